From an optimization exercise on the open Yosys and OpenROAD flow, aimed at small area, a short achievable clock period and few clock cycles; shortcuts taken in it are not production practice. Only simulation tests tie the RTL to the original design; equivalence was not proved. Runs are listed by start time; runs that overlapped did not see each other's results, and the first one shown may already differ from the original design. Not every run is shown, and edits may drop behaviour that the tests do not exercise.

<file path="flow/config.mk">
export PLATFORM = sky130hd
export DESIGN_NAME = cgfc
export DESIGN_NICKNAME = cgfc
export VERILOG_FILES = /design/flow/design.v
export SDC_FILE = /design/flow/constraint.sdc
export NUM_CORES = 4
export LEC_CHECK = 0
export CAP_MARGIN = 20
export CELL_PAD_IN_SITES_DETAIL_PLACEMENT = 2
export CELL_PAD_IN_SITES_GLOBAL_PLACEMENT = 2
export CORE_MARGIN = 2
export CORE_UTILIZATION = 30
export PLACE_DENSITY = 0.5
export SLEW_MARGIN = 20
</file>
<file path="flow/constraint.sdc">
create_clock -name core_clock -period 10.0 [get_ports {clk}]
set_input_delay 2.0000 -clock core_clock [delete_from_list [all_inputs] [get_ports {clk}]]
set_output_delay 2.0000 -clock core_clock [all_outputs]
set_load 0.01 [all_outputs]
</file>
<file path="flow/design.v">
module cgfc #(
    parameter RAM_SIZE = 256,
    parameter AW       = 8           
) (
    input             clk,
    input             rst,           
    input             req,
    input             we,
    input      [16:0] addr,
    input      [1:0]  size,
    input      [31:0] wdata,
    output reg        ack,
    output reg [31:0] rdata,
    output reg        berr
);
    localparam [7:0] C_OK        = 8'h00, C_ENC_BYTE  = 8'h01, C_ENC_END  = 8'h02,
                     C_DEC_START = 8'h03, C_DEC_DATA  = 8'h04, C_DEC_CMPL = 8'h05,
                     E_ILLEGAL   = 8'h80, E_CONFIG    = 8'h81, E_BOUNDS   = 8'h82,
                     E_CRC       = 8'h83, E_MALFORMED = 8'h84, E_OVERFLOW = 8'h85,
                     E_OVF_END   = 8'h86;
    localparam [1:0] ENC_DONE = 2'd0, ENC_CODE = 2'd1, ENC_DATA = 2'd2, ENC_TERM = 2'd3;
    localparam [1:0] DEC_IDLE = 2'd0, DEC_BLOCK = 2'd1, DEC_PBLOCK = 2'd2;
    localparam [3:0] S_IDLE  = 4'd0,   
                     S_CRC   = 4'd1,   
                     S_SCAN  = 4'd2,   
                     S_BDATA = 4'd3,   
                     S_BTAIL = 4'd4,   
                     S_VDATA = 4'd5,   
                     S_VCRC0 = 4'd6,   
                     S_VCRC1 = 4'd7,   
                     S_WORD  = 4'd8;   
    reg [7:0]  mem [0:RAM_SIZE-1];
    reg [7:0]  st_code;
    reg        st_err;
    reg        st_fvalid;
    reg [2:0]  cfg_w;
    reg [7:0]  cfg_n;
    reg [31:0] arg0, arg1, arg2, arg3;
    reg [15:0] crc_acc;
    reg [1:0]  enc_st;
    reg [7:0]  enc_blk;
    reg        enc_zero;
    reg [AW:0] enc_ptr, enc_rem;
    reg [7:0]  enc_out;
    reg [1:0]  dec_st;
    reg [7:0]  dec_cnt;
    reg        dec_ovf;
    reg [AW:0] dec_base, dec_cap, dec_len;
    reg [AW:0] frm_len;
    reg [15:0] frm_crc, frm_resp, frm_wval;
    reg [31:0] frm_sval;
    reg [3:0]  state;
    reg [AW:0] ptr;         
    reg [10:0] cnt;         
    reg [15:0] acc;         
    reg [8:0]  wj;          
    reg [2:0]  wp;          
    reg [1:0]  shape;       
    reg        cflag;       
    reg [7:0]  k;           
    reg [8:0]  m;           
    reg [15:0] resp;        
    reg [7:0]  rhi;         
    reg [23:0] wbuf;        
    function [15:0] crc_step(input [15:0] a, input [7:0] b);
        integer i;
        reg [15:0] c;
        begin
            c = a ^ {b, 8'h00};
            for (i = 0; i < 8; i = i + 1)
                c = c[15] ? ({c[14:0], 1'b0} ^ 16'h1021) : {c[14:0], 1'b0};
            crc_step = c;
        end
    endfunction
    wire        ram_win  = addr[16];
    wire        reg_ok   = !ram_win && size == 2'd2 && addr[1:0] == 2'b00;
    wire        ram_ok   = ram_win && size == 2'd0;
    wire        ram_in   = ram_win && (addr[15:0] < RAM_SIZE);
    wire        is_cmd   = reg_ok && we && addr[15:0] == 16'h0000;
    wire [7:0]  op   = wdata[31:24];
    wire [7:0]  fl   = wdata[23:16];
    wire [7:0]  rsv  = wdata[15:8];
    wire [7:0]  imm  = wdata[7:0];
    wire        z_f  = fl == 8'h00;
    wire        z_f1 = fl[7:1] == 7'h00;
    wire        z_r  = rsv == 8'h00;
    wire        z_i  = imm == 8'h00;
    wire        w_ok     = cfg_w == 3'd2 || cfg_w == 3'd3 || cfg_w == 3'd4;
    wire [1:0]  cmd_shape = op[1:0];
    wire [8:0]  kd       = (cmd_shape == 2'd0) ? 9'd1 :
                           (cmd_shape == 2'd1) ? 9'd2 : ({1'b0, cfg_n} + 9'd1);
    wire        b_tail   = fl[0] || cmd_shape == 2'd2;          
    wire [10:0] data_len = kd * cfg_w;
    wire [10:0] b_len    = data_len + (b_tail ? {8'd0, cfg_w} : 11'd0);
    wire [10:0] v_len    = data_len + {8'd0, cfg_w};
    wire [33:0] b_end    = {2'b00, arg0} + {23'd0, b_len};
    wire [33:0] v_end    = {2'b00, arg0} + {23'd0, v_len};
    wire [33:0] span_end = {2'b00, arg0} + {2'b00, arg1};
    wire [33:0] word_end = {2'b00, arg0} + ({26'd0, imm} + 34'd1) * cfg_w;
    wire [33:0] word_beg = {2'b00, arg0} + {26'd0, imm} * cfg_w;
    wire        b_oob    = b_end > RAM_SIZE;
    wire        v_oob    = v_end > RAM_SIZE;
    wire        span_oob = span_end > RAM_SIZE;
    wire        word_oob = word_end > RAM_SIZE;
    reg  [AW-1:0] ra;
    always @* begin
        case (state)
            S_IDLE:  ra = ram_win ? addr[AW-1:0] : enc_ptr[AW-1:0];
            S_SCAN:  ra = enc_ptr[AW-1:0] + k;
            default: ra = ptr[AW-1:0];
        endcase
    end
    wire [7:0] rd = mem[ra];
    wire [8:0] enc_m = (enc_rem > 254) ? 9'd254 : enc_rem[8:0];
    wire [15:0] b_word = (wj == 9'd0) ? arg2[15:0] :
                         (shape == 2'd1 && wj == 9'd1) ? arg3[15:0] : 16'h0000;
    wire [7:0]  b_byte = (wp == 3'd0) ? b_word[15:8] : (wp == 3'd1) ? b_word[7:0] : 8'h00;
    wire [15:0] t_word = cflag ? acc : 16'h0000;
    wire [7:0]  t_byte = (wp == 3'd0) ? t_word[15:8] : (wp == 3'd1) ? t_word[7:0] : 8'h00;
    wire [31:0] wfull = {wbuf, rd};
    reg [31:0] reg_rd;
    always @* begin
        case (addr[15:0])
            16'h0004: reg_rd = {22'd0, st_fvalid, st_err, st_code};
            16'h0008: reg_rd = {16'd0, cfg_n, 5'd0, cfg_w};
            16'h0010: reg_rd = arg0;
            16'h0014: reg_rd = arg1;
            16'h0018: reg_rd = arg2;
            16'h001C: reg_rd = arg3;
            16'h0020: reg_rd = {16'd0, crc_acc};
            16'h0030: reg_rd = {15'd0, enc_zero, enc_blk, 6'd0, enc_st};
            16'h0034: reg_rd = {{(31-AW){1'b0}}, enc_ptr};
            16'h0038: reg_rd = {{(31-AW){1'b0}}, enc_rem};
            16'h003C: reg_rd = {24'd0, enc_out};
            16'h0040: reg_rd = {15'd0, dec_ovf, dec_cnt, 6'd0, dec_st};
            16'h0044: reg_rd = {{(31-AW){1'b0}}, dec_base};
            16'h0048: reg_rd = {{(31-AW){1'b0}}, dec_cap};
            16'h004C: reg_rd = {{(31-AW){1'b0}}, dec_len};
            16'h0050: reg_rd = {{(31-AW){1'b0}}, frm_len};
            16'h0054: reg_rd = {16'd0, frm_crc};
            16'h0058: reg_rd = {16'd0, frm_resp};
            16'h005C: reg_rd = {16'd0, frm_wval};
            16'h0060: reg_rd = frm_sval;
            default:  reg_rd = 32'd0;
        endcase
    end
    reg [7:0] code;    
    reg       fin;     
    reg          mw_en;   
    reg [AW-1:0] mw_a;
    reg [7:0]    mw_d;
    always @(posedge clk) begin
        ack   <= 1'b0;
        fin   = 1'b0;
        code  = C_OK;
        mw_en = 1'b0;
        mw_a  = {AW{1'b0}};
        mw_d  = 8'h00;
        if (rst) begin
            state     <= S_IDLE;
            rdata     <= 32'd0;
            berr      <= 1'b0;
            st_code   <= C_OK;  st_err  <= 1'b0; st_fvalid <= 1'b0;
            cfg_w     <= 3'd0;  cfg_n   <= 8'd0;
            arg0      <= 32'd0; arg1    <= 32'd0; arg2 <= 32'd0; arg3 <= 32'd0;
            crc_acc   <= 16'hFFFF;
            enc_st    <= ENC_DONE; enc_blk <= 8'd0; enc_zero <= 1'b0;
            enc_ptr   <= 0; enc_rem <= 0; enc_out <= 8'd0;
            dec_st    <= DEC_IDLE; dec_cnt <= 8'd0; dec_ovf <= 1'b0;
            dec_base  <= 0; dec_cap <= 0; dec_len <= 0;
            frm_len   <= 0; frm_crc <= 16'd0; frm_resp <= 16'd0; frm_wval <= 16'd0;
            frm_sval  <= 32'd0;
            ptr <= 0; cnt <= 11'd0; acc <= 16'd0; wj <= 9'd0; wp <= 3'd0;
            shape <= 2'd0; cflag <= 1'b0; k <= 8'd0; m <= 9'd0;
            resp <= 16'd0; rhi <= 8'd0; wbuf <= 24'd0;
        end else begin
            case (state)
            S_IDLE: if (req && !ack) begin
                rdata <= 32'd0;
                berr  <= 1'b0;
                if (!reg_ok && !ram_ok) begin
                    berr <= 1'b1;                        
                    ack  <= 1'b1;
                end else if (ram_ok) begin
                    if (ram_in) begin
                        if (we) begin mw_en = 1'b1; mw_a = addr[AW-1:0]; mw_d = wdata[7:0]; end
                        else    rdata <= {24'd0, rd};
                    end
                    ack <= 1'b1;
                end else if (!we) begin
                    rdata <= reg_rd;
                    ack   <= 1'b1;
                end else if (!is_cmd) begin
                    case (addr[15:0])
                        16'h0008: begin cfg_w <= wdata[2:0]; cfg_n <= wdata[15:8]; end
                        16'h0010: arg0 <= wdata;
                        16'h0014: arg1 <= wdata;
                        16'h0018: arg2 <= wdata;
                        16'h001C: arg3 <= wdata;
                        16'h0020: crc_acc <= wdata[15:0];
                        default: ;
                    endcase
                    ack <= 1'b1;
                end else begin
                    fin = 1'b1;
                    case (op)
                    8'h00: if (!(z_f && z_r && z_i)) code = E_ILLEGAL;
                    8'h01: if (z_f && z_r && z_i) begin                 
                        st_err <= 1'b0; st_fvalid <= 1'b0;
                        cfg_w <= 3'd0; cfg_n <= 8'd0;
                        arg0 <= 32'd0; arg1 <= 32'd0; arg2 <= 32'd0; arg3 <= 32'd0;
                        crc_acc <= 16'hFFFF;
                        enc_st <= ENC_DONE; enc_blk <= 8'd0; enc_zero <= 1'b0;
                        enc_ptr <= 0; enc_rem <= 0; enc_out <= 8'd0;
                        dec_st <= DEC_IDLE; dec_cnt <= 8'd0; dec_ovf <= 1'b0;
                        dec_base <= 0; dec_cap <= 0; dec_len <= 0;
                        frm_len <= 0; frm_crc <= 16'd0; frm_resp <= 16'd0;
                        frm_wval <= 16'd0; frm_sval <= 32'd0;
                    end else code = E_ILLEGAL;
                    8'h02: if (z_f && z_r && z_i) st_err <= 1'b0;    
                           else code = E_ILLEGAL;
                    8'h10: if (z_f && z_r && z_i) crc_acc <= 16'hFFFF;
                           else code = E_ILLEGAL;
                    8'h11: if (z_f && z_r) crc_acc <= crc_step(crc_acc, imm);
                           else code = E_ILLEGAL;
                    8'h12: if (z_f1 && z_r && z_i) begin                 
                        if (span_oob) code = E_BOUNDS;
                        else begin
                            fin   = 1'b0;
                            acc   <= fl[0] ? 16'hFFFF : crc_acc;
                            ptr   <= arg0[AW:0];
                            cnt   <= {2'b00, arg1[AW:0]};
                            state <= S_CRC;
                        end
                    end else code = E_ILLEGAL;
                    8'h20: if (z_f && z_r && z_i) begin                  
                        if (span_oob) code = E_BOUNDS;
                        else begin
                            enc_ptr <= arg0[AW:0]; enc_rem <= arg1[AW:0];
                            enc_st <= ENC_CODE; enc_blk <= 8'd0; enc_zero <= 1'b0;
                        end
                    end else code = E_ILLEGAL;
                    8'h21: if (z_f && z_r && z_i) begin                  
                        case (enc_st)
                        ENC_DONE: code = C_ENC_END;
                        ENC_TERM: begin
                            code = C_ENC_BYTE; enc_out <= 8'h00; enc_st <= ENC_DONE;
                        end
                        ENC_CODE: begin
                            fin   = 1'b0;
                            k     <= 8'd0;
                            m     <= enc_m;
                            state <= S_SCAN;
                        end
                        default: begin                                  
                            code = C_ENC_BYTE;
                            enc_out <= rd;
                            enc_blk <= enc_blk - 8'd1;
                            if (enc_blk == 8'd1) begin                  
                                enc_blk <= 8'd0;
                                if (enc_zero) begin
                                    enc_ptr <= enc_ptr + 9'd2; enc_rem <= enc_rem - 9'd2;
                                    enc_zero <= 1'b0; enc_st <= ENC_CODE;
                                end else begin
                                    enc_ptr <= enc_ptr + 1'b1; enc_rem <= enc_rem - 1'b1;
                                    enc_st <= (enc_rem == 1) ? ENC_TERM : ENC_CODE;
                                end
                            end else begin
                                enc_ptr <= enc_ptr + 1'b1; enc_rem <= enc_rem - 1'b1;
                            end
                        end
                        endcase
                    end else code = E_ILLEGAL;
                    8'h30: if (z_f && z_r && z_i) begin                  
                        if (span_oob) code = E_BOUNDS;
                        else begin
                            dec_base <= arg0[AW:0]; dec_cap <= arg1[AW:0];
                            dec_st <= DEC_IDLE; dec_cnt <= 8'd0; dec_ovf <= 1'b0;
                            dec_len <= 0;
                        end
                    end else code = E_ILLEGAL;
                    8'h31: if (z_f && z_r) begin                         
                        if (dec_st == DEC_IDLE) begin
                            if (imm != 8'h00) begin                     
                                dec_len <= 0; dec_ovf <= 1'b0;
                                dec_st  <= (imm == 8'hFF) ? DEC_PBLOCK : DEC_BLOCK;
                                dec_cnt <= (imm == 8'hFF) ? 8'd254 : imm - 8'd1;
                                code = C_DEC_START;
                            end
                        end else if (dec_cnt == 8'd0) begin
                            if (imm == 8'h00) begin                     
                                dec_st <= DEC_IDLE; dec_cnt <= 8'd0;
                                if (dec_ovf) begin
                                    code = E_OVF_END; dec_len <= 0; dec_ovf <= 1'b0;
                                end else code = C_DEC_CMPL;
                            end else begin                              
                                dec_st  <= (imm == 8'hFF) ? DEC_PBLOCK : DEC_BLOCK;
                                dec_cnt <= (imm == 8'hFF) ? 8'd254 : imm - 8'd1;
                                if (dec_st == DEC_BLOCK) begin          
                                    if (!dec_ovf && dec_len < dec_cap) begin
                                        mw_en = 1'b1; mw_a = dec_base[AW-1:0] + dec_len[AW-1:0]; mw_d = 8'h00;
                                        dec_len <= dec_len + 1'b1;
                                        code = C_DEC_DATA;
                                    end else begin
                                        dec_ovf <= 1'b1; code = E_OVERFLOW;
                                    end
                                end
                            end
                        end else begin
                            if (imm == 8'h00) begin                     
                                dec_st <= DEC_IDLE; dec_cnt <= 8'd0;
                                dec_len <= 0; dec_ovf <= 1'b0;
                                code = E_MALFORMED;
                            end else begin                              
                                dec_cnt <= dec_cnt - 8'd1;
                                if (!dec_ovf && dec_len < dec_cap) begin
                                    mw_en = 1'b1; mw_a = dec_base[AW-1:0] + dec_len[AW-1:0]; mw_d = imm;
                                    dec_len <= dec_len + 1'b1;
                                    code = C_DEC_DATA;
                                end else begin
                                    dec_ovf <= 1'b1; code = E_OVERFLOW;
                                end
                            end
                        end
                    end else code = E_ILLEGAL;
                    8'h40, 8'h41, 8'h42: if (z_f1 && z_r && z_i) begin   
                        if (!w_ok) code = E_CONFIG;
                        else if (b_oob) code = E_BOUNDS;
                        else begin
                            fin   = 1'b0;
                            shape <= cmd_shape;
                            cflag <= fl[0];
                            acc   <= 16'hFFFF;
                            ptr   <= arg0[AW:0];
                            cnt   <= data_len;
                            wj    <= 9'd0;
                            wp    <= 3'd0;
                            state <= S_BDATA;
                        end
                    end else code = E_ILLEGAL;
                    8'h48, 8'h49, 8'h4A: if (z_f && z_r && z_i) begin    
                        if (!w_ok || v_oob) begin
                            code = w_ok ? E_BOUNDS : E_CONFIG;
                            st_fvalid <= 1'b0; frm_resp <= 16'd0;
                        end else begin
                            fin   = 1'b0;
                            acc   <= 16'hFFFF;
                            ptr   <= arg0[AW:0];
                            cnt   <= data_len;
                            wj    <= 9'd0;
                            wp    <= 3'd0;
                            state <= S_VDATA;
                        end
                    end else code = E_ILLEGAL;
                    8'h50: if (z_f && z_r) begin                         
                        if (!w_ok) code = E_CONFIG;
                        else if (word_oob) code = E_BOUNDS;
                        else begin
                            fin   = 1'b0;
                            ptr   <= word_beg[AW:0];
                            cnt   <= {8'd0, cfg_w};
                            wbuf  <= 24'd0;
                            state <= S_WORD;
                        end
                    end else code = E_ILLEGAL;
                    default: code = E_ILLEGAL;
                    endcase
                end
            end
            S_CRC: begin
                if (cnt == 11'd0) begin
                    crc_acc <= acc;
                    fin = 1'b1;
                end else begin
                    acc <= crc_step(acc, rd);
                    ptr <= ptr + 1'b1;
                    cnt <= cnt - 11'd1;
                end
            end
            S_SCAN: begin
                if ({1'b0, k} == m || rd == 8'h00) begin
                    fin  = 1'b1;
                    code = C_ENC_BYTE;
                    enc_out  <= k + 8'd1;
                    enc_blk  <= k;
                    enc_zero <= ({1'b0, k} != m);
                    if (k == 8'd0) begin                                
                        enc_blk <= 8'd0;
                        if ({1'b0, k} != m) begin
                            enc_ptr <= enc_ptr + 1'b1; enc_rem <= enc_rem - 1'b1;
                            enc_zero <= 1'b0; enc_st <= ENC_CODE;
                        end else begin
                            enc_st <= (enc_rem == 0) ? ENC_TERM : ENC_CODE;
                        end
                    end else begin
                        enc_st <= ENC_DATA;
                    end
                end else begin
                    k <= k + 8'd1;
                end
            end
            S_BDATA: begin
                if (cnt == 11'd0) begin
                    frm_crc <= acc;
                    wp      <= 3'd0;
                    if (shape == 2'd2 || cflag) begin
                        cnt   <= {8'd0, cfg_w};
                        state <= S_BTAIL;
                    end else begin
                        frm_len <= b_len[AW:0];
                        fin = 1'b1;
                    end
                end else begin
                    mw_en = 1'b1; mw_a = ptr[AW-1:0]; mw_d = b_byte;
                    acc <= crc_step(acc, b_byte);
                    ptr <= ptr + 1'b1;
                    cnt <= cnt - 11'd1;
                    if (wp == cfg_w - 3'd1) begin
                        wp <= 3'd0; wj <= wj + 9'd1;
                    end else wp <= wp + 3'd1;
                end
            end
            S_BTAIL: begin
                if (cnt == 11'd0) begin
                    frm_len <= b_len[AW:0];
                    fin = 1'b1;
                end else begin
                    mw_en = 1'b1; mw_a = ptr[AW-1:0]; mw_d = t_byte;
                    ptr <= ptr + 1'b1;
                    cnt <= cnt - 11'd1;
                    wp  <= wp + 3'd1;
                end
            end
            S_VDATA: begin
                if (cnt == 11'd0) begin
                    state <= S_VCRC0;
                end else begin
                    acc <= crc_step(acc, rd);
                    if (wj == 9'd0 && wp == 3'd0) resp[15:8] <= rd;
                    if (wj == 9'd0 && wp == 3'd1) resp[7:0]  <= rd;
                    ptr <= ptr + 1'b1;
                    cnt <= cnt - 11'd1;
                    if (wp == cfg_w - 3'd1) begin
                        wp <= 3'd0; wj <= wj + 9'd1;
                    end else wp <= wp + 3'd1;
                end
            end
            S_VCRC0: begin
                rhi   <= rd;
                ptr   <= ptr + 1'b1;
                state <= S_VCRC1;
            end
            S_VCRC1: begin
                fin = 1'b1;
                frm_crc <= acc;
                frm_len <= v_len[AW:0];
                if ({rhi, rd} == acc) begin
                    frm_resp  <= resp;
                    st_fvalid <= 1'b1;
                end else begin
                    frm_resp  <= 16'd0;
                    st_fvalid <= 1'b0;
                    code = E_CRC;
                end
            end
            S_WORD: begin
                wbuf <= wfull[23:0];
                ptr  <= ptr + 1'b1;
                cnt  <= cnt - 11'd1;
                if (cnt == 11'd1) begin
                    fin = 1'b1;
                    case (cfg_w)
                        3'd2: begin
                            frm_wval <= wfull[15:0];
                            frm_sval <= {{16{wfull[15]}}, wfull[15:0]};
                        end
                        3'd3: begin
                            frm_wval <= wfull[23:8];
                            frm_sval <= {{8{wfull[23]}}, wfull[23:0]};
                        end
                        default: begin
                            frm_wval <= wfull[31:16];
                            frm_sval <= wfull;
                        end
                    endcase
                end
            end
            default: state <= S_IDLE;
            endcase
            if (mw_en) mem[mw_a] <= mw_d;
            if (fin) begin
                st_code <= code;
                if (code[7]) st_err <= 1'b1;
                ack   <= 1'b1;
                state <= S_IDLE;
            end
        end
    end
endmodule
</file>
<file path="flow/run.sh">
#!/bin/bash
# synth_recipe.tcl (not shown) runs the flow's synth.tcl, then flattens the netlist and writes it again
# the make line also repeats each setting of config.mk as NAME=value (left out here)
make -C /OpenROAD-flow-scripts/flow DESIGN_CONFIG=/design/flow/config.mk WORK_HOME=/design/flow/orfs CLKGATE_MAP_FILE= SYNTH_SCRIPT=/design/flow/synth_recipe.tcl finish
</file>
==> run summary, run 1 <==
* Setup violations, final at 0
* Max H-tree Level at 5
* Final instance area at roughly 0.14 mm2
* Area growth syn-to-layout at 19.5%
* CP most frequent cell: buf_4
* Mapped Cells at 10600
* HP Start: frm_sval[5]
* FP Rows at 229
* Largest net degree at the start of global routing at 177
* Hold slack at 0.457 ns
* Ys async rst share at 0%
* Post-synth top flop: edfxtp_1
* Area share of and/or/nand/nor cells after synthesis at between 10 and 15%
* Clk Latency, worst-skew pair at 0.96 ns
* CP Class: input port to register
* Final antenna-violating net count at 0
* Critical path launch point type: input port
* DR iter-0 viols at a little under 9000
* Die Wd at 630 um
* Max FO, Critical Path at 12
* Worst-path clk slew at 0.06 ns
* Core Area at around 0.39 mm2
* Worst path required time at 10.81 ns
* Hold Vio Cnt, Final at 0
* FF-to-FF setup slack at 1.78 ns
* Worst r2r src: cfg_n[1]
* Boundary pin count at 89
* Period utilization at 95.3%
* Die Area at a little under 0.4 mm2
* Setup Buffers After CTS at 0
* Most frequent cells in the layout: edfxtp_1 (2048), nand2_1 (1610), buf_4 (906), nor2_1 (813), a21oi_1 (590)
* DRC at 0
* Clock sink total at 2525
* Slew Limit Fails at 0
* Xor and xnor fraction of the mapped netlist area at 1.71%
* Gr usage total at 30.5%
* Hold Path End: frm_sval[5]
* Post-synthesis adder-cell area fraction at under 10%
* Via count at 96800
* Initial antenna violation count at 47
* Compound-Gate Fraction of Synth Area at ~16%
* Critical path origin: wdata[25]
* Post-CTS resize count at 0
* DRT Wirelength at 621000 um
* Clk buf depth at 4
* Mux share of post-synthesis cell area at 2.06%
* Global-route wire length before repair at 857000 um
* Die outline height at 630 um
* Final Net Count at 11400
* Cell area after synthesis at 0.118 mm2
* Vias in the first global route at 100000
* Reg2Reg Depth at 35
* FF-to-FF End: ptr[5]
* Max transition margin at 17.7%
* Largest stage delay, worst path at 0.51 ns
* Synthesized flop and latch total at around 2500
* Crit-path leading delay family: compound AO/OA/AOI/OAI gates
* CP max stage cell: fa_1
* Placer Congestion at about 0.9
* Commonest non-fill, non-tap cell in the layout: edfxtp_1
* WP buf/inv at 7
* Max_cap viols at 0
* Wirelength per Cell at 37.4 um
* Clock Root Buffer: clkbuf_16
* CTS tree: built
* Min Tclk post-route at about 9.5 ns
* Outcome: timing/DRC/antenna clean
* I/O Buffers at 88
* DPL Wire Length at ~430000 um
* Number of synthesized flops with an enable pin at between 2000 and 2500
* Netlist cell types at 106
* Crit end category: register
* Hold_buf cts at 0
* CTS buffer count at roughly 320
* Yosys warns at 1
* Hold path depth at 2
* Detailed-router iteration count before antenna repair at 8
* Initial Util at between 30% and 40%
* HP Class: register to register
* Worst EP arrival at 10.34 ns
* Main combinational cell family by area after synthesis: compound AO/OA/AOI/OAI gates
* Synth Area per Inst at approximately 11 um2
* Actual slew at the worst max-slew pin at 1.23 ns
* Via density at 5.83
* Total gr overflow at 0
* Share of layout cells above drive strength 1 at 14.4%
* Worst Skew at around 0.066 ns
* F_max at 105 MHz
* DP Area at around 0.13 mm2
* RSZ-0062 raised after global routing: no
* Sequential fraction of the synthesis area at around three fifths
==> metrics by stage <==
stage,utilization (%),setup slack [ns],setup TNS [ns],std cells
2_1_floorplan,-,0.908,0,10600
3_3_place_gp,33.5,-0.360,-10.76,16000
3_5_place_dp,33.5,-0.457,-16.80,16000
4_1_cts,36.0,0.444,0,16600
5_1_grt,36.0,0.0104,0,16600
6_report,36.1,0.470,0,16600
==> state kept, by name, summed over array words and instances, names as in the netlist, 11 cells and up <==
name      count
acc          16
arg0         32
arg1         32
arg2         32
arg3         32
cnt          11
crc_acc      16
frm_crc      16
frm_resp     16
frm_sval     32
frm_wval     15
mem        2048
rdata        32
resp         16
wbuf         24
==> Yosys cell counts (25+ instances only) <==
| cell type | instances | area share, % |
|---|---|---|
| xor2_1 | 99 | 0.74 |
| ha_1 | 146 | 1.6 |
| clkbuf_1 | 557 | 1.8 |
| buf_1 | 74 | 0.24 |
| nor2b_1 | 31 | 0.16 |
| a22o_1 | 56 | 0.42 |
| mux2i_1 | 131 | 1.1 |
| o211ai_1 | 70 | 0.45 |
| xnor2_1 | 128 | 0.95 |
| nor4_1 | 60 | 0.32 |
| fa_1 | 43 | 0.73 |
| o31ai_1 | 40 | 0.26 |
| or3_1 | 28 | 0.15 |
| and2_1 | 43 | 0.23 |
| a211o_1 | 41 | 0.31 |
| a22oi_1 | 191 | 1.2 |
| a21o_1 | 52 | 0.33 |
| a211oi_1 | 419 | 2.7 |
| o22ai_1 | 63 | 0.34 |
| a31oi_1 | 257 | 1.4 |
| nor3_1 | 168 | 0.72 |
| nand3_1 | 313 | 1.3 |
| a222oi_1 | 34 | 0.29 |
| a221oi_1 | 85 | 0.63 |
| inv_1 | 146 | 0.47 |
| o21a_1 | 30 | 0.19 |
| mux4_2 | 39 | 0.75 |
| nand4_1 | 79 | 0.42 |
| or4_1 | 25 | 0.16 |
| and3_1 | 428 | 2.3 |
| buf_2 | 164 | 0.70 |
| o21ai_0 | 344 | 1.5 |
| a311oi_1 | 86 | 0.64 |
| a21oi_1 | 591 | 2.5 |
| nand2_1 | 1633 | 5.2 |
| nor2_1 | 836 | 2.7 |
| a32oi_1 | 30 | 0.22 |
| dfxtp_1 | 477 | 8.1 |
| o221ai_1 | 26 | 0.19 |
| edfxtp_1 | 2048 | 52 |
==> worst reg2reg max path, delay by kind of cell, from the launching register on <==
kind | cells | cell delay (ns)
fa+ha+maj | 5 | 1.83
compound gates | 13 | 2.76
xor+xnor | 3 | 0.54
flops | 1 | 0.41
simple gates | 9 | 1.78
buf+inv | 5 | 0.79
==> per-layer routing <==
metal  wire length (um)  track usage (%)  vias to the layer above
met5                 54                0                        -
met4              29900             12.8                        8
met3              28000             3.16                      879
met2             295000             50.9                     2811
met1             268000             40.4                    52000
li1                   -                -                    41000
==> final cells by class <==
| type | count | area [um2] |
|---|---|---|
| clock inverter | 140 | 1120 |
| tap | 5197 | 6500 |
| sequential | 2525 | 71000 |
| inverter | 147 | 552 |
| timing repair buffer | 1084 | 9470 |
| clock buffer | 425 | 8630 |
| antenna | 20 | 50.0 |
| fill | 40800 | 249000 |
| multi-input combinational | 7052 | 43100 |
==> cell families (layout without fill, tap and decap cells) <==
| family | Yosys count | after routing |
|---|---|---|
| buf+inv | 973 | 1796 |
| fa+ha+maj | 189 | 189 |
| simple gates | 3745 | 3745 |
| other cells | 0 | 20 |
| mux | 191 | 191 |
| flops | 2525 | 2525 |
| xor+xnor | 228 | 228 |
| compound gates | 2699 | 2699 |
==> how the worst max path moves through the flow <==
stage / to / slack (ns) / cells after the start
after detailed placement: ptr[5] / -0.46 / 36
after CTS: ptr[5] / 0.44 / 36
after global routing: state[1] / 0.01 / 37
after global placement: ptr[6] / -0.36 / 36
after floorplan: ptr[4] / 0.91 / 33
final: ptr[5] / 0.47 / 36
Testbench counts, summed over its fixed seeds: cycles 84,457.
Power of run 1 is not shown: the default activity estimate is doubtful for this run.
==> run 2, diff against run 1 <==
==> flow/design.v (replaced) <==
module cgfc #(
    parameter RAM_SIZE = 256,
    parameter AW       = 8           
) (
    input             clk,
    input             rst,           
    input             req,
    input             we,
    input      [16:0] addr,
    input      [1:0]  size,
    input      [31:0] wdata,
    output            ack,
    output     [31:0] rdata,
    output            berr
);
    localparam [7:0] C_OK        = 8'h00, C_ENC_BYTE  = 8'h01, C_ENC_END  = 8'h02,
                     C_DEC_START = 8'h03, C_DEC_DATA  = 8'h04, C_DEC_CMPL = 8'h05,
                     E_ILLEGAL   = 8'h80, E_CONFIG    = 8'h81, E_BOUNDS   = 8'h82,
                     E_CRC       = 8'h83, E_MALFORMED = 8'h84, E_OVERFLOW = 8'h85,
                     E_OVF_END   = 8'h86;
    localparam [1:0] ENC_DONE = 2'd0, ENC_CODE = 2'd1, ENC_DATA = 2'd2, ENC_TERM = 2'd3;
    localparam [1:0] DEC_IDLE = 2'd0, DEC_BLOCK = 2'd1, DEC_PBLOCK = 2'd2;
    localparam [3:0] S_IDLE  = 4'd0,   
                     S_DONE  = 4'd1,   
                     S_CRC   = 4'd2,   
                     S_SCAN  = 4'd3,   
                     S_BDATA = 4'd4,   
                     S_BTAIL = 4'd5,   
                     S_VDATA = 4'd6,   
                     S_VCRC  = 4'd7,   
                     S_WORD  = 4'd8;   
    reg [7:0]  st_code;
    reg        st_err;
    reg        st_fvalid;
    reg [2:0]  cfg_w;
    reg [7:0]  cfg_n;
    reg [31:0] arg0, arg1, arg2, arg3;
    reg [15:0] crc_acc;
    reg [1:0]  enc_st;
    reg [7:0]  enc_blk;
    reg        enc_zero;
    reg [AW:0] enc_ptr, enc_rem;
    reg [7:0]  enc_out;
    reg [1:0]  dec_st;
    reg [7:0]  dec_cnt;
    reg        dec_ovf;
    reg [AW:0] dec_base, dec_cap, dec_len;
    reg [AW:0] frm_len;
    reg [15:0] frm_crc, frm_resp, frm_wval;
    reg [31:0] frm_sval;
    reg [3:0]  state;
    reg [AW:0] ptr;         
    reg [AW:0] cnt;         
    reg [15:0] acc;         
    reg        first;       
    reg        ptr_off4;    
    reg        cflag;       
    reg        btail;       
    reg        bs1;         
    reg [AW:0] flen;        
    reg [AW:0] k;           
    reg [AW:0] m;           
    reg [15:0] resp;        
    reg        woob;        
    reg [7:0]  out_q;       
    function [15:0] crc_step(input [15:0] a, input [7:0] b);
        integer i;
        reg [15:0] c;
        begin
            c = a ^ {b, 8'h00};
            for (i = 0; i < 8; i = i + 1)
                c = c[15] ? ({c[14:0], 1'b0} ^ 16'h1021) : {c[14:0], 1'b0};
            crc_step = c;
        end
    endfunction
    wire        idle     = state == S_IDLE;
    wire        ram_win  = addr[16];
    wire        reg_ok   = !ram_win && size == 2'd2 && addr[1:0] == 2'b00;
    wire        ram_ok   = ram_win && size == 2'd0;
    wire        ram_in   = ram_win && addr[15:AW] == 0;
    wire        is_cmd   = reg_ok && we && addr[15:2] == 14'd0;
    wire [7:0]  op   = wdata[31:24];
    wire [7:0]  fl   = wdata[23:16];
    wire [7:0]  rsv  = wdata[15:8];
    wire [7:0]  imm  = wdata[7:0];
    wire        z_f  = fl == 8'h00;
    wire        z_f1 = fl[7:1] == 7'h00;
    wire        z_r  = rsv == 8'h00;
    wire        z_i  = imm == 8'h00;
    wire op_multi = op == 8'h12 || op == 8'h40 || op == 8'h41 || op == 8'h42 ||
                    op == 8'h48 || op == 8'h49 || op == 8'h4A || op == 8'h50 ||
                    (op == 8'h21 && enc_st == ENC_CODE);
    wire two_cyc  = (ram_ok && !we) || (is_cmd && op_multi);
    wire        w_ok  = cfg_w == 3'd2 || cfg_w == 3'd3 || cfg_w == 3'd4;
    wire [10:0] w11   = {8'd0, cfg_w};
    wire [10:0] dl0   = w11;                                
    wire [10:0] dl1   = {w11[9:0], 1'b0};                   
    wire [10:0] dl2   = ({2'b00, cfg_n} + 11'd1) * w11;     
    wire        a0big = arg0[31:AW+1] != 0;                 
    wire [11:0] a0    = {3'd0, arg0[AW:0]};
    wire [11:0] e0a   = a0 + {1'b0, dl0};
    wire [11:0] e1a   = a0 + {1'b0, dl1};
    wire [11:0] e2a   = a0 + {1'b0, dl2};
    wire [11:0] e0b   = e0a + {1'b0, w11};
    wire [11:0] e1b   = e1a + {1'b0, w11};
    wire [11:0] e2b   = e2a + {1'b0, w11};
    wire        oob0a = a0big || e0a > RAM_SIZE;
    wire        oob1a = a0big || e1a > RAM_SIZE;
    wire        oob2a = a0big || e2a > RAM_SIZE;
    wire        oob0b = a0big || e0b > RAM_SIZE;
    wire        oob1b = a0big || e1b > RAM_SIZE;
    wire        oob2b = a0big || e2b > RAM_SIZE;
    wire [33:0] span_end = {2'b00, arg0} + {2'b00, arg1};
    wire        span_oob = span_end > RAM_SIZE;
    wire [1:0]  shp   = op[1:0];
    wire [10:0] dl_s  = (shp == 2'd0) ? dl0 : (shp == 2'd1) ? dl1 : dl2;
    wire        tail_s = fl[0] || shp == 2'd2;
    wire        oob_a = (shp == 2'd0) ? oob0a : (shp == 2'd1) ? oob1a : oob2a;
    wire        oob_b = (shp == 2'd0) ? oob0b : (shp == 2'd1) ? oob1b : oob2b;
    wire        b_oob = tail_s ? oob_b : oob_a;
    wire        v_oob = oob_b;
    wire [10:0] b_len = dl_s + (tail_s ? w11 : 11'd0);
    wire [10:0] v_len = dl_s + w11;
    wire [10:0] jw    = (cfg_w == 3'd2) ? {2'b00, imm, 1'b0} :
                        (cfg_w == 3'd3) ? ({3'b000, imm} + {2'b00, imm, 1'b0}) :
                                          {1'b0, imm, 2'b00};
    wire [11:0] wbeg  = a0 + {1'b0, jw};
    wire [11:0] wend  = wbeg + {1'b0, w11};
    wire [AW:0] enc_m = (enc_rem > 254) ? 9'd254 : enc_rem;
    wire [AW-1:0] rp = idle ? (ram_win ? addr[AW-1:0] : enc_ptr[AW-1:0]) : ptr[AW-1:0];
    wire [AW-3:0] rrow  = rp[AW-1:2];
    wire [AW-3:0] rrow1 = rp[AW-1:2] + 1'b1;
    reg  [3:0]    wm;       
    reg  [AW-1:0] wp;       
    reg  [7:0]    wd0, wd1, wd2, wd3;
    wire [AW-3:0] wrow  = wp[AW-1:2];
    wire [AW-3:0] wrow1 = wp[AW-1:2] + 1'b1;
    wire [31:0]   wdv   = {wd3, wd2, wd1, wd0};
    wire [31:0] bank_q;
    genvar gb;
    generate
        for (gb = 0; gb < 4; gb = gb + 1) begin : bank
            reg  [7:0]    mem [0:(RAM_SIZE/4)-1];
            wire [1:0]    bi  = gb;
            wire [1:0]    wl  = bi - wp[1:0];           
            wire [AW-3:0] wr  = (gb < wp[1:0]) ? wrow1 : wrow;
            wire [AW-3:0] rr  = (gb < rp[1:0]) ? rrow1 : rrow;
            always @(posedge clk)
                if (wm[wl]) mem[wr] <= wdv[8*wl +: 8];
            assign bank_q[8*gb +: 8] = mem[rr];
        end
    endgenerate
    wire [63:0] bq2 = {bank_q, bank_q};
    wire [31:0] win = bq2[8*rp[1:0] +: 32];
    wire [7:0]  r0 = win[7:0], r1 = win[15:8], r2 = win[23:16], r3 = win[31:24];
    wire [2:0]  nb    = (cnt > 4) ? 3'd4 : cnt[2:0];        
    wire        last4 = cnt <= 4;
    reg  [7:0] bb0, bb1, bb2, bb3;
    always @* begin
        bb0 = 8'h00; bb1 = 8'h00; bb2 = 8'h00; bb3 = 8'h00;
        if (first) begin
            bb0 = arg2[15:8];
            bb1 = arg2[7:0];
            if (bs1 && cfg_w == 3'd2) begin bb2 = arg3[15:8]; bb3 = arg3[7:0]; end
            if (bs1 && cfg_w == 3'd3) bb3 = arg3[15:8];
        end else if (bs1 && ptr_off4) begin
            if (cfg_w == 3'd3) bb0 = arg3[7:0];
            if (cfg_w == 3'd4) begin bb0 = arg3[15:8]; bb1 = arg3[7:0]; end
        end
    end
    wire        cb    = state == S_BDATA;
    wire [7:0]  c0 = cb ? bb0 : r0, c1 = cb ? bb1 : r1, c2 = cb ? bb2 : r2, c3 = cb ? bb3 : r3;
    wire [15:0] k1 = crc_step(acc, c0);
    wire [15:0] k2 = crc_step(k1, c1);
    wire [15:0] k3 = crc_step(k2, c2);
    wire [15:0] k4 = crc_step(k3, c3);
    wire [15:0] acc_n = (nb == 3'd1) ? k1 : (nb == 3'd2) ? k2 : (nb == 3'd3) ? k3 :
                        (nb == 3'd4) ? k4 : acc;
    wire [AW:0] sk = idle ? {AW+1{1'b0}} : k;
    wire [AW:0] sm = idle ? enc_m : m;
    wire h0 = (sk == sm) || r0 == 8'h00;
    wire h1 = (sk + 9'd1 == sm) || r1 == 8'h00;
    wire h2 = (sk + 9'd2 == sm) || r2 == 8'h00;
    wire h3 = (sk + 9'd3 == sm) || r3 == 8'h00;
    wire        shit = h0 || h1 || h2 || h3;
    wire [AW:0] skk  = h0 ? sk : h1 ? sk + 9'd1 : h2 ? sk + 9'd2 : sk + 9'd3;
    reg [31:0] reg_rd;
    always @* begin
        reg_rd = 32'd0;
        if (addr[15:7] == 9'd0)
            case (addr[6:2])
                5'h01: reg_rd = {22'd0, st_fvalid, st_err, st_code};
                5'h02: reg_rd = {16'd0, cfg_n, 5'd0, cfg_w};
                5'h04: reg_rd = arg0;
                5'h05: reg_rd = arg1;
                5'h06: reg_rd = arg2;
                5'h07: reg_rd = arg3;
                5'h08: reg_rd = {16'd0, crc_acc};
                5'h0C: reg_rd = {15'd0, enc_zero, enc_blk, 6'd0, enc_st};
                5'h0D: reg_rd = {{(31-AW){1'b0}}, enc_ptr};
                5'h0E: reg_rd = {{(31-AW){1'b0}}, enc_rem};
                5'h0F: reg_rd = {24'd0, enc_out};
                5'h10: reg_rd = {15'd0, dec_ovf, dec_cnt, 6'd0, dec_st};
                5'h11: reg_rd = {{(31-AW){1'b0}}, dec_base};
                5'h12: reg_rd = {{(31-AW){1'b0}}, dec_cap};
                5'h13: reg_rd = {{(31-AW){1'b0}}, dec_len};
                5'h14: reg_rd = {{(31-AW){1'b0}}, frm_len};
                5'h15: reg_rd = {16'd0, frm_crc};
                5'h16: reg_rd = {16'd0, frm_resp};
                5'h17: reg_rd = {16'd0, frm_wval};
                5'h18: reg_rd = frm_sval;
                default: reg_rd = 32'd0;
            endcase
    end
    wire fin_pred = (state == S_DONE) || (state == S_BTAIL) || (state == S_VCRC) ||
                    (state == S_WORD) || (state == S_CRC && last4) ||
                    (state == S_BDATA && last4 && !btail);
    assign ack   = req && (idle ? !two_cyc : fin_pred);
    assign berr  = !(reg_ok || ram_ok);
    assign rdata = (state == S_DONE) ? {24'd0, out_q} : (reg_ok ? reg_rd : 32'd0);
    wire [AW-1:0] dec_wa = dec_base[AW-1:0] + dec_len[AW-1:0];
    wire          dec_room = !dec_ovf && dec_len < dec_cap;
    wire          cmd_dec = idle && req && is_cmd && op == 8'h31 && z_f && z_r;
    wire dec_emit_lit = dec_st != DEC_IDLE && dec_cnt != 8'd0 && imm != 8'h00;
    wire dec_emit_zero = dec_st == DEC_BLOCK && dec_cnt == 8'd0 && imm != 8'h00;
    wire [3:0] lanes_n = (nb == 3'd1) ? 4'b0001 : (nb == 3'd2) ? 4'b0011 :
                         (nb == 3'd3) ? 4'b0111 : (nb == 3'd4) ? 4'b1111 : 4'b0000;
    wire [3:0] lanes_w = (cfg_w == 3'd2) ? 4'b0011 : (cfg_w == 3'd3) ? 4'b0111 : 4'b1111;
    wire [15:0] t_word = cflag ? acc : 16'h0000;
    always @* begin
        wm = 4'b0000; wp = ptr[AW-1:0];
        wd0 = 8'h00; wd1 = 8'h00; wd2 = 8'h00; wd3 = 8'h00;
        if (idle) begin
            if (req && ram_ok && ram_in && we) begin
                wm = 4'b0001; wp = addr[AW-1:0]; wd0 = wdata[7:0];
            end else begin
                wp = dec_wa;
                wd0 = dec_emit_lit ? imm : 8'h00;
                if (cmd_dec && (dec_emit_lit || dec_emit_zero) && dec_room) wm = 4'b0001;
            end
        end else if (state == S_BDATA) begin
            wm = lanes_n; wd0 = bb0; wd1 = bb1; wd2 = bb2; wd3 = bb3;
        end else if (state == S_BTAIL) begin
            wm = lanes_w; wd0 = t_word[15:8]; wd1 = t_word[7:0];
        end
    end
    reg [7:0] code;    
    reg       fin;     
    always @(posedge clk) begin
        fin  = 1'b0;
        code = C_OK;
        if (rst) begin
            state     <= S_IDLE;
            st_code   <= C_OK;  st_err  <= 1'b0; st_fvalid <= 1'b0;
            cfg_w     <= 3'd0;  cfg_n   <= 8'd0;
            arg0      <= 32'd0; arg1    <= 32'd0; arg2 <= 32'd0; arg3 <= 32'd0;
            crc_acc   <= 16'hFFFF;
            enc_st    <= ENC_DONE; enc_blk <= 8'd0; enc_zero <= 1'b0;
            enc_ptr   <= 0; enc_rem <= 0; enc_out <= 8'd0;
            dec_st    <= DEC_IDLE; dec_cnt <= 8'd0; dec_ovf <= 1'b0;
            dec_base  <= 0; dec_cap <= 0; dec_len <= 0;
            frm_len   <= 0; frm_crc <= 16'd0; frm_resp <= 16'd0; frm_wval <= 16'd0;
            frm_sval  <= 32'd0;
            ptr <= 0; cnt <= 0; acc <= 16'd0; first <= 1'b0; ptr_off4 <= 1'b0;
            cflag <= 1'b0; btail <= 1'b0; bs1 <= 1'b0; flen <= 0;
            k <= 0; m <= 0; resp <= 16'd0; woob <= 1'b0; out_q <= 8'd0;
        end else begin
            case (state)
            S_IDLE: if (req) begin
                if (ram_ok && !we) begin
                    out_q <= ram_in ? r0 : 8'h00;
                    state <= S_DONE;
                end else if (reg_ok && we && !is_cmd) begin
                    case (addr[15:0])
                        16'h0008: begin cfg_w <= wdata[2:0]; cfg_n <= wdata[15:8]; end
                        16'h0010: arg0 <= wdata;
                        16'h0014: arg1 <= wdata;
                        16'h0018: arg2 <= wdata;
                        16'h001C: arg3 <= wdata;
                        16'h0020: crc_acc <= wdata[15:0];
                        default: ;
                    endcase
                end else if (is_cmd) begin
                    fin = 1'b1;
                    if (op_multi) state <= S_DONE;
                    case (op)
                    8'h00: if (!(z_f && z_r && z_i)) code = E_ILLEGAL;
                    8'h01: if (z_f && z_r && z_i) begin                 
                        st_err <= 1'b0; st_fvalid <= 1'b0;
                        cfg_w <= 3'd0; cfg_n <= 8'd0;
                        arg0 <= 32'd0; arg1 <= 32'd0; arg2 <= 32'd0; arg3 <= 32'd0;
                        crc_acc <= 16'hFFFF;
                        enc_st <= ENC_DONE; enc_blk <= 8'd0; enc_zero <= 1'b0;
                        enc_ptr <= 0; enc_rem <= 0; enc_out <= 8'd0;
                        dec_st <= DEC_IDLE; dec_cnt <= 8'd0; dec_ovf <= 1'b0;
                        dec_base <= 0; dec_cap <= 0; dec_len <= 0;
                        frm_len <= 0; frm_crc <= 16'd0; frm_resp <= 16'd0;
                        frm_wval <= 16'd0; frm_sval <= 32'd0;
                    end else code = E_ILLEGAL;
                    8'h02: if (z_f && z_r && z_i) st_err <= 1'b0;    
                           else code = E_ILLEGAL;
                    8'h10: if (z_f && z_r && z_i) crc_acc <= 16'hFFFF;
                           else code = E_ILLEGAL;
                    8'h11: if (z_f && z_r) crc_acc <= crc_step(crc_acc, imm);
                           else code = E_ILLEGAL;
                    8'h12: if (z_f1 && z_r && z_i) begin                 
                        if (span_oob) code = E_BOUNDS;
                        else begin
                            fin   = 1'b0;
                            acc   <= fl[0] ? 16'hFFFF : crc_acc;
                            ptr   <= arg0[AW:0];
                            cnt   <= arg1[AW:0];
                            state <= S_CRC;
                        end
                    end else code = E_ILLEGAL;
                    8'h20: if (z_f && z_r && z_i) begin                  
                        if (span_oob) code = E_BOUNDS;
                        else begin
                            enc_ptr <= arg0[AW:0]; enc_rem <= arg1[AW:0];
                            enc_st <= ENC_CODE; enc_blk <= 8'd0; enc_zero <= 1'b0;
                        end
                    end else code = E_ILLEGAL;
                    8'h21: if (z_f && z_r && z_i) begin                  
                        case (enc_st)
                        ENC_DONE: code = C_ENC_END;
                        ENC_TERM: begin
                            code = C_ENC_BYTE; enc_out <= 8'h00; enc_st <= ENC_DONE;
                        end
                        ENC_CODE: begin
                            fin = 1'b0;
                            if (shit) begin
                                fin  = 1'b1;
                                code = C_ENC_BYTE;
                            end else begin
                                k     <= 9'd4;
                                m     <= enc_m;
                                ptr   <= enc_ptr + 9'd4;
                                state <= S_SCAN;
                            end
                        end
                        default: begin                                  
                            code = C_ENC_BYTE;
                            enc_out <= r0;
                            enc_blk <= enc_blk - 8'd1;
                            if (enc_blk == 8'd1) begin                  
                                enc_blk <= 8'd0;
                                if (enc_zero) begin
                                    enc_ptr <= enc_ptr + 9'd2; enc_rem <= enc_rem - 9'd2;
                                    enc_zero <= 1'b0; enc_st <= ENC_CODE;
                                end else begin
                                    enc_ptr <= enc_ptr + 1'b1; enc_rem <= enc_rem - 1'b1;
                                    enc_st <= (enc_rem == 1) ? ENC_TERM : ENC_CODE;
                                end
                            end else begin
                                enc_ptr <= enc_ptr + 1'b1; enc_rem <= enc_rem - 1'b1;
                            end
                        end
                        endcase
                    end else code = E_ILLEGAL;
                    8'h30: if (z_f && z_r && z_i) begin                  
                        if (span_oob) code = E_BOUNDS;
                        else begin
                            dec_base <= arg0[AW:0]; dec_cap <= arg1[AW:0];
                            dec_st <= DEC_IDLE; dec_cnt <= 8'd0; dec_ovf <= 1'b0;
                            dec_len <= 0;
                        end
                    end else code = E_ILLEGAL;
                    8'h31: if (z_f && z_r) begin                         
                        if (dec_st == DEC_IDLE) begin
                            if (imm != 8'h00) begin                     
                                dec_len <= 0; dec_ovf <= 1'b0;
                                dec_st  <= (imm == 8'hFF) ? DEC_PBLOCK : DEC_BLOCK;
                                dec_cnt <= (imm == 8'hFF) ? 8'd254 : imm - 8'd1;
                                code = C_DEC_START;
                            end
                        end else if (dec_cnt == 8'd0) begin
                            if (imm == 8'h00) begin                     
                                dec_st <= DEC_IDLE; dec_cnt <= 8'd0;
                                if (dec_ovf) begin
                                    code = E_OVF_END; dec_len <= 0; dec_ovf <= 1'b0;
                                end else code = C_DEC_CMPL;
                            end else begin                              
                                dec_st  <= (imm == 8'hFF) ? DEC_PBLOCK : DEC_BLOCK;
                                dec_cnt <= (imm == 8'hFF) ? 8'd254 : imm - 8'd1;
                                if (dec_st == DEC_BLOCK) begin          
                                    if (dec_room) begin
                                        dec_len <= dec_len + 1'b1;
                                        code = C_DEC_DATA;
                                    end else begin
                                        dec_ovf <= 1'b1; code = E_OVERFLOW;
                                    end
                                end
                            end
                        end else begin
                            if (imm == 8'h00) begin                     
                                dec_st <= DEC_IDLE; dec_cnt <= 8'd0;
                                dec_len <= 0; dec_ovf <= 1'b0;
                                code = E_MALFORMED;
                            end else begin                              
                                dec_cnt <= dec_cnt - 8'd1;
                                if (dec_room) begin
                                    dec_len <= dec_len + 1'b1;
                                    code = C_DEC_DATA;
                                end else begin
                                    dec_ovf <= 1'b1; code = E_OVERFLOW;
                                end
                            end
                        end
                    end else code = E_ILLEGAL;
                    8'h40, 8'h41, 8'h42: if (z_f1 && z_r && z_i) begin   
                        if (!w_ok) code = E_CONFIG;
                        else if (b_oob) code = E_BOUNDS;
                        else begin
                            fin      = 1'b0;
                            bs1      <= shp == 2'd1;
                            cflag    <= fl[0];
                            btail    <= tail_s;
                            flen     <= b_len[AW:0];
                            acc      <= 16'hFFFF;
                            ptr      <= arg0[AW:0];
                            cnt      <= dl_s[AW:0];
                            first    <= 1'b1;
                            ptr_off4 <= 1'b0;
                            state    <= S_BDATA;
                        end
                    end else code = E_ILLEGAL;
                    8'h48, 8'h49, 8'h4A: if (z_f && z_r && z_i) begin    
                        if (!w_ok || v_oob) begin
                            code = w_ok ? E_BOUNDS : E_CONFIG;
                            st_fvalid <= 1'b0; frm_resp <= 16'd0;
                        end else begin
                            fin   = 1'b0;
                            flen  <= v_len[AW:0];
                            acc   <= 16'hFFFF;
                            ptr   <= arg0[AW:0];
                            cnt   <= dl_s[AW:0];
                            first <= 1'b1;
                            state <= S_VDATA;
                        end
                    end else code = E_ILLEGAL;
                    8'h50: if (z_f && z_r) begin                         
                        if (!w_ok) code = E_CONFIG;
                        else begin
                            fin   = 1'b0;
                            ptr   <= wbeg[AW:0];
                            woob  <= a0big || wend > RAM_SIZE;
                            state <= S_WORD;
                        end
                    end else code = E_ILLEGAL;
                    default: code = E_ILLEGAL;
                    endcase
                end
            end
            S_DONE: state <= S_IDLE;
            S_CRC: begin
                acc <= acc_n;
                ptr <= ptr + 9'd4;
                cnt <= cnt - {6'd0, nb};
                if (last4) begin
                    crc_acc <= acc_n;
                    fin   = 1'b1;
                    state <= S_IDLE;
                end
            end
            S_SCAN: begin
                if (shit) begin
                    fin   = 1'b1;
                    code  = C_ENC_BYTE;
                    state <= S_DONE;
                end else begin
                    k   <= k + 9'd4;
                    ptr <= ptr + 9'd4;
                end
            end
            S_BDATA: begin
                acc      <= acc_n;
                ptr      <= ptr + {6'd0, nb};
                cnt      <= cnt - {6'd0, nb};
                first    <= 1'b0;
                ptr_off4 <= first;
                if (last4) begin
                    frm_crc <= acc_n;
                    if (btail) state <= S_BTAIL;
                    else begin
                        frm_len <= flen;
                        fin   = 1'b1;
                        state <= S_IDLE;
                    end
                end
            end
            S_BTAIL: begin
                frm_len <= flen;
                fin   = 1'b1;
                state <= S_IDLE;
            end
            S_VDATA: begin
                acc   <= acc_n;
                if (first) resp <= {r0, r1};
                first <= 1'b0;
                ptr   <= ptr + {6'd0, nb};
                cnt   <= cnt - {6'd0, nb};
                if (last4) state <= S_VCRC;
            end
            S_VCRC: begin
                fin = 1'b1;
                frm_crc <= acc;
                frm_len <= flen;
                if ({r0, r1} == acc) begin
                    frm_resp  <= resp;
                    st_fvalid <= 1'b1;
                end else begin
                    frm_resp  <= 16'd0;
                    st_fvalid <= 1'b0;
                    code = E_CRC;
                end
                state <= S_IDLE;
            end
            S_WORD: begin
                fin = 1'b1;
                if (woob) code = E_BOUNDS;
                else begin
                    frm_wval <= {r0, r1};
                    case (cfg_w)
                        3'd2:    frm_sval <= {{16{r0[7]}}, r0, r1};
                        3'd3:    frm_sval <= {{8{r0[7]}}, r0, r1, r2};
                        default: frm_sval <= {r0, r1, r2, r3};
                    endcase
                end
                state <= S_IDLE;
            end
            default: state <= S_IDLE;
            endcase
            if (((idle && req && is_cmd && op == 8'h21 && z_f && z_r && z_i &&
                  enc_st == ENC_CODE) || state == S_SCAN) && shit) begin
                enc_out  <= skk[7:0] + 8'd1;
                enc_blk  <= skk[7:0];
                enc_zero <= (skk != sm);
                if (skk == 0) begin                                    
                    enc_blk <= 8'd0;
                    if (skk != sm) begin
                        enc_ptr <= enc_ptr + 1'b1; enc_rem <= enc_rem - 1'b1;
                        enc_zero <= 1'b0; enc_st <= ENC_CODE;
                    end else begin
                        enc_st <= (enc_rem == 0) ? ENC_TERM : ENC_CODE;
                    end
                end else begin
                    enc_st <= ENC_DATA;
                end
            end
            if (fin) begin
                st_code <= code;
                if (code[7]) st_err <= 1'b1;
            end
        end
    end
endmodule
==> run summary, run 2 <==
* Outcome: timing/DRC/antenna clean
* Gr usage total at between 20% and 30%
* Slew Limit Fails at 0
* Worst EP arrival at 10.29 ns
* Ys async rst share at 0%
* Initial antenna violation count at 32
* Netlist cell types at 119
* Initial Util at 30.2%
* Via count at 98300
* Crit end category: register
* Cell area after synthesis at around 0.12 mm2
* HP Class: register to register
* Clock sink total at 2464
* Multi-input logic area at between 0.04 and 0.05 mm2
* CP max stage cell: a32oi_1
* DR iter-0 viols at 8460
* Max H-tree Level at 5
* Number of synthesized flops with an enable pin at 2048
* Core Area at 0.399 mm2
* Final Net Count at ~12000
* Setup Buffers After CTS at 0
* RSZ-0062 raised after global routing: no
* DRT Wirelength at 607000 um
* Post-synth top flop: edfxtp_1
* Worst path required time at 10.77 ns
* Boundary pin count at just under 90
* Total gr overflow at 0
* Actual slew at the worst max-slew pin at between 1 and 1.5 ns
* FF-to-FF End: enc_rem[5]
* Largest Register: bank.mem
* Yosys warns at 1
* Min Tclk post-route at 9.52 ns
* Detailed-router iteration count before antenna repair at 6
* CP Class: input port to register
* Placer Congestion at 0.907
* Reg2Reg Depth at 37
* Max_cap viols at 0
* Global-route wire length before repair at about 850000 um
* CP most frequent cell: buf_4
* Critical path origin: addr[3]
* Post-synth top cells: edfxtp_1 (2048), nand2_1 (1226), nor2_1 (988), a21oi_1 (763), clkbuf_1 (453)
* Die Wd at approximately 640 um
* I/O Buffers at 88
* DP Worst Slack at -0.359 ns
* Leading area contributor after synthesis: edfxtp_1
* Clock Root Buffer: clkbuf_16
* Via density at 5.84
* Synth top area share at 51.1%
* Vias in the first global route at between 100k and 150k
* Period utilization at 95.2%
* Largest register FFs at 2048
* Largest net degree at the start of global routing at between 150 and 200
* Post-CTS resize count at 0
* Commonest non-fill, non-tap cell in the layout: edfxtp_1
* Most frequent cells in the layout: edfxtp_1 (2048), nand2_1 (1218), nor2_1 (947), buf_4 (940), a21oi_1 (756)
* FF-to-FF setup slack at 0.91 ns
* CTS buffer count at 307
* Hold Vio Cnt, Final at 0
* Synth Area per Inst at around 11 um2
* Mapped Cells at 10600
* Die outline height at 638 um
* Setup violations, final at 0
* Worst-path clk slew at 0.06 ns
* Area growth syn-to-layout at 20.2%
* CTS tree: built
* DP Area at 0.135 mm2
* Worst r2r src: state[3]
* Synth area leaders: edfxtp_1 (51%), dfxtp_1 (6.9%), nand2_1 (3.8%), a21oi_1 (3.2%), mux2i_1 (3.1%)
* Share of layout cells above drive strength 1 at between 15 and 20%
* Setup slack after layout at about 0.48 ns
* Wirelength per Cell at 36.1 um
* FP Rows at about 230
* # fillers at a little over 40000
* Max FO, Critical Path at 12
* DPL Wire Length at 433000 um
* F_max at around 110 MHz
* Hold_buf cts at 0
* Critical path launch point type: input port
* Register area at between 0.06 and 0.07 mm2
* Clk buf depth at 4
* Max transition margin at 7.23%
* Sequential fraction of the synthesis area at 58.0%
* Largest stage delay, worst path at 0.54 ns
* Synthesized flop and latch total at roughly 2500
* Final antenna-violating net count at 0
* Die Area at 0.407 mm2
* Worst Skew at 0.0640 ns
* DRC at 0
* Final instance area at approximately 0.14 mm2
* Cell with the most instances after synthesis: edfxtp_1
* Clk Latency, worst-skew pair at 0.97 ns
* Final core utilization at 36.2%
* Worst setup path endpoint: enc_rem[5]
run 2: changes by cell type after synthesis, sizes merged, moves of 118 or more:
cell,change
a211oi,-238
a21oi,+175
a22oi,+118
and3,-296
mux2i,+246
nand2,-408
nor2,+152
run 2: worst max-delay path, delay by kind of cell:
kind | cells | cell delay (ns)
xor gates and xnor gates | 1 | 0.21
buffers and inverters | 14 | 2.62
adders and majority gates | 2 | 0.44
and+or+nand+nor | 10 | 2.64
muxes | 1 | 0.12
AOI/OAI and AO/OA | 10 | 2.21
run 2: cell families (layout without fill, tap and decap cells):
group | after synthesis | after routing | share of synthesized area, %
xor+xnor | 331 | 331 | 2.70
fa+ha+maj | 168 | 168 | 1.87
buf+inv | 901 | 1811 | 3.25
flops | 2464 | 2464 | 58.0
simple gates | 3378 | 3378 | 12.6
compound gates | 2879 | 2879 | 16.4
other cells | 2 | 11 | 0.00624
mux | 514 | 514 | 5.18
run 2: stage by stage:
| step | setup TNS (ns) | instances | hold slack [ns] |
|---|---|---|---|
| 4_1_cts | 0 | 16800 | 0.447 |
| 3_5_place_dp | -12.59 | 16300 | 0.437 |
| 2_1_floorplan | 0 | 10600 | 0.422 |
| 5_1_grt | 0 | 16800 | 0.473 |
| 3_3_place_gp | -22.53 | 16300 | 0.432 |
| 6_report | 0 | 16800 | 0.446 |
run 2: per-layer routing:
layer	vias up	GRT usage, %	wire length, um
met4	8	9.57	22500
met5	-	0	44
met3	762	2.61	24800
met1	52700	40.4	276000
li1	42200	-	-
met2	2653	47.8	284000
run 2: area by class of cell:
class	count	area share, %
inverters	122	0.322
flip-flops and latches	2464	48.2
diodes	6	0.0104
multi-input cells	7275	33.1
clock buffers	395	5.66
clock inverters	157	1.18
repair buffers	1137	6.97
well taps	5265	4.55
run 2: how the worst min path moves through the flow:
stage	start	endpoint	slack, ns	cells past startpoint
floorplan	m[8]	m[8]	0.42	2
global placement	m[8]	m[8]	0.43	2
detailed placement	m[8]	m[8]	0.44	2
CTS	m[8]	m[8]	0.45	2
global route	m[8]	m[8]	0.47	2
finish	m[8]	m[8]	0.45	2
Testbench counts for the RTL of run 2, summed over its fixed seeds: cycles 42,153.
Power of run 2 is not shown: the default activity estimate is doubtful for this run.
==> run 3, diff against run 2 <==
--- a/flow/design.v
+++ b/flow/design.v
@@ -29,5 +29,6 @@
                      S_VDATA = 4'd6,   
                      S_VCRC  = 4'd7,   
-                     S_WORD  = 4'd8;   
+                     S_WORD  = 4'd8,   
+                     S_RD    = 4'd9;   
     reg [7:0]  st_code;
     reg        st_err;
@@ -63,5 +64,4 @@
     reg [15:0] resp;        
     reg        woob;        
-    reg [7:0]  out_q;       
     function [15:0] crc_step(input [15:0] a, input [7:0] b);
         integer i;
@@ -128,13 +128,20 @@
     wire [11:0] wend  = wbeg + {1'b0, w11};
     wire [AW:0] enc_m = (enc_rem > 254) ? 9'd254 : enc_rem;
-    wire [AW-1:0] rp = idle ? (ram_win ? addr[AW-1:0] : enc_ptr[AW-1:0]) : ptr[AW-1:0];
-    wire [AW-3:0] rrow  = rp[AW-1:2];
-    wire [AW-3:0] rrow1 = rp[AW-1:2] + 1'b1;
-    reg  [3:0]    wm;       
-    reg  [AW-1:0] wp;       
-    reg  [7:0]    wd0, wd1, wd2, wd3;
-    wire [AW-3:0] wrow  = wp[AW-1:2];
-    wire [AW-3:0] wrow1 = wp[AW-1:2] + 1'b1;
-    wire [31:0]   wdv   = {wd3, wd2, wd1, wd0};
+    function [4*(AW-2)-1:0] rows_of(input [AW-1:0] a);
+        integer b;
+        begin
+            for (b = 0; b < 4; b = b + 1)
+                rows_of[(AW-2)*b +: (AW-2)] = a[AW-1:2] + ((b < a[1:0]) ? 1'b1 : 1'b0);
+        end
+    endfunction
+    reg  [4*(AW-2)-1:0] prow;
+    wire [AW-1:0] rp = ptr[AW-1:0];
+    wire [31:0]   bdv;      
+    wire [3:0]    bmask;
+    wire          host_w;
+    wire          dec_w;
+    wire          bld_w;
+    wire [AW-1:0] dec_wa;
+    wire [7:0]    dec_byte;
     wire [31:0] bank_q;
     genvar gb;
@@ -143,10 +150,13 @@
             reg  [7:0]    mem [0:(RAM_SIZE/4)-1];
             wire [1:0]    bi  = gb;
-            wire [1:0]    wl  = bi - wp[1:0];           
-            wire [AW-3:0] wr  = (gb < wp[1:0]) ? wrow1 : wrow;
-            wire [AW-3:0] rr  = (gb < rp[1:0]) ? rrow1 : rrow;
+            wire [1:0]    wl  = bi - rp[1:0];                
+            wire          we_b = host_w ? addr[1:0] == bi :
+                                 dec_w  ? dec_wa[1:0] == bi : bld_w && bmask[wl];
+            wire [AW-3:0] wr  = host_w ? addr[AW-1:2] :
+                                dec_w  ? dec_wa[AW-1:2] : prow[(AW-2)*gb +: (AW-2)];
+            wire [7:0]    wd  = host_w ? wdata[7:0] : dec_w ? dec_byte : bdv[8*wl +: 8];
             always @(posedge clk)
-                if (wm[wl]) mem[wr] <= wdv[8*wl +: 8];
-            assign bank_q[8*gb +: 8] = mem[rr];
+                if (we_b) mem[wr] <= wd;
+            assign bank_q[8*gb +: 8] = mem[prow[(AW-2)*gb +: (AW-2)]];
         end
     endgenerate
@@ -213,11 +223,11 @@
             endcase
     end
-    wire fin_pred = (state == S_DONE) || (state == S_BTAIL) || (state == S_VCRC) ||
+    wire fin_pred = (state == S_DONE) || (state == S_RD) || (state == S_BTAIL) || (state == S_VCRC) ||
                     (state == S_WORD) || (state == S_CRC && last4) ||
                     (state == S_BDATA && last4 && !btail);
     assign ack   = req && (idle ? !two_cyc : fin_pred);
     assign berr  = !(reg_ok || ram_ok);
-    assign rdata = (state == S_DONE) ? {24'd0, out_q} : (reg_ok ? reg_rd : 32'd0);
-    wire [AW-1:0] dec_wa = dec_base[AW-1:0] + dec_len[AW-1:0];
+    assign rdata = (state == S_RD) ? {24'd0, woob ? 8'h00 : r0} : (reg_ok ? reg_rd : 32'd0);
+    assign dec_wa = dec_base[AW-1:0] + dec_len[AW-1:0];
     wire          dec_room = !dec_ovf && dec_len < dec_cap;
     wire          cmd_dec = idle && req && is_cmd && op == 8'h31 && z_f && z_r;
@@ -228,28 +238,22 @@
     wire [3:0] lanes_w = (cfg_w == 3'd2) ? 4'b0011 : (cfg_w == 3'd3) ? 4'b0111 : 4'b1111;
     wire [15:0] t_word = cflag ? acc : 16'h0000;
-    always @* begin
-        wm = 4'b0000; wp = ptr[AW-1:0];
-        wd0 = 8'h00; wd1 = 8'h00; wd2 = 8'h00; wd3 = 8'h00;
-        if (idle) begin
-            if (req && ram_ok && ram_in && we) begin
-                wm = 4'b0001; wp = addr[AW-1:0]; wd0 = wdata[7:0];
-            end else begin
-                wp = dec_wa;
-                wd0 = dec_emit_lit ? imm : 8'h00;
-                if (cmd_dec && (dec_emit_lit || dec_emit_zero) && dec_room) wm = 4'b0001;
-            end
-        end else if (state == S_BDATA) begin
-            wm = lanes_n; wd0 = bb0; wd1 = bb1; wd2 = bb2; wd3 = bb3;
-        end else if (state == S_BTAIL) begin
-            wm = lanes_w; wd0 = t_word[15:8]; wd1 = t_word[7:0];
-        end
-    end
+    assign host_w   = idle && req && ram_ok && ram_in && we;
+    assign dec_w    = cmd_dec && (dec_emit_lit || dec_emit_zero) && dec_room;
+    assign dec_byte = dec_emit_lit ? imm : 8'h00;
+    assign bld_w    = state == S_BDATA || state == S_BTAIL;
+    assign bmask    = (state == S_BDATA) ? lanes_n : lanes_w;
+    assign bdv      = (state == S_BDATA) ? {bb3, bb2, bb1, bb0} : {16'h0000, t_word[7:0], t_word[15:8]};
     reg [7:0] code;    
     reg       fin;     
+    reg [3:0]  state_n;
+    reg [AW:0] ptr_n, encp_n;
     always @(posedge clk) begin
+        state_n = state;
+        ptr_n   = ptr;
+        encp_n  = enc_ptr;
         fin  = 1'b0;
         code = C_OK;
         if (rst) begin
-            state     <= S_IDLE;
+            state_n     = S_IDLE;
             st_code   <= C_OK;  st_err  <= 1'b0; st_fvalid <= 1'b0;
             cfg_w     <= 3'd0;  cfg_n   <= 8'd0;
@@ -257,18 +261,19 @@
             crc_acc   <= 16'hFFFF;
             enc_st    <= ENC_DONE; enc_blk <= 8'd0; enc_zero <= 1'b0;
-            enc_ptr   <= 0; enc_rem <= 0; enc_out <= 8'd0;
+            encp_n   = 0; enc_rem <= 0; enc_out <= 8'd0;
             dec_st    <= DEC_IDLE; dec_cnt <= 8'd0; dec_ovf <= 1'b0;
             dec_base  <= 0; dec_cap <= 0; dec_len <= 0;
             frm_len   <= 0; frm_crc <= 16'd0; frm_resp <= 16'd0; frm_wval <= 16'd0;
             frm_sval  <= 32'd0;
-            ptr <= 0; cnt <= 0; acc <= 16'd0; first <= 1'b0; ptr_off4 <= 1'b0;
+            ptr_n = 0; cnt <= 0; acc <= 16'd0; first <= 1'b0; ptr_off4 <= 1'b0;
             cflag <= 1'b0; btail <= 1'b0; bs1 <= 1'b0; flen <= 0;
-            k <= 0; m <= 0; resp <= 16'd0; woob <= 1'b0; out_q <= 8'd0;
+            k <= 0; m <= 0; resp <= 16'd0; woob <= 1'b0;
         end else begin
             case (state)
             S_IDLE: if (req) begin
                 if (ram_ok && !we) begin
-                    out_q <= ram_in ? r0 : 8'h00;
-                    state <= S_DONE;
+                    ptr_n   = {1'b0, addr[AW-1:0]};
+                    woob  <= !ram_in;
+                    state_n = S_RD;
                 end else if (reg_ok && we && !is_cmd) begin
                     case (addr[15:0])
@@ -283,5 +288,5 @@
                 end else if (is_cmd) begin
                     fin = 1'b1;
-                    if (op_multi) state <= S_DONE;
+                    if (op_multi) state_n = S_DONE;
                     case (op)
                     8'h00: if (!(z_f && z_r && z_i)) code = E_ILLEGAL;
@@ -292,5 +297,5 @@
                         crc_acc <= 16'hFFFF;
                         enc_st <= ENC_DONE; enc_blk <= 8'd0; enc_zero <= 1'b0;
-                        enc_ptr <= 0; enc_rem <= 0; enc_out <= 8'd0;
+                        encp_n = 0; enc_rem <= 0; enc_out <= 8'd0;
                         dec_st <= DEC_IDLE; dec_cnt <= 8'd0; dec_ovf <= 1'b0;
                         dec_base <= 0; dec_cap <= 0; dec_len <= 0;
@@ -309,7 +314,7 @@
                             fin   = 1'b0;
                             acc   <= fl[0] ? 16'hFFFF : crc_acc;
-                            ptr   <= arg0[AW:0];
+                            ptr_n   = arg0[AW:0];
                             cnt   <= arg1[AW:0];
-                            state <= S_CRC;
+                            state_n = S_CRC;
                         end
                     end else code = E_ILLEGAL;
@@ -317,5 +322,5 @@
                         if (span_oob) code = E_BOUNDS;
                         else begin
-                            enc_ptr <= arg0[AW:0]; enc_rem <= arg1[AW:0];
+                            encp_n = arg0[AW:0]; enc_rem <= arg1[AW:0];
                             enc_st <= ENC_CODE; enc_blk <= 8'd0; enc_zero <= 1'b0;
                         end
@@ -335,6 +340,6 @@
                                 k     <= 9'd4;
                                 m     <= enc_m;
-                                ptr   <= enc_ptr + 9'd4;
-                                state <= S_SCAN;
+                                ptr_n   = enc_ptr + 9'd4;
+                                state_n = S_SCAN;
                             end
                         end
@@ -346,12 +351,12 @@
                                 enc_blk <= 8'd0;
                                 if (enc_zero) begin
-                                    enc_ptr <= enc_ptr + 9'd2; enc_rem <= enc_rem - 9'd2;
+                                    encp_n = enc_ptr + 9'd2; enc_rem <= enc_rem - 9'd2;
                                     enc_zero <= 1'b0; enc_st <= ENC_CODE;
                                 end else begin
-                                    enc_ptr <= enc_ptr + 1'b1; enc_rem <= enc_rem - 1'b1;
+                                    encp_n = enc_ptr + 1'b1; enc_rem <= enc_rem - 1'b1;
                                     enc_st <= (enc_rem == 1) ? ENC_TERM : ENC_CODE;
                                 end
                             end else begin
-                                enc_ptr <= enc_ptr + 1'b1; enc_rem <= enc_rem - 1'b1;
+                                encp_n = enc_ptr + 1'b1; enc_rem <= enc_rem - 1'b1;
                             end
                         end
@@ -418,9 +423,9 @@
                             flen     <= b_len[AW:0];
                             acc      <= 16'hFFFF;
-                            ptr      <= arg0[AW:0];
+                            ptr_n      = arg0[AW:0];
                             cnt      <= dl_s[AW:0];
                             first    <= 1'b1;
                             ptr_off4 <= 1'b0;
-                            state    <= S_BDATA;
+                            state_n    = S_BDATA;
                         end
                     end else code = E_ILLEGAL;
@@ -433,8 +438,8 @@
                             flen  <= v_len[AW:0];
                             acc   <= 16'hFFFF;
-                            ptr   <= arg0[AW:0];
+                            ptr_n   = arg0[AW:0];
                             cnt   <= dl_s[AW:0];
                             first <= 1'b1;
-                            state <= S_VDATA;
+                            state_n = S_VDATA;
                         end
                     end else code = E_ILLEGAL;
@@ -443,7 +448,7 @@
                         else begin
                             fin   = 1'b0;
-                            ptr   <= wbeg[AW:0];
+                            ptr_n   = wbeg[AW:0];
                             woob  <= a0big || wend > RAM_SIZE;
-                            state <= S_WORD;
+                            state_n = S_WORD;
                         end
                     end else code = E_ILLEGAL;
@@ -452,13 +457,14 @@
                 end
             end
-            S_DONE: state <= S_IDLE;
+            S_DONE: state_n = S_IDLE;
+            S_RD:   state_n = S_IDLE;
             S_CRC: begin
                 acc <= acc_n;
-                ptr <= ptr + 9'd4;
+                ptr_n = ptr + 9'd4;
                 cnt <= cnt - {6'd0, nb};
                 if (last4) begin
                     crc_acc <= acc_n;
                     fin   = 1'b1;
-                    state <= S_IDLE;
+                    state_n = S_IDLE;
                 end
             end
@@ -467,13 +473,13 @@
                     fin   = 1'b1;
                     code  = C_ENC_BYTE;
-                    state <= S_DONE;
+                    state_n = S_DONE;
                 end else begin
                     k   <= k + 9'd4;
-                    ptr <= ptr + 9'd4;
+                    ptr_n = ptr + 9'd4;
                 end
             end
             S_BDATA: begin
                 acc      <= acc_n;
-                ptr      <= ptr + {6'd0, nb};
+                ptr_n      = ptr + {6'd0, nb};
                 cnt      <= cnt - {6'd0, nb};
                 first    <= 1'b0;
@@ -481,9 +487,9 @@
                 if (last4) begin
                     frm_crc <= acc_n;
-                    if (btail) state <= S_BTAIL;
+                    if (btail) state_n = S_BTAIL;
                     else begin
                         frm_len <= flen;
                         fin   = 1'b1;
-                        state <= S_IDLE;
+                        state_n = S_IDLE;
                     end
                 end
@@ -492,5 +498,5 @@
                 frm_len <= flen;
                 fin   = 1'b1;
-                state <= S_IDLE;
+                state_n = S_IDLE;
             end
             S_VDATA: begin
@@ -498,7 +504,7 @@
                 if (first) resp <= {r0, r1};
                 first <= 1'b0;
-                ptr   <= ptr + {6'd0, nb};
+                ptr_n   = ptr + {6'd0, nb};
                 cnt   <= cnt - {6'd0, nb};
-                if (last4) state <= S_VCRC;
+                if (last4) state_n = S_VCRC;
             end
             S_VCRC: begin
@@ -514,5 +520,5 @@
                     code = E_CRC;
                 end
-                state <= S_IDLE;
+                state_n = S_IDLE;
             end
             S_WORD: begin
@@ -527,7 +533,7 @@
                     endcase
                 end
-                state <= S_IDLE;
+                state_n = S_IDLE;
             end
-            default: state <= S_IDLE;
+            default: state_n = S_IDLE;
             endcase
             if (((idle && req && is_cmd && op == 8'h21 && z_f && z_r && z_i &&
@@ -539,5 +545,5 @@
                     enc_blk <= 8'd0;
                     if (skk != sm) begin
-                        enc_ptr <= enc_ptr + 1'b1; enc_rem <= enc_rem - 1'b1;
+                        encp_n = enc_ptr + 1'b1; enc_rem <= enc_rem - 1'b1;
                         enc_zero <= 1'b0; enc_st <= ENC_CODE;
                     end else begin
@@ -553,4 +559,9 @@
             end
         end
+        if (state_n == S_IDLE) ptr_n = encp_n;
+        state   <= state_n;
+        enc_ptr <= encp_n;
+        ptr     <= ptr_n;
+        prow    <= rows_of(ptr_n[AW-1:0]);
     end
 endmodule
==> flow/config.mk (replaced) <==
export PLATFORM = sky130hd
export DESIGN_NAME = cgfc
export DESIGN_NICKNAME = cgfc
export VERILOG_FILES = /design/flow/design.v
export SDC_FILE = /design/flow/constraint.sdc
export NUM_CORES = 4
export LEC_CHECK = 0
export CAP_MARGIN = 20
export CELL_PAD_IN_SITES_DETAIL_PLACEMENT = 1
export CELL_PAD_IN_SITES_GLOBAL_PLACEMENT = 1
export CORE_MARGIN = 2
export CORE_UTILIZATION = 45
export PLACE_DENSITY = 0.6
export SETUP_SLACK_MARGIN = 3.5
export SLEW_MARGIN = 20
export TNS_END_PERCENT = 5
==> run summary, run 3 <==
* Yosys warns at 1
* DR iter-0 viols at around 10000
* Gr usage total at 34.8%
* Hold Path End: m[8]
* Placer Congestion at 0.977
* Die Wd at 512 um
* Most frequent cells in the layout: edfxtp_1 (2048), nor2_1 (668), nand2_1 (622), a21oi_1 (577), mux2i_1 (522)
* FP Rows at 186
* CTS buffer count at 275
* Vias in the first global route at 84900
* FF-to-FF End: prow[4]
* Final Net Count at about 9600
* Area growth syn-to-layout at 17.3%
* Share of layout cells above drive strength 1 at 21.0%
* Actual slew at the worst max-slew pin at 1.22 ns
* Core Area at 0.257 mm2
* Ys async rst share at 0%
* Global routing usage on met1 at 47.3%
* Synth area leaders: edfxtp_1 (53%), dfxtp_1 (7.3%), mux4_2 (6.0%), mux2i_1 (4.6%), nor2_1 (3.0%)
* Final antenna-violating net count at 0
* Critical path launch point type: input port
* Worst path required time at 8.00 ns
* Post-synth top cells: edfxtp_1 (2048), nor2_1 (915), nand2_1 (642), a21oi_1 (616), mux2i_1 (530)
* Wirelength per Cell at 35.8 um
* Number of synthesized flops with an enable pin at 2048
* CP Class: input port to primary output
* Detailed-router iteration count before antenna repair at 8
* Commonest non-fill, non-tap cell in the layout: edfxtp_1
* Hold Vio Cnt, Final at 0
* Max H-tree Level at 5
* Max_cap viols at 0
* Largest net degree at the start of global routing at 92
* Worst-path clk slew at 0.06 ns
* RSZ-0062 raised after global routing: yes
* Hold path depth at 2
* Via density at between 6 and 7
* Min Tclk post-route at 7.24 ns
* Synth Area per Inst at approximately 13 um2
* Die Area at 0.263 mm2
* HP Start: m[8]
* F_max at 138 MHz
* Period utilization at 72.4%
* Clk Latency, worst-skew pair at between 0.9 and 1 ns
* Slew Limit Fails at 0
* Clock Root Buffer: clkbuf_16
* Worst r2r src: cfg_n[1]
* Crit end category: primary output
* # fillers at about 25000
* Cell with the most instances after synthesis: edfxtp_1
* Total gr overflow at 0
* Max FO, Critical Path at 11
* Grt met3 use at roughly 7.0%
* Worst Skew at 0.0609 ns
* Largest register FFs at a little over 2000
* I/O Buffers at 88
* Boundary pin count at roughly 90
* Reg2Reg Depth at 31
* Clock sink total at 2474
* Post-synth top flop: edfxtp_1
* Initial antenna violation count at 33
* Die outline height at 512 um
* Max transition margin at 18.6%
* Sequential fraction of the synthesis area at 60.2%
* DRC at 0
* Leading area contributor after synthesis: edfxtp_1
* Global-route wire length before repair at 656000 um
* HP Class: register to register
* Setup violations, final at 0
* Setup TNS at 0 ns
* Synthesized flop and latch total at between 2000 and 2500
* Via count at 84700
* DRT Wirelength at around 470000 um
* Clk buf depth at 4
* Largest Register: bank.mem
* Synth top area share at 52.9%
* GR Layer Usage met2 at 54.8%
* CTS tree: built
* Mapped Cells at 9064
* Gr busiest metal: met2
* FF-to-FF setup slack at ~3 ns
* Netlist cell types at 118
* Initial Util at 45.3%
* Outcome: timing/DRC/antenna clean
* Worst EP arrival at roughly 5.2 ns
* Cell area after synthesis at 0.116 mm2
* DPL Wire Length at about 320000 um
[run 3: kinds of logic (layout without fill, tap and decap cells)]
group | after synthesis | count (layout) | share of synthesized area, %
mux | 883 | 883 | 11.0
buf+inv | 712 | 1277 | 2.99
fa+ha+maj | 168 | 168 | 1.94
compound gates | 2072 | 2073 | 11.7
other cells | 2 | 15 | 0.00646
flops | 2474 | 2474 | 60.2
xor+xnor | 277 | 277 | 2.51
simple gates | 2476 | 2479 | 9.66
[run 3: how the worst max path moves through the flow]
stage                         end  depth (start not counted)     start
2_1_floorplan   bank[2].mem[0][7]                         11   addr[9]
3_3_place_gp             prow[10]                         29  cfg_n[0]
3_5_place_dp   bank[3].mem[22][2]                         16   addr[1]
4_1_cts                  rdata[5]                         12  prow[21]
5_1_grt                   prow[4]                         31  cfg_n[1]
6_report                rdata[10]                         11   addr[3]
[run 3: metrics by stage]
stage	utilization [%]	hold slack [ns]	setup slack, ns	cells	area [um2]
after floorplan	-	0.422	2.88	9067	117000
after global placement	47.6	0.431	0.559	12300	122000
after detailed placement	47.6	0.439	0.679	12300	122000
after CTS	52.7	0.448	2.92	13000	136000
after global routing	53.1	0.468	2.79	13000	136000
final	53.1	0.444	2.76	13000	136000
[run 3: cell type report]
type / instances / area [um2] / area share (%)
clock buffer: 340 / 7320 / 5.37
tap: 3384 / 4230 / 3.10
sequential: 2474 / 70100 / 51.4
timing repair buffer: 656 / 6220 / 4.56
clock inverter: 150 / 1470 / 1.08
antenna: 10 / 25.0 / 0.0183
multi-input combinational: 5885 / 46600 / 34.1
inverter: 131 / 500 / 0.367
[run 3: what timing repair did]
action	4_1_cts	5_1_grt
setup endpoints to repair	4312	3643
pin swaps	75	55
setup buffers	145	31
cloned	11	0
hold buffers	0	0
gates resized for setup	677	107
[run 3: routing by layer]
layer | routed length [um] | up-vias | part of all wire [%]
met4 | 20000 | 2 | 4.3
li1 | - | 35700 | -
met1 | 192000 | 44200 | 41
met3 | 38400 | 860 | 8.2
met5 | 9 | - | 0.0019
met2 | 216000 | 3911 | 46
[run 3: worst max-delay path, stage by stage]
cell and delay [ns]:
clkdlybuf4s50_1 0.56, buf_12 0.19, nand2b_4 0.19, nor4_4 0.32
buf_4 0.23, buf_4 0.24, nand2_1 0.16, o21ai_0 0.16
a221oi_1 0.17, a31oi_1 0.38, clkdlybuf4s50_1 0.61
Testbench counts for the RTL of run 3, summed over its fixed seeds: cycles 42,153.
Power of run 3 is not shown: the default activity estimate is doubtful for this run.
==> run 4, diff against run 3 <==
--- a/flow/design.v
+++ b/flow/design.v
@@ -227,4 +227,5 @@
                     (state == S_BDATA && last4 && !btail);
     assign ack   = req && (idle ? !two_cyc : fin_pred);
+    wire   idle_n = rst || (idle ? !(req && two_cyc) : fin_pred);
     assign berr  = !(reg_ok || ram_ok);
     assign rdata = (state == S_RD) ? {24'd0, woob ? 8'h00 : r0} : (reg_ok ? reg_rd : 32'd0);
@@ -290,4 +291,9 @@
                     if (op_multi) state_n = S_DONE;
                     case (op)
+                        8'h21:   ptr_n = enc_ptr + 9'd4;
+                        8'h50:   ptr_n = wbeg[AW:0];
+                        default: ptr_n = arg0[AW:0];
+                    endcase
+                    case (op)
                     8'h00: if (!(z_f && z_r && z_i)) code = E_ILLEGAL;
                     8'h01: if (z_f && z_r && z_i) begin                 
@@ -314,5 +320,4 @@
                             fin   = 1'b0;
                             acc   <= fl[0] ? 16'hFFFF : crc_acc;
-                            ptr_n   = arg0[AW:0];
                             cnt   <= arg1[AW:0];
                             state_n = S_CRC;
@@ -340,5 +345,4 @@
                                 k     <= 9'd4;
                                 m     <= enc_m;
-                                ptr_n   = enc_ptr + 9'd4;
                                 state_n = S_SCAN;
                             end
@@ -423,5 +427,4 @@
                             flen     <= b_len[AW:0];
                             acc      <= 16'hFFFF;
-                            ptr_n      = arg0[AW:0];
                             cnt      <= dl_s[AW:0];
                             first    <= 1'b1;
@@ -438,5 +441,4 @@
                             flen  <= v_len[AW:0];
                             acc   <= 16'hFFFF;
-                            ptr_n   = arg0[AW:0];
                             cnt   <= dl_s[AW:0];
                             first <= 1'b1;
@@ -448,5 +450,4 @@
                         else begin
                             fin   = 1'b0;
-                            ptr_n   = wbeg[AW:0];
                             woob  <= a0big || wend > RAM_SIZE;
                             state_n = S_WORD;
@@ -559,5 +560,5 @@
             end
         end
-        if (state_n == S_IDLE) ptr_n = encp_n;
+        if (idle_n) ptr_n = encp_n;
         state   <= state_n;
         enc_ptr <= encp_n;
==> flow/flow/run.sh (new file) <==
#!/bin/bash
# The standard layout (standard.sh: the standard flow's synthesis and ORFS steps, unchanged
# settings from config.mk), with two differences in how it sizes cells:
#  - the port buffers are buf_4 cells instead of the delay-cell buffer
#    buffer_ports picks by default;
#  - the resizer may swap a cell for one of another footprint
#    (MATCH_CELL_FOOTPRINT=0), so those buffers and the logic can be resized.
# ORFS writes each step's full log under orfs/logs/; make's own output goes to
# standard.log here.
set -euo pipefail
cd "$(dirname "$0")/.."
bash standard.sh MATCH_CELL_FOOTPRINT=0 \
    "BUFFER_PORTS_ARGS=-buffer_cell sky130_fd_sc_hd__buf_4" finish > standard.log 2>&1
==> flow/standard.sh (new file) <==
#!/bin/bash
# synth_recipe.tcl (not shown) runs the flow's synth.tcl, then flattens the netlist and writes it again
# the make line also repeats each setting of config.mk as NAME=value (left out here)
make -C /OpenROAD-flow-scripts/flow DESIGN_CONFIG=/design/flow/config.mk WORK_HOME=/design/flow/orfs CLKGATE_MAP_FILE= SYNTH_SCRIPT=/design/flow/synth_recipe.tcl "${@:-finish}"
--- a/flow/config.mk
+++ b/flow/config.mk
@@ -12,5 +12,5 @@
 export CORE_UTILIZATION = 45
 export PLACE_DENSITY = 0.6
-export SETUP_SLACK_MARGIN = 3.5
+export SETUP_SLACK_MARGIN = 4
 export SLEW_MARGIN = 20
 export TNS_END_PERCENT = 5
removed: flow/run.sh
==> run summary, run 4 <==
* Outcome: timing/DRC/antenna clean
* Hold Vio Cnt, Final at 0
* Mux share of post-synthesis cell area at between 10% and 20%
* Area growth syn-to-layout at 20.8%
* Max_cap viols at 0
* Fin cells at 13200
* Gr usage total at between 30% and 40%
* FP Rows at 186
* Compound-Gate Fraction of Synth Area at a little under an eighth
* Critical path launch point type: register
* Synth top area share at between 50% and 60%
* Vias in the first global route at about 85000
* Clock Root Buffer: clkbuf_16
* Setup TNS at 0 ns
* Largest register FFs at 2048
* Detailed-router iteration count before antenna repair at 7
* Setup slack after layout at 3.42 ns
* Area share of and/or/nand/nor cells after synthesis at 9.67%
* Max transition margin at approximately a fifth
* Slew Limit Fails at 0
* Total gr overflow at 0
* Min Tclk post-route at 6.58 ns
* Largest Register: bank.mem
* CP most frequent cell: buf_12
* Multi-input logic area at 0.0480 mm2
* F_max at 152 MHz
* Synthesized flop and latch total at ~2500
* Actual slew at the worst max-slew pin at 1.19 ns
* Setup violations, final at 0
* Max FO, Critical Path at 6
* Die Area at roughly 0.26 mm2
* Post-synth top flop: edfxtp_1
* DRC at 0
* Leading area contributor after synthesis: edfxtp_1
* Final antenna-violating net count at 0
* Die outline height at 512 um
* Cell with the most instances after synthesis: edfxtp_1
* Worst path required time at 10.76 ns
* DRT Wirelength at about 470000 um
* Via density at 6.51
* Largest stage delay, worst path at approximately 0.49 ns
* Mapped Cells at 9022
* Register area at about 0.070 mm2
* Synth Area per Inst at 12.9 um2
* Main combinational cell family by area after synthesis: compound AO/OA/AOI/OAI gates
* Initial Util at 45.2%
* Clk buf depth at 4
* Placed insts at 12200
* Cell area after synthesis at 0.116 mm2
* Worst-path clk slew at roughly 0.060 ns
* Hold slack at around 0.45 ns
* Initial antenna violation count at 20
* Netlist cell types at 112
* Number of synthesized flops with an enable pin at 2048
* Yosys warns at 1
* Boundary pin count at 89
* Sequential fraction of the synthesis area at 60.3%
* DPL Wire Length at 311000 um
* I/O Buffers at 88
* CP Class: register to register
* Placer Congestion at 0.995
* # fillers at roughly 25000
* Worst EP arrival at 7.34 ns
* DP Worst Slack at 0.900 ns
* Synth area leaders: edfxtp_1 (53%), dfxtp_1 (7.3%), mux4_2 (5.8%), mux2i_1 (4.5%), nor2_1 (3.1%)
* HP Class: register to register
* Final Net Count at 9805
* RSZ-0062 raised after global routing: yes
* CTS tree: built
* CTS buffer count at 284
* Share of layout cells above drive strength 1 at around a quarter
* Clock sink total at about 2500
* Max H-tree Level at 5
* Worst Skew at between 0.07 and 0.08 ns
* Largest net degree at the start of global routing at 104
* Commonest non-fill, non-tap cell in the layout: edfxtp_1
* Most frequent cells in the layout: edfxtp_1 (2048), nor2_1 (686), buf_4 (634), nand2_1 (579), a21oi_1 (546)
* Clk Latency, worst-skew pair at 0.89 ns
* Xor and xnor fraction of the mapped netlist area at 2.60%
* DR iter-0 viols at about 10000
* Hold_buf cts at 0
* Wirelength per Cell at 35.4 um
* Core Area at 0.257 mm2
* Post-synthesis adder-cell area fraction at between 1.5 and 2%
* Die Wd at 512 um
* Period utilization at 65.8%
* Ys async rst share at 0%
* CP max stage cell: or4b_4
* Global-route wire length before repair at between 600000 and 700000 um
* Crit end category: register
* Via count at 85900
* Post-synth top cells: edfxtp_1 (2048), nor2_1 (972), nand2_1 (616), a21oi_1 (599), mux2i_1 (526)
[run 4: final timing paths]
check | from | endpoint | slack [ns] | depth (start not counted)
worst max register to register | cfg_n[1] | cnt[4] | 3.42 | 30
worst min register to register | m[8] | m[8] | 0.45 | 2
worst max-delay path | cfg_n[1] | cnt[4] | 3.42 | 30
worst min-delay path | m[8] | m[8] | 0.45 | 2
[run 4: cells by family after synthesis]
group | count (synthesis)
adder cells (fa/ha/maj) | 167
flip-flops | 2474
buffers and inverters | 713
other | 2
AO/OA/AOI/OAI | 2020
AND/OR/NAND/NOR | 2485
multiplexers | 871
XOR/XNOR | 290
[run 4: cell type report]
cell class | instances | area share, %
Timing Repair Buffer | 842 | 5.92
Clock buffer | 356 | 5.43
Multi-Input combinational cell | 5844 | 34.2
Inverter | 137 | 0.391
Antenna cell | 6 | 0.0107
Sequential cell | 2474 | 50.0
Clock inverter | 148 | 1.09
Tap cell | 3384 | 3.02
[run 4: layer usage]
metal  routed length [um]  share of wire [%]  GRT usage, %  vias up
li1                     -                  -             -    35900
met1               196000                 42          49.0    44900
met2               210000                 45          53.3     4086
met3                36500                7.8          5.62     1025
met4                24100                5.2          15.4        6
met5                   35             0.0075             0        -
[run 4: timing repair]
action,4_1_cts,5_1_grt
cloned,27,5
resized for setup,1037,209
setup buffers,327,100
endpoints found under the setup margin,3997,2422
pin swaps,182,102
endpoints found under the hold margin,0,0
[run 4: critical path, delay by kind of cell, from the launching register on]
| kind | cells | cell delay (ns) |
|---|---|---|
| xor gates and xnor gates | 2 | 0.38 |
| adders and majority gates | 5 | 1.54 |
| AOI/OAI and AO/OA | 12 | 2.41 |
| buffers and inverters | 7 | 0.90 |
| and+or+nand+nor | 4 | 0.88 |
| DFF | 1 | 0.38 |
[run 4: metrics by stage]
step           util (%)  area, um2
2_1_floorplan         -     116000
3_3_place_gp       47.2     121000
3_5_place_dp       47.2     121000
4_1_cts            53.9     138000
5_1_grt            54.7     140000
6_report           54.7     140000
Testbench counts for the RTL of run 4, summed over its fixed seeds: cycles 42,153.
Power of run 4 is not shown: the default activity estimate is doubtful for this run.
==> run 5, diff against run 4 <==
--- a/flow/design.v
+++ b/flow/design.v
@@ -61,5 +61,5 @@
     reg [AW:0] flen;        
     reg [AW:0] k;           
-    reg [AW:0] m;           
+    reg        bs_done;     
     reg [15:0] resp;        
     reg        woob;        
@@ -90,27 +90,61 @@
     wire op_multi = op == 8'h12 || op == 8'h40 || op == 8'h41 || op == 8'h42 ||
                     op == 8'h48 || op == 8'h49 || op == 8'h4A || op == 8'h50 ||
-                    (op == 8'h21 && enc_st == ENC_CODE);
+                    (op == 8'h21 && enc_st == ENC_CODE && !bs_done);
     wire two_cyc  = (ram_ok && !we) || (is_cmd && op_multi);
+    function [10:0] dl2_of(input [7:0] n, input [2:0] w);
+        reg [10:0] n1;
+        begin
+            n1 = {3'd0, n} + 11'd1;
+            case (w)
+                3'd2:    dl2_of = {n1[9:0], 1'b0};
+                3'd3:    dl2_of = n1 + {n1[9:0], 1'b0};
+                default: dl2_of = {n1[8:0], 2'b00};
+            endcase
+        end
+    endfunction
+    reg  [10:0] dl2;         
+    reg         span_oob;    
+    reg  [5:0]  oobf;        
     wire        w_ok  = cfg_w == 3'd2 || cfg_w == 3'd3 || cfg_w == 3'd4;
     wire [10:0] w11   = {8'd0, cfg_w};
     wire [10:0] dl0   = w11;                                
     wire [10:0] dl1   = {w11[9:0], 1'b0};                   
-    wire [10:0] dl2   = ({2'b00, cfg_n} + 11'd1) * w11;     
     wire        a0big = arg0[31:AW+1] != 0;                 
     wire [11:0] a0    = {3'd0, arg0[AW:0]};
-    wire [11:0] e0a   = a0 + {1'b0, dl0};
-    wire [11:0] e1a   = a0 + {1'b0, dl1};
-    wire [11:0] e2a   = a0 + {1'b0, dl2};
-    wire [11:0] e0b   = e0a + {1'b0, w11};
-    wire [11:0] e1b   = e1a + {1'b0, w11};
-    wire [11:0] e2b   = e2a + {1'b0, w11};
-    wire        oob0a = a0big || e0a > RAM_SIZE;
-    wire        oob1a = a0big || e1a > RAM_SIZE;
-    wire        oob2a = a0big || e2a > RAM_SIZE;
-    wire        oob0b = a0big || e0b > RAM_SIZE;
-    wire        oob1b = a0big || e1b > RAM_SIZE;
-    wire        oob2b = a0big || e2b > RAM_SIZE;
-    wire [33:0] span_end = {2'b00, arg0} + {2'b00, arg1};
-    wire        span_oob = span_end > RAM_SIZE;
+    wire        wr_reg = idle && req && reg_ok && we;
+    wire        wr_cfg = wr_reg && addr[15:0] == 16'h0008;
+    wire        wr_a0  = wr_reg && addr[15:0] == 16'h0010;
+    wire        wr_a1  = wr_reg && addr[15:0] == 16'h0014;
+    wire        do_soft   = idle && req && is_cmd && wdata == 32'h01000000;
+    wire [31:0] a0_nx  = do_soft ? 32'd0 : wr_a0 ? wdata : arg0;
+    wire [31:0] a1_nx  = do_soft ? 32'd0 : wr_a1 ? wdata : arg1;
+    wire [2:0]  w_nx   = do_soft ? 3'd0 : wr_cfg ? wdata[2:0] : cfg_w;
+    wire [10:0] dl2_nx = do_soft ? 11'd0 : wr_cfg ? dl2_of(wdata[15:8], wdata[2:0]) : dl2;
+    wire        big0_nx = a0_nx[31:AW+1] != 0;
+    wire        big1_nx = a1_nx[31:AW+1] != 0;
+    wire [11:0] a0n     = {3'd0, a0_nx[AW:0]};
+    wire [11:0] wn      = {9'd0, w_nx};
+    wire [11:0] e0a_nx  = a0n + wn;
+    wire [11:0] e1a_nx  = a0n + {wn[10:0], 1'b0};
+    wire [11:0] e2a_nx  = a0n + {1'b0, dl2_nx};
+    wire [11:0] e0b_nx  = e0a_nx + wn;
+    wire [11:0] e1b_nx  = e1a_nx + wn;
+    wire [11:0] e2b_nx  = e2a_nx + wn;
+    wire [11:0] sp_nx   = a0n + {3'd0, a1_nx[AW:0]};
+    always @(posedge clk) begin
+        if (rst) begin
+            dl2      <= 11'd0;
+            span_oob <= 1'b0;
+            oobf     <= 6'b000000;
+        end else begin
+            dl2      <= dl2_nx;
+            span_oob <= big0_nx || big1_nx || sp_nx > RAM_SIZE;
+            oobf     <= {big0_nx || e2b_nx > RAM_SIZE, big0_nx || e1b_nx > RAM_SIZE,
+                         big0_nx || e0b_nx > RAM_SIZE, big0_nx || e2a_nx > RAM_SIZE,
+                         big0_nx || e1a_nx > RAM_SIZE, big0_nx || e0a_nx > RAM_SIZE};
+        end
+    end
+    wire oob0a = oobf[0], oob1a = oobf[1], oob2a = oobf[2];
+    wire oob0b = oobf[3], oob1b = oobf[4], oob2b = oobf[5];
     wire [1:0]  shp   = op[1:0];
     wire [10:0] dl_s  = (shp == 2'd0) ? dl0 : (shp == 2'd1) ? dl1 : dl2;
@@ -187,6 +221,6 @@
     wire [15:0] acc_n = (nb == 3'd1) ? k1 : (nb == 3'd2) ? k2 : (nb == 3'd3) ? k3 :
                         (nb == 3'd4) ? k4 : acc;
-    wire [AW:0] sk = idle ? {AW+1{1'b0}} : k;
-    wire [AW:0] sm = idle ? enc_m : m;
+    wire [AW:0] sk = k;
+    wire [AW:0] sm = enc_m;
     wire h0 = (sk == sm) || r0 == 8'h00;
     wire h1 = (sk + 9'd1 == sm) || r1 == 8'h00;
@@ -195,4 +229,5 @@
     wire        shit = h0 || h1 || h2 || h3;
     wire [AW:0] skk  = h0 ? sk : h1 ? sk + 9'd1 : h2 ? sk + 9'd2 : sk + 9'd3;
+    wire [AW:0] res_k = (idle && bs_done) ? k : skk;     
     reg [31:0] reg_rd;
     always @* begin
@@ -228,4 +263,7 @@
     assign ack   = req && (idle ? !two_cyc : fin_pred);
     wire   idle_n = rst || (idle ? !(req && two_cyc) : fin_pred);
+    wire   bs_keep = idle && !host_w && !dec_w &&
+                     !(req && is_cmd && (op == 8'h01 || op == 8'h20 || op == 8'h21));
+    wire   bs_adv  = bs_keep && enc_st == ENC_CODE && !bs_done;
     assign berr  = !(reg_ok || ram_ok);
     assign rdata = (state == S_RD) ? {24'd0, woob ? 8'h00 : r0} : (reg_ok ? reg_rd : 32'd0);
@@ -248,9 +286,10 @@
     reg       fin;     
     reg [3:0]  state_n;
-    reg [AW:0] ptr_n, encp_n;
+    reg [AW:0] ptr_n, encp_n, encp_i;
     always @(posedge clk) begin
         state_n = state;
         ptr_n   = ptr;
         encp_n  = enc_ptr;
+        encp_i  = enc_ptr;
         fin  = 1'b0;
         code = C_OK;
@@ -269,5 +308,5 @@
             ptr_n = 0; cnt <= 0; acc <= 16'd0; first <= 1'b0; ptr_off4 <= 1'b0;
             cflag <= 1'b0; btail <= 1'b0; bs1 <= 1'b0; flen <= 0;
-            k <= 0; m <= 0; resp <= 16'd0; woob <= 1'b0;
+            k <= 0; bs_done <= 1'b0; resp <= 16'd0; woob <= 1'b0;
         end else begin
             case (state)
@@ -291,5 +330,5 @@
                     if (op_multi) state_n = S_DONE;
                     case (op)
-                        8'h21:   ptr_n = enc_ptr + 9'd4;
+                        8'h21:   ptr_n = ptr + 9'd4;
                         8'h50:   ptr_n = wbeg[AW:0];
                         default: ptr_n = arg0[AW:0];
@@ -338,11 +377,8 @@
                         end
                         ENC_CODE: begin
-                            fin = 1'b0;
-                            if (shit) begin
-                                fin  = 1'b1;
-                                code = C_ENC_BYTE;
-                            end else begin
-                                k     <= 9'd4;
-                                m     <= enc_m;
+                            code = C_ENC_BYTE;
+                            if (!bs_done && !shit) begin
+                                fin     = 1'b0;
+                                k       <= k + 9'd4;
                                 state_n = S_SCAN;
                             end
@@ -476,5 +512,5 @@
                     state_n = S_DONE;
                 end else begin
-                    k   <= k + 9'd4;
+                    k     <= k + 9'd4;
                     ptr_n = ptr + 9'd4;
                 end
@@ -538,12 +574,16 @@
             default: state_n = S_IDLE;
             endcase
-            if (((idle && req && is_cmd && op == 8'h21 && z_f && z_r && z_i &&
-                  enc_st == ENC_CODE) || state == S_SCAN) && shit) begin
-                enc_out  <= skk[7:0] + 8'd1;
-                enc_blk  <= skk[7:0];
-                enc_zero <= (skk != sm);
-                if (skk == 0) begin                                    
+            encp_i = encp_n;
+            if (idle && req && is_cmd && op == 8'h21 && z_f && z_r && z_i &&
+                enc_st == ENC_CODE && bs_done && k == 0 && k != sm)
+                encp_i = enc_ptr + 1'b1;
+            if ((idle && req && is_cmd && op == 8'h21 && z_f && z_r && z_i &&
+                 enc_st == ENC_CODE && (bs_done || shit)) || (state == S_SCAN && shit)) begin
+                enc_out  <= res_k[7:0] + 8'd1;
+                enc_blk  <= res_k[7:0];
+                enc_zero <= (res_k != sm);
+                if (res_k == 0) begin                                  
                     enc_blk <= 8'd0;
-                    if (skk != sm) begin
+                    if (res_k != sm) begin
                         encp_n = enc_ptr + 1'b1; enc_rem <= enc_rem - 1'b1;
                         enc_zero <= 1'b0; enc_st <= ENC_CODE;
@@ -559,6 +599,20 @@
                 if (code[7]) st_err <= 1'b1;
             end
+            if (idle_n) begin
+                if (!bs_keep) begin
+                    k       <= 0;
+                    bs_done <= 1'b0;
+                end else if (enc_st == ENC_CODE && !bs_done) begin
+                    if (shit) begin
+                        k       <= skk;
+                        bs_done <= 1'b1;
+                    end else begin
+                        k       <= k + 9'd4;
+                    end
+                end
+            end
         end
-        if (idle_n) ptr_n = encp_n;
+        if (rst) ptr_n = 0;
+        else if (idle_n) ptr_n = bs_adv ? ptr + 9'd4 : encp_i;
         state   <= state_n;
         enc_ptr <= encp_n;
==> run summary, run 5 <==
* Vias in the first global route at 85200
* Worst EP arrival at 4.68 ns
* Clock sink total at 2486
* Leading area contributor after synthesis: edfxtp_1
* DRC at 0
* Synthesized flop and latch total at 2486
* Final antenna-violating net count at 0
* RSZ-0062 raised after global routing: yes
* Outcome: timing/DRC/antenna clean
* Number of synthesized flops with an enable pin at between 2000 and 2500
* FF-to-FF End: frm_crc[8]
* Clk buf depth at 4
* Sequential fraction of the synthesis area at 60.4%
* Largest net degree at the start of global routing at 172
* Ys async rst share at 0%
* Gr usage total at 33.8%
* DPL Wire Length at 300000 um
* Initial Util at 45.3%
* Via count at 84700
* DP Area at 0.121 mm2
* Boundary pin count at between 80 and 90
* Actual slew at the worst max-slew pin at 1.19 ns
* FP Rows at 186
* Max H-tree Level at 5
* Cell area after synthesis at 0.116 mm2
* Die outline height at 513 um
* CP Class: register to primary output
* Commonest non-fill, non-tap cell in the layout: edfxtp_1
* Setup violations, final at 0
* # fillers at 25000
* Period utilization at 66.8%
* Detailed-router iteration count before antenna repair at 8
* Hold Vio Cnt, Final at 0
* Clk Latency, worst-skew pair at 0.89 ns
* Synth area leaders: edfxtp_1 (53%), dfxtp_1 (7.5%), mux4_2 (6.3%), mux2i_1 (4.6%), nor2_1 (2.8%)
* Hold path depth at 2
* Clock Root Buffer: clkbuf_16
* Worst r2r src: prow[6]
* Mapped Cells at 9020
* Largest Register: bank.mem
* Worst Skew at between 0.07 and 0.08 ns
* Final instance area at 0.139 mm2
* Die Wd at around 500 um
* Largest register FFs at 2048
* Most frequent cells in the layout: edfxtp_1 (2048), buf_4 (609), nand2_1 (607), nor2_1 (575), mux2i_1 (522)
* FF-to-FF setup slack at between 3 and 4 ns
* Global routing usage on met1 at 47.9%
* Netlist cell types at 121
* Total gr overflow at 0
* Die Area at about 0.26 mm2
* HP Start: arg2[30]
* Final Net Count at 9690
* Crit end category: primary output
* Critical path launch point type: register
* Yosys warns at 1
* GR Layer Usage met2 at 52.2%
* F_max at approximately 150 MHz
* Post-synth top cells: edfxtp_1 (2048), nor2_1 (876), nand2_1 (647), a21oi_1 (551), mux2i_1 (536)
* Slew Limit Fails at 0
* Share of layout cells above drive strength 1 at between 20% and 30%
* Synth top area share at 52.8%
* Placer Congestion at 0.956
* Max FO, Critical Path at 5
* I/O Buffers at 88
* Synth Area per Inst at between 10 and 15 um2
* Min Tclk post-route at 6.68 ns
* Worst path required time at 8.00 ns
* Hold Path End: arg2[30]
* DR iter-0 viols at between 9000 and 10000
* Wirelength per Cell at around 35 um
* Via density at 6.46
* Max transition margin at 18.5%
* Post-synth top flop: edfxtp_1
* Cell with the most instances after synthesis: edfxtp_1
* Worst-path clk slew at 0.06 ns
* HP Class: register to register
* Gr busiest metal: met2
* CTS buffer count at 282
* Setup TNS at 0 ns
* Reg2Reg Depth at 25
* Area growth syn-to-layout at 19.4%
* Global-route wire length before repair at around 640000 um
* Initial antenna violation count at 18
* Grt met3 use at 4.75%
* DRT Wirelength at 454000 um
* Max_cap viols at 0
* CTS tree: built
* Core Area at 0.257 mm2
-- run 5: logic make-up (layout without fill, tap and decap cells) --
logic type | Yosys count | after routing | share of synthesized area (%)
adders and majority gates | 136 | 136 | 1.55
xor gates and xnor gates | 305 | 305 | 2.74
AOI/OAI and AO/OA | 2013 | 2015 | 11.5
and+or+nand+nor | 2458 | 2460 | 9.62
muxes | 911 | 911 | 11.4
DFF | 2486 | 2486 | 60.4
other | 1 | 9 | 0.00322
buffers and inverters | 710 | 1407 | 2.85
-- run 5: layout make-up --
class	count	area (um2)	area share, %
diodes	8	20.0	0.0144
clock buffers	375	7650	5.51
multi-input cells	5828	47500	34.2
repair buffers	791	7640	5.49
flip-flops and latches	2486	70300	50.6
inverters	111	439	0.316
clock inverters	130	1150	0.829
well taps	3384	4230	3.05
-- run 5: worst max-delay path: stages, from the launching register on --
cell	delay (ns)
dfxtp_4	0.40
buf_16	0.20
buf_16	0.16
buf_6	0.11
mux4_2	0.55
mux4_2	0.48
mux4_2	0.62
a221o_1	0.43
buf_4	0.14
and2_4	0.16
a21oi_4	0.13
buf_12	0.16
o22ai_4	0.10
buf_6	0.17
-- run 5: worst max-delay path by stage --
| stage | cells after the start | end | start | slack (ns) |
|---|---|---|---|---|
| 6_report | 13 | rdata[5] | prow[6] | 3.32 |
| 5_1_grt | 25 | frm_crc[8] | prow[6] | 3.27 |
| 4_1_cts | 14 | rdata[3] | prow[6] | 3.29 |
| 3_5_place_dp | 14 | bank[0].mem[3][2] | addr[9] | 1.30 |
| 3_3_place_gp | 24 | oobf[5] | addr[9] | 1.33 |
| 2_1_floorplan | 24 | oobf[5] | addr[9] | 3.08 |
-- run 5: metrics by stage --
stage	setup slack (ns)	hold WS [ns]	utilization (%)	cells
floorplan	3.08	0.431	-	9020
global placement	1.33	0.441	47.2	12200
detailed placement	1.30	0.450	47.3	12200
CTS	3.29	0.458	53.1	13000
global route	3.27	0.475	54.1	13100
finish	3.32	0.457	54.1	13100
-- run 5: metal layers --
layer	up-vias	routed length (um)
li1	35900	-
met1	44300	193000
met2	3585	205000
met3	1004	31500
met4	8	23400
met5	-	54
-- run 5: repair_timing --
action                     4_1_cts  5_1_grt
cloned                          23        4
gates resized for setup        816      280
setup endpoints to repair     4324     2803
hold buffers                     0        0
pin swaps                      160      138
setup buffers                  262      120
Testbench counts for the RTL of run 5, summed over its fixed seeds: cycles 41,416.
Power of run 5 is not shown: the default activity estimate is doubtful for this run.
==> run 6, diff against run 5 <==
--- a/flow/design.v
+++ b/flow/design.v
@@ -30,5 +30,6 @@
                      S_VCRC  = 4'd7,   
                      S_WORD  = 4'd8,   
-                     S_RD    = 4'd9;   
+                     S_RD    = 4'd9,   
+                     S_WAIT  = 4'd10;  
     reg [7:0]  st_code;
     reg        st_err;
@@ -90,5 +91,5 @@
     wire op_multi = op == 8'h12 || op == 8'h40 || op == 8'h41 || op == 8'h42 ||
                     op == 8'h48 || op == 8'h49 || op == 8'h4A || op == 8'h50 ||
-                    (op == 8'h21 && enc_st == ENC_CODE && !bs_done);
+                    (op == 8'h21 && ((enc_st == ENC_CODE && !bs_done) || pw_en));
     wire two_cyc  = (ram_ok && !we) || (is_cmd && op_multi);
     function [10:0] dl2_of(input [7:0] n, input [2:0] w);
@@ -117,30 +118,38 @@
     wire        wr_a1  = wr_reg && addr[15:0] == 16'h0014;
     wire        do_soft   = idle && req && is_cmd && wdata == 32'h01000000;
-    wire [31:0] a0_nx  = do_soft ? 32'd0 : wr_a0 ? wdata : arg0;
-    wire [31:0] a1_nx  = do_soft ? 32'd0 : wr_a1 ? wdata : arg1;
-    wire [2:0]  w_nx   = do_soft ? 3'd0 : wr_cfg ? wdata[2:0] : cfg_w;
-    wire [10:0] dl2_nx = do_soft ? 11'd0 : wr_cfg ? dl2_of(wdata[15:8], wdata[2:0]) : dl2;
-    wire        big0_nx = a0_nx[31:AW+1] != 0;
-    wire        big1_nx = a1_nx[31:AW+1] != 0;
-    wire [11:0] a0n     = {3'd0, a0_nx[AW:0]};
-    wire [11:0] wn      = {9'd0, w_nx};
-    wire [11:0] e0a_nx  = a0n + wn;
-    wire [11:0] e1a_nx  = a0n + {wn[10:0], 1'b0};
-    wire [11:0] e2a_nx  = a0n + {1'b0, dl2_nx};
-    wire [11:0] e0b_nx  = e0a_nx + wn;
-    wire [11:0] e1b_nx  = e1a_nx + wn;
-    wire [11:0] e2b_nx  = e2a_nx + wn;
-    wire [11:0] sp_nx   = a0n + {3'd0, a1_nx[AW:0]};
+    function [5:0] oob_of(input [31:0] a, input [2:0] w, input [10:0] d);
+        reg        big;
+        reg [11:0] an, wn, e0, e1, e2;
+        begin
+            big = a[31:AW+1] != 0;
+            an  = {3'd0, a[AW:0]};
+            wn  = {9'd0, w};
+            e0  = an + wn;
+            e1  = an + {wn[10:0], 1'b0};
+            e2  = an + {1'b0, d};
+            oob_of = {big || e2 + wn > RAM_SIZE, big || e1 + wn > RAM_SIZE,
+                      big || e0 + wn > RAM_SIZE, big || e2 > RAM_SIZE,
+                      big || e1 > RAM_SIZE, big || e0 > RAM_SIZE};
+        end
+    endfunction
+    function span_of(input [31:0] a, input [31:0] b);
+        reg [11:0] sum;
+        begin
+            sum     = {3'd0, a[AW:0]} + {3'd0, b[AW:0]};
+            span_of = a[31:AW+1] != 0 || b[31:AW+1] != 0 || sum > RAM_SIZE;
+        end
+    endfunction
+    wire [10:0] dl2_w = dl2_of(wdata[15:8], wdata[2:0]);
     always @(posedge clk) begin
-        if (rst) begin
+        if (rst || do_soft) begin
             dl2      <= 11'd0;
             span_oob <= 1'b0;
             oobf     <= 6'b000000;
         end else begin
-            dl2      <= dl2_nx;
-            span_oob <= big0_nx || big1_nx || sp_nx > RAM_SIZE;
-            oobf     <= {big0_nx || e2b_nx > RAM_SIZE, big0_nx || e1b_nx > RAM_SIZE,
-                         big0_nx || e0b_nx > RAM_SIZE, big0_nx || e2a_nx > RAM_SIZE,
-                         big0_nx || e1a_nx > RAM_SIZE, big0_nx || e0a_nx > RAM_SIZE};
+            if (wr_cfg) dl2 <= dl2_w;
+            if (wr_a0)  span_oob <= span_of(wdata, arg1);
+            if (wr_a1)  span_oob <= span_of(arg0, wdata);
+            if (wr_a0)  oobf <= oob_of(wdata, cfg_w, dl2);
+            if (wr_cfg) oobf <= oob_of(arg0, wdata[2:0], dl2_w);
         end
     end
@@ -176,4 +185,12 @@
     wire          dec_w;
     wire          bld_w;
+    reg           pw_en;
+    reg  [AW-1:0] pw_a;
+    reg  [7:0]    pw_d;
+    always @(posedge clk) begin
+        pw_en <= !rst && (host_w || dec_w);
+        pw_a  <= host_w ? addr[AW-1:0] : dec_wa;
+        pw_d  <= host_w ? wdata[7:0] : dec_byte;
+    end
     wire [AW-1:0] dec_wa;
     wire [7:0]    dec_byte;
@@ -185,9 +202,7 @@
             wire [1:0]    bi  = gb;
             wire [1:0]    wl  = bi - rp[1:0];                
-            wire          we_b = host_w ? addr[1:0] == bi :
-                                 dec_w  ? dec_wa[1:0] == bi : bld_w && bmask[wl];
-            wire [AW-3:0] wr  = host_w ? addr[AW-1:2] :
-                                dec_w  ? dec_wa[AW-1:2] : prow[(AW-2)*gb +: (AW-2)];
-            wire [7:0]    wd  = host_w ? wdata[7:0] : dec_w ? dec_byte : bdv[8*wl +: 8];
+            wire          we_b = pw_en ? pw_a[1:0] == bi : bld_w && bmask[wl];
+            wire [AW-3:0] wr  = pw_en ? pw_a[AW-1:2] : prow[(AW-2)*gb +: (AW-2)];
+            wire [7:0]    wd  = pw_en ? pw_d : bdv[8*wl +: 8];
             always @(posedge clk)
                 if (we_b) mem[wr] <= wd;
@@ -223,11 +238,20 @@
     wire [AW:0] sk = k;
     wire [AW:0] sm = enc_m;
-    wire h0 = (sk == sm) || r0 == 8'h00;
-    wire h1 = (sk + 9'd1 == sm) || r1 == 8'h00;
-    wire h2 = (sk + 9'd2 == sm) || r2 == 8'h00;
-    wire h3 = (sk + 9'd3 == sm) || r3 == 8'h00;
+    wire [AW:0] sk1 = sk + 9'd1, sk2 = sk + 9'd2, sk3 = sk + 9'd3, sk4 = sk + 9'd4;
+    wire l0 = sk == sm, l1 = sk1 == sm, l2 = sk2 == sm, l3 = sk3 == sm;    
+    wire h0 = l0 || r0 == 8'h00;
+    wire h1 = l1 || r1 == 8'h00;
+    wire h2 = l2 || r2 == 8'h00;
+    wire h3 = l3 || r3 == 8'h00;
+    wire s0 = h0, s1 = !h0 && h1, s2 = !h0 && !h1 && h2, s3 = !h0 && !h1 && !h2 && h3;
     wire        shit = h0 || h1 || h2 || h3;
-    wire [AW:0] skk  = h0 ? sk : h1 ? sk + 9'd1 : h2 ? sk + 9'd2 : sk + 9'd3;
-    wire [AW:0] res_k = (idle && bs_done) ? k : skk;     
+    wire [AW:0] skk  = ({AW+1{s0}} & sk) | ({AW+1{s1}} & sk1) |
+                       ({AW+1{s2}} & sk2) | ({AW+1{s3}} & sk3);
+    wire        bsr     = idle && bs_done;
+    wire [AW:0] res_k   = bsr ? k : skk;
+    wire [AW:0] res_k1  = bsr ? sk1 : (({AW+1{s0}} & sk1) | ({AW+1{s1}} & sk2) |
+                                       ({AW+1{s2}} & sk3) | ({AW+1{s3}} & sk4));
+    wire        res_lim = bsr ? l0 : ((s0 && l0) || (s1 && l1) || (s2 && l2) || (s3 && l3));
+    wire        res_ab  = (k == 0) && (bsr || s0);           
     reg [31:0] reg_rd;
     always @* begin
@@ -262,6 +286,6 @@
                     (state == S_BDATA && last4 && !btail);
     assign ack   = req && (idle ? !two_cyc : fin_pred);
-    wire   idle_n = rst || (idle ? !(req && two_cyc) : fin_pred);
-    wire   bs_keep = idle && !host_w && !dec_w &&
+    wire   idle_n = rst || (idle ? !(req && two_cyc) : (fin_pred || state == S_WAIT));
+    wire   bs_keep = idle && !pw_en &&
                      !(req && is_cmd && (op == 8'h01 || op == 8'h20 || op == 8'h21));
     wire   bs_adv  = bs_keep && enc_st == ENC_CODE && !bs_done;
@@ -370,5 +394,8 @@
                         end
                     end else code = E_ILLEGAL;
-                    8'h21: if (z_f && z_r && z_i) begin                  
+                    8'h21: if (pw_en) begin                              
+                        fin     = 1'b0;
+                        state_n = S_WAIT;
+                    end else if (z_f && z_r && z_i) begin
                         case (enc_st)
                         ENC_DONE: code = C_ENC_END;
@@ -496,4 +523,5 @@
             S_DONE: state_n = S_IDLE;
             S_RD:   state_n = S_IDLE;
+            S_WAIT: state_n = S_IDLE;
             S_CRC: begin
                 acc <= acc_n;
@@ -576,16 +604,15 @@
             encp_i = encp_n;
             if (idle && req && is_cmd && op == 8'h21 && z_f && z_r && z_i &&
-                enc_st == ENC_CODE && bs_done && k == 0 && k != sm)
+                enc_st == ENC_CODE && bs_done && !pw_en && k == 0 && k != sm)
                 encp_i = enc_ptr + 1'b1;
-            if ((idle && req && is_cmd && op == 8'h21 && z_f && z_r && z_i &&
+            if ((idle && req && is_cmd && op == 8'h21 && z_f && z_r && z_i && !pw_en &&
                  enc_st == ENC_CODE && (bs_done || shit)) || (state == S_SCAN && shit)) begin
-                enc_out  <= res_k[7:0] + 8'd1;
+                enc_out  <= res_k1[7:0];
                 enc_blk  <= res_k[7:0];
-                enc_zero <= (res_k != sm);
-                if (res_k == 0) begin                                  
-                    enc_blk <= 8'd0;
-                    if (res_k != sm) begin
+                enc_zero <= !res_lim && !res_ab;
+                if (res_ab) begin                                      
+                    if (!res_lim) begin
                         encp_n = enc_ptr + 1'b1; enc_rem <= enc_rem - 1'b1;
-                        enc_zero <= 1'b0; enc_st <= ENC_CODE;
+                        enc_st <= ENC_CODE;
                     end else begin
                         enc_st <= (enc_rem == 0) ? ENC_TERM : ENC_CODE;
==> run summary, run 6 <==
* Die Area at 0.269 mm2
* Die Wd at ~520 um
* CP Class: input port to primary output
* Worst Skew at 0.0558 ns
* Final instance area at 0.138 mm2
* Register area at 0.0707 mm2
* DPL Wire Length at roughly 330000 um
* Post-synth top flop: edfxtp_1
* Clock sink total at 2503
* DRT Wirelength at 487000 um
* Fin cells at 13300
* Largest net degree at the start of global routing at 160
* Core Area at ~0.26 mm2
* Worst-path clk slew at 0.06 ns
* # fillers at 26100
* Clk Latency, worst-skew pair at 0.93 ns
* Largest Register: bank.mem
* Sequential fraction of the synthesis area at 59.3%
* Netlist cell types at 123
* Via density at 6.56
* FF-to-FF End: prow[17]
* Worst EP arrival at around 4.5 ns
* Wirelength per Cell at 36.5 um
* Max FO, Critical Path at 17
* Worst r2r src: cnt[5]
* Post-synth top cells: edfxtp_1 (2048), nor2_1 (1146), nand2_1 (643), a21oi_1 (618), dfxtp_1 (455)
* Cell with the most instances after synthesis: edfxtp_1
* Boundary pin count at 89
* Initial antenna violation count at 22
* Reg2Reg Depth at 22
* Actual slew at the worst max-slew pin at 1.17 ns
* Hold Vio Cnt, Final at 0
* CTS buffer count at 280
* Period utilization at 64.6%
* Area growth syn-to-layout at 16.0%
* CTS tree: built
* CP max stage cell: a222oi_1
* Clk buf depth at 4
* DP Area at 0.124 mm2
* Synth Area per Inst at 12.8 um2
* Largest register FFs at 2048
* Min Tclk post-route at ~6.5 ns
* Hold path depth at 2
* Placer Congestion at 1.00
* FF-to-FF setup slack at 3.72 ns
* Max transition margin at 21.9%
* Hold Path End: resp[14]
* DRC at 0
* Mapped Cells at between 9000 and 10000
* Initial Util at between 40 and 50%
* Via count at ~90000
* Die outline height at a little over 500 um
* I/O Buffers at 88
* Share of layout cells above drive strength 1 at around 20%
* Most frequent cells in the layout: edfxtp_1 (2048), nor2_1 (1048), nand2_1 (627), a21oi_1 (600), buf_4 (442)
* Global-route wire length before repair at slightly below 700000 um
* HP Class: register to register
* Worst path required time at around 8 ns
* Max H-tree Level at 5
* DR iter-0 viols at 10600
* F_max at 155 MHz
* Crit end category: primary output
* Detailed-router iteration count before antenna repair at 9
* Final Net Count at approximately 9800
* Synth area leaders: edfxtp_1 (52%), dfxtp_1 (7.7%), mux4_2 (6.8%), nor2_1 (3.6%), mux2i_1 (3.4%)
* Largest stage delay, worst path at ~1.0 ns
* Max_cap viols at 0
* Synthesized flop and latch total at between 2000 and 3000
* Critical path launch point type: input port
* Clock Root Buffer: clkbuf_16
* Hold slack at around 0.47 ns
* Commonest non-fill, non-tap cell in the layout: edfxtp_1
* RSZ-0062 raised after global routing: yes
* Synth top area share at 51.7%
* Setup violations, final at 0
* Final antenna-violating net count at 0
* Number of synthesized flops with an enable pin at ~2000
* Slew Limit Fails at 0
* Worst-path cell chain: buf_4, nor4_2, buf_6, and2_4, buf_12, a222oi_1, a31oi_4, buf_6
* HP Start: resp[14]
* Yosys warns at 1
* Gr usage total at 35.4%
* Vias in the first global route at 86700
* Cell area after synthesis at 0.119 mm2
* Setup TNS at 0 ns
* Leading area contributor after synthesis: edfxtp_1
* Total gr overflow at 0
* Multi-input logic area at 0.0476 mm2
* CP most frequent cell: buf_6
* Placed insts at 12600
* FP Rows at 188
* Outcome: timing/DRC/antenna clean
* Ys async rst share at 0%
[run 6: timing repair]
action	in CTS	in global routing
gates resized for setup	485	131
hold buffers	0	0
pin swaps	62	25
gates cloned	21	1
setup buffers	183	34
setup endpoints to repair	666	699
[run 6: worst max-delay path by stage]
stage / from / endpoint / slack, ns / depth (start not counted)
floorplan: wdata[26] / ack / 3.75 / 10
global placement: wdata[0] / prow[2] / 0.56 / 16
detailed placement: prow[6] / prow[2] / 1.67 / 17
CTS: wdata[30] / ack / 3.67 / 10
global route: prow[18] / rdata[4] / 3.62 / 14
finish: addr[2] / rdata[15] / 3.54 / 8
[run 6: routing by layer]
metal	up-vias	routed length [um]	track usage, %
met1	45800	205000	49.9
met3	969	39500	6.09
met2	4150	218000	54.0
li1	36400	-	-
met5	-	185	0
met4	24	23600	15.0
[run 6: area by class of cell]
class / count / share of cell area [%]
inverter: 117 / 0.364
antenna: 8 / 0.0145
sequential: 2503 / 51.2
tap: 3515 / 3.19
timing repair buffer: 573 / 4.16
clock buffer: 349 / 5.39
multi-input combinational: 6115 / 34.5
clock inverter: 148 / 1.21
[run 6: logic make-up (layout without fill, tap and decap cells)]
family,after synthesis,count (layout),share of synthesized area (%)
flops,2503,2503,59.3
xor+xnor,345,345,3.07
compound gates,2122,2122,11.9
mux,834,834,11.0
fa+ha+maj,172,172,1.92
buf+inv,700,1187,2.82
other cells,1,9,0.00315
simple gates,2638,2641,9.92
[run 6: critical path: cells and delay by family]
family          cells  cell delay [ns]
compound gates      2             1.36
buf+inv             4             0.79
simple gates        2             0.27
[run 6: per-stage QoR]
| step | worst slack [ns] | utilization, % |
|---|---|---|
| final | 3.54 | 52.5 |
| after CTS | 3.67 | 52.2 |
| after detailed placement | 1.67 | 47.1 |
| after floorplan | 3.75 | - |
| after global placement | 0.563 | 47.0 |
| after global routing | 3.62 | 52.5 |
Testbench counts for the RTL of run 6, summed over its fixed seeds: cycles 41,416.
Power of run 6 is not shown: the default activity estimate is doubtful for this run.
==> run 7, diff against run 6 <==
--- a/flow/design.v
+++ b/flow/design.v
@@ -65,4 +65,5 @@
     reg [15:0] resp;        
     reg        woob;        
+    reg [3:0]  rd_sel;      
     function [15:0] crc_step(input [15:0] a, input [7:0] b);
         integer i;
@@ -107,4 +108,5 @@
     reg         span_oob;    
     reg  [5:0]  oobf;        
+    reg         cfg_dirty;   
     wire        w_ok  = cfg_w == 3'd2 || cfg_w == 3'd3 || cfg_w == 3'd4;
     wire [10:0] w11   = {8'd0, cfg_w};
@@ -150,7 +152,7 @@
             if (wr_a0)  span_oob <= span_of(wdata, arg1);
             if (wr_a1)  span_oob <= span_of(arg0, wdata);
-            if (wr_a0)  oobf <= oob_of(wdata, cfg_w, dl2);
-            if (wr_cfg) oobf <= oob_of(arg0, wdata[2:0], dl2_w);
+            oobf <= wr_a0 ? oob_of(wdata, cfg_w, dl2) : oob_of(arg0, cfg_w, dl2);
         end
+        cfg_dirty <= !rst && !do_soft && wr_cfg;
     end
     wire oob0a = oobf[0], oob1a = oobf[1], oob2a = oobf[2];
@@ -185,12 +187,6 @@
     wire          dec_w;
     wire          bld_w;
-    reg           pw_en;
-    reg  [AW-1:0] pw_a;
-    reg  [7:0]    pw_d;
-    always @(posedge clk) begin
-        pw_en <= !rst && (host_w || dec_w);
-        pw_a  <= host_w ? addr[AW-1:0] : dec_wa;
-        pw_d  <= host_w ? wdata[7:0] : dec_byte;
-    end
+    wire [3:0]    pw_bank;
+    wire          pw_en = |pw_bank;
     wire [AW-1:0] dec_wa;
     wire [7:0]    dec_byte;
@@ -202,9 +198,19 @@
             wire [1:0]    bi  = gb;
             wire [1:0]    wl  = bi - rp[1:0];                
-            wire          we_b = pw_en ? pw_a[1:0] == bi : bld_w && bmask[wl];
-            wire [AW-3:0] wr  = pw_en ? pw_a[AW-1:2] : prow[(AW-2)*gb +: (AW-2)];
-            wire [7:0]    wd  = pw_en ? pw_d : bdv[8*wl +: 8];
-            always @(posedge clk)
-                if (we_b) mem[wr] <= wd;
+            wire          we_b = host_w ? addr[1:0] == bi :
+                                 dec_w  ? dec_wa[1:0] == bi : bld_w && bmask[wl];
+            wire [AW-3:0] wr  = host_w ? addr[AW-1:2] :
+                                dec_w  ? dec_wa[AW-1:2] : prow[(AW-2)*gb +: (AW-2)];
+            wire [7:0]    wd  = host_w ? wdata[7:0] : dec_w ? dec_byte : bdv[8*wl +: 8];
+            reg           pwe;
+            reg  [AW-3:0] pwr;
+            reg  [7:0]    pwd;
+            always @(posedge clk) begin
+                pwe <= !rst && we_b;
+                pwr <= wr;
+                pwd <= wd;
+                if (pwe) mem[pwr] <= pwd;
+            end
+            assign pw_bank[gb] = pwe;
             assign bank_q[8*gb +: 8] = mem[prow[(AW-2)*gb +: (AW-2)]];
         end
@@ -291,5 +297,7 @@
     wire   bs_adv  = bs_keep && enc_st == ENC_CODE && !bs_done;
     assign berr  = !(reg_ok || ram_ok);
-    assign rdata = (state == S_RD) ? {24'd0, woob ? 8'h00 : r0} : (reg_ok ? reg_rd : 32'd0);
+    wire [7:0] ram_rd = ({8{rd_sel[0]}} & bank_q[7:0])   | ({8{rd_sel[1]}} & bank_q[15:8]) |
+                        ({8{rd_sel[2]}} & bank_q[23:16]) | ({8{rd_sel[3]}} & bank_q[31:24]);
+    assign rdata = {24'd0, ram_rd} | (reg_ok ? reg_rd : 32'd0);
     assign dec_wa = dec_base[AW-1:0] + dec_len[AW-1:0];
     wire          dec_room = !dec_ovf && dec_len < dec_cap;
@@ -332,5 +340,5 @@
             ptr_n = 0; cnt <= 0; acc <= 16'd0; first <= 1'b0; ptr_off4 <= 1'b0;
             cflag <= 1'b0; btail <= 1'b0; bs1 <= 1'b0; flen <= 0;
-            k <= 0; bs_done <= 1'b0; resp <= 16'd0; woob <= 1'b0;
+            rd_sel <= 4'b0000; k <= 0; bs_done <= 1'b0; resp <= 16'd0; woob <= 1'b0;
         end else begin
             case (state)
@@ -338,5 +346,5 @@
                 if (ram_ok && !we) begin
                     ptr_n   = {1'b0, addr[AW-1:0]};
-                    woob  <= !ram_in;
+                    rd_sel <= ram_in ? (4'b0001 << addr[1:0]) : 4'b0000;
                     state_n = S_RD;
                 end else if (reg_ok && we && !is_cmd) begin
@@ -480,5 +488,9 @@
                         end
                     end else code = E_ILLEGAL;
-                    8'h40, 8'h41, 8'h42: if (z_f1 && z_r && z_i) begin   
+                    8'h40, 8'h41, 8'h42, 8'h48, 8'h49, 8'h4A: if (cfg_dirty) begin
+                        fin     = 1'b0;                                  
+                        state_n = S_WAIT;
+                    end else if (op[3] == 1'b0) begin
+                      if (z_f1 && z_r && z_i) begin                      
                         if (!w_ok) code = E_CONFIG;
                         else if (b_oob) code = E_BOUNDS;
@@ -496,5 +508,6 @@
                         end
                     end else code = E_ILLEGAL;
-                    8'h48, 8'h49, 8'h4A: if (z_f && z_r && z_i) begin    
+                    end else begin
+                      if (z_f && z_r && z_i) begin                       
                         if (!w_ok || v_oob) begin
                             code = w_ok ? E_BOUNDS : E_CONFIG;
@@ -508,5 +521,6 @@
                             state_n = S_VDATA;
                         end
-                    end else code = E_ILLEGAL;
+                      end else code = E_ILLEGAL;
+                    end
                     8'h50: if (z_f && z_r) begin                         
                         if (!w_ok) code = E_CONFIG;
@@ -522,5 +536,8 @@
             end
             S_DONE: state_n = S_IDLE;
-            S_RD:   state_n = S_IDLE;
+            S_RD: begin
+                rd_sel  <= 4'b0000;
+                state_n = S_IDLE;
+            end
             S_WAIT: state_n = S_IDLE;
             S_CRC: begin
@@ -541,6 +558,6 @@
                 end else begin
                     k     <= k + 9'd4;
-                    ptr_n = ptr + 9'd4;
                 end
+                ptr_n = ptr + 9'd4;         
             end
             S_BDATA: begin
==> run summary, run 7 <==
* FF-to-FF setup slack at 3.82 ns
* DR iter-0 viols at 10600
* HP Start: arg3[30]
* Period utilization at 63.1%
* I/O Buffers at 88
* Max H-tree Level at 5
* DRC at 0
* Worst-path cell chain: buf_4, nor4_4, nand2_4, nor2_4, nand2_2, inv_2, nand4_1, buf_12, buf_4, a31oi_2, buf_4
* Via density at 6.50
* Post-synth top cells: edfxtp_1 (2048), nor2_1 (952), nand2_1 (747), a21oi_1 (611), dfxtp_1 (503)
* Boundary pin count at 89
* Synth Area per Inst at 12.8 um2
* FP Rows at 189
* Cell area after synthesis at 0.119 mm2
* Netlist cell types at 107
* F_max at about 160 MHz
* Die outline height at 519 um
* Actual slew at the worst max-slew pin at 1.17 ns
* Synth area leaders: edfxtp_1 (52%), dfxtp_1 (8.4%), mux4_2 (6.3%), mux2i_1 (4.1%), nor2_1 (3.0%)
* CP most frequent cell: buf_4
* RSZ-0062 raised after global routing: yes
* Most frequent cells in the layout: edfxtp_1 (2048), nor2_1 (900), nand2_1 (732), a21oi_1 (594), buf_4 (512)
* Multi-input logic area at 0.0469 mm2
* Ys async rst share at 0%
* Clock Root Buffer: clkbuf_16
* Worst EP arrival at 4.31 ns
* Setup violations, final at 0
* Slew Limit Fails at 0
* Worst Skew at 0.0498 ns
* Hold Vio Cnt, Final at 0
* Setup TNS at 0 ns
* # fillers at 26200
* Register area at 0.0717 mm2
* Synthesized flop and latch total at approximately 2600
* Min Tclk post-route at approximately 6.3 ns
* Commonest non-fill, non-tap cell in the layout: edfxtp_1
* Share of layout cells above drive strength 1 at around a fifth
* Total gr overflow at 0
* DRT Wirelength at 490000 um
* Clk Latency, worst-skew pair at between 0.9 and 1 ns
* Hold_buf cts at 0
* CTS buffer count at 286
* Worst path required time at 8.00 ns
* Wirelength per Cell at 36.5 um
* Yosys warns at 1
* CTS tree: built
* FF-to-FF End: enc_rem[1]
* Global-route wire length before repair at 682000 um
* Vias in the first global route at between 80000 and 90000
* Clk buf depth at 4
* Via count at 87200
* Max transition margin at 21.5%
* Gr usage total at 35.5%
* Crit end category: primary output
* Placer Congestion at 1.02
* Worst r2r src: prow[21]
* DPL Wire Length at 332000 um
* Area growth syn-to-layout at 16.3%
* Largest register FFs at ~2000
* Reg2Reg Depth at 20
* Sequential fraction of the synthesis area at 60.0%
* Clock sink total at between 2000 and 3000
* Initial antenna violation count at 39
* Die Wd at 519 um
* Cell with the most instances after synthesis: edfxtp_1
* CP max stage cell: a31oi_2
* Max FO, Critical Path at 8
* Initial Util at 45.1%
* Final Net Count at 9886
* Largest Register: bank.mem
* Synth top area share at 51.5%
* HP Class: register to register
* Post-synth top flop: edfxtp_1
* Outcome: timing/DRC/antenna clean
* Core Area at between 0.2 and 0.3 mm2
* Largest stage delay, worst path at 0.55 ns
* Critical path launch point type: input port
* Max_cap viols at 0
* Worst-path clk slew at 0.06 ns
* Detailed-router iteration count before antenna repair at 9
* Hold path depth at 2
* Mapped Cells at 9341
* Die Area at around 0.27 mm2
* Hold Path End: arg3[30]
* Final antenna-violating net count at 0
* Largest net degree at the start of global routing at 83
* Number of synthesized flops with an enable pin at 2048
* Leading area contributor after synthesis: edfxtp_1
* CP Class: input port to primary output
[run 7: cell count changes after synthesis, sizes merged, moves of 32 or more]
cell | previous run | this run
a22oi | 333 | 294
mux2i | 410 | 491
nand2 | 643 | 747
dfxtp | 455 | 503
mux4 | 368 | 336
clkbuf | 386 | 430
nand3 | 197 | 289
nor2 | 1146 | 952
[run 7: layout make-up]
type / instances / area share [%]
inverters: 117 / 0.345
clock buffers: 364 / 5.68
well taps: 3533 / 3.18
flip-flops and latches: 2551 / 51.6
diodes: 5 / 0.00901
multi-input cells: 6066 / 33.8
clock inverters: 148 / 0.948
repair buffers: 636 / 4.43
[run 7: kinds of logic (layout without fill, tap and decap cells)]
| logic type | count (synthesis) | after routing | synth area share [%] |
|---|---|---|---|
| compound gates | 2007 | 2008 | 11.2 |
| xor+xnor | 347 | 347 | 2.98 |
| fa+ha+maj | 173 | 173 | 1.93 |
| buf+inv | 726 | 1265 | 2.79 |
| flops | 2551 | 2551 | 60.0 |
| mux | 905 | 905 | 11.2 |
| other cells | 1 | 6 | 0.00314 |
| simple gates | 2631 | 2632 | 9.92 |
[run 7: worst max-delay path by stage]
stage,cells after the start,startpoint,endpoint,slack (ns)
floorplan,10,addr[5],rdata[2],3.97
global placement,21,prow[7],enc_blk[3],1.75
detailed placement,19,prow[18],enc_blk[3],1.63
CTS,10,addr[6],rdata[7],3.74
global route,13,addr[5],rdata[0],3.68
finish,11,addr[9],rdata[10],3.69
[run 7: critical path: cells and delay by family]
| kind | cells | cell delay (ns) |
|---|---|---|
| AND/OR/NAND/NOR | 5 | 0.96 |
| buffers and inverters | 5 | 0.79 |
| AO/OA/AOI/OAI | 1 | 0.55 |
[run 7: through the flow]
stage	std cells	setup slack [ns]	hold WS, ns	util (%)	instance area (um2)
global placement	12600	1.75	0.442	46.8	124000
finish	13400	3.69	0.455	52.5	139000
floorplan	9341	3.97	0.432	-	119000
detailed placement	12600	1.63	0.449	46.9	124000
global route	13400	3.68	0.479	52.5	139000
CTS	13300	3.74	0.456	51.7	137000
[run 7: routing by layer]
| metal | global-route usage (%) | part of all wire (%) | vias to the layer above |
|---|---|---|---|
| met4 | 14.4 | 4.7 | 26 |
| met2 | 53.9 | 45 | 4103 |
| met3 | 7.41 | 8.9 | 950 |
| li1 | - | - | 36400 |
| met5 | 0 | 0.036 | - |
| met1 | 49.7 | 42 | 45700 |
[run 7: timing repair]
item / in CTS / in global routing
cloned: 13 / 5
pin swaps: 56 / 73
resized for setup: 383 / 196
setup endpoints to repair: 211 / 212
setup buffers: 143 / 120
Testbench counts for the RTL of run 7, summed over its fixed seeds: cycles 41,416.
Power of run 7 is not shown: the default activity estimate is doubtful for this run.
==> run 8, diff against run 7 <==
--- a/flow/design.v
+++ b/flow/design.v
@@ -167,8 +167,14 @@
     wire [10:0] b_len = dl_s + (tail_s ? w11 : 11'd0);
     wire [10:0] v_len = dl_s + w11;
-    wire [10:0] jw    = (cfg_w == 3'd2) ? {2'b00, imm, 1'b0} :
-                        (cfg_w == 3'd3) ? ({3'b000, imm} + {2'b00, imm, 1'b0}) :
-                                          {1'b0, imm, 2'b00};
-    wire [11:0] wbeg  = a0 + {1'b0, jw};
+    wire [11:0] jA    = (cfg_w == 3'd4) ? {2'b00, imm, 2'b00} : {3'b000, imm, 1'b0};
+    wire [11:0] jB    = (cfg_w == 3'd3) ? {4'd0, imm} : 12'd0;
+    wire [11:0] wbeg  = a0 + jA + jB;
+    wire [11:0] wbeg4 = (a0 + 12'd4) + jA + jB;
+    reg  [4*(AW-2)-1:0] wrows;
+    integer wb;
+    always @* begin
+        for (wb = 0; wb < 4; wb = wb + 1)
+            wrows[(AW-2)*wb +: (AW-2)] = (wb < wbeg[1:0]) ? wbeg4[AW-1:2] : wbeg[AW-1:2];
+    end
     wire [11:0] wend  = wbeg + {1'b0, w11};
     wire [AW:0] enc_m = (enc_rem > 254) ? 9'd254 : enc_rem;
@@ -260,32 +266,27 @@
     wire        res_lim = bsr ? l0 : ((s0 && l0) || (s1 && l1) || (s2 && l2) || (s3 && l3));
     wire        res_ab  = (k == 0) && (bsr || s0);           
-    reg [31:0] reg_rd;
-    always @* begin
-        reg_rd = 32'd0;
-        if (addr[15:7] == 9'd0)
-            case (addr[6:2])
-                5'h01: reg_rd = {22'd0, st_fvalid, st_err, st_code};
-                5'h02: reg_rd = {16'd0, cfg_n, 5'd0, cfg_w};
-                5'h04: reg_rd = arg0;
-                5'h05: reg_rd = arg1;
-                5'h06: reg_rd = arg2;
-                5'h07: reg_rd = arg3;
-                5'h08: reg_rd = {16'd0, crc_acc};
-                5'h0C: reg_rd = {15'd0, enc_zero, enc_blk, 6'd0, enc_st};
-                5'h0D: reg_rd = {{(31-AW){1'b0}}, enc_ptr};
-                5'h0E: reg_rd = {{(31-AW){1'b0}}, enc_rem};
-                5'h0F: reg_rd = {24'd0, enc_out};
-                5'h10: reg_rd = {15'd0, dec_ovf, dec_cnt, 6'd0, dec_st};
-                5'h11: reg_rd = {{(31-AW){1'b0}}, dec_base};
-                5'h12: reg_rd = {{(31-AW){1'b0}}, dec_cap};
-                5'h13: reg_rd = {{(31-AW){1'b0}}, dec_len};
-                5'h14: reg_rd = {{(31-AW){1'b0}}, frm_len};
-                5'h15: reg_rd = {16'd0, frm_crc};
-                5'h16: reg_rd = {16'd0, frm_resp};
-                5'h17: reg_rd = {16'd0, frm_wval};
-                5'h18: reg_rd = frm_sval;
-                default: reg_rd = 32'd0;
-            endcase
-    end
+    wire [31:0] rsel = 32'd1 << addr[6:2];
+    wire [31:0] reg_mux =
+        ({32{rsel[5'h01]}} & {22'd0, st_fvalid, st_err, st_code}) |
+        ({32{rsel[5'h02]}} & {16'd0, cfg_n, 5'd0, cfg_w}) |
+        ({32{rsel[5'h04]}} & arg0) |
+        ({32{rsel[5'h05]}} & arg1) |
+        ({32{rsel[5'h06]}} & arg2) |
+        ({32{rsel[5'h07]}} & arg3) |
+        ({32{rsel[5'h08]}} & {16'd0, crc_acc}) |
+        ({32{rsel[5'h0C]}} & {15'd0, enc_zero, enc_blk, 6'd0, enc_st}) |
+        ({32{rsel[5'h0D]}} & {{(31-AW){1'b0}}, enc_ptr}) |
+        ({32{rsel[5'h0E]}} & {{(31-AW){1'b0}}, enc_rem}) |
+        ({32{rsel[5'h0F]}} & {24'd0, enc_out}) |
+        ({32{rsel[5'h10]}} & {15'd0, dec_ovf, dec_cnt, 6'd0, dec_st}) |
+        ({32{rsel[5'h11]}} & {{(31-AW){1'b0}}, dec_base}) |
+        ({32{rsel[5'h12]}} & {{(31-AW){1'b0}}, dec_cap}) |
+        ({32{rsel[5'h13]}} & {{(31-AW){1'b0}}, dec_len}) |
+        ({32{rsel[5'h14]}} & {{(31-AW){1'b0}}, frm_len}) |
+        ({32{rsel[5'h15]}} & {16'd0, frm_crc}) |
+        ({32{rsel[5'h16]}} & {16'd0, frm_resp}) |
+        ({32{rsel[5'h17]}} & {16'd0, frm_wval}) |
+        ({32{rsel[5'h18]}} & frm_sval);
+    wire        reg_rd_ok = reg_ok && addr[15:7] == 9'd0;
     wire fin_pred = (state == S_DONE) || (state == S_RD) || (state == S_BTAIL) || (state == S_VCRC) ||
                     (state == S_WORD) || (state == S_CRC && last4) ||
@@ -299,5 +300,5 @@
     wire [7:0] ram_rd = ({8{rd_sel[0]}} & bank_q[7:0])   | ({8{rd_sel[1]}} & bank_q[15:8]) |
                         ({8{rd_sel[2]}} & bank_q[23:16]) | ({8{rd_sel[3]}} & bank_q[31:24]);
-    assign rdata = {24'd0, ram_rd} | (reg_ok ? reg_rd : 32'd0);
+    assign rdata = {24'd0, ram_rd} | ({32{reg_rd_ok}} & reg_mux);
     assign dec_wa = dec_base[AW-1:0] + dec_len[AW-1:0];
     wire          dec_room = !dec_ovf && dec_len < dec_cap;
@@ -662,5 +663,5 @@
         enc_ptr <= encp_n;
         ptr     <= ptr_n;
-        prow    <= rows_of(ptr_n[AW-1:0]);
+        prow    <= (!rst && idle && req && is_cmd && op == 8'h50) ? wrows : rows_of(ptr_n[AW-1:0]);
     end
 endmodule
--- a/flow/config.mk
+++ b/flow/config.mk
@@ -14,3 +14,3 @@
 export SETUP_SLACK_MARGIN = 4
 export SLEW_MARGIN = 20
-export TNS_END_PERCENT = 5
+export TNS_END_PERCENT = 100
==> run summary, run 8 <==
* Mapped Cells at 9396
* Hold Vio Cnt, Final at 0
* CTS buffer count at around 290
* Max_cap viols at 0
* DR iter-0 viols at 10100
* CP most frequent cell: buf_6
* Reg2Reg Depth at 16
* Ys async rst share at 0%
* Share of layout cells above drive strength 1 at 21.1%
* FF-to-FF setup slack at between 4 and 5 ns
* Detailed-router iteration count before antenna repair at 9
* Initial antenna violation count at 20
* Synthesized flop and latch total at between 2000 and 3000
* Post-synth top cells: edfxtp_1 (2048), nor2_1 (852), nand2_1 (802), a21oi_1 (588), dfxtp_1 (509)
* Max H-tree Level at 5
* FP Rows at 189
* Worst-path cell chain: buf_6, nand3b_1, nor2_1, buf_6, a22o_1, a221oi_4, and3_4, a31oi_4, a21oi_2, o211ai_1, buf_4
* DP Worst Slack at 2.09 ns
* Boundary pin count at 89
* I/O Buffers at 88
* Largest stage delay, worst path at 0.33 ns
* Worst r2r src: prow[13]
* Slew Limit Fails at 0
* Synth top area share at 51.1%
* # fillers at 26000
* Final instance area at between 0.1 and 0.15 mm2
* Worst setup path endpoint: rdata[0]
* Xor and xnor fraction of the mapped netlist area at under 10%
* Die Wd at 521 um
* Actual slew at the worst max-slew pin at 1.21 ns
* Cell area after synthesis at 0.120 mm2
* Die outline height at roughly 520 um
* Total gr overflow at 0
* CP max stage cell: o211ai_1
* Period utilization at 64.0%
* Clock Root Buffer: clkbuf_16
* Core Area at 0.266 mm2
* Gr usage total at between 30% and 40%
* Final Net Count at 9994
* Critical path launch point type: input port
* Via count at 87900
* Initial Util at 45.3%
* Commonest non-fill, non-tap cell in the layout: edfxtp_1
* Vias in the first global route at 87200
* Post-synthesis adder-cell area fraction at 2.05%
* Final antenna-violating net count at 0
* Largest net degree at the start of global routing at between 150 and 200
* Post-synth top flop: edfxtp_1
* Largest Register: bank.mem
* Hold_buf cts at 0
* RSZ-0062 raised after global routing: yes
* Critical path origin: addr[4]
* Leading area contributor after synthesis: edfxtp_1
* DRT Wirelength at 492000 um
* Sequential fraction of the synthesis area at 59.6%
* Most frequent cells in the layout: edfxtp_1 (2048), nor2_1 (792), nand2_1 (788), a21oi_1 (571), buf_4 (546)
* Number of synthesized flops with an enable pin at 2048
* Synth Area per Inst at about 13 um2
* Netlist cell types at 122
* Die Area at 0.272 mm2
* Via density at 6.51
* Area growth syn-to-layout at 17.3%
* Clock sink total at 2557
* Mux share of post-synthesis cell area at 11.6%
* Crit end category: primary output
* FF-to-FF End: crc_acc[13]
* Wirelength per Cell at approximately 36 um
* Setup TNS at 0 ns
* HP Class: register to register
* Setup slack after layout at 3.60 ns
* DPL Wire Length at 329000 um
* Global-route wire length before repair at 683000 um
* Main combinational cell family by area after synthesis: multiplexers
* Yosys warns at 1
* Min Tclk post-route at 6.40 ns
* F_max at 156 MHz
* Worst Skew at 0.0507 ns
* Setup violations, final at 0
* Max transition margin at between 10% and 20%
* Worst EP arrival at 4.40 ns
* Compound-Gate Fraction of Synth Area at 10.8%
* Area share of and/or/nand/nor cells after synthesis at between 10% and 20%
* DP Area at 0.125 mm2
* Clk Latency, worst-skew pair at 0.92 ns
* CTS tree: built
* Worst path required time at around 8.0 ns
* CP Class: input port to primary output
* Largest register FFs at 2048
* Max FO, Critical Path at 8
* Placer Congestion at 0.968
* Worst-path clk slew at 0.06 ns
* Outcome: timing/DRC/antenna clean
* Synth area leaders: edfxtp_1 (51%), dfxtp_1 (8.5%), mux4_2 (6.9%), mux2i_1 (4.1%), nor2_1 (2.7%)
* Cell with the most instances after synthesis: edfxtp_1
* Clk buf depth at 4
* DRC at 0
-- run 8: cell count changes after synthesis, sizes merged, moves of 21 or more --
cell	delta
mux4	+45
o21ai	+26
a21oi	-21
a22oi	-33
mux2	-34
nand2	+55
nand2b	+27
xnor2	-26
nor3	+26
nor2	-96
-- run 8: what timing repair did --
item	in CTS	in global routing
gates cloned	12	9
gates resized for setup	504	222
pin swaps	85	95
setup buffers	199	126
setup endpoints to repair	237	144
-- run 8: kinds of logic (layout without fill, tap and decap cells) --
| group | Yosys count | count (layout) |
|---|---|---|
| adder cells (fa/ha/maj) | 179 | 179 |
| multiplexers | 914 | 914 |
| other | 1 | 5 |
| AO/OA/AOI/OAI | 1968 | 1968 |
| flip-flops | 2557 | 2557 |
| XOR/XNOR | 325 | 325 |
| AND/OR/NAND/NOR | 2687 | 2687 |
| buffers and inverters | 765 | 1339 |
-- run 8: critical path: cells and delay by family --
kind | cells | cell delay (ns)
AOI/OAI and AO/OA | 5 | 1.17
and+or+nand+nor | 3 | 0.61
buffers and inverters | 3 | 0.57
-- run 8: metrics by stage --
stage	utilization [%]	hold WS [ns]	instances
floorplan	-	0.432	9396
global placement	47.1	0.442	12700
detailed placement	47.1	0.448	12700
CTS	52.3	0.457	13400
global route	53.2	0.475	13500
finish	53.2	0.459	13500
-- run 8: layout make-up --
class	instances	area, um2	area share (%)
timing repair buffer	709	7000	4.96
inverter	134	553	0.392
tap	3533	4420	3.13
clock inverter	135	1370	0.973
sequential	2557	71800	50.9
multi-input combinational	6074	48200	34.2
clock buffer	361	7750	5.49
antenna	4	10.0	0.00709
-- run 8: layer usage --
layer / GRT usage, % / up-vias / routed length [um] / share of wire [%]
li1: - / 36800 / - / -
met1: 49.0 / 45900 / 204000 / 41
met2: 55.1 / 4201 / 224000 / 45
met3: 5.29 / 1046 / 38000 / 7.7
met4: 15.7 / 6 / 26400 / 5.4
met5: 0 / - / 40 / 0.0081
-- run 8: worst min path at each step --
stage / depth (start not counted) / start / to / slack [ns]
after floorplan: 2 / dec_base[8] / dec_base[8] / 0.43
after global placement: 2 / frm_wval[11] / frm_wval[11] / 0.44
after detailed placement: 2 / resp[1] / resp[1] / 0.45
after CTS: 2 / resp[1] / resp[1] / 0.46
after global routing: 2 / arg3[23] / arg3[23] / 0.47
final: 2 / arg2[17] / arg2[17] / 0.46
Testbench counts for the RTL of run 8, summed over its fixed seeds: cycles 41,416.
Power of run 8 is not shown: the default activity estimate is doubtful for this run.
==> run 9, diff against run 8 <==
--- a/flow/design.v
+++ b/flow/design.v
@@ -60,8 +60,6 @@
     reg        btail;       
     reg        bs1;         
-    reg [AW:0] flen;        
     reg [AW:0] k;           
     reg        bs_done;     
-    reg [15:0] resp;        
     reg        woob;        
     reg [3:0]  rd_sel;      
@@ -93,5 +91,10 @@
                     op == 8'h48 || op == 8'h49 || op == 8'h4A || op == 8'h50 ||
                     (op == 8'h21 && ((enc_st == ENC_CODE && !bs_done) || pw_en));
-    wire two_cyc  = (ram_ok && !we) || (is_cmd && op_multi);
+    reg  [2:0]    pf_v;     
+    reg  [AW-1:0] pf_a;     
+    reg  [23:0]   pf_d;
+    wire pf_hit   = ram_win && size == 2'd0 && !we && addr[15:AW] == 0 &&
+                    addr[AW-1:0] == pf_a && pf_v[0];
+    wire two_cyc  = (ram_ok && !we && !pf_hit) || (is_cmd && op_multi);
     function [10:0] dl2_of(input [7:0] n, input [2:0] w);
         reg [10:0] n1;
@@ -108,5 +111,4 @@
     reg         span_oob;    
     reg  [5:0]  oobf;        
-    reg         cfg_dirty;   
     wire        w_ok  = cfg_w == 3'd2 || cfg_w == 3'd3 || cfg_w == 3'd4;
     wire [10:0] w11   = {8'd0, cfg_w};
@@ -152,7 +154,7 @@
             if (wr_a0)  span_oob <= span_of(wdata, arg1);
             if (wr_a1)  span_oob <= span_of(arg0, wdata);
-            oobf <= wr_a0 ? oob_of(wdata, cfg_w, dl2) : oob_of(arg0, cfg_w, dl2);
+            if (wr_a0)  oobf <= oob_of(wdata, cfg_w, dl2);
+            if (wr_cfg) oobf <= oob_of(arg0, wdata[2:0], dl2_w);
         end
-        cfg_dirty <= !rst && !do_soft && wr_cfg;
     end
     wire oob0a = oobf[0], oob1a = oobf[1], oob2a = oobf[2];
@@ -193,6 +195,12 @@
     wire          dec_w;
     wire          bld_w;
-    wire [3:0]    pw_bank;
-    wire          pw_en = |pw_bank;
+    reg           pw_en;
+    reg  [AW-1:0] pw_a;
+    reg  [7:0]    pw_d;
+    always @(posedge clk) begin
+        pw_en <= !rst && (host_w || dec_w);
+        pw_a  <= host_w ? addr[AW-1:0] : dec_wa;
+        pw_d  <= host_w ? wdata[7:0] : dec_byte;
+    end
     wire [AW-1:0] dec_wa;
     wire [7:0]    dec_byte;
@@ -204,19 +212,9 @@
             wire [1:0]    bi  = gb;
             wire [1:0]    wl  = bi - rp[1:0];                
-            wire          we_b = host_w ? addr[1:0] == bi :
-                                 dec_w  ? dec_wa[1:0] == bi : bld_w && bmask[wl];
-            wire [AW-3:0] wr  = host_w ? addr[AW-1:2] :
-                                dec_w  ? dec_wa[AW-1:2] : prow[(AW-2)*gb +: (AW-2)];
-            wire [7:0]    wd  = host_w ? wdata[7:0] : dec_w ? dec_byte : bdv[8*wl +: 8];
-            reg           pwe;
-            reg  [AW-3:0] pwr;
-            reg  [7:0]    pwd;
-            always @(posedge clk) begin
-                pwe <= !rst && we_b;
-                pwr <= wr;
-                pwd <= wd;
-                if (pwe) mem[pwr] <= pwd;
-            end
-            assign pw_bank[gb] = pwe;
+            wire          we_b = pw_en ? pw_a[1:0] == bi : bld_w && bmask[wl];
+            wire [AW-3:0] wr  = pw_en ? pw_a[AW-1:2] : prow[(AW-2)*gb +: (AW-2)];
+            wire [7:0]    wd  = pw_en ? pw_d : bdv[8*wl +: 8];
+            always @(posedge clk)
+                if (we_b) mem[wr] <= wd;
             assign bank_q[8*gb +: 8] = mem[prow[(AW-2)*gb +: (AW-2)]];
         end
@@ -300,5 +298,5 @@
     wire [7:0] ram_rd = ({8{rd_sel[0]}} & bank_q[7:0])   | ({8{rd_sel[1]}} & bank_q[15:8]) |
                         ({8{rd_sel[2]}} & bank_q[23:16]) | ({8{rd_sel[3]}} & bank_q[31:24]);
-    assign rdata = {24'd0, ram_rd} | ({32{reg_rd_ok}} & reg_mux);
+    assign rdata = {24'd0, ram_rd | (pf_hit ? pf_d[7:0] : 8'h00)} | ({32{reg_rd_ok}} & reg_mux);
     assign dec_wa = dec_base[AW-1:0] + dec_len[AW-1:0];
     wire          dec_room = !dec_ovf && dec_len < dec_cap;
@@ -340,10 +338,11 @@
             frm_sval  <= 32'd0;
             ptr_n = 0; cnt <= 0; acc <= 16'd0; first <= 1'b0; ptr_off4 <= 1'b0;
-            cflag <= 1'b0; btail <= 1'b0; bs1 <= 1'b0; flen <= 0;
-            rd_sel <= 4'b0000; k <= 0; bs_done <= 1'b0; resp <= 16'd0; woob <= 1'b0;
+            cflag <= 1'b0; btail <= 1'b0; bs1 <= 1'b0;
+            rd_sel <= 4'b0000; pf_v <= 3'b000; pf_a <= 0; pf_d <= 24'd0; k <= 0; bs_done <= 1'b0; woob <= 1'b0;
         end else begin
             case (state)
             S_IDLE: if (req) begin
-                if (ram_ok && !we) begin
+                if (ram_ok && !we && pf_hit) begin
+                end else if (ram_ok && !we) begin
                     ptr_n   = {1'b0, addr[AW-1:0]};
                     rd_sel <= ram_in ? (4'b0001 << addr[1:0]) : 4'b0000;
@@ -489,9 +488,5 @@
                         end
                     end else code = E_ILLEGAL;
-                    8'h40, 8'h41, 8'h42, 8'h48, 8'h49, 8'h4A: if (cfg_dirty) begin
-                        fin     = 1'b0;                                  
-                        state_n = S_WAIT;
-                    end else if (op[3] == 1'b0) begin
-                      if (z_f1 && z_r && z_i) begin                      
+                    8'h40, 8'h41, 8'h42: if (z_f1 && z_r && z_i) begin   
                         if (!w_ok) code = E_CONFIG;
                         else if (b_oob) code = E_BOUNDS;
@@ -501,5 +496,5 @@
                             cflag    <= fl[0];
                             btail    <= tail_s;
-                            flen     <= b_len[AW:0];
+                            frm_len  <= b_len[AW:0];    
                             acc      <= 16'hFFFF;
                             cnt      <= dl_s[AW:0];
@@ -509,6 +504,5 @@
                         end
                     end else code = E_ILLEGAL;
-                    end else begin
-                      if (z_f && z_r && z_i) begin                       
+                    8'h48, 8'h49, 8'h4A: if (z_f && z_r && z_i) begin    
                         if (!w_ok || v_oob) begin
                             code = w_ok ? E_BOUNDS : E_CONFIG;
@@ -516,5 +510,5 @@
                         end else begin
                             fin   = 1'b0;
-                            flen  <= v_len[AW:0];
+                            frm_len <= v_len[AW:0];
                             acc   <= 16'hFFFF;
                             cnt   <= dl_s[AW:0];
@@ -522,6 +516,5 @@
                             state_n = S_VDATA;
                         end
-                      end else code = E_ILLEGAL;
-                    end
+                    end else code = E_ILLEGAL;
                     8'h50: if (z_f && z_r) begin                         
                         if (!w_ok) code = E_CONFIG;
@@ -539,4 +532,7 @@
             S_RD: begin
                 rd_sel  <= 4'b0000;
+                pf_v    <= (rd_sel != 4'b0000) ? 3'b111 : 3'b000;
+                pf_a    <= ptr[AW-1:0] + 1'b1;
+                pf_d    <= {r3, r2, r1};
                 state_n = S_IDLE;
             end
@@ -572,5 +568,4 @@
                     if (btail) state_n = S_BTAIL;
                     else begin
-                        frm_len <= flen;
                         fin   = 1'b1;
                         state_n = S_IDLE;
@@ -579,5 +574,4 @@
             end
             S_BTAIL: begin
-                frm_len <= flen;
                 fin   = 1'b1;
                 state_n = S_IDLE;
@@ -585,5 +579,5 @@
             S_VDATA: begin
                 acc   <= acc_n;
-                if (first) resp <= {r0, r1};
+                if (first) frm_resp <= {r0, r1};   
                 first <= 1'b0;
                 ptr_n   = ptr + {6'd0, nb};
@@ -594,7 +588,5 @@
                 fin = 1'b1;
                 frm_crc <= acc;
-                frm_len <= flen;
                 if ({r0, r1} == acc) begin
-                    frm_resp  <= resp;
                     st_fvalid <= 1'b1;
                 end else begin
@@ -644,4 +636,10 @@
                 if (code[7]) st_err <= 1'b1;
             end
+            if (idle && req && we) pf_v <= 3'b000;
+            else if (idle && req && pf_hit) begin
+                pf_v <= {1'b0, pf_v[2:1]};
+                pf_a <= pf_a + 1'b1;
+                pf_d <= {8'h00, pf_d[23:8]};
+            end
             if (idle_n) begin
                 if (!bs_keep) begin
--- a/flow/config.mk
+++ b/flow/config.mk
@@ -14,3 +14,3 @@
 export SETUP_SLACK_MARGIN = 4
 export SLEW_MARGIN = 20
-export TNS_END_PERCENT = 100
+export TNS_END_PERCENT = 5
==> run summary, run 9 <==
* Setup TNS at 0 ns
* Critical path launch point type: input port
* HP Class: register to register
* I/O Buffers at 88
* Hold Vio Cnt, Final at 0
* Largest Register: bank.mem
* Max_cap viols at 0
* Worst-path clk slew at 0.06 ns
* Synth Area per Inst at 12.6 um2
* Placer Congestion at 1.01
* Final Net Count at 10000
* Crit-path leading delay family: simple AND/OR/NAND/NOR gates
* Largest net degree at the start of global routing at 84
* Grt met3 use at about 6.6%
* Boundary pin count at 89
* Leading area contributor after synthesis: edfxtp_1
* Cell with the most instances after synthesis: edfxtp_1
* Most frequent cells in the layout: edfxtp_1 (2048), nor2_1 (958), nand2_1 (736), a21oi_1 (560), mux2i_1 (485)
* Post-synth top flop: edfxtp_1
* Largest register FFs at 2048
* Detailed-router iteration count before antenna repair at 12
* Area growth syn-to-layout at 15.5%
* Crit end category: primary output
* Period utilization at 63.6%
* Die outline height at 522 um
* Clk buf depth at 4
* Initial antenna violation count at 23
* Setup violations, final at 0
* Synth top area share at 51.0%
* Max FO, Critical Path at 7
* CP most frequent cell: buf_4
* Min Tclk post-route at 6.36 ns
* Via density at 6.55
* DRC at 0
* Max H-tree Level at 5
* FF-to-FF setup slack at 3.70 ns
* Critical path depth at 11
* Yosys warns at 1
* Gr usage total at around 36%
* Worst EP arrival at around 4.4 ns
* CTS buffer count at 284
* Actual slew at the worst max-slew pin at 1.19 ns
* F_max at between 150 and 200 MHz
* Die Wd at 522 um
* RSZ-0062 raised after global routing: yes
* Final instance area at 0.139 mm2
* Via count at approximately 90000
* Hold path depth at 2
* DRT Wirelength at ~500000 um
* Clock sink total at 2523
* Worst Skew at 0.0569 ns
* Number of synthesized flops with an enable pin at around 2000
* CTS tree: built
* Die Area at 0.272 mm2
* Post-synth top cells: edfxtp_1 (2048), nor2_1 (1010), nand2_1 (745), a21oi_1 (569), mux2i_1 (491)
* CP Class: input port to primary output
* Ys async rst share at 0%
* FP Rows at 190
* Core Area at 0.267 mm2
* Commonest non-fill, non-tap cell in the layout: edfxtp_1
* Clk Latency, worst-skew pair at 0.92 ns
* Fin cells at approximately 14000
* Clock Root Buffer: clkbuf_16
* Hold_buf cts at 0
* Placed insts at 12900
* Largest stage delay, worst path at 0.44 ns
* Slew Limit Fails at 0
* Cell area after synthesis at 0.121 mm2
* Synthesized flop and latch total at 2523
* GR Layer Usage met2 at around 56%
* Worst path required time at 8.00 ns
* Reg2Reg Depth at 16
* Wirelength per Cell at roughly 37 um
* Initial Util at 45.1%
* WP buf/inv at 4
* Worst-path cell chain: buf_16, buf_4, nand2b_4, or2_4, nor2_4, buf_2, a221oi_2, nand4_1, a32oi_2, nand3_4, buf_4
* Share of layout cells above drive strength 1 at 17.8%
* Max transition margin at 20.8%
* Final core utilization at 52.1%
* Gr busiest metal: met2
* Final antenna-violating net count at 0
* DPL Wire Length at 344000 um
* Synth area leaders: edfxtp_1 (51%), dfxtp_1 (7.9%), mux4_2 (6.0%), mux2i_1 (4.1%), nor2_1 (3.1%)
* Global routing usage on met1 at 49.0%
* Mapped Cells at 9588
* CP max stage cell: a32oi_2
* Global-route wire length before repair at between 600000 and 700000 um
* Vias in the first global route at about 89000
* DP Area at 0.126 mm2
* Outcome: timing/DRC/antenna clean
* Sequential fraction of the synthesis area at roughly three fifths
* DR iter-0 viols at about 10000
* Total gr overflow at 0
* Netlist cell types at 116
## run 9: cell count changes in the layout (fill, tap and decap cells not counted), sizes merged, moves of 23 or more
| cell | change |
|---|---|
| dfxtp | -34 |
| a22oi | +42 |
| mux4 | -40 |
| a211oi | -32 |
| xnor2 | +25 |
| o21ai | +102 |
| nor2 | +155 |
| o31ai | +24 |
| o211ai | +23 |
| nand2 | -57 |
| nor3 | -38 |
| nand3 | -41 |
| buf | -130 |
| a32oi | +52 |
## run 9: through the flow
step / setup WS (ns) / hold WS (ns)
2_1_floorplan: 3.77 / 0.431
4_1_cts: 3.75 / 0.462
3_5_place_dp: 2.06 / 0.452
5_1_grt: 3.70 / 0.489
6_report: 3.64 / 0.459
3_3_place_gp: 2.14 / 0.444
## run 9: layout make-up
| class | count | area, um2 |
|---|---|---|
| Multi-Input combinational cell | 6282 | 48200 |
| Clock buffer | 354 | 7550 |
| Fill cell | 26700 | 128000 |
| Timing Repair Buffer | 576 | 5630 |
| Sequential cell | 2523 | 71100 |
| Inverter | 151 | 601 |
| Tap cell | 3552 | 4440 |
| Clock inverter | 159 | 1700 |
| Antenna cell | 23 | 57.6 |
## run 9: worst min-delay path: cells and delay by family, from the launching register on
family / cells / cell delay (ns)
simple gates: 1 / 0.05
compound gates: 1 / 0.05
flops: 1 / 0.31
## run 9: logic make-up (layout without fill, tap and decap cells)
kind of cell               count (synthesis)  count (layout)  share of synthesized area, %
and+or+nand+nor                         2693            2693                          10.0
DFF                                     2523            2523                          58.9
AOI/OAI and AO/OA                       2173            2173                          12.0
muxes                                    885             885                          11.0
buffers and inverters                    783            1240                          3.00
xor gates and xnor gates                 355             355                          3.05
adders and majority gates                175             175                          2.00
other                                      1              24                       0.00311
## run 9: what timing repair did
item	in CTS	in global routing
pin swaps	42	35
resized for setup	334	136
setup buffers	135	42
gates cloned	15	3
setup endpoints to repair	179	132
## run 9: routing by layer
metal	wire length, um	vias up
met1	207000	46600
li1	-	37400
met5	95	-
met2	228000	4145
met4	27800	16
met3	38700	1051
## run 9: path summary, 6_finish.rpt
path,startpoint,to
worst max-delay path,addr[5],rdata[7]
worst min-delay path,pf_d[15],pf_d[7]
worst max register to register,prow[11],crc_acc[5]
worst min register to register,pf_d[15],pf_d[7]
Testbench counts for the RTL of run 9, summed over its fixed seeds: cycles 39,514.
Power of run 9 is not shown: the default activity estimate is doubtful for this run.
==> run 10, diff against run 9 <==
--- a/flow/design.v
+++ b/flow/design.v
@@ -60,6 +60,8 @@
     reg        btail;       
     reg        bs1;         
+    reg [AW:0] flen;        
     reg [AW:0] k;           
     reg        bs_done;     
+    reg [15:0] resp;        
     reg        woob;        
     reg [3:0]  rd_sel;      
@@ -111,4 +113,5 @@
     reg         span_oob;    
     reg  [5:0]  oobf;        
+    reg         cfg_dirty;   
     wire        w_ok  = cfg_w == 3'd2 || cfg_w == 3'd3 || cfg_w == 3'd4;
     wire [10:0] w11   = {8'd0, cfg_w};
@@ -154,7 +157,7 @@
             if (wr_a0)  span_oob <= span_of(wdata, arg1);
             if (wr_a1)  span_oob <= span_of(arg0, wdata);
-            if (wr_a0)  oobf <= oob_of(wdata, cfg_w, dl2);
-            if (wr_cfg) oobf <= oob_of(arg0, wdata[2:0], dl2_w);
+            oobf <= wr_a0 ? oob_of(wdata, cfg_w, dl2) : oob_of(arg0, cfg_w, dl2);
         end
+        cfg_dirty <= !rst && !do_soft && wr_cfg;
     end
     wire oob0a = oobf[0], oob1a = oobf[1], oob2a = oobf[2];
@@ -169,14 +172,8 @@
     wire [10:0] b_len = dl_s + (tail_s ? w11 : 11'd0);
     wire [10:0] v_len = dl_s + w11;
-    wire [11:0] jA    = (cfg_w == 3'd4) ? {2'b00, imm, 2'b00} : {3'b000, imm, 1'b0};
-    wire [11:0] jB    = (cfg_w == 3'd3) ? {4'd0, imm} : 12'd0;
-    wire [11:0] wbeg  = a0 + jA + jB;
-    wire [11:0] wbeg4 = (a0 + 12'd4) + jA + jB;
-    reg  [4*(AW-2)-1:0] wrows;
-    integer wb;
-    always @* begin
-        for (wb = 0; wb < 4; wb = wb + 1)
-            wrows[(AW-2)*wb +: (AW-2)] = (wb < wbeg[1:0]) ? wbeg4[AW-1:2] : wbeg[AW-1:2];
-    end
+    wire [10:0] jw    = (cfg_w == 3'd2) ? {2'b00, imm, 1'b0} :
+                        (cfg_w == 3'd3) ? ({3'b000, imm} + {2'b00, imm, 1'b0}) :
+                                          {1'b0, imm, 2'b00};
+    wire [11:0] wbeg  = a0 + {1'b0, jw};
     wire [11:0] wend  = wbeg + {1'b0, w11};
     wire [AW:0] enc_m = (enc_rem > 254) ? 9'd254 : enc_rem;
@@ -195,12 +192,6 @@
     wire          dec_w;
     wire          bld_w;
-    reg           pw_en;
-    reg  [AW-1:0] pw_a;
-    reg  [7:0]    pw_d;
-    always @(posedge clk) begin
-        pw_en <= !rst && (host_w || dec_w);
-        pw_a  <= host_w ? addr[AW-1:0] : dec_wa;
-        pw_d  <= host_w ? wdata[7:0] : dec_byte;
-    end
+    wire [3:0]    pw_bank;
+    wire          pw_en = |pw_bank;
     wire [AW-1:0] dec_wa;
     wire [7:0]    dec_byte;
@@ -212,9 +203,19 @@
             wire [1:0]    bi  = gb;
             wire [1:0]    wl  = bi - rp[1:0];                
-            wire          we_b = pw_en ? pw_a[1:0] == bi : bld_w && bmask[wl];
-            wire [AW-3:0] wr  = pw_en ? pw_a[AW-1:2] : prow[(AW-2)*gb +: (AW-2)];
-            wire [7:0]    wd  = pw_en ? pw_d : bdv[8*wl +: 8];
-            always @(posedge clk)
-                if (we_b) mem[wr] <= wd;
+            wire          we_b = host_w ? addr[1:0] == bi :
+                                 dec_w  ? dec_wa[1:0] == bi : bld_w && bmask[wl];
+            wire [AW-3:0] wr  = host_w ? addr[AW-1:2] :
+                                dec_w  ? dec_wa[AW-1:2] : prow[(AW-2)*gb +: (AW-2)];
+            wire [7:0]    wd  = host_w ? wdata[7:0] : dec_w ? dec_byte : bdv[8*wl +: 8];
+            reg           pwe;
+            reg  [AW-3:0] pwr;
+            reg  [7:0]    pwd;
+            always @(posedge clk) begin
+                pwe <= !rst && we_b;
+                pwr <= wr;
+                pwd <= wd;
+                if (pwe) mem[pwr] <= pwd;
+            end
+            assign pw_bank[gb] = pwe;
             assign bank_q[8*gb +: 8] = mem[prow[(AW-2)*gb +: (AW-2)]];
         end
@@ -264,27 +265,32 @@
     wire        res_lim = bsr ? l0 : ((s0 && l0) || (s1 && l1) || (s2 && l2) || (s3 && l3));
     wire        res_ab  = (k == 0) && (bsr || s0);           
-    wire [31:0] rsel = 32'd1 << addr[6:2];
-    wire [31:0] reg_mux =
-        ({32{rsel[5'h01]}} & {22'd0, st_fvalid, st_err, st_code}) |
-        ({32{rsel[5'h02]}} & {16'd0, cfg_n, 5'd0, cfg_w}) |
-        ({32{rsel[5'h04]}} & arg0) |
-        ({32{rsel[5'h05]}} & arg1) |
-        ({32{rsel[5'h06]}} & arg2) |
-        ({32{rsel[5'h07]}} & arg3) |
-        ({32{rsel[5'h08]}} & {16'd0, crc_acc}) |
-        ({32{rsel[5'h0C]}} & {15'd0, enc_zero, enc_blk, 6'd0, enc_st}) |
-        ({32{rsel[5'h0D]}} & {{(31-AW){1'b0}}, enc_ptr}) |
-        ({32{rsel[5'h0E]}} & {{(31-AW){1'b0}}, enc_rem}) |
-        ({32{rsel[5'h0F]}} & {24'd0, enc_out}) |
-        ({32{rsel[5'h10]}} & {15'd0, dec_ovf, dec_cnt, 6'd0, dec_st}) |
-        ({32{rsel[5'h11]}} & {{(31-AW){1'b0}}, dec_base}) |
-        ({32{rsel[5'h12]}} & {{(31-AW){1'b0}}, dec_cap}) |
-        ({32{rsel[5'h13]}} & {{(31-AW){1'b0}}, dec_len}) |
-        ({32{rsel[5'h14]}} & {{(31-AW){1'b0}}, frm_len}) |
-        ({32{rsel[5'h15]}} & {16'd0, frm_crc}) |
-        ({32{rsel[5'h16]}} & {16'd0, frm_resp}) |
-        ({32{rsel[5'h17]}} & {16'd0, frm_wval}) |
-        ({32{rsel[5'h18]}} & frm_sval);
-    wire        reg_rd_ok = reg_ok && addr[15:7] == 9'd0;
+    reg [31:0] reg_rd;
+    always @* begin
+        reg_rd = 32'd0;
+        if (addr[15:7] == 9'd0)
+            case (addr[6:2])
+                5'h01: reg_rd = {22'd0, st_fvalid, st_err, st_code};
+                5'h02: reg_rd = {16'd0, cfg_n, 5'd0, cfg_w};
+                5'h04: reg_rd = arg0;
+                5'h05: reg_rd = arg1;
+                5'h06: reg_rd = arg2;
+                5'h07: reg_rd = arg3;
+                5'h08: reg_rd = {16'd0, crc_acc};
+                5'h0C: reg_rd = {15'd0, enc_zero, enc_blk, 6'd0, enc_st};
+                5'h0D: reg_rd = {{(31-AW){1'b0}}, enc_ptr};
+                5'h0E: reg_rd = {{(31-AW){1'b0}}, enc_rem};
+                5'h0F: reg_rd = {24'd0, enc_out};
+                5'h10: reg_rd = {15'd0, dec_ovf, dec_cnt, 6'd0, dec_st};
+                5'h11: reg_rd = {{(31-AW){1'b0}}, dec_base};
+                5'h12: reg_rd = {{(31-AW){1'b0}}, dec_cap};
+                5'h13: reg_rd = {{(31-AW){1'b0}}, dec_len};
+                5'h14: reg_rd = {{(31-AW){1'b0}}, frm_len};
+                5'h15: reg_rd = {16'd0, frm_crc};
+                5'h16: reg_rd = {16'd0, frm_resp};
+                5'h17: reg_rd = {16'd0, frm_wval};
+                5'h18: reg_rd = frm_sval;
+                default: reg_rd = 32'd0;
+            endcase
+    end
     wire fin_pred = (state == S_DONE) || (state == S_RD) || (state == S_BTAIL) || (state == S_VCRC) ||
                     (state == S_WORD) || (state == S_CRC && last4) ||
@@ -298,5 +304,5 @@
     wire [7:0] ram_rd = ({8{rd_sel[0]}} & bank_q[7:0])   | ({8{rd_sel[1]}} & bank_q[15:8]) |
                         ({8{rd_sel[2]}} & bank_q[23:16]) | ({8{rd_sel[3]}} & bank_q[31:24]);
-    assign rdata = {24'd0, ram_rd | (pf_hit ? pf_d[7:0] : 8'h00)} | ({32{reg_rd_ok}} & reg_mux);
+    assign rdata = {24'd0, ram_rd | (pf_hit ? pf_d[7:0] : 8'h00)} | (reg_ok ? reg_rd : 32'd0);
     assign dec_wa = dec_base[AW-1:0] + dec_len[AW-1:0];
     wire          dec_room = !dec_ovf && dec_len < dec_cap;
@@ -338,6 +344,6 @@
             frm_sval  <= 32'd0;
             ptr_n = 0; cnt <= 0; acc <= 16'd0; first <= 1'b0; ptr_off4 <= 1'b0;
-            cflag <= 1'b0; btail <= 1'b0; bs1 <= 1'b0;
-            rd_sel <= 4'b0000; pf_v <= 3'b000; pf_a <= 0; pf_d <= 24'd0; k <= 0; bs_done <= 1'b0; woob <= 1'b0;
+            cflag <= 1'b0; btail <= 1'b0; bs1 <= 1'b0; flen <= 0;
+            rd_sel <= 4'b0000; pf_v <= 3'b000; pf_a <= 0; pf_d <= 24'd0; k <= 0; bs_done <= 1'b0; resp <= 16'd0; woob <= 1'b0;
         end else begin
             case (state)
@@ -488,5 +494,9 @@
                         end
                     end else code = E_ILLEGAL;
-                    8'h40, 8'h41, 8'h42: if (z_f1 && z_r && z_i) begin   
+                    8'h40, 8'h41, 8'h42, 8'h48, 8'h49, 8'h4A: if (cfg_dirty) begin
+                        fin     = 1'b0;                                  
+                        state_n = S_WAIT;
+                    end else if (op[3] == 1'b0) begin
+                      if (z_f1 && z_r && z_i) begin                      
                         if (!w_ok) code = E_CONFIG;
                         else if (b_oob) code = E_BOUNDS;
@@ -496,5 +506,5 @@
                             cflag    <= fl[0];
                             btail    <= tail_s;
-                            frm_len  <= b_len[AW:0];    
+                            flen     <= b_len[AW:0];
                             acc      <= 16'hFFFF;
                             cnt      <= dl_s[AW:0];
@@ -504,5 +514,6 @@
                         end
                     end else code = E_ILLEGAL;
-                    8'h48, 8'h49, 8'h4A: if (z_f && z_r && z_i) begin    
+                    end else begin
+                      if (z_f && z_r && z_i) begin                       
                         if (!w_ok || v_oob) begin
                             code = w_ok ? E_BOUNDS : E_CONFIG;
@@ -510,5 +521,5 @@
                         end else begin
                             fin   = 1'b0;
-                            frm_len <= v_len[AW:0];
+                            flen  <= v_len[AW:0];
                             acc   <= 16'hFFFF;
                             cnt   <= dl_s[AW:0];
@@ -516,5 +527,6 @@
                             state_n = S_VDATA;
                         end
-                    end else code = E_ILLEGAL;
+                      end else code = E_ILLEGAL;
+                    end
                     8'h50: if (z_f && z_r) begin                         
                         if (!w_ok) code = E_CONFIG;
@@ -568,4 +580,5 @@
                     if (btail) state_n = S_BTAIL;
                     else begin
+                        frm_len <= flen;
                         fin   = 1'b1;
                         state_n = S_IDLE;
@@ -574,4 +587,5 @@
             end
             S_BTAIL: begin
+                frm_len <= flen;
                 fin   = 1'b1;
                 state_n = S_IDLE;
@@ -579,5 +593,5 @@
             S_VDATA: begin
                 acc   <= acc_n;
-                if (first) frm_resp <= {r0, r1};   
+                if (first) resp <= {r0, r1};
                 first <= 1'b0;
                 ptr_n   = ptr + {6'd0, nb};
@@ -588,5 +602,7 @@
                 fin = 1'b1;
                 frm_crc <= acc;
+                frm_len <= flen;
                 if ({r0, r1} == acc) begin
+                    frm_resp  <= resp;
                     st_fvalid <= 1'b1;
                 end else begin
@@ -661,5 +677,5 @@
         enc_ptr <= encp_n;
         ptr     <= ptr_n;
-        prow    <= (!rst && idle && req && is_cmd && op == 8'h50) ? wrows : rows_of(ptr_n[AW-1:0]);
+        prow    <= rows_of(ptr_n[AW-1:0]);
     end
 endmodule
==> run summary, run 10 <==
* Outcome: timing/DRC/antenna clean
* Min Tclk post-route at 6.33 ns
* Share of layout cells above drive strength 1 at a little under a fifth
* Worst EP arrival at around 4.3 ns
* DRT Wirelength at 502000 um
* FF-to-FF setup slack at 3.84 ns
* F_max at 158 MHz
* Via count at 90100
* Core Area at 0.268 mm2
* Worst r2r src: prow[13]
* Post-synth top cells: edfxtp_1 (2048), nor2_1 (978), nand2_1 (772), a21oi_1 (660), dfxtp_1 (538)
* Number of synthesized flops with an enable pin at 2048
* Die outline height at approximately 520 um
* Ys async rst share at 0%
* HP Start: arg2[28]
* HP Class: register to register
* Largest Register: bank.mem
* Placer Congestion at 0.990
* I/O Buffers at between 80 and 90
* Clock sink total at 2586
* DPL Wire Length at 340000 um
* Clock Root Buffer: clkbuf_16
* Die Wd at 524 um
* CP Class: input port to primary output
* Synth area leaders: edfxtp_1 (51%), dfxtp_1 (8.9%), mux4_2 (6.7%), mux2i_1 (4.1%), nor2_1 (3.0%)
* Boundary pin count at 89
* Area growth syn-to-layout at 15.9%
* DP Area at between 0.1 and 0.15 mm2
* Final instance area at between 0.1 and 0.15 mm2
* Cell area after synthesis at 0.122 mm2
* CP max stage cell: a222oi_1
* Gr usage total at 35.8%
* Max H-tree Level at 5
* Critical path depth at 11
* DRC at 0
* Largest register FFs at around 2000
* Synth Area per Inst at roughly 13 um2
* Max FO, Critical Path at 8
* Global-route wire length before repair at ~700000 um
* Slew Limit Fails at 0
* Clk buf depth at 4
* Worst setup path endpoint: rdata[7]
* Reg2Reg Depth at 18
* FP Rows at 190
* Netlist cell types at 119
* Period utilization at 63.3%
* Mapped Cells at between 9000 and 10000
* Setup violations, final at 0
* Initial antenna violation count at 34
* Actual slew at the worst max-slew pin at 1.26 ns
* Max transition margin at 15.8%
* CP most frequent cell: buf_6
* CTS buffer count at around 290
* Synthesized flop and latch total at roughly 2600
* Post-synth top flop: edfxtp_1
* Setup TNS at 0 ns
* Vias in the first global route at 89100
* Cell with the most instances after synthesis: edfxtp_1
* Crit end category: primary output
* DR iter-0 viols at 10800
* Critical path origin: addr[6]
* Commonest non-fill, non-tap cell in the layout: edfxtp_1
* Leading area contributor after synthesis: edfxtp_1
* RSZ-0062 raised after global routing: yes
* Final Net Count at approximately 10000
* Yosys warns at 1
* Crit-path leading delay family: compound AO/OA/AOI/OAI gates
* Wirelength per Cell at 36.7 um
* Worst Skew at 0.0621 ns
* Total gr overflow at 0
* FF-to-FF End: frm_crc[5]
* Hold Vio Cnt, Final at 0
* CTS tree: built
* Most frequent cells in the layout: edfxtp_1 (2048), nor2_1 (932), nand2_1 (755), a21oi_1 (639), buf_4 (501)
* Critical path launch point type: input port
* Worst-path cell chain: buf_16, clkinvlp_4, or3_4, nor2_1, buf_6, buf_6, a222oi_1, a21oi_4, a221oi_2, nand3_2, buf_6
* Sequential fraction of the synthesis area at 59.4%
* Largest stage delay, worst path at 0.68 ns
* Worst path required time at about 8.0 ns
* Max_cap viols at 0
* Final antenna-violating net count at 0
* Clk Latency, worst-skew pair at 0.93 ns
* WP buf/inv at 5
* Final core utilization at 52.5%
* Synth top area share at 50.5%
* Largest net degree at the start of global routing at 78
* Initial Util at 45.3%
* Via density at 6.57
* Detailed-router iteration count before antenna repair at 6
* Worst-path clk slew at 0.06 ns
* Die Area at 0.275 mm2
==> run 10: kinds of logic after synthesis <==
logic type	Yosys count	synth area share, %
buffers and inverters	761	2.97
flip-flops	2586	59.4
multiplexers	910	11.3
AO/OA/AOI/OAI	2095	11.3
AND/OR/NAND/NOR	2737	10.1
adder cells (fa/ha/maj)	177	1.95
XOR/XNOR	342	2.95
other	1	0.00308
==> run 10: area by class of cell <==
class,instances,area (um2)
fillers,26600,127000
diodes,9,22.5
clock buffers,366,7700
well taps,3552,4440
multi-input cells,6264,48100
clock inverters,153,1530
flip-flops and latches,2586,72400
inverters,123,507
repair buffers,649,6370
==> run 10: metal layers <==
layer	routed length (um)	share of wire, %	vias to the layer above	track usage (%)
li1	-	-	37400	-
met1	209000	42	47000	50.0
met2	224000	45	4499	54.7
met3	42500	8.5	1088	6.48
met4	26400	5.3	28	16.3
met5	209	0.042	-	0
==> run 10: worst min-delay path by stage <==
| stage | cells past startpoint | end | slack [ns] |
|---|---|---|---|
| 6_report | 2 | arg2[28] | 0.46 |
| 5_1_grt | 2 | arg2[26] | 0.48 |
| 4_1_cts | 2 | arg3[20] | 0.46 |
| 3_5_place_dp | 2 | arg3[20] | 0.45 |
| 3_3_place_gp | 2 | arg2[24] | 0.44 |
| 2_1_floorplan | 2 | dec_base[8] | 0.43 |
==> run 10: per-stage QoR <==
step           instances  worst slack (ns)  hold WS (ns)
2_1_floorplan       9609              3.87         0.432
3_3_place_gp       12900             0.938         0.442
3_5_place_dp       12900              1.65         0.450
4_1_cts            13600              3.63         0.457
5_1_grt            13700              3.71         0.477
6_report           13700              3.67         0.457
==> run 10: worst min-delay path, cell delays in order, from the launching register on <==
cell and delay [ns]:
dfxtp_1 0.31, nand2_1 0.05, a21oi_1 0.05
==> run 10: what timing repair did <==
item / in CTS / in global routing
resized for setup: 327 / 217
cloned: 15 / 7
setup buffers: 156 / 77
pin swaps: 63 / 76
endpoints found under the setup margin: 219 / 190
hold buffers: 0 / 0
Testbench counts for the RTL of run 10, summed over its fixed seeds: cycles 39,514.
Power of run 10 is not shown: the default activity estimate is doubtful for this run.
==> run 11, diff against run 10 <==
--- a/flow/design.v
+++ b/flow/design.v
@@ -60,8 +60,6 @@
     reg        btail;       
     reg        bs1;         
-    reg [AW:0] flen;        
     reg [AW:0] k;           
     reg        bs_done;     
-    reg [15:0] resp;        
     reg        woob;        
     reg [3:0]  rd_sel;      
@@ -344,6 +342,6 @@
             frm_sval  <= 32'd0;
             ptr_n = 0; cnt <= 0; acc <= 16'd0; first <= 1'b0; ptr_off4 <= 1'b0;
-            cflag <= 1'b0; btail <= 1'b0; bs1 <= 1'b0; flen <= 0;
-            rd_sel <= 4'b0000; pf_v <= 3'b000; pf_a <= 0; pf_d <= 24'd0; k <= 0; bs_done <= 1'b0; resp <= 16'd0; woob <= 1'b0;
+            cflag <= 1'b0; btail <= 1'b0; bs1 <= 1'b0;
+            rd_sel <= 4'b0000; pf_v <= 3'b000; pf_a <= 0; pf_d <= 24'd0; k <= 0; bs_done <= 1'b0; woob <= 1'b0;
         end else begin
             case (state)
@@ -506,5 +504,5 @@
                             cflag    <= fl[0];
                             btail    <= tail_s;
-                            flen     <= b_len[AW:0];
+                            frm_len  <= b_len[AW:0];    
                             acc      <= 16'hFFFF;
                             cnt      <= dl_s[AW:0];
@@ -521,5 +519,5 @@
                         end else begin
                             fin   = 1'b0;
-                            flen  <= v_len[AW:0];
+                            frm_len <= v_len[AW:0];
                             acc   <= 16'hFFFF;
                             cnt   <= dl_s[AW:0];
@@ -580,5 +578,4 @@
                     if (btail) state_n = S_BTAIL;
                     else begin
-                        frm_len <= flen;
                         fin   = 1'b1;
                         state_n = S_IDLE;
@@ -587,5 +584,4 @@
             end
             S_BTAIL: begin
-                frm_len <= flen;
                 fin   = 1'b1;
                 state_n = S_IDLE;
@@ -593,5 +589,5 @@
             S_VDATA: begin
                 acc   <= acc_n;
-                if (first) resp <= {r0, r1};
+                if (first) frm_resp <= {r0, r1};   
                 first <= 1'b0;
                 ptr_n   = ptr + {6'd0, nb};
@@ -602,7 +598,5 @@
                 fin = 1'b1;
                 frm_crc <= acc;
-                frm_len <= flen;
                 if ({r0, r1} == acc) begin
-                    frm_resp  <= resp;
                     st_fvalid <= 1'b1;
                 end else begin
==> flow/flow/run.sh (replaced) <==
#!/bin/bash
# The standard layout (standard.sh: the standard flow's synthesis and ORFS steps, with
# the settings of config.mk), with three differences in how it places and
# sizes cells:
#  - the port buffers are buf_4 cells instead of the delay-cell buffer
#    buffer_ports picks by default;
#  - the resizer may swap a cell for one of another footprint
#    (MATCH_CELL_FOOTPRINT=0), so those buffers and the logic can be resized;
#  - the pin placer puts all ports on the bottom edge of the die, so that the
#    host interface logic sits close to its pins.
# ORFS writes each step's full log under orfs/logs/; make's own output goes to
# standard.log here.
set -euo pipefail
cd "$(dirname "$0")/.."
bash standard.sh MATCH_CELL_FOOTPRINT=0 \
    "BUFFER_PORTS_ARGS=-buffer_cell sky130_fd_sc_hd__buf_4" \
    "PLACE_PINS_ARGS=-exclude left:* -exclude right:* -exclude top:*" \
    finish > standard.log 2>&1
==> run summary, run 11 <==
* Netlist cell types at 115
* Worst-path clk slew at 0.05 ns
* Commonest non-fill, non-tap cell in the layout: edfxtp_1
* Ys async rst share at 0%
* Outcome: timing/DRC/antenna clean
* F_max at 143 MHz
* DR iter-0 viols at 10400
* Leading area contributor after synthesis: edfxtp_1
* Max FO, Critical Path at 9
* DRT Wirelength at 493000 um
* Gr usage total at a little over a third
* Share of layout cells above drive strength 1 at 18.6%
* Via density at 6.49
* Synth area leaders: edfxtp_1 (51%), dfxtp_1 (8.5%), mux4_2 (6.3%), mux2i_1 (4.1%), nor2_1 (3.5%)
* Mapped Cells at roughly 9600
* Max_cap viols at 0
* Max H-tree Level at 5
* Crit end category: primary output
* FF-to-FF End: frm_resp[4]
* Worst Skew at roughly 0.057 ns
* FP Rows at 190
* Setup TNS at 0 ns
* Die Wd at 522 um
* Number of synthesized flops with an enable pin at 2048
* CP Class: input port to primary output
* Slew Limit Fails at 0
* HP Class: register to register
* Sequential fraction of the synthesis area at approximately three fifths
* Area growth syn-to-layout at 15.5%
* Initial Util at a little under half
* CTS tree: built
* Core Area at ~0.27 mm2
* Final Net Count at between 10000 and 15000
* Worst setup path endpoint: rdata[6]
* Post-synth top cells: edfxtp_1 (2048), nor2_1 (1127), nand2_1 (694), a21oi_1 (652), dfxtp_1 (513)
* Worst r2r src: prow[5]
* WP buf/inv at 3
* Post-synth top flop: edfxtp_1
* RSZ-0062 raised after global routing: yes
* Largest Register: bank.mem
* Worst path required time at 8.00 ns
* Setup violations, final at 0
* Clock Root Buffer: clkbuf_16
* Boundary pin count at 89
* Initial antenna violation count at 31
* Max transition margin at 15.9%
* I/O Buffers at 88
* Synth top area share at 51.0%
* Min Tclk post-route at 7.02 ns
* Hold_buf cts at 0
* Most frequent cells in the layout: edfxtp_1 (2048), nor2_1 (1081), nand2_1 (682), a21oi_1 (639), buf_4 (518)
* Synth Area per Inst at 12.6 um2
* Clock sink total at 2561
* Fin cells at 13700
* Placer Congestion at roughly 0.99
* Total gr overflow at 0
* Largest register FFs at 2048
* Crit-path leading delay family: compound AO/OA/AOI/OAI gates
* Clk Latency, worst-skew pair at roughly 0.9 ns
* Via count at 88700
* Die outline height at 522 um
* FF-to-FF setup slack at 3.34 ns
* Cell with the most instances after synthesis: edfxtp_1
* Actual slew at the worst max-slew pin at 1.26 ns
* Critical path origin: addr[5]
* Cell area after synthesis at 0.121 mm2
* Worst-path cell chain: buf_12, inv_2, nand2_4, or2_4, nor2_4, a22oi_2, nand3_1, nor2_2, o21ai_2, a222oi_1, o211ai_1, buf_4
* Placed insts at between 10000 and 15000
* Largest net degree at the start of global routing at 65
* CTS buffer count at 285
* Critical path launch point type: input port
* Wirelength per Cell at 36.1 um
* CP max stage cell: a222oi_1
* Global-route wire length before repair at 688000 um
* Critical path depth at 12
* Yosys warns at 1
* Reg2Reg Depth at 20
* Vias in the first global route at just under 90000
* DRC at 0
* Largest stage delay, worst path at 0.69 ns
* DPL Wire Length at 338000 um
* Clk buf depth at 4
* Synthesized flop and latch total at 2561
* Detailed-router iteration count before antenna repair at 6
* Worst EP arrival at 5.02 ns
* Hold Vio Cnt, Final at 0
* Period utilization at a little over two thirds
* Die Area at 0.272 mm2
* Final antenna-violating net count at 0
[run 11: changes by cell type after synthesis, sizes merged, moves of 21 or more]
cell and delta:
nor2 +150, nand3 -92, nand2 -78, dfxtp -25
o31ai -22, clkbuf -21, or3 +21
[run 11: timing repair]
item | in CTS | in global routing
setup buffers | 84 | 137
resized for setup | 241 | 209
setup endpoints to repair | 179 | 181
pin swaps | 38 | 70
cloned | 7 | 5
[run 11: metrics by stage]
| stage | hold WS [ns] | instance area (um2) | setup slack (ns) | util [%] |
|---|---|---|---|---|
| 2_1_floorplan | 0.432 | 121000 | 3.91 | - |
| 5_1_grt | 0.476 | 139000 | 3.14 | 52.1 |
| 3_5_place_dp | 0.450 | 126000 | 1.23 | 47.0 |
| 6_report | 0.461 | 139000 | 2.98 | 52.1 |
| 4_1_cts | 0.458 | 137000 | 3.10 | 51.2 |
| 3_3_place_gp | 0.441 | 125000 | 0.319 | 46.9 |
[run 11: cell families (layout without fill, tap and decap cells)]
| family | count (synthesis) | in the layout | share of synthesized area, % |
|---|---|---|---|
| adders and majority gates | 175 | 175 | 1.93 |
| DFF | 2561 | 2561 | 59.5 |
| xor gates and xnor gates | 338 | 338 | 2.84 |
| AOI/OAI and AO/OA | 2106 | 2107 | 11.5 |
| and+or+nand+nor | 2754 | 2755 | 10.3 |
| other | 1 | 10 | 0.00311 |
| muxes | 902 | 902 | 11.1 |
| buffers and inverters | 746 | 1266 | 2.83 |
[run 11: cell type report]
class                           count  area [um2]
Antenna cell                        9        22.5
Timing Repair inverter              1        7.51
Tap cell                         3552        4440
Timing Repair Buffer              619        5780
Sequential cell                  2561       71900
Inverter                          131         542
Clock inverter                    159        1450
Fill cell                       26600      128000
Clock buffer                      356        7670
Multi-Input combinational cell   6278       47500
[run 11: worst min-delay path by stage]
stage,cells past startpoint,to,start
2_1_floorplan,2,frm_resp[9],frm_resp[9]
3_3_place_gp,2,frm_resp[6],frm_resp[6]
3_5_place_dp,2,frm_resp[2],frm_resp[2]
4_1_cts,2,frm_resp[2],frm_resp[2]
5_1_grt,2,frm_resp[8],frm_resp[8]
6_report,2,frm_resp[2],frm_resp[2]
[run 11: tightest hold or removal path, stage by stage, from the launching register on]
cell,delay [ns]
dfxtp_1,0.31
nand2_1,0.06
a21oi_1,0.05
[run 11: routing by layer]
layer	GRT usage (%)	part of all wire (%)	vias to the layer above	wire length, um
met5	0	0.019	-	96
met4	15.6	5.2	16	25500
met3	5.73	7.6	980	37600
met2	55.2	46	4024	226000
met1	48.8	41	46400	204000
li1	-	-	37200	-
Testbench counts for the RTL of run 11, summed over its fixed seeds: cycles 39,514.
Power of run 11 is not shown: the default activity estimate is doubtful for this run.
==> run 12, diff against run 11 <==
==> flow/design.v: back to that of run 9 <==
==> run summary, run 12 <==
* HP Class: register to register
* Mapped Cells at 9588
* Gr usage total at 36.7%
* Hold Path End: pf_d[14]
* Synthesized flop and latch total at 2523
* Largest register FFs at roughly 2000
* Worst r2r src: cfg_w[0]
* Cell with the most instances after synthesis: edfxtp_1
* Die Area at 0.272 mm2
* Final antenna-violating net count at 0
* Share of layout cells above drive strength 1 at between 10% and 20%
* Period utilization at 66.2%
* Worst-path cell chain: buf_4, buf_12, mux4_2, a22oi_1, a311oi_1, or4_4, a222oi_1, nand3_1, buf_4
* Core Area at between 0.2 and 0.3 mm2
* Commonest non-fill, non-tap cell in the layout: edfxtp_1
* Post-synth top cells: edfxtp_1 (2048), nor2_1 (1010), nand2_1 (745), a21oi_1 (569), mux2i_1 (491)
* HP Start: pf_d[22]
* Synth area leaders: edfxtp_1 (51%), dfxtp_1 (7.9%), mux4_2 (6.0%), mux2i_1 (4.1%), nor2_1 (3.1%)
* DRT Wirelength at between 500000 and 600000 um
* Hold path depth at 2
* CTS buffer count at 286
* Via density at 6.58
* Sequential fraction of the synthesis area at 58.9%
* Vias in the first global route at slightly below 90000
* Post-synth top flop: edfxtp_1
* Clk buf depth at 4
* Critical path launch point type: register
* Worst EP arrival at 4.62 ns
* Outcome: timing/DRC/antenna clean
* Global-route wire length before repair at 707000 um
* Most frequent cells in the layout: edfxtp_1 (2048), nor2_1 (974), nand2_1 (735), a21oi_1 (558), mux2i_1 (489)
* Setup TNS at 0 ns
* Max FO, Critical Path at 12
* Synth Area per Inst at ~13 um2
* Number of synthesized flops with an enable pin at approximately 2000
* Slew Limit Fails at 0
* Actual slew at the worst max-slew pin at 1.33 ns
* Cell area after synthesis at 0.121 mm2
* Hold Vio Cnt, Final at 0
* Clk Latency, worst-skew pair at approximately 0.94 ns
* Area growth syn-to-layout at 15.0%
* DPL Wire Length at 348000 um
* Netlist cell types at 116
* Crit end category: primary output
* CP Class: register to primary output
* DRC at 0
* Synth top area share at 51.0%
* Ys async rst share at 0%
* WP buf/inv at 3
* FF-to-FF End: frm_crc[8]
* Largest net degree at the start of global routing at 142
* Clock sink total at 2523
* Total gr overflow at 0
* DR iter-0 viols at 10500
* Boundary pin count at 89
* RSZ-0062 raised after global routing: yes
* Setup violations, final at 0
* Die outline height at roughly 520 um
* Reg2Reg Depth at 17
* Clock Root Buffer: clkbuf_16
* CP max stage cell: a222oi_1
* F_max at 151 MHz
* Largest stage delay, worst path at 0.77 ns
* Initial antenna violation count at 23
* Worst Skew at 0.0681 ns
* Final Net Count at 10000
* Worst path required time at 8.00 ns
* CP most frequent cell: buf_4
* Yosys warns at 1
* Min Tclk post-route at around 6.6 ns
* Max transition margin at 10.8%
* Initial Util at 45.1%
* I/O Buffers at between 80 and 90
* Worst-path clk slew at ~0.060 ns
* FP Rows at 190
* Placer Congestion at 0.988
* Largest Register: bank.mem
* Hold_buf cts at 0
* Max H-tree Level at 5
* Crit-path leading delay family: compound AO/OA/AOI/OAI gates
* Max_cap viols at 0
* Wirelength per Cell at 37.4 um
* Leading area contributor after synthesis: edfxtp_1
* Die Wd at 522 um
* Detailed-router iteration count before antenna repair at 7
* FF-to-FF setup slack at about 3.4 ns
* CTS tree: built
* Via count at between 80000 and 90000
run 12: cell count changes after synthesis, sizes merged, moves of 38 or more:
cell,previous run,this run
a32oi,29,76
a21oi,652,569
nand3,198,254
nand2,694,745
dfxtp,513,475
o21ai,333,413
nor2,1128,1011
run 12: layout make-up:
cell class / count / area [um2]
Antenna cell: 7 / 17.5
Timing Repair Buffer: 560 / 5340
Sequential cell: 2523 / 71100
Multi-Input combinational cell: 6282 / 47900
Clock inverter: 146 / 1530
Clock buffer: 366 / 7700
Tap cell: 3552 / 4440
Fill cell: 26700 / 129000
Inverter: 151 / 597
run 12: worst max path at each step:
| stage | from | to | slack [ns] | depth (start not counted) |
|---|---|---|---|---|
| 2_1_floorplan | state[0] | bank[3].mem[0][5] | 3.77 | 16 |
| 3_3_place_gp | prow[19] | enc_ptr[0] | 1.95 | 18 |
| 4_1_cts | prow[6] | rdata[2] | 3.38 | 11 |
| 5_1_grt | prow[6] | rdata[2] | 3.42 | 11 |
| 6_report | prow[1] | rdata[2] | 3.38 | 9 |
| 3_5_place_dp | prow[2] | enc_ptr[0] | 2.08 | 17 |
run 12: routing by layer:
metal	part of all wire [%]	vias up	track usage, %
met1	41	46900	50.2
met3	7.6	1024	6.19
met4	5.7	16	17.3
li1	-	37300	-
met2	46	4166	57.2
met5	0.021	-	0
run 12: what timing repair did:
action                                  in CTS  in global routing
endpoints found under the hold margin        0                  0
cloned                                      13                  1
pin swaps                                   30                 18
resized for setup                          258                104
endpoints found under the setup margin     175                181
setup buffers                              132                 32
run 12: tightest hold or removal path: cells and delay by family, from the launching register on:
kind               cells  cell delay, ns
DFF                    1            0.31
AOI/OAI and AO/OA      1            0.06
and+or+nand+nor        1            0.05
run 12: metrics by stage:
step                      area, um2  util, %  setup WS (ns)  hold WS [ns]  instances
final                        139000     51.9           3.38         0.438      13600
after detailed placement     126000     47.0           2.08         0.453      12900
after global placement       126000     47.0           1.95         0.437      12900
after global routing         139000     51.9           3.42         0.436      13600
after CTS                    138000     51.5           3.38         0.417      13500
after floorplan              121000        -           3.77         0.431       9588
run 12: logic make-up after synthesis:
kind of cell    Yosys count  share of synthesized area, %
fa+ha+maj               175                          2.00
xor+xnor                355                          3.05
mux                     885                          11.0
simple gates           2693                          10.0
buf+inv                 783                          3.00
flops                  2523                          58.9
compound gates         2173                          12.0
other cells               1                       0.00311
Testbench counts for the RTL of run 12, summed over its fixed seeds: cycles 39,514.
Power of run 12 is not shown: the default activity estimate is doubtful for this run.

static timing again, ports no longer ideal:
Ports are ideal in the flow. The routed layouts listed here were re-timed in OpenROAD. Step 1: set_driving_cell puts a clkbuf_16 on clk and a buf_2 on each other input, an assumption about the parent block. Step 2 also shifts input and output timing later by t, the mid clock arrival at the registers, as if the neighbouring blocks saw the same clock. Slacks: ideal ports / drivers / drivers and shift; pairs: ideal ports / drivers.
run	shift t [ns]	slack for setup (ns)	worst register clock-pin slew, ns	cell pins on the clock port's net
run 1	1.041	0.470 / 0.543 / -0.498	0.07 / 0.07	1
run 2	1.045	0.481 / 0.563 / -0.482	0.07 / 0.07	1
run 3	0.988	2.762 / 2.734 / 2.002	0.06 / 0.06	1
run 4	0.953	3.421 / 3.421 / 2.644	0.07 / 0.07	1
run 5	0.960	3.324 / 3.215 / 2.603	0.07 / 0.07	1
run 6	1.002	3.536 / 3.439 / 2.821	0.08 / 0.08	1
run 7	0.985	3.686 / 3.492 / 3.002	0.07 / 0.07	1
run 8	0.999	3.604 / 3.543 / 3.226	0.07 / 0.07	1
run 9	0.994	3.638 / 3.573 / 3.187	0.08 / 0.08	1
run 10	1.006	3.669 / 3.509 / 2.868	0.08 / 0.08	1
run 11	0.993	2.984 / 2.786 / 2.786	0.07 / 0.07	1
run 12	1.022	3.380 / 3.260 / 2.982	0.07 / 0.07	1
Met with ideal ports but missed after step 2: setup timing in run 1 and run 2. The setup slack of run 1, which loses most, moves by +0.073 ns with the drivers and by -0.968 ns with both steps.
